This design comes from an exercise in tuning for small area, a short achievable clock period and few clock cycles per item on the open sky130 flow, not from production work. The RTL was checked by simulation tests, not by an equivalence proof against the original design. The runs stand in the order in which they began. Some may have run side by side, so a run need not build on the results above it, and the first need not be the original design. The series may have gaps, and a smaller design here may also do less where the tests do not look. Power figures rest on the tool's default switching activity, not on a simulated workload.

[flow/config.mk]
export PLATFORM = sky130hd
export DESIGN_NAME = crc_frame_decoder
export DESIGN_NICKNAME = crc_frame_decoder
export VERILOG_FILES = /design/flow/design.v
export SDC_FILE = /design/flow/constraint.sdc
export NUM_CORES = 4
export LEC_CHECK = 0
export CAP_MARGIN = 20
export CORE_MARGIN = 2
export CORE_UTILIZATION = 40
export SLEW_MARGIN = 20
[flow/constraint.sdc]
create_clock -name core_clock -period 5.0 [get_ports {clk}]
set_input_delay 1.0000 -clock core_clock [delete_from_list [all_inputs] [get_ports {clk}]]
set_output_delay 1.0000 -clock core_clock [all_outputs]
set_load 0.01 [all_outputs]
[flow/design.v]
module crc_frame_decoder (
    input  wire         clk,
    input  wire         rst,
    input  wire         in_valid,
    output wire         in_ready,
    input  wire [159:0] in_frame,
    output wire         out_valid,
    output wire [1:0]   out_status,    
    output wire [31:0]  out_crc,       
    output wire [7:0]   out_model,     
    output wire [1:0]   out_alg,
    output wire [1:0]   out_filt,
    output wire [31:0]  out_x,
    output wire [31:0]  out_y,
    output wire [31:0]  out_z
);
    function [31:0] crc32_byte;
        input [31:0] c_in;
        input [7:0]  b;
        integer i;
        reg [31:0] c;
        begin
            c = c_in ^ {24'd0, b};
            for (i = 0; i < 8; i = i + 1)
                c = c[0] ? ((c >> 1) ^ 32'hEDB88320) : (c >> 1);
            crc32_byte = c;
        end
    endfunction
    function [31:0] crc32_frame;
        input [127:0] d;
        integer k;
        reg [31:0] c;
        begin
            c = 32'hFFFFFFFF;
            for (k = 0; k < 16; k = k + 1)
                c = crc32_byte(c, d[127 - 8*k -: 8]);
            crc32_frame = c ^ 32'hFFFFFFFF;
        end
    endfunction
    wire [31:0] crc_in = crc32_frame(in_frame[159:32]);
    reg         valid_q;
    reg         ok_q;
    reg         drive_q;
    reg [31:0]  crc_q;
    reg [7:0]   model_q;
    reg [95:0]  xyz_q;
    always @(posedge clk) begin
        valid_q <= in_valid & ~rst;
        ok_q    <= (crc_in == in_frame[31:0]);
        drive_q <= (in_frame[159:152] == 8'hFF);
        crc_q   <= crc_in;
        model_q <= in_frame[151:144];
        xyz_q   <= in_frame[127:32];
    end
    reg [1:0] alg;
    reg [1:0] filt;
    always @(*) begin
        case (model_q)
            8'd0:  begin alg = 2'd0; filt = 2'd0; end
            8'd1:  begin alg = 2'd0; filt = 2'd1; end
            8'd2:  begin alg = 2'd0; filt = 2'd2; end
            8'd3:  begin alg = 2'd1; filt = 2'd0; end
            8'd4:  begin alg = 2'd1; filt = 2'd1; end
            8'd5:  begin alg = 2'd1; filt = 2'd2; end
            8'd6:  begin alg = 2'd2; filt = 2'd0; end
            8'd7:  begin alg = 2'd2; filt = 2'd1; end
            8'd8:  begin alg = 2'd2; filt = 2'd2; end
            8'd12: begin alg = 2'd3; filt = 2'd0; end
            8'd13: begin alg = 2'd3; filt = 2'd1; end
            8'd14: begin alg = 2'd3; filt = 2'd2; end
            default: begin alg = 2'd0; filt = 2'd0; end
        endcase
    end
    assign in_ready   = 1'b1;
    assign out_valid  = valid_q;
    assign out_status = !ok_q ? 2'd2 : drive_q ? 2'd0 : 2'd1;
    assign out_crc    = crc_q;
    assign out_model  = model_q;
    assign out_alg    = alg;
    assign out_filt   = filt;
    assign out_x      = xyz_q[95:64];
    assign out_y      = xyz_q[63:32];
    assign out_z      = xyz_q[31:0];
endmodule
[flow/run.sh]
#!/bin/bash
# synth_recipe.tcl (not shown) runs the flow's synth.tcl, then flattens the netlist and writes it again
# the make line also repeats each setting of config.mk as NAME=value (left out here)
make -C /OpenROAD-flow-scripts/flow DESIGN_CONFIG=/design/flow/config.mk WORK_HOME=/design/flow/orfs CLKGATE_MAP_FILE= SYNTH_SCRIPT=/design/flow/synth_recipe.tcl finish
==> results of run 1 <==
-- layer usage --
| layer | global-route usage | wire length [um] |
|---|---|---|
| met4 | 0.0937 | 2440 |
| met3 | 0.0358 | 3350 |
| met1 | 0.338 | 27300 |
| met2 | 0.523 | 38100 |
| met5 | 0 | 0 |
-- critical path: cells and delay by family --
family,cells,cell delay (ps)
xor+xnor,23,7510
fa+ha+maj,1,230
buf+inv,13,1870
simple gates,3,640
-- cell usage in the layout (no fill, tap or decap), types with 5 or more instances in the layout --
master and n:
xor2_2 35, buf_8 6, and2_1 5, xor3_1 32
xor2_4 44, clkdlybuf4s50_1 283, dfxtp_1 143, xnor3_1 168
buf_12 48, xor3_2 37, xnor3_2 146, xnor2_2 111
dlygate4sd2_1 11, clkbuf_16 17, buf_6 117, nand2_1 5
xnor2_4 95, xor2_1 104, inv_1 5, buf_4 742
xnor2_1 308
-- sequential cells by signal, indices dropped and copies added, names as in the netlist, named ones only --
signal,cells
model_q,8
valid_q,1
crc_q,32
xyz_q,96
ok_q,1
drive_q,1
-- how the worst max path moves through the flow --
stage / startpoint / endpoint / slack (ps) / cells past startpoint
after floorplan: in_frame[157] / ok_q / -5510 / 27
after global placement: in_frame[153] / ok_q / -6900 / 31
after detailed placement: in_frame[157] / ok_q / -6820 / 30
after CTS: in_frame[153] / ok_q / -5490 / 32
after global routing: in_frame[153] / ok_q / -6020 / 36
final: in_frame[153] / ok_q / -5860 / 40
-- cell type report --
class | instances | area, um^2 | area share
sequential | 143 | 2860 | 0.0833
clock inverter | 13 | 139 | 0.00404
tap | 607 | 759 | 0.0221
clock buffer | 19 | 443 | 0.0129
inverter | 7 | 26.3 | 0.000765
multi-input combinational | 1135 | 19200 | 0.559
timing repair buffer | 1215 | 10900 | 0.318
-- per-stage QoR --
stage | setup WS, ps | instances | utilization
2_1_floorplan | -5510 | 1304 | -
3_3_place_gp | -6900 | 2853 | 0.625
3_5_place_dp | -6820 | 2853 | 0.625
4_1_cts | -5490 | 3073 | 0.711
5_1_grt | -6020 | 3139 | 0.736
6_report | -5860 | 3139 | 0.736
-- cell families after synthesis --
family	after synthesis
mux	3
buf+inv	26
fa+ha+maj	7
simple gates	35
xor+xnor	1080
flops	143
compound gates	9
other cells	1
-- what timing repair did --
| action | 4_1_cts | 5_1_grt |
|---|---|---|
| gates resized for setup | 356 | 113 |
| hold buffers | 0 | 0 |
| setup endpoints to repair | 33 | 33 |
| pin swaps | 145 | 65 |
| setup buffers | 198 | 72 |
==> results_dict.tcl, run 1 <==
set metrics [dict create \
    start_util 0.406 \
    drt-wirelength-per-cell_um 22.7 \
    ys_seq_area_frac 0.151 \
    routed_wl_mm 71.1 \
    layout_setup_ws_ps -5860 \
    crit_fanout 5 \
    portBuffers 305 \
    min_path_type "primary input to flop" \
    postPlaceCellArea_mm2 0.0292 \
    grtUsageTotal 0.282 \
    dr.first_iter.drc_count 844 \
    min_to "model_q[2]" \
    die-area_mm2 0.0491 \
    synth_nets 1474 \
    cts_buffer_depth 2 \
    synth-compound-area-share 0.00310 \
    vias_per_cell 4.69 \
    crit_slowest_cell "xnor3_1" \
    period_minus_slack_ps 10860 \
    finalSetupViolCount 33 \
    check.faults "negative setup slack" \
    max_freq_mhz 92.1 \
    final_area_mm2 0.0344 \
    diodes 0 \
    min_path_cells 2 \
    cts_buffers 17 \
    holdWs_ps 796 \
    place.gp.congestion 0.934 \
    rsz0062_at_grt "true" \
    synth_cell_types 38 \
    yosys_warnings 1 \
    synth-simple-area-share 0.0104 \
    grt_first_pass_wirelength_mm 101 \
    h-tree-depth 4 \
    slowest_delay_ps 480 \
    worst-setup-path-type "primary input to flop" \
    grt_max_degree 17 \
    synth_top_cell_area_share 0.351 \
    drc 0 \
    dp_hpwl_mm 54.1 \
    synthAdderAreaFrac 0.00462 \
    clk_pin_slew_ps 70 \
    avgSynthCellArea_um2 14.5 \
    slew_viol_final 0 \
    die_y_um 222 \
    die_w_um 222 \
    synth_area_mm2 0.0189 \
    synth.area.top_cells "xnor3_1 35%, xnor2_1 21%, dfxtp_1 15%, xor2_1 7.6%, xor3_1 7.4%" \
    cts-root-buf "clkbuf_16" \
    ant_nets 0 \
    final_net_count 2689 \
    synth_top_cell_by_area "xnor3_1" \
    slew_headroom 0.621 \
    cts.sinks 143 \
    core_mm2 0.0467 \
    synth_flop_cell "dfxtp_1" \
    hold_violations 0 \
    fillers 2982 \
    fin_setup_tns_ps -166910 \
    worst_slew_pin_slew_ps 564 \
    cp-end-kind "flop" \
    status "complete, but fails checks" \
    dr.pass1.iters 23 \
    muxShareOfSynthArea 0.00158 \
    yosysMostFrequentCell "xnor2_1" \
    antenna_found_initial 0 \
    synth_comb_area_leader "XOR/XNOR gates" \
    async_flop_share 0 \
    start_kind "primary input" \
    synth-xor-area-share 0.821 \
    synth_edf_count 0 \
    min-delay-start "in_frame[146]" \
    cts_tree "built" \
    first_global_vias 15900 \
    synth_cells 1304 \
    rows 79 \
    period_share 2.17 \
    worstPathRequired_ps 5440 \
    cp.arrival_ps 11300 \
    syn_to_final_growth_pct 81.3 \
    ys_top_cells_by_count "462 x xnor2_1, 295 x xnor3_1, 165 x xor2_1" \
    cap_viol_max_count 0 \
    vias 14700 \
    layout-drive-gt1-share 0.565 \
    io_pins 307 \
    grt-ovfl-total 0 \
    ys_seq_elements 143 \
]
Testbench counts, summed over its fixed seeds: cycles 3,208, items 3,200.
Power of run 1 is not shown: default switching activity piles up to over one toggle a cycle in this logic, so the estimate is an artifact.
==> inputs of run 2 (changes only) <==
==> flow/design.v (replaced) <==
module crc_frame_decoder (
    input  wire         clk,
    input  wire         rst,
    input  wire         in_valid,
    output wire         in_ready,
    input  wire [159:0] in_frame,
    output wire         out_valid,
    output wire [1:0]   out_status,    
    output wire [31:0]  out_crc,       
    output wire [7:0]   out_model,     
    output wire [1:0]   out_alg,
    output wire [1:0]   out_filt,
    output wire [31:0]  out_x,
    output wire [31:0]  out_y,
    output wire [31:0]  out_z
);
    localparam [31:0] CONST = 32'hECBB4B55;
    wire [31:0] u;
    wire [31:0] crc;
    wire t160, t161, t162, t163, t164, t165, t166, t167, t168, t169, t170, t171, t172, t173, t174, t175, t176, t177, t178, t179, t180, t181, t182, t183, t184, t185, t186, t187, t188, t189, t190, t191, t192, t193, t194, t195, t196, t197, t198, t199, t200, t201, t202, t203, t204, t205, t206, t207, t208, t209, t210, t211, t212, t213, t214, t215, t216, t217, t218, t219, t220, t221, t222, t223, t224, t225, t226, t227, t228, t229, t230, t231, t232, t233, t234, t235, t236, t237, t238, t239, t240, t241, t242, t243, t244, t245, t246, t247, t248, t249, t250, t251, t252, t253, t254, t255, t256, t257, t258, t259, t260, t261, t262, t263, t264, t265, t266, t267, t268, t269, t270, t271, t272, t273, t274, t275, t276, t277, t278, t279, t280, t281, t282, t283, t284, t285, t286, t287, t288, t289, t290, t291, t292, t293, t294, t295, t296, t297, t298, t299, t300, t301, t302, t303, t304, t305, t306, t307, t308, t309, t310, t311, t312, t313, t314, t315, t316, t317, t318, t319, t320, t321, t322, t323, t324, t325, t326, t327, t328, t329, t330, t331, t332, t333, t334, t335, t336, t337, t338, t339, t340, t341, t342, t343, t344, t345, t346, t347, t348, t349, t350, t351, t352, t353, t354, t355, t356, t357, t358, t359, t360, t361, t362, t363, t364, t365, t366, t367, t368, t369, t370, t371, t372, t373, t374, t375, t376, t377, t378, t379, t380, t381, t382, t383, t384, t385, t386, t387, t388, t389, t390, t391, t392, t393, t394, t395, t396, t397, t398, t399, t400, t401, t402, t403, t404, t405, t406, t407, t408, t409, t410, t411, t412, t413, t414, t415, t416, t417, t418, t419, t420, t421, t422, t423, t424, t425, t426, t427, t428, t429, t430, t431, t432, t433, t434, t435, t436, t437, t438, t439, t440, t441, t442, t443, t444, t445, t446, t447, t448, t449, t450, t451, t452, t453, t454, t455, t456, t457, t458, t459, t460, t461, t462, t463, t464, t465, t466, t467, t468, t469, t470, t471, t472, t473, t474, t475, t476, t477, t478, t479, t480, t481, t482, t483, t484, t485, t486, t487, t488, t489, t490, t491, t492, t493, t494, t495, t496, t497, t498, t499, t500, t501, t502, t503, t504, t505, t506, t507, t508, t509, t510, t511, t512, t513, t514, t515, t516, t517, t518, t519, t520, t521, t522, t523, t524, t525, t526, t527, t528, t529, t530, t531, t532, t533, t534, t535, t536, t537, t538, t539, t540, t541, t542, t543, t544, t545, t546, t547, t548, t549, t550, t551, t552, t553, t554, t555, t556, t557, t558, t559, t560, t561, t562, t563, t564, t565, t566, t567, t568, t569, t570, t571, t572, t573, t574, t575, t576, t577, t578, t579, t580, t581, t582, t583, t584, t585, t586, t587, t588, t589, t590, t591, t592, t593, t594, t595, t596, t597, t598, t599, t600, t601, t602, t603, t604, t605, t606, t607, t608, t609, t610, t611, t612, t613, t614, t615, t616, t617, t618, t619, t620, t621, t622, t623, t624, t625, t626, t627, t628, t629, t630, t631, t632, t633, t634, t635, t636, t637, t638, t639, t640, t641, t642, t643, t644, t645, t646, t647, t648, t649, t650, t651, t652, t653, t654, t655, t656, t657, t658, t659, t660, t661, t662, t663, t664, t665, t666, t667, t668, t669, t670, t671, t672, t673, t674, t675, t676, t677, t678, t679, t680, t681, t682, t683, t684, t685, t686, t687, t688, t689, t690, t691, t692, t693, t694, t695, t696, t697, t698, t699, t700, t701, t702, t703, t704, t705, t706, t707, t708, t709, t710, t711, t712, t713, t714, t715, t716, t717, t718, t719, t720, t721, t722, t723, t724, t725, t726, t727, t728, t729, t730, t731, t732, t733, t734, t735, t736, t737, t738, t739, t740, t741, t742, t743, t744, t745, t746, t747, t748, t749, t750, t751, t752, t753, t754, t755, t756, t757, t758, t759, t760, t761, t762, t763, t764, t765, t766, t767, t768, t769, t770, t771, t772, t773, t774, t775, t776, t777, t778, t779, t780, t781, t782, t783, t784, t785, t786, t787, t788, t789, t790, t791, t792, t793, t794, t795, t796, t797, t798, t799, t800, t801, t802, t803, t804, t805, t806, t807, t808, t809, t810, t811, t812, t813, t814, t815, t816, t817, t818, t819, t820, t821, t822, t823, t824, t825, t826, t827, t828, t829, t830, t831, t832, t833, t834, t835, t836, t837, t838, t839, t840, t841, t842, t843, t844, t845, t846, t847, t848, t849, t850, t851, t852, t853, t854, t855, t856, t857, t858, t859, t860, t861, t862, t863, t864, t865, t866, t867, t868, t869, t870, t871, t872, t873, t874, t875, t876, t877, t878, t879, t880, t881, t882, t883, t884, t885, t886, t887, t888, t889, t890, t891, t892, t893, t894, t895, t896, t897, t898, t899, t900, t901, t902, t903, t904, t905, t906, t907, t908, t909, t910, t911, t912, t913, t914, t915, t916, t917, t918, t919, t920, t921, t922, t923, t924, t925, t926, t927, t928, t929, t930, t931, t932, t933, t934, t935, t936, t937, t938, t939, t940, t941, t942, t943, t944, t945, t946, t947, t948, t949, t950, t951, t952, t953, t954, t955, t956, t957, t958, t959, t960, t961, t962, t963, t964, t965, t966, t967, t968, t969, t970, t971, t972, t973, t974, t975, t976, t977, t978, t979, t980, t981, t982, t983, t984, t985, t986, t987, t988, t989, t990, t991, t992, t993, t994, t995, t996, t997, t998, t999, t1000, t1001, t1002, t1003, t1004, t1005, t1006, t1007, t1008, t1009;
    crc_xor2 g1 (.a(in_frame[150]), .b(in_frame[157]), .y(t160));
    crc_xor2 g2 (.a(in_frame[63]), .b(in_frame[121]), .y(t161));
    crc_xor2 g3 (.a(in_frame[83]), .b(in_frame[133]), .y(t162));
    crc_xor2 g4 (.a(in_frame[116]), .b(in_frame[158]), .y(t163));
    crc_xor2 g5 (.a(in_frame[85]), .b(in_frame[159]), .y(t164));
    crc_xor2 g6 (.a(in_frame[125]), .b(in_frame[144]), .y(t165));
    crc_xor2 g7 (.a(in_frame[91]), .b(in_frame[119]), .y(t166));
    crc_xor2 g8 (.a(in_frame[84]), .b(in_frame[155]), .y(t167));
    crc_xor2 g9 (.a(in_frame[56]), .b(in_frame[146]), .y(t168));
    crc_xor2 g10 (.a(in_frame[58]), .b(in_frame[148]), .y(t169));
    crc_xor2 g11 (.a(in_frame[72]), .b(in_frame[128]), .y(t170));
    crc_xor2 g12 (.a(in_frame[81]), .b(in_frame[134]), .y(t171));
    crc_xor2 g13 (.a(in_frame[122]), .b(t160), .y(t172));
    crc_xor2 g14 (.a(in_frame[32]), .b(in_frame[156]), .y(t173));
    crc_xor2 g15 (.a(in_frame[93]), .b(in_frame[104]), .y(t174));
    crc_xor2 g16 (.a(in_frame[142]), .b(in_frame[143]), .y(t175));
    crc_xor2 g17 (.a(in_frame[59]), .b(in_frame[120]), .y(t176));
    crc_xor2 g18 (.a(in_frame[92]), .b(in_frame[151]), .y(t177));
    crc_xor2 g19 (.a(in_frame[117]), .b(in_frame[147]), .y(t178));
    crc_xor2 g20 (.a(in_frame[46]), .b(in_frame[60]), .y(t179));
    crc_xor2 g21 (.a(in_frame[75]), .b(in_frame[94]), .y(t180));
    crc_xor2 g22 (.a(in_frame[115]), .b(in_frame[131]), .y(t181));
    crc_xor2 g23 (.a(in_frame[137]), .b(t162), .y(t182));
    crc_xor2 g24 (.a(in_frame[82]), .b(in_frame[132]), .y(t183));
    crc_xor2 g25 (.a(in_frame[87]), .b(in_frame[136]), .y(t184));
    crc_xor2 g26 (.a(in_frame[95]), .b(in_frame[96]), .y(t185));
    crc_xor2 g27 (.a(in_frame[97]), .b(t163), .y(t186));
    crc_xor2 g28 (.a(in_frame[61]), .b(in_frame[80]), .y(t187));
    crc_xor2 g29 (.a(in_frame[123]), .b(in_frame[124]), .y(t188));
    crc_xor2 g30 (.a(in_frame[130]), .b(t164), .y(t189));
    crc_xor2 g31 (.a(in_frame[140]), .b(t167), .y(t190));
    crc_xor2 g32 (.a(in_frame[126]), .b(in_frame[127]), .y(t191));
    crc_xor2 g33 (.a(in_frame[34]), .b(in_frame[105]), .y(t192));
    crc_xor2 g34 (.a(in_frame[47]), .b(in_frame[70]), .y(t193));
    crc_xor2 g35 (.a(in_frame[113]), .b(in_frame[118]), .y(t194));
    crc_xor2 g36 (.a(in_frame[129]), .b(t161), .y(t195));
    crc_xor2 g37 (.a(in_frame[35]), .b(in_frame[106]), .y(t196));
    crc_xor2 g38 (.a(in_frame[36]), .b(in_frame[107]), .y(t197));
    crc_xor2 g39 (.a(in_frame[37]), .b(in_frame[108]), .y(t198));
    crc_xor2 g40 (.a(in_frame[98]), .b(in_frame[141]), .y(t199));
    crc_xor2 g41 (.a(in_frame[38]), .b(in_frame[109]), .y(t200));
    crc_xor2 g42 (.a(in_frame[71]), .b(in_frame[145]), .y(t201));
    crc_xor2 g43 (.a(in_frame[39]), .b(in_frame[110]), .y(t202));
    crc_xor2 g44 (.a(t165), .b(t175), .y(t203));
    crc_xor2 g45 (.a(in_frame[54]), .b(in_frame[112]), .y(t204));
    crc_xor2 g46 (.a(in_frame[62]), .b(t170), .y(t205));
    crc_xor2 g47 (.a(in_frame[73]), .b(in_frame[138]), .y(t206));
    crc_xor2 g48 (.a(in_frame[86]), .b(in_frame[89]), .y(t207));
    crc_xor2 g49 (.a(in_frame[48]), .b(t174), .y(t208));
    crc_xor2 g50 (.a(in_frame[74]), .b(in_frame[102]), .y(t209));
    crc_xor2 g51 (.a(in_frame[77]), .b(in_frame[153]), .y(t210));
    crc_xor2 g52 (.a(in_frame[90]), .b(in_frame[149]), .y(t211));
    crc_xor2 g53 (.a(in_frame[114]), .b(in_frame[139]), .y(t212));
    crc_xor2 g54 (.a(in_frame[43]), .b(in_frame[99]), .y(t213));
    crc_xor2 g55 (.a(in_frame[57]), .b(in_frame[152]), .y(t214));
    crc_xor2 g56 (.a(in_frame[76]), .b(in_frame[101]), .y(t215));
    crc_xor2 g57 (.a(in_frame[135]), .b(t169), .y(t216));
    crc_xor2 g58 (.a(in_frame[154]), .b(t178), .y(t217));
    crc_xor2 g59 (.a(in_frame[41]), .b(t186), .y(t218));
    crc_xor2 g60 (.a(in_frame[49]), .b(t176), .y(t219));
    crc_xor2 g61 (.a(in_frame[103]), .b(t173), .y(t220));
    crc_xor2 g62 (.a(in_frame[33]), .b(in_frame[42]), .y(t221));
    crc_xor2 g63 (.a(in_frame[50]), .b(in_frame[78]), .y(t222));
    crc_xor2 g64 (.a(in_frame[51]), .b(in_frame[79]), .y(t223));
    crc_xor2 g65 (.a(in_frame[52]), .b(in_frame[64]), .y(t224));
    crc_xor2 g66 (.a(in_frame[53]), .b(in_frame[65]), .y(t225));
    crc_xor2 g67 (.a(in_frame[45]), .b(in_frame[66]), .y(t226));
    crc_xor2 g68 (.a(in_frame[40]), .b(t168), .y(t227));
    crc_xor2 g69 (.a(in_frame[44]), .b(in_frame[100]), .y(t228));
    crc_xor2 g70 (.a(in_frame[67]), .b(t194), .y(t229));
    crc_xor2 g71 (.a(t166), .b(t171), .y(t230));
    crc_xor2 g72 (.a(t177), .b(t193), .y(t231));
    crc_xor2 g73 (.a(in_frame[88]), .b(t189), .y(t232));
    crc_xor2 g74 (.a(t172), .b(t187), .y(t233));
    crc_xor2 g75 (.a(in_frame[55]), .b(in_frame[68]), .y(t234));
    crc_xor2 g76 (.a(t179), .b(t181), .y(t235));
    crc_xor2 g77 (.a(t183), .b(t184), .y(t236));
    crc_xor2 g78 (.a(t197), .b(t219), .y(t237));
    crc_xor2 g79 (.a(t190), .b(t195), .y(t238));
    crc_xor2 g80 (.a(t192), .b(t199), .y(t239));
    crc_xor2 g81 (.a(t180), .b(t203), .y(t240));
    crc_xor2 g82 (.a(t185), .b(t198), .y(t241));
    crc_xor2 g83 (.a(in_frame[69]), .b(t191), .y(t242));
    crc_xor2 g84 (.a(t202), .b(t213), .y(t243));
    crc_xor2 g85 (.a(in_frame[111]), .b(t220), .y(t244));
    crc_xor2 g86 (.a(t182), .b(t205), .y(t245));
    crc_xor2 g87 (.a(t196), .b(t206), .y(t246));
    crc_xor2 g88 (.a(t209), .b(t215), .y(t247));
    crc_xor2 g89 (.a(t211), .b(t217), .y(t248));
    crc_xor2 g90 (.a(t166), .b(t232), .y(t249));
    crc_xor2 g91 (.a(t188), .b(t222), .y(t250));
    crc_xor2 g92 (.a(t173), .b(t201), .y(t251));
    crc_xor2 g93 (.a(t200), .b(t223), .y(t252));
    crc_xor2 g94 (.a(in_frame[104]), .b(t210), .y(t253));
    crc_xor2 g95 (.a(in_frame[159]), .b(t225), .y(t254));
    crc_xor2 g96 (.a(in_frame[155]), .b(t230), .y(t255));
    crc_xor2 g97 (.a(t235), .b(t255), .y(t256));
    crc_xor2 g98 (.a(in_frame[61]), .b(in_frame[119]), .y(t257));
    crc_xor2 g99 (.a(in_frame[88]), .b(in_frame[118]), .y(t258));
    crc_xor2 g100 (.a(t185), .b(t212), .y(t259));
    crc_xor2 g101 (.a(t208), .b(t216), .y(t260));
    crc_xor2 g102 (.a(in_frame[98]), .b(in_frame[136]), .y(t261));
    crc_xor2 g103 (.a(in_frame[139]), .b(t233), .y(t262));
    crc_xor2 g104 (.a(in_frame[95]), .b(in_frame[137]), .y(t263));
    crc_xor2 g105 (.a(in_frame[107]), .b(in_frame[151]), .y(t264));
    crc_xor2 g106 (.a(in_frame[152]), .b(t224), .y(t265));
    crc_xor2 g107 (.a(in_frame[108]), .b(t253), .y(t266));
    crc_xor2 g108 (.a(t204), .b(t207), .y(t267));
    crc_xor2 g109 (.a(in_frame[80]), .b(in_frame[84]), .y(t268));
    crc_xor2 g110 (.a(in_frame[114]), .b(t226), .y(t269));
    crc_xor2 g111 (.a(in_frame[134]), .b(t214), .y(t270));
    crc_xor2 g112 (.a(t200), .b(t221), .y(t271));
    crc_xor2 g113 (.a(in_frame[138]), .b(in_frame[156]), .y(t272));
    crc_xor2 g114 (.a(in_frame[149]), .b(t231), .y(t273));
    crc_xor2 g115 (.a(in_frame[70]), .b(in_frame[154]), .y(t274));
    crc_xor2 g116 (.a(in_frame[144]), .b(t182), .y(t275));
    crc_xor2 g117 (.a(in_frame[82]), .b(in_frame[142]), .y(t276));
    crc_xor2 g118 (.a(in_frame[103]), .b(t172), .y(t277));
    crc_xor2 g119 (.a(in_frame[111]), .b(t176), .y(t278));
    crc_xor2 g120 (.a(in_frame[145]), .b(t227), .y(t279));
    crc_xor2 g121 (.a(t192), .b(t207), .y(t280));
    crc_xor2 g122 (.a(t215), .b(t229), .y(t281));
    crc_xor2 g123 (.a(in_frame[47]), .b(t167), .y(t282));
    crc_xor2 g124 (.a(in_frame[68]), .b(in_frame[83]), .y(t283));
    crc_xor2 g125 (.a(in_frame[71]), .b(t210), .y(t284));
    crc_xor2 g126 (.a(in_frame[123]), .b(t218), .y(t285));
    crc_xor2 g127 (.a(in_frame[143]), .b(in_frame[146]), .y(t286));
    crc_xor2 g128 (.a(t195), .b(t246), .y(t287));
    crc_xor2 g129 (.a(in_frame[69]), .b(in_frame[97]), .y(t288));
    crc_xor2 g130 (.a(in_frame[105]), .b(t237), .y(t289));
    crc_xor2 g131 (.a(in_frame[121]), .b(t190), .y(t290));
    crc_xor2 g132 (.a(in_frame[33]), .b(in_frame[62]), .y(t291));
    crc_xor2 g133 (.a(in_frame[131]), .b(t238), .y(t292));
    crc_xor2 g134 (.a(in_frame[132]), .b(t163), .y(t293));
    crc_xor2 g135 (.a(t165), .b(t223), .y(t294));
    crc_xor2 g136 (.a(t171), .b(t239), .y(t295));
    crc_xor2 g137 (.a(in_frame[50]), .b(in_frame[141]), .y(t296));
    crc_xor2 g138 (.a(in_frame[58]), .b(in_frame[99]), .y(t297));
    crc_xor2 g139 (.a(in_frame[60]), .b(t251), .y(t298));
    crc_xor2 g140 (.a(in_frame[74]), .b(t208), .y(t299));
    crc_xor2 g141 (.a(in_frame[76]), .b(t236), .y(t300));
    crc_xor2 g142 (.a(in_frame[117]), .b(in_frame[133]), .y(t301));
    crc_xor2 g143 (.a(in_frame[135]), .b(in_frame[158]), .y(t302));
    crc_xor2 g144 (.a(t161), .b(t228), .y(t303));
    crc_xor2 g145 (.a(t188), .b(t264), .y(t304));
    crc_xor2 g146 (.a(in_frame[51]), .b(t196), .y(t305));
    crc_xor2 g147 (.a(in_frame[72]), .b(in_frame[78]), .y(t306));
    crc_xor2 g148 (.a(in_frame[90]), .b(t191), .y(t307));
    crc_xor2 g149 (.a(in_frame[91]), .b(t168), .y(t308));
    crc_xor2 g150 (.a(in_frame[101]), .b(t240), .y(t309));
    crc_xor2 g151 (.a(in_frame[140]), .b(t177), .y(t310));
    crc_xor2 g152 (.a(t184), .b(t254), .y(t311));
    crc_xor2 g153 (.a(t202), .b(t266), .y(t312));
    crc_xor2 g154 (.a(in_frame[52]), .b(in_frame[66]), .y(t313));
    crc_xor2 g155 (.a(in_frame[79]), .b(in_frame[93]), .y(t314));
    crc_xor2 g156 (.a(in_frame[106]), .b(t241), .y(t315));
    crc_xor2 g157 (.a(t162), .b(t193), .y(t316));
    crc_xor2 g158 (.a(t169), .b(t313), .y(t317));
    crc_xor2 g159 (.a(t229), .b(t316), .y(t318));
    crc_xor2 g160 (.a(in_frame[53]), .b(in_frame[94]), .y(t319));
    crc_xor2 g161 (.a(in_frame[59]), .b(t252), .y(t320));
    crc_xor2 g162 (.a(t170), .b(t234), .y(t321));
    crc_xor2 g163 (.a(in_frame[92]), .b(t261), .y(t322));
    crc_xor2 g164 (.a(in_frame[129]), .b(t242), .y(t323));
    crc_xor2 g165 (.a(in_frame[67]), .b(t234), .y(t324));
    crc_xor2 g166 (.a(in_frame[112]), .b(in_frame[130]), .y(t325));
    crc_xor2 g167 (.a(t179), .b(t243), .y(t326));
    crc_xor2 g168 (.a(in_frame[34]), .b(in_frame[139]), .y(t327));
    crc_xor2 g169 (.a(in_frame[49]), .b(in_frame[120]), .y(t328));
    crc_xor2 g170 (.a(t183), .b(t226), .y(t329));
    crc_xor2 g171 (.a(in_frame[46]), .b(in_frame[64]), .y(t330));
    crc_xor2 g172 (.a(in_frame[55]), .b(t189), .y(t331));
    crc_xor2 g173 (.a(in_frame[128]), .b(t204), .y(t332));
    crc_xor2 g174 (.a(in_frame[44]), .b(in_frame[65]), .y(t333));
    crc_xor2 g175 (.a(in_frame[37]), .b(t224), .y(t334));
    crc_xor2 g176 (.a(in_frame[115]), .b(t269), .y(t335));
    crc_xor2 g177 (.a(in_frame[100]), .b(t221), .y(t336));
    crc_xor2 g178 (.a(t160), .b(t274), .y(t337));
    crc_xor2 g179 (.a(in_frame[40]), .b(t197), .y(t338));
    crc_xor2 g180 (.a(in_frame[109]), .b(in_frame[147]), .y(t339));
    crc_xor2 g181 (.a(in_frame[75]), .b(in_frame[102]), .y(t340));
    crc_xor2 g182 (.a(t212), .b(t275), .y(t341));
    crc_xor2 g183 (.a(in_frame[92]), .b(t187), .y(t342));
    crc_xor2 g184 (.a(t218), .b(t342), .y(t343));
    crc_xor2 g185 (.a(in_frame[38]), .b(in_frame[56]), .y(t344));
    crc_xor2 g186 (.a(in_frame[150]), .b(t243), .y(t345));
    crc_xor2 g187 (.a(in_frame[48]), .b(in_frame[116]), .y(t346));
    crc_xor2 g188 (.a(in_frame[96]), .b(t217), .y(t347));
    crc_xor2 g189 (.a(in_frame[102]), .b(t206), .y(t348));
    crc_xor2 g190 (.a(in_frame[153]), .b(t214), .y(t349));
    crc_xor2 g191 (.a(t180), .b(t231), .y(t350));
    crc_xor2 g192 (.a(t216), .b(t256), .y(t351));
    crc_xor2 g193 (.a(t228), .b(t277), .y(t352));
    crc_xor2 g194 (.a(t278), .b(t349), .y(t353));
    crc_xor2 g195 (.a(t279), .b(t348), .y(t354));
    crc_xor2 g196 (.a(t351), .b(t354), .y(t355));
    crc_xor2 g197 (.a(in_frame[45]), .b(in_frame[122]), .y(t356));
    crc_xor2 g198 (.a(in_frame[57]), .b(in_frame[60]), .y(t357));
    crc_xor2 g199 (.a(t219), .b(t257), .y(t358));
    crc_xor2 g200 (.a(t220), .b(t260), .y(t359));
    crc_xor2 g201 (.a(t236), .b(t248), .y(t360));
    crc_xor2 g202 (.a(t247), .b(t259), .y(t361));
    crc_xor2 g203 (.a(t258), .b(t357), .y(t362));
    crc_xor2 g204 (.a(t282), .b(t284), .y(t363));
    crc_xor2 g205 (.a(t285), .b(t286), .y(t364));
    crc_xor2 g206 (.a(t358), .b(t362), .y(t365));
    crc_xor2 g207 (.a(in_frame[56]), .b(in_frame[89]), .y(t366));
    crc_xor2 g208 (.a(in_frame[77]), .b(in_frame[149]), .y(t367));
    crc_xor2 g209 (.a(in_frame[118]), .b(t262), .y(t368));
    crc_xor2 g210 (.a(t180), .b(t209), .y(t369));
    crc_xor2 g211 (.a(t235), .b(t245), .y(t370));
    crc_xor2 g212 (.a(t288), .b(t289), .y(t371));
    crc_xor2 g213 (.a(in_frame[76]), .b(in_frame[85]), .y(t372));
    crc_xor2 g214 (.a(in_frame[104]), .b(in_frame[148]), .y(t373));
    crc_xor2 g215 (.a(t198), .b(t263), .y(t374));
    crc_xor2 g216 (.a(t206), .b(t372), .y(t375));
    crc_xor2 g217 (.a(t207), .b(t291), .y(t376));
    crc_xor2 g218 (.a(t211), .b(t213), .y(t377));
    crc_xor2 g219 (.a(t250), .b(t293), .y(t378));
    crc_xor2 g220 (.a(t292), .b(t294), .y(t379));
    crc_xor2 g221 (.a(in_frame[62]), .b(in_frame[126]), .y(t380));
    crc_xor2 g222 (.a(in_frame[77]), .b(t302), .y(t381));
    crc_xor2 g223 (.a(in_frame[95]), .b(t265), .y(t382));
    crc_xor2 g224 (.a(in_frame[138]), .b(t300), .y(t383));
    crc_xor2 g225 (.a(in_frame[142]), .b(t298), .y(t384));
    crc_xor2 g226 (.a(t211), .b(t303), .y(t385));
    crc_xor2 g227 (.a(t249), .b(t296), .y(t386));
    crc_xor2 g228 (.a(t252), .b(t297), .y(t387));
    crc_xor2 g229 (.a(t299), .b(t304), .y(t388));
    crc_xor2 g230 (.a(t301), .b(t382), .y(t389));
    crc_xor2 g231 (.a(in_frame[63]), .b(t188), .y(t390));
    crc_xor2 g232 (.a(in_frame[100]), .b(t171), .y(t391));
    crc_xor2 g233 (.a(in_frame[131]), .b(in_frame[158]), .y(t392));
    crc_xor2 g234 (.a(t305), .b(t307), .y(t393));
    crc_xor2 g235 (.a(t306), .b(t392), .y(t394));
    crc_xor2 g236 (.a(t308), .b(t391), .y(t395));
    crc_xor2 g237 (.a(t310), .b(t312), .y(t396));
    crc_xor2 g238 (.a(in_frame[109]), .b(in_frame[117]), .y(t397));
    crc_xor2 g239 (.a(in_frame[129]), .b(t237), .y(t398));
    crc_xor2 g240 (.a(in_frame[141]), .b(t318), .y(t399));
    crc_xor2 g241 (.a(in_frame[153]), .b(t227), .y(t400));
    crc_xor2 g242 (.a(t181), .b(t190), .y(t401));
    crc_xor2 g243 (.a(t240), .b(t317), .y(t402));
    crc_xor2 g244 (.a(t314), .b(t315), .y(t403));
    crc_xor2 g245 (.a(t397), .b(t402), .y(t404));
    crc_xor2 g246 (.a(in_frame[87]), .b(in_frame[132]), .y(t405));
    crc_xor2 g247 (.a(in_frame[110]), .b(t218), .y(t406));
    crc_xor2 g248 (.a(in_frame[121]), .b(t203), .y(t407));
    crc_xor2 g249 (.a(t191), .b(t270), .y(t408));
    crc_xor2 g250 (.a(t204), .b(t319), .y(t409));
    crc_xor2 g251 (.a(t268), .b(t281), .y(t410));
    crc_xor2 g252 (.a(in_frame[51]), .b(in_frame[114]), .y(t411));
    crc_xor2 g253 (.a(in_frame[124]), .b(t164), .y(t412));
    crc_xor2 g254 (.a(t203), .b(t411), .y(t413));
    crc_xor2 g255 (.a(t267), .b(t271), .y(t414));
    crc_xor2 g256 (.a(t321), .b(t414), .y(t415));
    crc_xor2 g257 (.a(in_frame[41]), .b(t208), .y(t416));
    crc_xor2 g258 (.a(in_frame[91]), .b(t272), .y(t417));
    crc_xor2 g259 (.a(in_frame[123]), .b(t212), .y(t418));
    crc_xor2 g260 (.a(t162), .b(t247), .y(t419));
    crc_xor2 g261 (.a(t225), .b(t324), .y(t420));
    crc_xor2 g262 (.a(in_frame[42]), .b(in_frame[159]), .y(t421));
    crc_xor2 g263 (.a(in_frame[53]), .b(t242), .y(t422));
    crc_xor2 g264 (.a(in_frame[79]), .b(t283), .y(t423));
    crc_xor2 g265 (.a(in_frame[110]), .b(t327), .y(t424));
    crc_xor2 g266 (.a(t163), .b(t168), .y(t425));
    crc_xor2 g267 (.a(t175), .b(t257), .y(t426));
    crc_xor2 g268 (.a(t216), .b(t272), .y(t427));
    crc_xor2 g269 (.a(t328), .b(t424), .y(t428));
    crc_xor2 g270 (.a(in_frame[35]), .b(in_frame[87]), .y(t429));
    crc_xor2 g271 (.a(in_frame[43]), .b(in_frame[57]), .y(t430));
    crc_xor2 g272 (.a(in_frame[124]), .b(t331), .y(t431));
    crc_xor2 g273 (.a(in_frame[127]), .b(t332), .y(t432));
    crc_xor2 g274 (.a(in_frame[143]), .b(t290), .y(t433));
    crc_xor2 g275 (.a(t429), .b(t431), .y(t434));
    crc_xor2 g276 (.a(in_frame[36]), .b(in_frame[86]), .y(t435));
    crc_xor2 g277 (.a(in_frame[40]), .b(in_frame[112]), .y(t436));
    crc_xor2 g278 (.a(in_frame[49]), .b(in_frame[126]), .y(t437));
    crc_xor2 g279 (.a(in_frame[85]), .b(t172), .y(t438));
    crc_xor2 g280 (.a(in_frame[96]), .b(in_frame[152]), .y(t439));
    crc_xor2 g281 (.a(in_frame[105]), .b(t205), .y(t440));
    crc_xor2 g282 (.a(t169), .b(t435), .y(t441));
    crc_xor2 g283 (.a(t194), .b(t199), .y(t442));
    crc_xor2 g284 (.a(t230), .b(t273), .y(t443));
    crc_xor2 g285 (.a(t333), .b(t438), .y(t444));
    crc_xor2 g286 (.a(in_frame[33]), .b(in_frame[86]), .y(t445));
    crc_xor2 g287 (.a(in_frame[59]), .b(in_frame[73]), .y(t446));
    crc_xor2 g288 (.a(in_frame[99]), .b(t334), .y(t447));
    crc_xor2 g289 (.a(t251), .b(t445), .y(t448));
    crc_xor2 g290 (.a(in_frame[67]), .b(t337), .y(t449));
    crc_xor2 g291 (.a(in_frame[127]), .b(in_frame[147]), .y(t450));
    crc_xor2 g292 (.a(in_frame[39]), .b(t201), .y(t451));
    crc_xor2 g293 (.a(in_frame[50]), .b(t309), .y(t452));
    crc_xor2 g294 (.a(in_frame[113]), .b(in_frame[151]), .y(t453));
    crc_xor2 g295 (.a(t178), .b(t287), .y(t454));
    crc_xor2 g296 (.a(t181), .b(t184), .y(t455));
    crc_xor2 g297 (.a(t270), .b(t455), .y(t456));
    crc_xor2 g298 (.a(in_frame[80]), .b(t244), .y(t457));
    crc_xor2 g299 (.a(in_frame[120]), .b(in_frame[154]), .y(t458));
    crc_xor2 g300 (.a(in_frame[136]), .b(t161), .y(t459));
    crc_xor2 g301 (.a(t256), .b(t259), .y(t460));
    crc_xor2 g302 (.a(t273), .b(t339), .y(t461));
    crc_xor2 g303 (.a(t338), .b(t458), .y(t462));
    crc_xor2 g304 (.a(t460), .b(t462), .y(t463));
    crc_xor2 g305 (.a(in_frame[81]), .b(t241), .y(t464));
    crc_xor2 g306 (.a(in_frame[55]), .b(in_frame[157]), .y(t465));
    crc_xor2 g307 (.a(t164), .b(t244), .y(t466));
    crc_xor2 g308 (.a(t245), .b(t465), .y(t467));
    crc_xor2 g309 (.a(t268), .b(t295), .y(t468));
    crc_xor2 g310 (.a(t466), .b(t468), .y(t469));
    crc_xor2 g311 (.a(in_frame[72]), .b(t214), .y(t470));
    crc_xor2 g312 (.a(in_frame[84]), .b(t232), .y(t471));
    crc_xor2 g313 (.a(in_frame[90]), .b(t250), .y(t472));
    crc_xor2 g314 (.a(t227), .b(t326), .y(t473));
    crc_xor2 g315 (.a(in_frame[54]), .b(t238), .y(t474));
    crc_xor2 g316 (.a(t343), .b(t474), .y(t475));
    crc_xor2 g317 (.a(in_frame[36]), .b(in_frame[113]), .y(t476));
    crc_xor2 g318 (.a(in_frame[42]), .b(t239), .y(t477));
    crc_xor2 g319 (.a(in_frame[46]), .b(in_frame[101]), .y(t478));
    crc_xor2 g320 (.a(in_frame[71]), .b(t254), .y(t479));
    crc_xor2 g321 (.a(in_frame[73]), .b(t186), .y(t480));
    crc_xor2 g322 (.a(in_frame[115]), .b(t330), .y(t481));
    crc_xor2 g323 (.a(t341), .b(t481), .y(t482));
    crc_xor2 g324 (.a(in_frame[94]), .b(in_frame[144]), .y(t483));
    crc_xor2 g325 (.a(t201), .b(t335), .y(t484));
    crc_xor2 g326 (.a(t246), .b(t345), .y(t485));
    crc_xor2 g327 (.a(in_frame[39]), .b(in_frame[69]), .y(t486));
    crc_xor2 g328 (.a(in_frame[119]), .b(t336), .y(t487));
    crc_xor2 g329 (.a(in_frame[128]), .b(in_frame[157]), .y(t488));
    crc_xor2 g330 (.a(t329), .b(t488), .y(t489));
    crc_xor2 g331 (.a(in_frame[33]), .b(in_frame[58]), .y(t490));
    crc_xor2 g332 (.a(t174), .b(t205), .y(t491));
    crc_xor2 g333 (.a(t490), .b(t491), .y(t492));
    crc_xor2 g334 (.a(in_frame[66]), .b(t174), .y(t493));
    crc_xor2 g335 (.a(t244), .b(t493), .y(t494));
    crc_xor2 g336 (.a(in_frame[0]), .b(t276), .y(t495));
    crc_xor2 g337 (.a(t346), .b(t195), .y(t496));
    crc_xor2 g338 (.a(t280), .b(t495), .y(t497));
    crc_xor2 g339 (.a(t245), .b(t281), .y(t498));
    crc_xor2 g340 (.a(t347), .b(t350), .y(t499));
    crc_xor2 g341 (.a(t353), .b(t496), .y(t500));
    crc_xor2 g342 (.a(t497), .b(t352), .y(t501));
    crc_xor2 g343 (.a(t498), .b(t499), .y(t502));
    crc_xor2 g344 (.a(t500), .b(t501), .y(t503));
    crc_xor2 g345 (.a(t502), .b(t355), .y(t504));
    crc_xor2 g346 (.a(t503), .b(t504), .y(t505));
    crc_xor2 g347 (.a(in_frame[130]), .b(in_frame[134]), .y(t506));
    crc_xor2 g348 (.a(in_frame[1]), .b(t177), .y(t507));
    crc_xor2 g349 (.a(t283), .b(t356), .y(t508));
    crc_xor2 g350 (.a(t506), .b(t507), .y(t509));
    crc_xor2 g351 (.a(t508), .b(t287), .y(t510));
    crc_xor2 g352 (.a(t361), .b(t363), .y(t511));
    crc_xor2 g353 (.a(t509), .b(t359), .y(t512));
    crc_xor2 g354 (.a(t360), .b(t365), .y(t513));
    crc_xor2 g355 (.a(t510), .b(t511), .y(t514));
    crc_xor2 g356 (.a(t364), .b(t512), .y(t515));
    crc_xor2 g357 (.a(t513), .b(t514), .y(t516));
    crc_xor2 g358 (.a(t515), .b(t516), .y(t517));
    crc_xor2 g359 (.a(in_frame[2]), .b(t221), .y(t518));
    crc_xor2 g360 (.a(t261), .b(t366), .y(t519));
    crc_xor2 g361 (.a(t367), .b(t217), .y(t520));
    crc_xor2 g362 (.a(t250), .b(t369), .y(t521));
    crc_xor2 g363 (.a(t518), .b(t519), .y(t522));
    crc_xor2 g364 (.a(t290), .b(t520), .y(t523));
    crc_xor2 g365 (.a(t521), .b(t522), .y(t524));
    crc_xor2 g366 (.a(t249), .b(t359), .y(t525));
    crc_xor2 g367 (.a(t370), .b(t523), .y(t526));
    crc_xor2 g368 (.a(t524), .b(t368), .y(t527));
    crc_xor2 g369 (.a(t371), .b(t525), .y(t528));
    crc_xor2 g370 (.a(t526), .b(t527), .y(t529));
    crc_xor2 g371 (.a(t528), .b(t529), .y(t530));
    crc_xor2 g372 (.a(in_frame[106]), .b(in_frame[156]), .y(t531));
    crc_xor2 g373 (.a(in_frame[3]), .b(t373), .y(t532));
    crc_xor2 g374 (.a(t531), .b(t374), .y(t533));
    crc_xor2 g375 (.a(t375), .b(t376), .y(t534));
    crc_xor2 g376 (.a(t377), .b(t532), .y(t535));
    crc_xor2 g377 (.a(t277), .b(t295), .y(t536));
    crc_xor2 g378 (.a(t350), .b(t378), .y(t537));
    crc_xor2 g379 (.a(t533), .b(t534), .y(t538));
    crc_xor2 g380 (.a(t535), .b(t365), .y(t539));
    crc_xor2 g381 (.a(t536), .b(t537), .y(t540));
    crc_xor2 g382 (.a(t538), .b(t379), .y(t541));
    crc_xor2 g383 (.a(t539), .b(t540), .y(t542));
    crc_xor2 g384 (.a(t541), .b(t542), .y(t543));
    crc_xor2 g385 (.a(in_frame[125]), .b(in_frame[4]), .y(t544));
    crc_xor2 g386 (.a(t196), .b(t380), .y(t545));
    crc_xor2 g387 (.a(t544), .b(t280), .y(t546));
    crc_xor2 g388 (.a(t381), .b(t545), .y(t547));
    crc_xor2 g389 (.a(t385), .b(t387), .y(t548));
    crc_xor2 g390 (.a(t546), .b(t547), .y(t549));
    crc_xor2 g391 (.a(t262), .b(t383), .y(t550));
    crc_xor2 g392 (.a(t384), .b(t388), .y(t551));
    crc_xor2 g393 (.a(t389), .b(t548), .y(t552));
    crc_xor2 g394 (.a(t549), .b(t386), .y(t553));
    crc_xor2 g395 (.a(t550), .b(t551), .y(t554));
    crc_xor2 g396 (.a(t552), .b(t553), .y(t555));
    crc_xor2 g397 (.a(t554), .b(t555), .y(t556));
    crc_xor2 g398 (.a(in_frame[45]), .b(in_frame[48]), .y(t557));
    crc_xor2 g399 (.a(in_frame[5]), .b(t224), .y(t558));
    crc_xor2 g400 (.a(t557), .b(t182), .y(t559));
    crc_xor2 g401 (.a(t376), .b(t390), .y(t560));
    crc_xor2 g402 (.a(t394), .b(t558), .y(t561));
    crc_xor2 g403 (.a(t311), .b(t393), .y(t562));
    crc_xor2 g404 (.a(t395), .b(t559), .y(t563));
    crc_xor2 g405 (.a(t560), .b(t561), .y(t564));
    crc_xor2 g406 (.a(t289), .b(t309), .y(t565));
    crc_xor2 g407 (.a(t562), .b(t563), .y(t566));
    crc_xor2 g408 (.a(t564), .b(t368), .y(t567));
    crc_xor2 g409 (.a(t396), .b(t565), .y(t568));
    crc_xor2 g410 (.a(t566), .b(t567), .y(t569));
    crc_xor2 g411 (.a(t568), .b(t569), .y(t570));
    crc_xor2 g412 (.a(in_frame[6]), .b(t267), .y(t571));
    crc_xor2 g413 (.a(t307), .b(t311), .y(t572));
    crc_xor2 g414 (.a(t378), .b(t400), .y(t573));
    crc_xor2 g415 (.a(t401), .b(t571), .y(t574));
    crc_xor2 g416 (.a(t352), .b(t398), .y(t575));
    crc_xor2 g417 (.a(t399), .b(t403), .y(t576));
    crc_xor2 g418 (.a(t572), .b(t573), .y(t577));
    crc_xor2 g419 (.a(t574), .b(t404), .y(t578));
    crc_xor2 g420 (.a(t575), .b(t576), .y(t579));
    crc_xor2 g421 (.a(t577), .b(t578), .y(t580));
    crc_xor2 g422 (.a(t579), .b(t580), .y(t581));
    crc_xor2 g423 (.a(in_frame[64]), .b(in_frame[133]), .y(t582));
    crc_xor2 g424 (.a(in_frame[7]), .b(t405), .y(t583));
    crc_xor2 g425 (.a(t582), .b(t269), .y(t584));
    crc_xor2 g426 (.a(t304), .b(t321), .y(t585));
    crc_xor2 g427 (.a(t374), .b(t409), .y(t586));
    crc_xor2 g428 (.a(t583), .b(t248), .y(t587));
    crc_xor2 g429 (.a(t298), .b(t320), .y(t588));
    crc_xor2 g430 (.a(t407), .b(t408), .y(t589));
    crc_xor2 g431 (.a(t584), .b(t585), .y(t590));
    crc_xor2 g432 (.a(t586), .b(t406), .y(t591));
    crc_xor2 g433 (.a(t410), .b(t587), .y(t592));
    crc_xor2 g434 (.a(t588), .b(t589), .y(t593));
    crc_xor2 g435 (.a(t590), .b(t386), .y(t594));
    crc_xor2 g436 (.a(t591), .b(t592), .y(t595));
    crc_xor2 g437 (.a(t593), .b(t594), .y(t596));
    crc_xor2 g438 (.a(t595), .b(t596), .y(t597));
    crc_xor2 g439 (.a(in_frame[65]), .b(in_frame[111]), .y(t598));
    crc_xor2 g440 (.a(in_frame[8]), .b(t598), .y(t599));
    crc_xor2 g441 (.a(t229), .b(t322), .y(t600));
    crc_xor2 g442 (.a(t412), .b(t599), .y(t601));
    crc_xor2 g443 (.a(t233), .b(t323), .y(t602));
    crc_xor2 g444 (.a(t413), .b(t600), .y(t603));
    crc_xor2 g445 (.a(t601), .b(t312), .y(t604));
    crc_xor2 g446 (.a(t389), .b(t415), .y(t605));
    crc_xor2 g447 (.a(t602), .b(t603), .y(t606));
    crc_xor2 g448 (.a(t604), .b(t605), .y(t607));
    crc_xor2 g449 (.a(t606), .b(t355), .y(t608));
    crc_xor2 g450 (.a(t607), .b(t608), .y(t609));
    crc_xor2 g451 (.a(in_frame[155]), .b(in_frame[9]), .y(t610));
    crc_xor2 g452 (.a(t325), .b(t366), .y(t611));
    crc_xor2 g453 (.a(t405), .b(t610), .y(t612));
    crc_xor2 g454 (.a(t242), .b(t394), .y(t613));
    crc_xor2 g455 (.a(t417), .b(t418), .y(t614));
    crc_xor2 g456 (.a(t611), .b(t612), .y(t615));
    crc_xor2 g457 (.a(t233), .b(t326), .y(t616));
    crc_xor2 g458 (.a(t385), .b(t416), .y(t617));
    crc_xor2 g459 (.a(t419), .b(t420), .y(t618));
    crc_xor2 g460 (.a(t613), .b(t614), .y(t619));
    crc_xor2 g461 (.a(t615), .b(t616), .y(t620));
    crc_xor2 g462 (.a(t617), .b(t618), .y(t621));
    crc_xor2 g463 (.a(t619), .b(t404), .y(t622));
    crc_xor2 g464 (.a(t620), .b(t621), .y(t623));
    crc_xor2 g465 (.a(t622), .b(t623), .y(t624));
    crc_xor2 g466 (.a(in_frame[137]), .b(in_frame[10]), .y(t625));
    crc_xor2 g467 (.a(t179), .b(t185), .y(t626));
    crc_xor2 g468 (.a(t188), .b(t210), .y(t627));
    crc_xor2 g469 (.a(t421), .b(t625), .y(t628));
    crc_xor2 g470 (.a(t267), .b(t329), .y(t629));
    crc_xor2 g471 (.a(t423), .b(t425), .y(t630));
    crc_xor2 g472 (.a(t426), .b(t626), .y(t631));
    crc_xor2 g473 (.a(t627), .b(t628), .y(t632));
    crc_xor2 g474 (.a(t238), .b(t248), .y(t633));
    crc_xor2 g475 (.a(t422), .b(t427), .y(t634));
    crc_xor2 g476 (.a(t428), .b(t629), .y(t635));
    crc_xor2 g477 (.a(t630), .b(t631), .y(t636));
    crc_xor2 g478 (.a(t632), .b(t633), .y(t637));
    crc_xor2 g479 (.a(t634), .b(t635), .y(t638));
    crc_xor2 g480 (.a(t636), .b(t637), .y(t639));
    crc_xor2 g481 (.a(t638), .b(t639), .y(t640));
    crc_xor2 g482 (.a(in_frame[48]), .b(in_frame[62]), .y(t641));
    crc_xor2 g483 (.a(in_frame[11]), .b(t165), .y(t642));
    crc_xor2 g484 (.a(t222), .b(t288), .y(t643));
    crc_xor2 g485 (.a(t330), .b(t373), .y(t644));
    crc_xor2 g486 (.a(t430), .b(t641), .y(t645));
    crc_xor2 g487 (.a(t278), .b(t417), .y(t646));
    crc_xor2 g488 (.a(t642), .b(t643), .y(t647));
    crc_xor2 g489 (.a(t644), .b(t645), .y(t648));
    crc_xor2 g490 (.a(t248), .b(t432), .y(t649));
    crc_xor2 g491 (.a(t646), .b(t647), .y(t650));
    crc_xor2 g492 (.a(t648), .b(t262), .y(t651));
    crc_xor2 g493 (.a(t399), .b(t433), .y(t652));
    crc_xor2 g494 (.a(t649), .b(t650), .y(t653));
    crc_xor2 g495 (.a(t434), .b(t651), .y(t654));
    crc_xor2 g496 (.a(t652), .b(t653), .y(t655));
    crc_xor2 g497 (.a(t654), .b(t655), .y(t656));
    crc_xor2 g498 (.a(in_frame[158]), .b(in_frame[12]), .y(t657));
    crc_xor2 g499 (.a(t234), .b(t436), .y(t658));
    crc_xor2 g500 (.a(t437), .b(t439), .y(t659));
    crc_xor2 g501 (.a(t657), .b(t418), .y(t660));
    crc_xor2 g502 (.a(t441), .b(t442), .y(t661));
    crc_xor2 g503 (.a(t658), .b(t659), .y(t662));
    crc_xor2 g504 (.a(t440), .b(t660), .y(t663));
    crc_xor2 g505 (.a(t661), .b(t662), .y(t664));
    crc_xor2 g506 (.a(t384), .b(t443), .y(t665));
    crc_xor2 g507 (.a(t444), .b(t663), .y(t666));
    crc_xor2 g508 (.a(t664), .b(t379), .y(t667));
    crc_xor2 g509 (.a(t665), .b(t666), .y(t668));
    crc_xor2 g510 (.a(t667), .b(t668), .y(t669));
    crc_xor2 g511 (.a(in_frame[97]), .b(in_frame[106]), .y(t670));
    crc_xor2 g512 (.a(in_frame[113]), .b(in_frame[149]), .y(t671));
    crc_xor2 g513 (.a(in_frame[13]), .b(t296), .y(t672));
    crc_xor2 g514 (.a(t302), .b(t446), .y(t673));
    crc_xor2 g515 (.a(t670), .b(t671), .y(t674));
    crc_xor2 g516 (.a(t172), .b(t189), .y(t675));
    crc_xor2 g517 (.a(t236), .b(t310), .y(t676));
    crc_xor2 g518 (.a(t390), .b(t426), .y(t677));
    crc_xor2 g519 (.a(t672), .b(t673), .y(t678));
    crc_xor2 g520 (.a(t674), .b(t323), .y(t679));
    crc_xor2 g521 (.a(t335), .b(t400), .y(t680));
    crc_xor2 g522 (.a(t416), .b(t447), .y(t681));
    crc_xor2 g523 (.a(t448), .b(t675), .y(t682));
    crc_xor2 g524 (.a(t676), .b(t677), .y(t683));
    crc_xor2 g525 (.a(t678), .b(t679), .y(t684));
    crc_xor2 g526 (.a(t680), .b(t681), .y(t685));
    crc_xor2 g527 (.a(t682), .b(t683), .y(t686));
    crc_xor2 g528 (.a(t684), .b(t685), .y(t687));
    crc_xor2 g529 (.a(t686), .b(t687), .y(t688));
    crc_xor2 g530 (.a(in_frame[38]), .b(in_frame[41]), .y(t689));
    crc_xor2 g531 (.a(in_frame[57]), .b(in_frame[86]), .y(t690));
    crc_xor2 g532 (.a(in_frame[94]), .b(in_frame[14]), .y(t691));
    crc_xor2 g533 (.a(t325), .b(t328), .y(t692));
    crc_xor2 g534 (.a(t450), .b(t689), .y(t693));
    crc_xor2 g535 (.a(t690), .b(t691), .y(t694));
    crc_xor2 g536 (.a(t239), .b(t336), .y(t695));
    crc_xor2 g537 (.a(t425), .b(t692), .y(t696));
    crc_xor2 g538 (.a(t693), .b(t694), .y(t697));
    crc_xor2 g539 (.a(t311), .b(t413), .y(t698));
    crc_xor2 g540 (.a(t449), .b(t695), .y(t699));
    crc_xor2 g541 (.a(t696), .b(t697), .y(t700));
    crc_xor2 g542 (.a(t370), .b(t388), .y(t701));
    crc_xor2 g543 (.a(t698), .b(t699), .y(t702));
    crc_xor2 g544 (.a(t700), .b(t701), .y(t703));
    crc_xor2 g545 (.a(t702), .b(t703), .y(t704));
    crc_xor2 g546 (.a(in_frame[61]), .b(in_frame[68]), .y(t705));
    crc_xor2 g547 (.a(in_frame[108]), .b(in_frame[124]), .y(t706));
    crc_xor2 g548 (.a(in_frame[15]), .b(t170), .y(t707));
    crc_xor2 g549 (.a(t192), .b(t204), .y(t708));
    crc_xor2 g550 (.a(t213), .b(t263), .y(t709));
    crc_xor2 g551 (.a(t421), .b(t437), .y(t710));
    crc_xor2 g552 (.a(t453), .b(t705), .y(t711));
    crc_xor2 g553 (.a(t706), .b(t282), .y(t712));
    crc_xor2 g554 (.a(t293), .b(t317), .y(t713));
    crc_xor2 g555 (.a(t451), .b(t707), .y(t714));
    crc_xor2 g556 (.a(t708), .b(t709), .y(t715));
    crc_xor2 g557 (.a(t710), .b(t711), .y(t716));
    crc_xor2 g558 (.a(t456), .b(t712), .y(t717));
    crc_xor2 g559 (.a(t713), .b(t714), .y(t718));
    crc_xor2 g560 (.a(t715), .b(t716), .y(t719));
    crc_xor2 g561 (.a(t454), .b(t717), .y(t720));
    crc_xor2 g562 (.a(t718), .b(t719), .y(t721));
    crc_xor2 g563 (.a(t452), .b(t720), .y(t722));
    crc_xor2 g564 (.a(t721), .b(t722), .y(t723));
    crc_xor2 g565 (.a(in_frame[74]), .b(in_frame[83]), .y(t724));
    crc_xor2 g566 (.a(in_frame[16]), .b(t160), .y(t725));
    crc_xor2 g567 (.a(t183), .b(t430), .y(t726));
    crc_xor2 g568 (.a(t724), .b(t280), .y(t727));
    crc_xor2 g569 (.a(t305), .b(t459), .y(t728));
    crc_xor2 g570 (.a(t725), .b(t726), .y(t729));
    crc_xor2 g571 (.a(t331), .b(t422), .y(t730));
    crc_xor2 g572 (.a(t727), .b(t728), .y(t731));
    crc_xor2 g573 (.a(t729), .b(t457), .y(t732));
    crc_xor2 g574 (.a(t461), .b(t730), .y(t733));
    crc_xor2 g575 (.a(t731), .b(t452), .y(t734));
    crc_xor2 g576 (.a(t732), .b(t733), .y(t735));
    crc_xor2 g577 (.a(t463), .b(t734), .y(t736));
    crc_xor2 g578 (.a(t735), .b(t736), .y(t737));
    crc_xor2 g579 (.a(in_frame[44]), .b(in_frame[52]), .y(t738));
    crc_xor2 g580 (.a(in_frame[88]), .b(in_frame[17]), .y(t739));
    crc_xor2 g581 (.a(t181), .b(t340), .y(t740));
    crc_xor2 g582 (.a(t738), .b(t739), .y(t741));
    crc_xor2 g583 (.a(t231), .b(t332), .y(t742));
    crc_xor2 g584 (.a(t338), .b(t740), .y(t743));
    crc_xor2 g585 (.a(t741), .b(t233), .y(t744));
    crc_xor2 g586 (.a(t260), .b(t275), .y(t745));
    crc_xor2 g587 (.a(t300), .b(t393), .y(t746));
    crc_xor2 g588 (.a(t448), .b(t464), .y(t747));
    crc_xor2 g589 (.a(t742), .b(t743), .y(t748));
    crc_xor2 g590 (.a(t406), .b(t433), .y(t749));
    crc_xor2 g591 (.a(t744), .b(t745), .y(t750));
    crc_xor2 g592 (.a(t746), .b(t747), .y(t751));
    crc_xor2 g593 (.a(t748), .b(t749), .y(t752));
    crc_xor2 g594 (.a(t750), .b(t751), .y(t753));
    crc_xor2 g595 (.a(t752), .b(t753), .y(t754));
    crc_xor2 g596 (.a(in_frame[52]), .b(in_frame[89]), .y(t755));
    crc_xor2 g597 (.a(in_frame[93]), .b(in_frame[112]), .y(t756));
    crc_xor2 g598 (.a(in_frame[117]), .b(in_frame[127]), .y(t757));
    crc_xor2 g599 (.a(in_frame[18]), .b(t198), .y(t758));
    crc_xor2 g600 (.a(t201), .b(t319), .y(t759));
    crc_xor2 g601 (.a(t356), .b(t367), .y(t760));
    crc_xor2 g602 (.a(t453), .b(t755), .y(t761));
    crc_xor2 g603 (.a(t756), .b(t757), .y(t762));
    crc_xor2 g604 (.a(t271), .b(t308), .y(t763));
    crc_xor2 g605 (.a(t758), .b(t759), .y(t764));
    crc_xor2 g606 (.a(t760), .b(t761), .y(t765));
    crc_xor2 g607 (.a(t762), .b(t763), .y(t766));
    crc_xor2 g608 (.a(t764), .b(t765), .y(t767));
    crc_xor2 g609 (.a(t285), .b(t383), .y(t768));
    crc_xor2 g610 (.a(t398), .b(t467), .y(t769));
    crc_xor2 g611 (.a(t766), .b(t767), .y(t770));
    crc_xor2 g612 (.a(t469), .b(t768), .y(t771));
    crc_xor2 g613 (.a(t769), .b(t770), .y(t772));
    crc_xor2 g614 (.a(t771), .b(t772), .y(t773));
    crc_xor2 g615 (.a(in_frame[34]), .b(in_frame[86]), .y(t774));
    crc_xor2 g616 (.a(in_frame[19]), .b(t160), .y(t775));
    crc_xor2 g617 (.a(t171), .b(t194), .y(t776));
    crc_xor2 g618 (.a(t276), .b(t774), .y(t777));
    crc_xor2 g619 (.a(t241), .b(t271), .y(t778));
    crc_xor2 g620 (.a(t322), .b(t381), .y(t779));
    crc_xor2 g621 (.a(t409), .b(t470), .y(t780));
    crc_xor2 g622 (.a(t775), .b(t776), .y(t781));
    crc_xor2 g623 (.a(t777), .b(t472), .y(t782));
    crc_xor2 g624 (.a(t778), .b(t779), .y(t783));
    crc_xor2 g625 (.a(t780), .b(t781), .y(t784));
    crc_xor2 g626 (.a(t341), .b(t454), .y(t785));
    crc_xor2 g627 (.a(t471), .b(t473), .y(t786));
    crc_xor2 g628 (.a(t782), .b(t783), .y(t787));
    crc_xor2 g629 (.a(t784), .b(t785), .y(t788));
    crc_xor2 g630 (.a(t786), .b(t787), .y(t789));
    crc_xor2 g631 (.a(t788), .b(t789), .y(t790));
    crc_xor2 g632 (.a(in_frame[78]), .b(in_frame[81]), .y(t791));
    crc_xor2 g633 (.a(in_frame[93]), .b(in_frame[103]), .y(t792));
    crc_xor2 g634 (.a(in_frame[20]), .b(t197), .y(t793));
    crc_xor2 g635 (.a(t301), .b(t791), .y(t794));
    crc_xor2 g636 (.a(t792), .b(t793), .y(t795));
    crc_xor2 g637 (.a(t794), .b(t240), .y(t796));
    crc_xor2 g638 (.a(t320), .b(t361), .y(t797));
    crc_xor2 g639 (.a(t440), .b(t449), .y(t798));
    crc_xor2 g640 (.a(t795), .b(t473), .y(t799));
    crc_xor2 g641 (.a(t796), .b(t797), .y(t800));
    crc_xor2 g642 (.a(t798), .b(t434), .y(t801));
    crc_xor2 g643 (.a(t475), .b(t799), .y(t802));
    crc_xor2 g644 (.a(t800), .b(t801), .y(t803));
    crc_xor2 g645 (.a(t802), .b(t803), .y(t804));
    crc_xor2 g646 (.a(in_frame[89]), .b(in_frame[126]), .y(t805));
    crc_xor2 g647 (.a(in_frame[140]), .b(in_frame[21]), .y(t806));
    crc_xor2 g648 (.a(t168), .b(t176), .y(t807));
    crc_xor2 g649 (.a(t202), .b(t476), .y(t808));
    crc_xor2 g650 (.a(t478), .b(t805), .y(t809));
    crc_xor2 g651 (.a(t806), .b(t182), .y(t810));
    crc_xor2 g652 (.a(t265), .b(t284), .y(t811));
    crc_xor2 g653 (.a(t324), .b(t337), .y(t812));
    crc_xor2 g654 (.a(t807), .b(t808), .y(t813));
    crc_xor2 g655 (.a(t809), .b(t407), .y(t814));
    crc_xor2 g656 (.a(t427), .b(t477), .y(t815));
    crc_xor2 g657 (.a(t810), .b(t811), .y(t816));
    crc_xor2 g658 (.a(t812), .b(t813), .y(t817));
    crc_xor2 g659 (.a(t249), .b(t343), .y(t818));
    crc_xor2 g660 (.a(t403), .b(t814), .y(t819));
    crc_xor2 g661 (.a(t815), .b(t816), .y(t820));
    crc_xor2 g662 (.a(t817), .b(t818), .y(t821));
    crc_xor2 g663 (.a(t819), .b(t820), .y(t822));
    crc_xor2 g664 (.a(t821), .b(t822), .y(t823));
    crc_xor2 g665 (.a(in_frame[37]), .b(in_frame[63]), .y(t824));
    crc_xor2 g666 (.a(in_frame[68]), .b(in_frame[70]), .y(t825));
    crc_xor2 g667 (.a(in_frame[75]), .b(in_frame[82]), .y(t826));
    crc_xor2 g668 (.a(in_frame[103]), .b(in_frame[107]), .y(t827));
    crc_xor2 g669 (.a(in_frame[150]), .b(in_frame[22]), .y(t828));
    crc_xor2 g670 (.a(t166), .b(t196), .y(t829));
    crc_xor2 g671 (.a(t200), .b(t228), .y(t830));
    crc_xor2 g672 (.a(t286), .b(t306), .y(t831));
    crc_xor2 g673 (.a(t439), .b(t824), .y(t832));
    crc_xor2 g674 (.a(t825), .b(t826), .y(t833));
    crc_xor2 g675 (.a(t827), .b(t828), .y(t834));
    crc_xor2 g676 (.a(t377), .b(t829), .y(t835));
    crc_xor2 g677 (.a(t830), .b(t831), .y(t836));
    crc_xor2 g678 (.a(t832), .b(t833), .y(t837));
    crc_xor2 g679 (.a(t834), .b(t260), .y(t838));
    crc_xor2 g680 (.a(t323), .b(t477), .y(t839));
    crc_xor2 g681 (.a(t479), .b(t480), .y(t840));
    crc_xor2 g682 (.a(t835), .b(t836), .y(t841));
    crc_xor2 g683 (.a(t837), .b(t410), .y(t842));
    crc_xor2 g684 (.a(t838), .b(t839), .y(t843));
    crc_xor2 g685 (.a(t840), .b(t841), .y(t844));
    crc_xor2 g686 (.a(t482), .b(t842), .y(t845));
    crc_xor2 g687 (.a(t843), .b(t844), .y(t846));
    crc_xor2 g688 (.a(t845), .b(t846), .y(t847));
    crc_xor2 g689 (.a(in_frame[65]), .b(in_frame[98]), .y(t848));
    crc_xor2 g690 (.a(in_frame[140]), .b(in_frame[142]), .y(t849));
    crc_xor2 g691 (.a(in_frame[23]), .b(t178), .y(t850));
    crc_xor2 g692 (.a(t228), .b(t344), .y(t851));
    crc_xor2 g693 (.a(t346), .b(t483), .y(t852));
    crc_xor2 g694 (.a(t848), .b(t849), .y(t853));
    crc_xor2 g695 (.a(t247), .b(t423), .y(t854));
    crc_xor2 g696 (.a(t850), .b(t851), .y(t855));
    crc_xor2 g697 (.a(t852), .b(t853), .y(t856));
    crc_xor2 g698 (.a(t266), .b(t432), .y(t857));
    crc_xor2 g699 (.a(t854), .b(t855), .y(t858));
    crc_xor2 g700 (.a(t856), .b(t443), .y(t859));
    crc_xor2 g701 (.a(t471), .b(t484), .y(t860));
    crc_xor2 g702 (.a(t485), .b(t857), .y(t861));
    crc_xor2 g703 (.a(t858), .b(t371), .y(t862));
    crc_xor2 g704 (.a(t859), .b(t860), .y(t863));
    crc_xor2 g705 (.a(t861), .b(t862), .y(t864));
    crc_xor2 g706 (.a(t863), .b(t864), .y(t865));
    crc_xor2 g707 (.a(in_frame[32]), .b(in_frame[63]), .y(t866));
    crc_xor2 g708 (.a(in_frame[64]), .b(in_frame[122]), .y(t867));
    crc_xor2 g709 (.a(in_frame[136]), .b(in_frame[24]), .y(t868));
    crc_xor2 g710 (.a(t175), .b(t199), .y(t869));
    crc_xor2 g711 (.a(t222), .b(t226), .y(t870));
    crc_xor2 g712 (.a(t297), .b(t327), .y(t871));
    crc_xor2 g713 (.a(t339), .b(t436), .y(t872));
    crc_xor2 g714 (.a(t483), .b(t486), .y(t873));
    crc_xor2 g715 (.a(t866), .b(t867), .y(t874));
    crc_xor2 g716 (.a(t868), .b(t230), .y(t875));
    crc_xor2 g717 (.a(t375), .b(t869), .y(t876));
    crc_xor2 g718 (.a(t870), .b(t871), .y(t877));
    crc_xor2 g719 (.a(t872), .b(t873), .y(t878));
    crc_xor2 g720 (.a(t874), .b(t237), .y(t879));
    crc_xor2 g721 (.a(t299), .b(t315), .y(t880));
    crc_xor2 g722 (.a(t363), .b(t875), .y(t881));
    crc_xor2 g723 (.a(t876), .b(t877), .y(t882));
    crc_xor2 g724 (.a(t878), .b(t467), .y(t883));
    crc_xor2 g725 (.a(t879), .b(t880), .y(t884));
    crc_xor2 g726 (.a(t881), .b(t882), .y(t885));
    crc_xor2 g727 (.a(t883), .b(t884), .y(t886));
    crc_xor2 g728 (.a(t885), .b(t886), .y(t887));
    crc_xor2 g729 (.a(in_frame[35]), .b(in_frame[47]), .y(t888));
    crc_xor2 g730 (.a(in_frame[89]), .b(in_frame[118]), .y(t889));
    crc_xor2 g731 (.a(in_frame[25]), .b(t166), .y(t890));
    crc_xor2 g732 (.a(t178), .b(t222), .y(t891));
    crc_xor2 g733 (.a(t264), .b(t291), .y(t892));
    crc_xor2 g734 (.a(t888), .b(t889), .y(t893));
    crc_xor2 g735 (.a(t253), .b(t470), .y(t894));
    crc_xor2 g736 (.a(t890), .b(t891), .y(t895));
    crc_xor2 g737 (.a(t892), .b(t893), .y(t896));
    crc_xor2 g738 (.a(t387), .b(t401), .y(t897));
    crc_xor2 g739 (.a(t419), .b(t428), .y(t898));
    crc_xor2 g740 (.a(t464), .b(t894), .y(t899));
    crc_xor2 g741 (.a(t895), .b(t896), .y(t900));
    crc_xor2 g742 (.a(t444), .b(t457), .y(t901));
    crc_xor2 g743 (.a(t897), .b(t898), .y(t902));
    crc_xor2 g744 (.a(t899), .b(t900), .y(t903));
    crc_xor2 g745 (.a(t364), .b(t901), .y(t904));
    crc_xor2 g746 (.a(t902), .b(t903), .y(t905));
    crc_xor2 g747 (.a(t904), .b(t905), .y(t906));
    crc_xor2 g748 (.a(in_frame[35]), .b(in_frame[26]), .y(t907));
    crc_xor2 g749 (.a(t258), .b(t340), .y(t908));
    crc_xor2 g750 (.a(t907), .b(t265), .y(t909));
    crc_xor2 g751 (.a(t441), .b(t459), .y(t910));
    crc_xor2 g752 (.a(t908), .b(t320), .y(t911));
    crc_xor2 g753 (.a(t347), .b(t472), .y(t912));
    crc_xor2 g754 (.a(t480), .b(t487), .y(t913));
    crc_xor2 g755 (.a(t489), .b(t909), .y(t914));
    crc_xor2 g756 (.a(t910), .b(t911), .y(t915));
    crc_xor2 g757 (.a(t912), .b(t913), .y(t916));
    crc_xor2 g758 (.a(t914), .b(t396), .y(t917));
    crc_xor2 g759 (.a(t469), .b(t915), .y(t918));
    crc_xor2 g760 (.a(t916), .b(t917), .y(t919));
    crc_xor2 g761 (.a(t918), .b(t919), .y(t920));
    crc_xor2 g762 (.a(in_frame[78]), .b(in_frame[88]), .y(t921));
    crc_xor2 g763 (.a(in_frame[120]), .b(in_frame[27]), .y(t922));
    crc_xor2 g764 (.a(t199), .b(t225), .y(t923));
    crc_xor2 g765 (.a(t476), .b(t921), .y(t924));
    crc_xor2 g766 (.a(t922), .b(t186), .y(t925));
    crc_xor2 g767 (.a(t294), .b(t303), .y(t926));
    crc_xor2 g768 (.a(t334), .b(t369), .y(t927));
    crc_xor2 g769 (.a(t412), .b(t923), .y(t928));
    crc_xor2 g770 (.a(t924), .b(t279), .y(t929));
    crc_xor2 g771 (.a(t456), .b(t925), .y(t930));
    crc_xor2 g772 (.a(t926), .b(t927), .y(t931));
    crc_xor2 g773 (.a(t928), .b(t461), .y(t932));
    crc_xor2 g774 (.a(t485), .b(t492), .y(t933));
    crc_xor2 g775 (.a(t929), .b(t930), .y(t934));
    crc_xor2 g776 (.a(t931), .b(t932), .y(t935));
    crc_xor2 g777 (.a(t933), .b(t934), .y(t936));
    crc_xor2 g778 (.a(t935), .b(t936), .y(t937));
    crc_xor2 g779 (.a(in_frame[32]), .b(in_frame[41]), .y(t938));
    crc_xor2 g780 (.a(in_frame[54]), .b(in_frame[110]), .y(t939));
    crc_xor2 g781 (.a(in_frame[138]), .b(in_frame[28]), .y(t940));
    crc_xor2 g782 (.a(t165), .b(t209), .y(t941));
    crc_xor2 g783 (.a(t314), .b(t344), .y(t942));
    crc_xor2 g784 (.a(t380), .b(t938), .y(t943));
    crc_xor2 g785 (.a(t939), .b(t940), .y(t944));
    crc_xor2 g786 (.a(t322), .b(t941), .y(t945));
    crc_xor2 g787 (.a(t942), .b(t943), .y(t946));
    crc_xor2 g788 (.a(t944), .b(t318), .y(t947));
    crc_xor2 g789 (.a(t447), .b(t479), .y(t948));
    crc_xor2 g790 (.a(t489), .b(t945), .y(t949));
    crc_xor2 g791 (.a(t946), .b(t947), .y(t950));
    crc_xor2 g792 (.a(t948), .b(t949), .y(t951));
    crc_xor2 g793 (.a(t950), .b(t951), .y(t952));
    crc_xor2 g794 (.a(t463), .b(t952), .y(t953));
    crc_xor2 g795 (.a(in_frame[47]), .b(in_frame[99]), .y(t954));
    crc_xor2 g796 (.a(in_frame[135]), .b(in_frame[29]), .y(t955));
    crc_xor2 g797 (.a(t180), .b(t183), .y(t956));
    crc_xor2 g798 (.a(t198), .b(t344), .y(t957));
    crc_xor2 g799 (.a(t954), .b(t955), .y(t958));
    crc_xor2 g800 (.a(t451), .b(t956), .y(t959));
    crc_xor2 g801 (.a(t957), .b(t958), .y(t960));
    crc_xor2 g802 (.a(t408), .b(t420), .y(t961));
    crc_xor2 g803 (.a(t487), .b(t959), .y(t962));
    crc_xor2 g804 (.a(t960), .b(t494), .y(t963));
    crc_xor2 g805 (.a(t961), .b(t962), .y(t964));
    crc_xor2 g806 (.a(t475), .b(t482), .y(t965));
    crc_xor2 g807 (.a(t963), .b(t964), .y(t966));
    crc_xor2 g808 (.a(t965), .b(t966), .y(t967));
    crc_xor2 g809 (.a(in_frame[43]), .b(in_frame[148]), .y(t968));
    crc_xor2 g810 (.a(in_frame[150]), .b(in_frame[30]), .y(t969));
    crc_xor2 g811 (.a(t177), .b(t179), .y(t970));
    crc_xor2 g812 (.a(t263), .b(t274), .y(t971));
    crc_xor2 g813 (.a(t276), .b(t333), .y(t972));
    crc_xor2 g814 (.a(t340), .b(t446), .y(t973));
    crc_xor2 g815 (.a(t450), .b(t486), .y(t974));
    crc_xor2 g816 (.a(t968), .b(t969), .y(t975));
    crc_xor2 g817 (.a(t442), .b(t970), .y(t976));
    crc_xor2 g818 (.a(t971), .b(t972), .y(t977));
    crc_xor2 g819 (.a(t973), .b(t974), .y(t978));
    crc_xor2 g820 (.a(t975), .b(t976), .y(t979));
    crc_xor2 g821 (.a(t977), .b(t978), .y(t980));
    crc_xor2 g822 (.a(t249), .b(t292), .y(t981));
    crc_xor2 g823 (.a(t415), .b(t494), .y(t982));
    crc_xor2 g824 (.a(t979), .b(t980), .y(t983));
    crc_xor2 g825 (.a(t981), .b(t982), .y(t984));
    crc_xor2 g826 (.a(t983), .b(t984), .y(t985));
    crc_xor2 g827 (.a(in_frame[55]), .b(in_frame[69]), .y(t986));
    crc_xor2 g828 (.a(in_frame[75]), .b(in_frame[85]), .y(t987));
    crc_xor2 g829 (.a(in_frame[116]), .b(in_frame[133]), .y(t988));
    crc_xor2 g830 (.a(in_frame[135]), .b(in_frame[137]), .y(t989));
    crc_xor2 g831 (.a(in_frame[141]), .b(in_frame[143]), .y(t990));
    crc_xor2 g832 (.a(in_frame[144]), .b(in_frame[156]), .y(t991));
    crc_xor2 g833 (.a(in_frame[31]), .b(t161), .y(t992));
    crc_xor2 g834 (.a(t187), .b(t209), .y(t993));
    crc_xor2 g835 (.a(t258), .b(t325), .y(t994));
    crc_xor2 g836 (.a(t478), .b(t986), .y(t995));
    crc_xor2 g837 (.a(t987), .b(t988), .y(t996));
    crc_xor2 g838 (.a(t989), .b(t990), .y(t997));
    crc_xor2 g839 (.a(t991), .b(t992), .y(t998));
    crc_xor2 g840 (.a(t993), .b(t994), .y(t999));
    crc_xor2 g841 (.a(t995), .b(t996), .y(t1000));
    crc_xor2 g842 (.a(t997), .b(t345), .y(t1001));
    crc_xor2 g843 (.a(t353), .b(t395), .y(t1002));
    crc_xor2 g844 (.a(t998), .b(t999), .y(t1003));
    crc_xor2 g845 (.a(t1000), .b(t360), .y(t1004));
    crc_xor2 g846 (.a(t484), .b(t492), .y(t1005));
    crc_xor2 g847 (.a(t1001), .b(t1002), .y(t1006));
    crc_xor2 g848 (.a(t1003), .b(t1004), .y(t1007));
    crc_xor2 g849 (.a(t1005), .b(t1006), .y(t1008));
    crc_xor2 g850 (.a(t1007), .b(t1008), .y(t1009));
    assign u[0] = t505;
    crc_xnor2 g851 (.a(t505), .b(in_frame[0]), .y(crc[0]));
    assign u[1] = t517;
    crc_xor2 g852 (.a(t517), .b(in_frame[1]), .y(crc[1]));
    assign u[2] = t530;
    crc_xnor2 g853 (.a(t530), .b(in_frame[2]), .y(crc[2]));
    assign u[3] = t543;
    crc_xor2 g854 (.a(t543), .b(in_frame[3]), .y(crc[3]));
    assign u[4] = t556;
    crc_xnor2 g855 (.a(t556), .b(in_frame[4]), .y(crc[4]));
    assign u[5] = t570;
    crc_xor2 g856 (.a(t570), .b(in_frame[5]), .y(crc[5]));
    assign u[6] = t581;
    crc_xnor2 g857 (.a(t581), .b(in_frame[6]), .y(crc[6]));
    assign u[7] = t597;
    crc_xor2 g858 (.a(t597), .b(in_frame[7]), .y(crc[7]));
    assign u[8] = t609;
    crc_xnor2 g859 (.a(t609), .b(in_frame[8]), .y(crc[8]));
    assign u[9] = t624;
    crc_xnor2 g860 (.a(t624), .b(in_frame[9]), .y(crc[9]));
    assign u[10] = t640;
    crc_xor2 g861 (.a(t640), .b(in_frame[10]), .y(crc[10]));
    assign u[11] = t656;
    crc_xnor2 g862 (.a(t656), .b(in_frame[11]), .y(crc[11]));
    assign u[12] = t669;
    crc_xor2 g863 (.a(t669), .b(in_frame[12]), .y(crc[12]));
    assign u[13] = t688;
    crc_xor2 g864 (.a(t688), .b(in_frame[13]), .y(crc[13]));
    assign u[14] = t704;
    crc_xnor2 g865 (.a(t704), .b(in_frame[14]), .y(crc[14]));
    assign u[15] = t723;
    crc_xor2 g866 (.a(t723), .b(in_frame[15]), .y(crc[15]));
    assign u[16] = t737;
    crc_xnor2 g867 (.a(t737), .b(in_frame[16]), .y(crc[16]));
    assign u[17] = t754;
    crc_xnor2 g868 (.a(t754), .b(in_frame[17]), .y(crc[17]));
    assign u[18] = t773;
    crc_xor2 g869 (.a(t773), .b(in_frame[18]), .y(crc[18]));
    assign u[19] = t790;
    crc_xnor2 g870 (.a(t790), .b(in_frame[19]), .y(crc[19]));
    assign u[20] = t804;
    crc_xnor2 g871 (.a(t804), .b(in_frame[20]), .y(crc[20]));
    assign u[21] = t823;
    crc_xnor2 g872 (.a(t823), .b(in_frame[21]), .y(crc[21]));
    assign u[22] = t847;
    crc_xor2 g873 (.a(t847), .b(in_frame[22]), .y(crc[22]));
    assign u[23] = t865;
    crc_xnor2 g874 (.a(t865), .b(in_frame[23]), .y(crc[23]));
    assign u[24] = t887;
    crc_xor2 g875 (.a(t887), .b(in_frame[24]), .y(crc[24]));
    assign u[25] = t906;
    crc_xor2 g876 (.a(t906), .b(in_frame[25]), .y(crc[25]));
    assign u[26] = t920;
    crc_xnor2 g877 (.a(t920), .b(in_frame[26]), .y(crc[26]));
    assign u[27] = t937;
    crc_xnor2 g878 (.a(t937), .b(in_frame[27]), .y(crc[27]));
    assign u[28] = t953;
    crc_xor2 g879 (.a(t953), .b(in_frame[28]), .y(crc[28]));
    assign u[29] = t967;
    crc_xnor2 g880 (.a(t967), .b(in_frame[29]), .y(crc[29]));
    assign u[30] = t985;
    crc_xnor2 g881 (.a(t985), .b(in_frame[30]), .y(crc[30]));
    assign u[31] = t1009;
    crc_xnor2 g882 (.a(t1009), .b(in_frame[31]), .y(crc[31]));
    wire [8-1:0] ok_grp;
    genvar k;
    generate
        for (k = 0; k < 8; k = k + 1) begin : g_ok
            assign ok_grp[k] = (u[4*k +: 4] == CONST[4*k +: 4]);
        end
    endgenerate
    reg         valid_q;
    reg [8-1:0] ok_q;
    reg         drive_q;
    reg [31:0]  crc_q;
    reg [7:0]   model_q;
    reg [95:0]  xyz_q;
    always @(posedge clk) begin
        valid_q <= in_valid & ~rst;
        ok_q    <= ok_grp;
        drive_q <= (in_frame[159:152] == 8'hFF);
        crc_q   <= crc;
        model_q <= in_frame[151:144];
        xyz_q   <= in_frame[127:32];
    end
    reg [1:0] alg;
    reg [1:0] filt;
    always @(*) begin
        case (model_q)
            8'd0:  begin alg = 2'd0; filt = 2'd0; end
            8'd1:  begin alg = 2'd0; filt = 2'd1; end
            8'd2:  begin alg = 2'd0; filt = 2'd2; end
            8'd3:  begin alg = 2'd1; filt = 2'd0; end
            8'd4:  begin alg = 2'd1; filt = 2'd1; end
            8'd5:  begin alg = 2'd1; filt = 2'd2; end
            8'd6:  begin alg = 2'd2; filt = 2'd0; end
            8'd7:  begin alg = 2'd2; filt = 2'd1; end
            8'd8:  begin alg = 2'd2; filt = 2'd2; end
            8'd12: begin alg = 2'd3; filt = 2'd0; end
            8'd13: begin alg = 2'd3; filt = 2'd1; end
            8'd14: begin alg = 2'd3; filt = 2'd2; end
            default: begin alg = 2'd0; filt = 2'd0; end
        endcase
    end
    wire ok = &ok_q;
    assign in_ready   = 1'b1;
    assign out_valid  = valid_q;
    assign out_status = !ok ? 2'd2 : drive_q ? 2'd0 : 2'd1;
    assign out_crc    = crc_q;
    assign out_model  = model_q;
    assign out_alg    = alg;
    assign out_filt   = filt;
    assign out_x      = xyz_q[95:64];
    assign out_y      = xyz_q[63:32];
    assign out_z      = xyz_q[31:0];
endmodule
module crc_xor2 (input wire a, input wire b, output wire y);
    assign y = a ^ b;
endmodule
module crc_xnor2 (input wire a, input wire b, output wire y);
    assign y = ~(a ^ b);
endmodule
--- a/flow/config.mk
+++ b/flow/config.mk
@@ -9,3 +9,5 @@
 export CORE_MARGIN = 2
 export CORE_UTILIZATION = 40
 export SLEW_MARGIN = 20
+export SYNTH_HIERARCHICAL = 1
+export SYNTH_MINIMUM_KEEP_SIZE = 0
==> results_dict.tcl, run 2 <==
set metrics [dict create \
    path_cells "clkdlybuf4s50_1 -> xor2_1 -> xor2_1 -> xor2_1 -> xor2_1 -> xor2_1 -> xor2_1 -> xor2_1 -> nor4b_1" \
    top_layer_used "met4" \
    synth_cell_types 28 \
    crit_start "in_frame[121]" \
    async_flop_share 0 \
    synth_area_mm2 0.0111 \
    ys_top_cells_by_count "863 x xor2_1, 150 x dfxtp_1, 19 x xnor2_1" \
    grt_first_pass_wirelength_mm 75.6 \
    fin_setup_tns_ps 0 \
    dr_wl_met2_mm 25.0 \
    crit_fanout 4 \
    power.internal_mw 5.04 \
    h-tree-depth 4 \
    synth_cells 1080 \
    final_common_cell "xor2_1" \
    dr_wl_met3_mm 4.82 \
    pwr-share-comb 0.700 \
    cp.arrival_ps 5030 \
    layout-drive-gt1-share 0.122 \
    max_freq_mhz 210 \
    peakVddDrop_mv 0.276 \
    first_global_vias 9980 \
    synth_top_cell_by_area "xor2_1" \
    min-delay-start "rst" \
    slowest_delay_ps 770 \
    vias 9600 \
    synth_edf_count 0 \
    netSwitchingPower_mw 4.58 \
    dp_hpwl_mm 49.4 \
    drc 0 \
    crit_buf_inv 1 \
    start_util 0.409 \
    worst-setup-path-type "primary input to flop" \
    yosys_warnings 7 \
    crit_path_frequent_cell "xor2_1" \
    ys_seq_area_frac 0.271 \
    cp_top_family "XOR/XNOR gates" \
    p_clk_frac 0.140 \
    core_mm2 0.0271 \
    worstPathRequired_ps 5260 \
    grtUsageTotal 0.387 \
    cts-root-buf "clkbuf_16" \
    period_share 0.955 \
    layout_setup_ws_ps 227 \
    final_cell_mix "863 x xor2_1, 305 x clkdlybuf4s50_1, 155 x buf_4" \
    rsz0062_at_grt "false" \
    slew_headroom 0.439 \
    die_w_um 171 \
    ff_latch_area_mm2 0.00300 \
    period_minus_slack_ps 4770 \
    cp.depth 9 \
    ys_seq_elements 150 \
    final_cells 1943 \
    rows 60 \
    synth.area.top_cells "xor2_1 68%, dfxtp_1 27%, xnor2_1 1.5%, ha_1 0.56%, and4b_1 0.36%" \
    antenna_found_initial 0 \
    largest_register_ffs 96 \
    crit_slowest_cell "nor4b_1" \
    cts_tree "built" \
    place.gp.congestion 1.14 \
    m1WireLength_mm 23.4 \
    dr.pass1.iters 5 \
    largest_registers "xyz_q x96, crc_q x32" \
    routed_wl_mm 56.4 \
    io_pins 307 \
    finalSetupViolCount 0 \
    fillers 2368 \
    synth_flop_cell "dfxtp_1" \
    drt-wirelength-per-cell_um 29.0 \
    crit_end "ok_q[3]" \
    syn_to_final_growth_pct 47.5 \
    die_y_um 171 \
    ctsHoldBuffers 0 \
    cts_buffers 17 \
    sequentialPowerShare 0.160 \
    synth_nets 1248 \
    dp_cells 1910 \
    grt-ovfl-total 0 \
    cp-end-kind "flop" \
    clk_pin_slew_ps 80 \
    swShare 0.476 \
    portBuffers 305 \
    worst_slew_pin_slew_ps 830 \
    status "finished clean" \
    place_ws_ps 17.2 \
    regMostFlops "xyz_q" \
    cts_resized 0 \
    vias_per_cell 4.94 \
    min_path_type "primary input to flop" \
    min_path_cells 2 \
    multi_input_area_mm2 0.00806 \
    post_cts_buffers 0 \
    slew_viol_final 0 \
    p_per_area_mw_per_mm2 588 \
    dr.first_iter.drc_count 915 \
    grt_max_degree 19 \
    avgSynthCellArea_um2 10.3 \
    start_kind "primary input" \
    power_leakage_nw 7.37 \
    cts_buffer_depth 2 \
    hold_violations 0 \
    ant_nets 0 \
    synth_top_cell_area_share 0.682 \
    yosysMostFrequentCell "xor2_1" \
    cap_viol_max_count 0 \
    cts.sinks 150 \
    final_net_count 1725 \
    die-area_mm2 0.0291 \
]
[run 2: changes by cell type after synthesis, sizes merged, moves of 4 or more]
cell	change
xnor2	-495
buf	-16
xor2	+680
xor3	-69
nand3	-4
dfxtp	+7
xnor3	-314
inv	-5
[run 2: how the worst min path moves through the flow]
| stage | end | slack (ps) |
|---|---|---|
| after floorplan | model_q[0] | 1030 |
| after global placement | valid_q | 1540 |
| after detailed placement | valid_q | 1550 |
| after CTS | valid_q | 1080 |
| after global routing | xyz_q[93] | 1100 |
| final | valid_q | 1090 |
[run 2: power by group through the flow]
stage / sequential (mW) / combinational, mW / clock (mW)
6_report: 1.54 / 6.74 / 1.35
5_1_grt: 1.55 / 7.09 / 1.40
4_1_cts: 1.54 / 6.63 / 1.37
3_5_place_dp: 1.56 / 6.59 / 0
3_3_place_gp: 1.56 / 6.59 / 0
2_1_floorplan: 1.65 / 3.81 / 0
[run 2: per-module statistics from Yosys, one instance, submodules excluded]
module / area, um^2 / times used
crc_frame_decoder: 3360 / 1
crc_xnor2: 8.76 / 19
crc_xor2: 8.76 / 863
[run 2: through the flow]
| stage | utilization | area, um^2 | hold WS [ps] | power (mW) |
|---|---|---|---|---|
| final | 0.604 | 16400 | 1090 | 9.63 |
| after global routing | 0.604 | 16400 | 1100 | 10.0 |
| after CTS | 0.604 | 16400 | 1080 | 9.54 |
| after detailed placement | 0.581 | 15800 | 1550 | 8.16 |
| after global placement | 0.581 | 15800 | 1540 | 8.15 |
| after floorplan | - | 11100 | 1030 | 5.46 |
[run 2: final cells by class]
type / count / area share
sequential: 150 / 0.184
clock inverter: 15 / 0.0107
clock buffer: 17 / 0.0260
timing repair buffer: 460 / 0.258
tap: 372 / 0.0285
inverter: 2 / 0.000459
multi-input combinational: 926 / 0.493
antenna: 1 / 0.000153
[run 2: cells by family (layout without fill, tap and decap cells)]
family / after synthesis / after routing / share of synthesized area
buf+inv: 4 / 494 / 0.00203
mux: 1 / 1 / 0.000903
compound gates: 7 / 7 / 0.00406
xor+xnor: 882 / 882 / 0.697
flops: 150 / 150 / 0.271
fa+ha+maj: 5 / 5 / 0.00564
other cells: 1 / 2 / 0.000338
simple gates: 30 / 30 / 0.0196
[run 2: routing by layer]
metal	GRT usage	up-vias
met5	0	-
met2	0.609	560
met3	0.0835	141
met4	0.210	0
li1	-	4271
met1	0.493	4628
Testbench counts for the RTL of run 2, summed over its fixed seeds: cycles 3,208, items 3,200.
==> inputs of run 3 (changes only) <==
==> flow/design.v (replaced) <==
module crc_frame_decoder (
    input  wire         clk,
    input  wire         rst,
    input  wire         in_valid,
    output wire         in_ready,
    input  wire [159:0] in_frame,
    output wire         out_valid,
    output wire [1:0]   out_status,    
    output wire [31:0]  out_crc,       
    output wire [7:0]   out_model,     
    output wire [1:0]   out_alg,
    output wire [1:0]   out_filt,
    output wire [31:0]  out_x,
    output wire [31:0]  out_y,
    output wire [31:0]  out_z
);
    wire [31:0] crc;
    wire t128, t129, t130, t131, t132, t133, t134, t135, t136, t137, t138, t139, t140, t141, t142, t143, t144, t145, t146, t147, t148, t149, t150, t151, t152, t153, t154, t155, t156, t157, t158, t159, t160, t161, t162, t163, t164, t165, t166, t167, t168, t169, t170, t171, t172, t173, t174, t175, t176, t177, t178, t179, t180, t181, t182, t183, t184, t185, t186, t187, t188, t189, t190, t191, t192, t193, t194, t195, t196, t197, t198, t199, t200, t201, t202, t203, t204, t205, t206, t207, t208, t209, t210, t211, t212, t213, t214, t215, t216, t217, t218, t219, t220, t221, t222, t223, t224, t225, t226, t227, t228, t229, t230, t231, t232, t233, t234, t235, t236, t237, t238, t239, t240, t241, t242, t243, t244, t245, t246, t247, t248, t249, t250, t251, t252, t253, t254, t255, t256, t257, t258, t259, t260, t261, t262, t263, t264, t265, t266, t267, t268, t269, t270, t271, t272, t273, t274, t275, t276, t277, t278, t279, t280, t281, t282, t283, t284, t285, t286, t287, t288, t289, t290, t291, t292, t293, t294, t295, t296, t297, t298, t299, t300, t301, t302, t303, t304, t305, t306, t307, t308, t309, t310, t311, t312, t313, t314, t315, t316, t317, t318, t319, t320, t321, t322, t323, t324, t325, t326, t327, t328, t329, t330, t331, t332, t333, t334, t335, t336, t337, t338, t339, t340, t341, t342, t343, t344, t345, t346, t347, t348, t349, t350, t351, t352, t353, t354, t355, t356, t357, t358, t359, t360, t361, t362, t363, t364, t365, t366, t367, t368, t369, t370, t371, t372, t373, t374, t375, t376, t377, t378, t379, t380, t381, t382, t383, t384, t385, t386, t387, t388, t389, t390, t391, t392, t393, t394, t395, t396, t397, t398, t399, t400, t401, t402, t403, t404, t405, t406, t407, t408, t409, t410, t411, t412, t413, t414, t415, t416, t417, t418, t419, t420, t421, t422, t423, t424, t425, t426, t427, t428, t429, t430, t431, t432, t433, t434, t435, t436, t437, t438, t439, t440, t441, t442, t443, t444, t445, t446, t447, t448, t449, t450, t451, t452, t453, t454, t455, t456, t457, t458, t459, t460, t461, t462, t463, t464, t465, t466, t467, t468, t469, t470, t471, t472, t473, t474, t475, t476, t477, t478, t479, t480, t481, t482, t483, t484, t485, t486, t487, t488, t489, t490, t491, t492, t493, t494, t495, t496, t497, t498, t499, t500, t501, t502, t503, t504, t505, t506, t507, t508, t509, t510, t511, t512, t513, t514, t515, t516, t517, t518, t519, t520, t521, t522, t523, t524, t525, t526, t527, t528, t529, t530, t531, t532, t533, t534, t535, t536, t537, t538, t539, t540, t541, t542, t543, t544, t545, t546, t547, t548, t549, t550, t551, t552, t553, t554, t555, t556, t557, t558, t559, t560, t561, t562, t563, t564, t565, t566, t567, t568, t569, t570, t571, t572, t573, t574, t575, t576, t577, t578, t579, t580, t581, t582, t583, t584, t585, t586, t587, t588, t589, t590, t591, t592, t593, t594, t595, t596, t597, t598, t599, t600, t601, t602, t603, t604, t605, t606, t607, t608, t609, t610, t611, t612, t613, t614, t615, t616, t617, t618, t619, t620, t621, t622, t623, t624, t625, t626, t627, t628, t629, t630, t631, t632, t633, t634, t635, t636, t637, t638, t639, t640, t641, t642, t643, t644, t645, t646, t647, t648, t649, t650, t651, t652, t653, t654, t655, t656, t657, t658, t659, t660, t661, t662, t663, t664, t665, t666, t667, t668, t669, t670, t671, t672, t673, t674, t675, t676, t677, t678, t679, t680, t681, t682, t683, t684, t685, t686, t687, t688, t689, t690, t691, t692, t693, t694, t695, t696, t697, t698, t699, t700, t701, t702, t703, t704, t705, t706, t707, t708, t709, t710, t711, t712, t713, t714, t715, t716, t717, t718, t719, t720, t721, t722, t723, t724, t725, t726, t727, t728, t729, t730, t731, t732, t733, t734, t735, t736, t737, t738, t739, t740, t741, t742, t743, t744, t745, t746, t747, t748, t749, t750, t751, t752, t753, t754, t755, t756, t757, t758, t759, t760, t761, t762, t763, t764, t765, t766, t767, t768, t769, t770, t771, t772, t773, t774, t775, t776, t777, t778, t779, t780, t781, t782, t783, t784, t785, t786, t787, t788, t789, t790, t791, t792, t793, t794, t795, t796, t797, t798, t799, t800, t801, t802, t803, t804, t805, t806, t807, t808, t809, t810, t811, t812, t813, t814, t815, t816, t817, t818, t819, t820, t821, t822, t823, t824, t825, t826, t827, t828, t829, t830, t831, t832, t833, t834, t835, t836, t837, t838, t839, t840, t841, t842, t843, t844, t845, t846, t847, t848, t849, t850, t851, t852, t853, t854, t855, t856, t857, t858, t859, t860, t861, t862, t863, t864, t865, t866, t867, t868, t869, t870, t871, t872, t873, t874, t875, t876, t877, t878, t879, t880, t881, t882, t883, t884, t885, t886, t887, t888, t889, t890, t891, t892, t893, t894, t895, t896, t897, t898, t899, t900, t901, t902, t903, t904, t905, t906, t907, t908, t909, t910, t911, t912, t913, t914, t915, t916, t917, t918, t919, t920, t921, t922, t923, t924, t925, t926, t927, t928, t929, t930, t931, t932, t933, t934, t935, t936, t937, t938, t939, t940, t941, t942, t943;
    crc_xor2 g1 (.a(in_frame[150]), .b(in_frame[157]), .y(t128));
    crc_xor2 g2 (.a(in_frame[63]), .b(in_frame[121]), .y(t129));
    crc_xor2 g3 (.a(in_frame[83]), .b(in_frame[133]), .y(t130));
    crc_xor2 g4 (.a(in_frame[116]), .b(in_frame[158]), .y(t131));
    crc_xor2 g5 (.a(in_frame[85]), .b(in_frame[159]), .y(t132));
    crc_xor2 g6 (.a(in_frame[125]), .b(in_frame[144]), .y(t133));
    crc_xor2 g7 (.a(in_frame[91]), .b(in_frame[119]), .y(t134));
    crc_xor2 g8 (.a(in_frame[84]), .b(in_frame[155]), .y(t135));
    crc_xor2 g9 (.a(in_frame[56]), .b(in_frame[146]), .y(t136));
    crc_xor2 g10 (.a(in_frame[58]), .b(in_frame[148]), .y(t137));
    crc_xor2 g11 (.a(in_frame[72]), .b(in_frame[128]), .y(t138));
    crc_xor2 g12 (.a(in_frame[81]), .b(in_frame[134]), .y(t139));
    crc_xor2 g13 (.a(in_frame[32]), .b(in_frame[156]), .y(t140));
    crc_xor2 g14 (.a(in_frame[93]), .b(in_frame[104]), .y(t141));
    crc_xor2 g15 (.a(in_frame[142]), .b(in_frame[143]), .y(t142));
    crc_xor2 g16 (.a(in_frame[122]), .b(t128), .y(t143));
    crc_xor2 g17 (.a(in_frame[59]), .b(in_frame[120]), .y(t144));
    crc_xor2 g18 (.a(in_frame[92]), .b(in_frame[151]), .y(t145));
    crc_xor2 g19 (.a(in_frame[117]), .b(in_frame[147]), .y(t146));
    crc_xor2 g20 (.a(in_frame[46]), .b(in_frame[60]), .y(t147));
    crc_xor2 g21 (.a(in_frame[75]), .b(in_frame[94]), .y(t148));
    crc_xor2 g22 (.a(in_frame[115]), .b(in_frame[131]), .y(t149));
    crc_xor2 g23 (.a(in_frame[82]), .b(in_frame[132]), .y(t150));
    crc_xor2 g24 (.a(in_frame[87]), .b(in_frame[136]), .y(t151));
    crc_xor2 g25 (.a(in_frame[95]), .b(in_frame[96]), .y(t152));
    crc_xor2 g26 (.a(in_frame[61]), .b(in_frame[80]), .y(t153));
    crc_xor2 g27 (.a(in_frame[123]), .b(in_frame[124]), .y(t154));
    crc_xor2 g28 (.a(in_frame[126]), .b(in_frame[127]), .y(t155));
    crc_xor2 g29 (.a(in_frame[137]), .b(t130), .y(t156));
    crc_xor2 g30 (.a(in_frame[97]), .b(t131), .y(t157));
    crc_xor2 g31 (.a(in_frame[130]), .b(t132), .y(t158));
    crc_xor2 g32 (.a(in_frame[140]), .b(t135), .y(t159));
    crc_xor2 g33 (.a(in_frame[34]), .b(in_frame[105]), .y(t160));
    crc_xor2 g34 (.a(in_frame[47]), .b(in_frame[70]), .y(t161));
    crc_xor2 g35 (.a(in_frame[113]), .b(in_frame[118]), .y(t162));
    crc_xor2 g36 (.a(in_frame[35]), .b(in_frame[106]), .y(t163));
    crc_xor2 g37 (.a(in_frame[36]), .b(in_frame[107]), .y(t164));
    crc_xor2 g38 (.a(in_frame[37]), .b(in_frame[108]), .y(t165));
    crc_xor2 g39 (.a(in_frame[98]), .b(in_frame[141]), .y(t166));
    crc_xor2 g40 (.a(in_frame[38]), .b(in_frame[109]), .y(t167));
    crc_xor2 g41 (.a(in_frame[71]), .b(in_frame[145]), .y(t168));
    crc_xor2 g42 (.a(in_frame[39]), .b(in_frame[110]), .y(t169));
    crc_xor2 g43 (.a(in_frame[54]), .b(in_frame[112]), .y(t170));
    crc_xor2 g44 (.a(in_frame[129]), .b(t129), .y(t171));
    crc_xor2 g45 (.a(t133), .b(t142), .y(t172));
    crc_xor2 g46 (.a(in_frame[73]), .b(in_frame[138]), .y(t173));
    crc_xor2 g47 (.a(in_frame[86]), .b(in_frame[89]), .y(t174));
    crc_xor2 g48 (.a(in_frame[74]), .b(in_frame[102]), .y(t175));
    crc_xor2 g49 (.a(in_frame[77]), .b(in_frame[153]), .y(t176));
    crc_xor2 g50 (.a(in_frame[90]), .b(in_frame[149]), .y(t177));
    crc_xor2 g51 (.a(in_frame[114]), .b(in_frame[139]), .y(t178));
    crc_xor2 g52 (.a(in_frame[43]), .b(in_frame[99]), .y(t179));
    crc_xor2 g53 (.a(in_frame[62]), .b(t138), .y(t180));
    crc_xor2 g54 (.a(in_frame[48]), .b(t141), .y(t181));
    crc_xor2 g55 (.a(in_frame[57]), .b(in_frame[152]), .y(t182));
    crc_xor2 g56 (.a(in_frame[76]), .b(in_frame[101]), .y(t183));
    crc_xor2 g57 (.a(in_frame[33]), .b(in_frame[42]), .y(t184));
    crc_xor2 g58 (.a(in_frame[50]), .b(in_frame[78]), .y(t185));
    crc_xor2 g59 (.a(in_frame[51]), .b(in_frame[79]), .y(t186));
    crc_xor2 g60 (.a(in_frame[52]), .b(in_frame[64]), .y(t187));
    crc_xor2 g61 (.a(in_frame[53]), .b(in_frame[65]), .y(t188));
    crc_xor2 g62 (.a(in_frame[45]), .b(in_frame[66]), .y(t189));
    crc_xor2 g63 (.a(in_frame[135]), .b(t137), .y(t190));
    crc_xor2 g64 (.a(in_frame[154]), .b(t146), .y(t191));
    crc_xor2 g65 (.a(in_frame[49]), .b(t144), .y(t192));
    crc_xor2 g66 (.a(in_frame[103]), .b(t140), .y(t193));
    crc_xor2 g67 (.a(in_frame[41]), .b(t157), .y(t194));
    crc_xor2 g68 (.a(in_frame[44]), .b(in_frame[100]), .y(t195));
    crc_xor2 g69 (.a(in_frame[55]), .b(in_frame[67]), .y(t196));
    crc_xor2 g70 (.a(in_frame[40]), .b(t136), .y(t197));
    crc_xor2 g71 (.a(t134), .b(t139), .y(t198));
    crc_xor2 g72 (.a(t145), .b(t161), .y(t199));
    crc_xor2 g73 (.a(in_frame[88]), .b(t158), .y(t200));
    crc_xor2 g74 (.a(t143), .b(t153), .y(t201));
    crc_xor2 g75 (.a(in_frame[68]), .b(in_frame[69]), .y(t202));
    crc_xor2 g76 (.a(t147), .b(t149), .y(t203));
    crc_xor2 g77 (.a(t150), .b(t151), .y(t204));
    crc_xor2 g78 (.a(t160), .b(t166), .y(t205));
    crc_xor2 g79 (.a(t152), .b(t164), .y(t206));
    crc_xor2 g80 (.a(t162), .b(t170), .y(t207));
    crc_xor2 g81 (.a(t169), .b(t179), .y(t208));
    crc_xor2 g82 (.a(t159), .b(t171), .y(t209));
    crc_xor2 g83 (.a(t148), .b(t172), .y(t210));
    crc_xor2 g84 (.a(in_frame[111]), .b(t193), .y(t211));
    crc_xor2 g85 (.a(t156), .b(t165), .y(t212));
    crc_xor2 g86 (.a(t163), .b(t173), .y(t213));
    crc_xor2 g87 (.a(t175), .b(t183), .y(t214));
    crc_xor2 g88 (.a(t154), .b(t185), .y(t215));
    crc_xor2 g89 (.a(in_frame[156]), .b(t177), .y(t216));
    crc_xor2 g90 (.a(t134), .b(t167), .y(t217));
    crc_xor2 g91 (.a(t140), .b(t168), .y(t218));
    crc_xor2 g92 (.a(in_frame[104]), .b(t176), .y(t219));
    crc_xor2 g93 (.a(in_frame[159]), .b(t188), .y(t220));
    crc_xor2 g94 (.a(t155), .b(t174), .y(t221));
    crc_xor2 g95 (.a(in_frame[112]), .b(t180), .y(t222));
    crc_xor2 g96 (.a(in_frame[61]), .b(in_frame[119]), .y(t223));
    crc_xor2 g97 (.a(in_frame[68]), .b(in_frame[134]), .y(t224));
    crc_xor2 g98 (.a(in_frame[88]), .b(in_frame[118]), .y(t225));
    crc_xor2 g99 (.a(in_frame[98]), .b(in_frame[136]), .y(t226));
    crc_xor2 g100 (.a(in_frame[95]), .b(in_frame[137]), .y(t227));
    crc_xor2 g101 (.a(in_frame[62]), .b(in_frame[139]), .y(t228));
    crc_xor2 g102 (.a(in_frame[107]), .b(in_frame[151]), .y(t229));
    crc_xor2 g103 (.a(in_frame[80]), .b(in_frame[84]), .y(t230));
    crc_xor2 g104 (.a(in_frame[70]), .b(in_frame[154]), .y(t231));
    crc_xor2 g105 (.a(in_frame[115]), .b(in_frame[144]), .y(t232));
    crc_xor2 g106 (.a(in_frame[60]), .b(t186), .y(t233));
    crc_xor2 g107 (.a(in_frame[152]), .b(t187), .y(t234));
    crc_xor2 g108 (.a(in_frame[87]), .b(t196), .y(t235));
    crc_xor2 g109 (.a(in_frame[114]), .b(t189), .y(t236));
    crc_xor2 g110 (.a(t167), .b(t184), .y(t237));
    crc_xor2 g111 (.a(in_frame[92]), .b(t178), .y(t238));
    crc_xor2 g112 (.a(in_frame[155]), .b(t198), .y(t239));
    crc_xor2 g113 (.a(t190), .b(t191), .y(t240));
    crc_xor2 g114 (.a(t181), .b(t204), .y(t241));
    crc_xor2 g115 (.a(t164), .b(t192), .y(t242));
    crc_xor2 g116 (.a(in_frame[108]), .b(t219), .y(t243));
    crc_xor2 g117 (.a(in_frame[67]), .b(t220), .y(t244));
    crc_xor2 g118 (.a(in_frame[149]), .b(t199), .y(t245));
    crc_xor2 g119 (.a(in_frame[40]), .b(t206), .y(t246));
    crc_xor2 g120 (.a(t203), .b(t239), .y(t247));
    crc_xor2 g121 (.a(in_frame[142]), .b(t200), .y(t248));
    crc_xor2 g122 (.a(in_frame[55]), .b(t222), .y(t249));
    crc_xor2 g123 (.a(t194), .b(t212), .y(t250));
    crc_xor2 g124 (.a(in_frame[143]), .b(in_frame[146]), .y(t251));
    crc_xor2 g125 (.a(in_frame[69]), .b(in_frame[97]), .y(t252));
    crc_xor2 g126 (.a(in_frame[33]), .b(in_frame[85]), .y(t253));
    crc_xor2 g127 (.a(in_frame[50]), .b(in_frame[141]), .y(t254));
    crc_xor2 g128 (.a(in_frame[58]), .b(in_frame[99]), .y(t255));
    crc_xor2 g129 (.a(in_frame[117]), .b(in_frame[133]), .y(t256));
    crc_xor2 g130 (.a(in_frame[126]), .b(in_frame[138]), .y(t257));
    crc_xor2 g131 (.a(in_frame[135]), .b(in_frame[158]), .y(t258));
    crc_xor2 g132 (.a(in_frame[72]), .b(in_frame[78]), .y(t259));
    crc_xor2 g133 (.a(in_frame[131]), .b(in_frame[158]), .y(t260));
    crc_xor2 g134 (.a(in_frame[52]), .b(in_frame[66]), .y(t261));
    crc_xor2 g135 (.a(in_frame[79]), .b(in_frame[93]), .y(t262));
    crc_xor2 g136 (.a(in_frame[53]), .b(in_frame[94]), .y(t263));
    crc_xor2 g137 (.a(in_frame[89]), .b(in_frame[123]), .y(t264));
    crc_xor2 g138 (.a(in_frame[91]), .b(in_frame[138]), .y(t265));
    crc_xor2 g139 (.a(in_frame[49]), .b(in_frame[120]), .y(t266));
    crc_xor2 g140 (.a(in_frame[46]), .b(in_frame[64]), .y(t267));
    crc_xor2 g141 (.a(in_frame[44]), .b(in_frame[65]), .y(t268));
    crc_xor2 g142 (.a(in_frame[59]), .b(in_frame[73]), .y(t269));
    crc_xor2 g143 (.a(in_frame[74]), .b(in_frame[147]), .y(t270));
    crc_xor2 g144 (.a(in_frame[39]), .b(in_frame[47]), .y(t271));
    crc_xor2 g145 (.a(in_frame[75]), .b(in_frame[102]), .y(t272));
    crc_xor2 g146 (.a(in_frame[86]), .b(in_frame[90]), .y(t273));
    crc_xor2 g147 (.a(in_frame[38]), .b(in_frame[56]), .y(t274));
    crc_xor2 g148 (.a(in_frame[96]), .b(t162), .y(t275));
    crc_xor2 g149 (.a(in_frame[103]), .b(t195), .y(t276));
    crc_xor2 g150 (.a(in_frame[111]), .b(t144), .y(t277));
    crc_xor2 g151 (.a(t148), .b(t182), .y(t278));
    crc_xor2 g152 (.a(in_frame[71]), .b(t176), .y(t279));
    crc_xor2 g153 (.a(in_frame[132]), .b(t131), .y(t280));
    crc_xor2 g154 (.a(t139), .b(t225), .y(t281));
    crc_xor2 g155 (.a(t129), .b(t195), .y(t282));
    crc_xor2 g156 (.a(t154), .b(t229), .y(t283));
    crc_xor2 g157 (.a(in_frame[33]), .b(t187), .y(t284));
    crc_xor2 g158 (.a(in_frame[51]), .b(t163), .y(t285));
    crc_xor2 g159 (.a(in_frame[100]), .b(t136), .y(t286));
    crc_xor2 g160 (.a(in_frame[140]), .b(t145), .y(t287));
    crc_xor2 g161 (.a(t130), .b(t161), .y(t288));
    crc_xor2 g162 (.a(t137), .b(t261), .y(t289));
    crc_xor2 g163 (.a(t149), .b(t151), .y(t290));
    crc_xor2 g164 (.a(t138), .b(t227), .y(t291));
    crc_xor2 g165 (.a(t147), .b(t202), .y(t292));
    crc_xor2 g166 (.a(in_frame[34]), .b(t152), .y(t293));
    crc_xor2 g167 (.a(t150), .b(t189), .y(t294));
    crc_xor2 g168 (.a(t128), .b(t231), .y(t295));
    crc_xor2 g169 (.a(t146), .b(t182), .y(t296));
    crc_xor2 g170 (.a(in_frame[35]), .b(t186), .y(t297));
    crc_xor2 g171 (.a(in_frame[150]), .b(t232), .y(t298));
    crc_xor2 g172 (.a(in_frame[145]), .b(t197), .y(t299));
    crc_xor2 g173 (.a(in_frame[153]), .b(t143), .y(t300));
    crc_xor2 g174 (.a(t171), .b(t213), .y(t301));
    crc_xor2 g175 (.a(in_frame[121]), .b(t159), .y(t302));
    crc_xor2 g176 (.a(t156), .b(t181), .y(t303));
    crc_xor2 g177 (.a(in_frame[106]), .b(t192), .y(t304));
    crc_xor2 g178 (.a(t177), .b(t217), .y(t305));
    crc_xor2 g179 (.a(t218), .b(t233), .y(t306));
    crc_xor2 g180 (.a(t132), .b(t237), .y(t307));
    crc_xor2 g181 (.a(t169), .b(t234), .y(t308));
    crc_xor2 g182 (.a(t208), .b(t214), .y(t309));
    crc_xor2 g183 (.a(t205), .b(t230), .y(t310));
    crc_xor2 g184 (.a(in_frame[54]), .b(t238), .y(t311));
    crc_xor2 g185 (.a(in_frame[105]), .b(t242), .y(t312));
    crc_xor2 g186 (.a(t201), .b(t302), .y(t313));
    crc_xor2 g187 (.a(in_frame[101]), .b(t210), .y(t314));
    crc_xor2 g188 (.a(in_frame[48]), .b(in_frame[116]), .y(t315));
    crc_xor2 g189 (.a(in_frame[45]), .b(in_frame[122]), .y(t316));
    crc_xor2 g190 (.a(in_frame[57]), .b(in_frame[83]), .y(t317));
    crc_xor2 g191 (.a(in_frame[77]), .b(in_frame[149]), .y(t318));
    crc_xor2 g192 (.a(in_frame[57]), .b(in_frame[104]), .y(t319));
    crc_xor2 g193 (.a(in_frame[131]), .b(in_frame[148]), .y(t320));
    crc_xor2 g194 (.a(in_frame[109]), .b(in_frame[117]), .y(t321));
    crc_xor2 g195 (.a(in_frame[51]), .b(in_frame[114]), .y(t322));
    crc_xor2 g196 (.a(in_frame[41]), .b(in_frame[130]), .y(t323));
    crc_xor2 g197 (.a(in_frame[42]), .b(in_frame[159]), .y(t324));
    crc_xor2 g198 (.a(in_frame[79]), .b(in_frame[83]), .y(t325));
    crc_xor2 g199 (.a(in_frame[43]), .b(in_frame[127]), .y(t326));
    crc_xor2 g200 (.a(in_frame[128]), .b(in_frame[143]), .y(t327));
    crc_xor2 g201 (.a(in_frame[36]), .b(in_frame[68]), .y(t328));
    crc_xor2 g202 (.a(in_frame[49]), .b(in_frame[126]), .y(t329));
    crc_xor2 g203 (.a(in_frame[37]), .b(in_frame[41]), .y(t330));
    crc_xor2 g204 (.a(in_frame[63]), .b(in_frame[129]), .y(t331));
    crc_xor2 g205 (.a(in_frame[106]), .b(in_frame[113]), .y(t332));
    crc_xor2 g206 (.a(in_frame[94]), .b(in_frame[127]), .y(t333));
    crc_xor2 g207 (.a(in_frame[113]), .b(in_frame[124]), .y(t334));
    crc_xor2 g208 (.a(in_frame[69]), .b(in_frame[109]), .y(t335));
    crc_xor2 g209 (.a(in_frame[120]), .b(in_frame[154]), .y(t336));
    crc_xor2 g210 (.a(in_frame[52]), .b(in_frame[76]), .y(t337));
    crc_xor2 g211 (.a(in_frame[81]), .b(in_frame[110]), .y(t338));
    crc_xor2 g212 (.a(in_frame[46]), .b(in_frame[101]), .y(t339));
    crc_xor2 g213 (.a(in_frame[32]), .b(in_frame[157]), .y(t340));
    crc_xor2 g214 (.a(in_frame[100]), .b(in_frame[119]), .y(t341));
    crc_xor2 g215 (.a(in_frame[147]), .b(in_frame[150]), .y(t342));
    crc_xor2 g216 (.a(in_frame[82]), .b(t174), .y(t343));
    crc_xor2 g217 (.a(in_frame[102]), .b(t173), .y(t344));
    crc_xor2 g218 (.a(in_frame[47]), .b(t251), .y(t345));
    crc_xor2 g219 (.a(in_frame[123]), .b(t178), .y(t346));
    crc_xor2 g220 (.a(t135), .b(t224), .y(t347));
    crc_xor2 g221 (.a(in_frame[89]), .b(t134), .y(t348));
    crc_xor2 g222 (.a(t175), .b(t226), .y(t349));
    crc_xor2 g223 (.a(in_frame[62]), .b(t133), .y(t350));
    crc_xor2 g224 (.a(in_frame[76]), .b(t173), .y(t351));
    crc_xor2 g225 (.a(t165), .b(t253), .y(t352));
    crc_xor2 g226 (.a(in_frame[77]), .b(t258), .y(t353));
    crc_xor2 g227 (.a(in_frame[95]), .b(t256), .y(t354));
    crc_xor2 g228 (.a(t228), .b(t255), .y(t355));
    crc_xor2 g229 (.a(in_frame[48]), .b(t228), .y(t356));
    crc_xor2 g230 (.a(t259), .b(t260), .y(t357));
    crc_xor2 g231 (.a(in_frame[132]), .b(t155), .y(t358));
    crc_xor2 g232 (.a(in_frame[133]), .b(t182), .y(t359));
    crc_xor2 g233 (.a(in_frame[65]), .b(t202), .y(t360));
    crc_xor2 g234 (.a(in_frame[92]), .b(t196), .y(t361));
    crc_xor2 g235 (.a(t130), .b(t264), .y(t362));
    crc_xor2 g236 (.a(in_frame[139]), .b(t142), .y(t363));
    crc_xor2 g237 (.a(t131), .b(t266), .y(t364));
    crc_xor2 g238 (.a(t154), .b(t223), .y(t365));
    crc_xor2 g239 (.a(t170), .b(t324), .y(t366));
    crc_xor2 g240 (.a(in_frame[85]), .b(t166), .y(t367));
    crc_xor2 g241 (.a(in_frame[99]), .b(t155), .y(t368));
    crc_xor2 g242 (.a(in_frame[50]), .b(t160), .y(t369));
    crc_xor2 g243 (.a(in_frame[151]), .b(t168), .y(t370));
    crc_xor2 g244 (.a(in_frame[136]), .b(t129), .y(t371));
    crc_xor2 g245 (.a(t270), .b(t335), .y(t372));
    crc_xor2 g246 (.a(in_frame[144]), .b(t273), .y(t373));
    crc_xor2 g247 (.a(t149), .b(t338), .y(t374));
    crc_xor2 g248 (.a(t139), .b(t263), .y(t375));
    crc_xor2 g249 (.a(t153), .b(t339), .y(t376));
    crc_xor2 g250 (.a(t257), .b(t262), .y(t377));
    crc_xor2 g251 (.a(in_frame[128]), .b(t274), .y(t378));
    crc_xor2 g252 (.a(t269), .b(t272), .y(t379));
    crc_xor2 g253 (.a(in_frame[58]), .b(t141), .y(t380));
    crc_xor2 g254 (.a(t166), .b(t342), .y(t381));
    crc_xor2 g255 (.a(in_frame[66]), .b(t141), .y(t382));
    crc_xor2 g256 (.a(in_frame[135]), .b(t168), .y(t383));
    crc_xor2 g257 (.a(in_frame[142]), .b(t275), .y(t384));
    crc_xor2 g258 (.a(t180), .b(t278), .y(t385));
    crc_xor2 g259 (.a(t183), .b(t276), .y(t386));
    crc_xor2 g260 (.a(t152), .b(t279), .y(t387));
    crc_xor2 g261 (.a(t214), .b(t345), .y(t388));
    crc_xor2 g262 (.a(t148), .b(t215), .y(t389));
    crc_xor2 g263 (.a(t184), .b(t203), .y(t390));
    crc_xor2 g264 (.a(t143), .b(t352), .y(t391));
    crc_xor2 g265 (.a(t179), .b(t280), .y(t392));
    crc_xor2 g266 (.a(t216), .b(t281), .y(t393));
    crc_xor2 g267 (.a(t254), .b(t283), .y(t394));
    crc_xor2 g268 (.a(in_frame[90]), .b(t221), .y(t395));
    crc_xor2 g269 (.a(in_frame[91]), .b(t286), .y(t396));
    crc_xor2 g270 (.a(t284), .b(t287), .y(t397));
    crc_xor2 g271 (.a(in_frame[129]), .b(t207), .y(t398));
    crc_xor2 g272 (.a(in_frame[141]), .b(t288), .y(t399));
    crc_xor2 g273 (.a(t197), .b(t206), .y(t400));
    crc_xor2 g274 (.a(t289), .b(t290), .y(t401));
    crc_xor2 g275 (.a(in_frame[59]), .b(t235), .y(t402));
    crc_xor2 g276 (.a(in_frame[121]), .b(t172), .y(t403));
    crc_xor2 g277 (.a(t191), .b(t207), .y(t404));
    crc_xor2 g278 (.a(t236), .b(t359), .y(t405));
    crc_xor2 g279 (.a(t172), .b(t322), .y(t406));
    crc_xor2 g280 (.a(t190), .b(t361), .y(t407));
    crc_xor2 g281 (.a(t188), .b(t282), .y(t408));
    crc_xor2 g282 (.a(t216), .b(t235), .y(t409));
    crc_xor2 g283 (.a(in_frame[53]), .b(t221), .y(t410));
    crc_xor2 g284 (.a(in_frame[110]), .b(t294), .y(t411));
    crc_xor2 g285 (.a(in_frame[124]), .b(t158), .y(t412));
    crc_xor2 g286 (.a(t198), .b(t367), .y(t413));
    crc_xor2 g287 (.a(t205), .b(t295), .y(t414));
    crc_xor2 g288 (.a(t155), .b(t190), .y(t415));
    crc_xor2 g289 (.a(in_frame[72]), .b(t293), .y(t416));
    crc_xor2 g290 (.a(in_frame[37]), .b(t157), .y(t417));
    crc_xor2 g291 (.a(in_frame[75]), .b(t298), .y(t418));
    crc_xor2 g292 (.a(t217), .b(t268), .y(t419));
    crc_xor2 g293 (.a(t175), .b(t208), .y(t420));
    crc_xor2 g294 (.a(t184), .b(t382), .y(t421));
    crc_xor2 g295 (.a(t299), .b(t344), .y(t422));
    crc_xor2 g296 (.a(t193), .b(t240), .y(t423));
    crc_xor2 g297 (.a(t194), .b(t388), .y(t424));
    crc_xor2 g298 (.a(t301), .b(t347), .y(t425));
    crc_xor2 g299 (.a(t200), .b(t348), .y(t426));
    crc_xor2 g300 (.a(t303), .b(t390), .y(t427));
    crc_xor2 g301 (.a(in_frame[103]), .b(t209), .y(t428));
    crc_xor2 g302 (.a(t304), .b(t351), .y(t429));
    crc_xor2 g303 (.a(t163), .b(t305), .y(t430));
    crc_xor2 g304 (.a(t201), .b(t354), .y(t431));
    crc_xor2 g305 (.a(t306), .b(t394), .y(t432));
    crc_xor2 g306 (.a(t201), .b(t357), .y(t433));
    crc_xor2 g307 (.a(t210), .b(t321), .y(t434));
    crc_xor2 g308 (.a(t194), .b(t402), .y(t435));
    crc_xor2 g309 (.a(t243), .b(t307), .y(t436));
    crc_xor2 g310 (.a(t308), .b(t407), .y(t437));
    crc_xor2 g311 (.a(t265), .b(t409), .y(t438));
    crc_xor2 g312 (.a(t209), .b(t292), .y(t439));
    crc_xor2 g313 (.a(t133), .b(t245), .y(t440));
    crc_xor2 g314 (.a(t218), .b(t241), .y(t441));
    crc_xor2 g315 (.a(in_frame[55]), .b(t211), .y(t442));
    crc_xor2 g316 (.a(t246), .b(t285), .y(t443));
    crc_xor2 g317 (.a(in_frame[157]), .b(t211), .y(t444));
    crc_xor2 g318 (.a(t296), .b(t416), .y(t445));
    crc_xor2 g319 (.a(t153), .b(t311), .y(t446));
    crc_xor2 g320 (.a(in_frame[71]), .b(t244), .y(t447));
    crc_xor2 g321 (.a(t246), .b(t340), .y(t448));
    crc_xor2 g322 (.a(t380), .b(t420), .y(t449));
    crc_xor2 g323 (.a(t247), .b(t422), .y(t450));
    crc_xor2 g324 (.a(in_frame[118]), .b(t312), .y(t451));
    crc_xor2 g325 (.a(t248), .b(t353), .y(t452));
    crc_xor2 g326 (.a(t313), .b(t327), .y(t453));
    crc_xor2 g327 (.a(t249), .b(t413), .y(t454));
    crc_xor2 g328 (.a(t314), .b(t369), .y(t455));
    crc_xor2 g329 (.a(t250), .b(t337), .y(t456));
    crc_xor2 g330 (.a(t204), .b(t249), .y(t457));
    crc_xor2 g331 (.a(in_frame[67]), .b(t160), .y(t458));
    crc_xor2 g332 (.a(t315), .b(t156), .y(t459));
    crc_xor2 g333 (.a(t171), .b(t199), .y(t460));
    crc_xor2 g334 (.a(t277), .b(t343), .y(t461));
    crc_xor2 g335 (.a(t458), .b(t240), .y(t462));
    crc_xor2 g336 (.a(t300), .b(t384), .y(t463));
    crc_xor2 g337 (.a(t385), .b(t386), .y(t464));
    crc_xor2 g338 (.a(t459), .b(t460), .y(t465));
    crc_xor2 g339 (.a(t461), .b(t462), .y(t466));
    crc_xor2 g340 (.a(t463), .b(t464), .y(t467));
    crc_xor2 g341 (.a(t465), .b(t450), .y(t468));
    crc_xor2 g342 (.a(t466), .b(t467), .y(t469));
    crc_xnor2 g343 (.a(t468), .b(t469), .y(t470));
    crc_xor2 g344 (.a(in_frame[60]), .b(in_frame[130]), .y(t471));
    crc_xor2 g345 (.a(t145), .b(t177), .y(t472));
    crc_xor2 g346 (.a(t223), .b(t225), .y(t473));
    crc_xor2 g347 (.a(t316), .b(t317), .y(t474));
    crc_xor2 g348 (.a(t471), .b(t192), .y(t475));
    crc_xor2 g349 (.a(t346), .b(t472), .y(t476));
    crc_xor2 g350 (.a(t473), .b(t474), .y(t477));
    crc_xor2 g351 (.a(t241), .b(t387), .y(t478));
    crc_xor2 g352 (.a(t475), .b(t476), .y(t479));
    crc_xor2 g353 (.a(t477), .b(t423), .y(t480));
    crc_xor2 g354 (.a(t424), .b(t425), .y(t481));
    crc_xor2 g355 (.a(t478), .b(t479), .y(t482));
    crc_xor2 g356 (.a(t480), .b(t481), .y(t483));
    crc_xor2 g357 (.a(t482), .b(t483), .y(t484));
    crc_xor2 g358 (.a(in_frame[56]), .b(in_frame[139]), .y(t485));
    crc_xor2 g359 (.a(t252), .b(t318), .y(t486));
    crc_xor2 g360 (.a(t485), .b(t180), .y(t487));
    crc_xor2 g361 (.a(t349), .b(t486), .y(t488));
    crc_xor2 g362 (.a(t389), .b(t487), .y(t489));
    crc_xor2 g363 (.a(t488), .b(t313), .y(t490));
    crc_xor2 g364 (.a(t423), .b(t426), .y(t491));
    crc_xor2 g365 (.a(t427), .b(t489), .y(t492));
    crc_xor2 g366 (.a(t451), .b(t490), .y(t493));
    crc_xor2 g367 (.a(t491), .b(t492), .y(t494));
    crc_xnor2 g368 (.a(t493), .b(t494), .y(t495));
    crc_xor2 g369 (.a(t174), .b(t223), .y(t496));
    crc_xor2 g370 (.a(t227), .b(t319), .y(t497));
    crc_xor2 g371 (.a(t320), .b(t199), .y(t498));
    crc_xor2 g372 (.a(t205), .b(t233), .y(t499));
    crc_xor2 g373 (.a(t350), .b(t496), .y(t500));
    crc_xor2 g374 (.a(t497), .b(t389), .y(t501));
    crc_xor2 g375 (.a(t391), .b(t392), .y(t502));
    crc_xor2 g376 (.a(t393), .b(t498), .y(t503));
    crc_xor2 g377 (.a(t499), .b(t500), .y(t504));
    crc_xor2 g378 (.a(t428), .b(t429), .y(t505));
    crc_xor2 g379 (.a(t501), .b(t502), .y(t506));
    crc_xor2 g380 (.a(t503), .b(t504), .y(t507));
    crc_xor2 g381 (.a(t505), .b(t506), .y(t508));
    crc_xor2 g382 (.a(t507), .b(t508), .y(t509));
    crc_xor2 g383 (.a(in_frame[74]), .b(in_frame[76]), .y(t510));
    crc_xor2 g384 (.a(in_frame[125]), .b(t160), .y(t511));
    crc_xor2 g385 (.a(t174), .b(t257), .y(t512));
    crc_xor2 g386 (.a(t510), .b(t234), .y(t513));
    crc_xor2 g387 (.a(t282), .b(t355), .y(t514));
    crc_xor2 g388 (.a(t511), .b(t512), .y(t515));
    crc_xor2 g389 (.a(t241), .b(t513), .y(t516));
    crc_xor2 g390 (.a(t514), .b(t515), .y(t517));
    crc_xor2 g391 (.a(t430), .b(t431), .y(t518));
    crc_xor2 g392 (.a(t432), .b(t516), .y(t519));
    crc_xor2 g393 (.a(t517), .b(t452), .y(t520));
    crc_xor2 g394 (.a(t518), .b(t519), .y(t521));
    crc_xnor2 g395 (.a(t520), .b(t521), .y(t522));
    crc_xor2 g396 (.a(in_frame[45]), .b(in_frame[63]), .y(t523));
    crc_xor2 g397 (.a(t139), .b(t151), .y(t524));
    crc_xor2 g398 (.a(t154), .b(t169), .y(t525));
    crc_xor2 g399 (.a(t523), .b(t156), .y(t526));
    crc_xor2 g400 (.a(t220), .b(t285), .y(t527));
    crc_xor2 g401 (.a(t356), .b(t524), .y(t528));
    crc_xor2 g402 (.a(t525), .b(t243), .y(t529));
    crc_xor2 g403 (.a(t395), .b(t396), .y(t530));
    crc_xor2 g404 (.a(t397), .b(t526), .y(t531));
    crc_xor2 g405 (.a(t527), .b(t528), .y(t532));
    crc_xor2 g406 (.a(t314), .b(t433), .y(t533));
    crc_xor2 g407 (.a(t529), .b(t530), .y(t534));
    crc_xor2 g408 (.a(t531), .b(t532), .y(t535));
    crc_xor2 g409 (.a(t451), .b(t533), .y(t536));
    crc_xor2 g410 (.a(t534), .b(t535), .y(t537));
    crc_xor2 g411 (.a(t536), .b(t537), .y(t538));
    crc_xor2 g412 (.a(t165), .b(t262), .y(t539));
    crc_xor2 g413 (.a(t159), .b(t215), .y(t540));
    crc_xor2 g414 (.a(t276), .b(t280), .y(t541));
    crc_xor2 g415 (.a(t539), .b(t244), .y(t542));
    crc_xor2 g416 (.a(t300), .b(t304), .y(t543));
    crc_xor2 g417 (.a(t395), .b(t398), .y(t544));
    crc_xor2 g418 (.a(t399), .b(t400), .y(t545));
    crc_xor2 g419 (.a(t401), .b(t540), .y(t546));
    crc_xor2 g420 (.a(t541), .b(t434), .y(t547));
    crc_xor2 g421 (.a(t542), .b(t543), .y(t548));
    crc_xor2 g422 (.a(t544), .b(t545), .y(t549));
    crc_xor2 g423 (.a(t546), .b(t547), .y(t550));
    crc_xor2 g424 (.a(t548), .b(t549), .y(t551));
    crc_xnor2 g425 (.a(t550), .b(t551), .y(t552));
    crc_xor2 g426 (.a(in_frame[64]), .b(in_frame[110]), .y(t553));
    crc_xor2 g427 (.a(t165), .b(t183), .y(t554));
    crc_xor2 g428 (.a(t224), .b(t230), .y(t555));
    crc_xor2 g429 (.a(t263), .b(t553), .y(t556));
    crc_xor2 g430 (.a(t291), .b(t358), .y(t557));
    crc_xor2 g431 (.a(t554), .b(t555), .y(t558));
    crc_xor2 g432 (.a(t556), .b(t200), .y(t559));
    crc_xor2 g433 (.a(t305), .b(t403), .y(t560));
    crc_xor2 g434 (.a(t404), .b(t405), .y(t561));
    crc_xor2 g435 (.a(t557), .b(t558), .y(t562));
    crc_xor2 g436 (.a(t432), .b(t435), .y(t563));
    crc_xor2 g437 (.a(t559), .b(t560), .y(t564));
    crc_xor2 g438 (.a(t561), .b(t562), .y(t565));
    crc_xor2 g439 (.a(t563), .b(t564), .y(t566));
    crc_xor2 g440 (.a(t565), .b(t566), .y(t567));
    crc_xor2 g441 (.a(in_frame[111]), .b(in_frame[124]), .y(t568));
    crc_xor2 g442 (.a(t138), .b(t226), .y(t569));
    crc_xor2 g443 (.a(t568), .b(t221), .y(t570));
    crc_xor2 g444 (.a(t360), .b(t569), .y(t571));
    crc_xor2 g445 (.a(t398), .b(t406), .y(t572));
    crc_xor2 g446 (.a(t570), .b(t571), .y(t573));
    crc_xor2 g447 (.a(t431), .b(t436), .y(t574));
    crc_xor2 g448 (.a(t437), .b(t572), .y(t575));
    crc_xor2 g449 (.a(t573), .b(t450), .y(t576));
    crc_xor2 g450 (.a(t574), .b(t575), .y(t577));
    crc_xnor2 g451 (.a(t576), .b(t577), .y(t578));
    crc_xor2 g452 (.a(in_frame[56]), .b(in_frame[112]), .y(t579));
    crc_xor2 g453 (.a(in_frame[155]), .b(t178), .y(t580));
    crc_xor2 g454 (.a(t323), .b(t579), .y(t581));
    crc_xor2 g455 (.a(t181), .b(t289), .y(t582));
    crc_xor2 g456 (.a(t292), .b(t358), .y(t583));
    crc_xor2 g457 (.a(t362), .b(t580), .y(t584));
    crc_xor2 g458 (.a(t581), .b(t309), .y(t585));
    crc_xor2 g459 (.a(t408), .b(t582), .y(t586));
    crc_xor2 g460 (.a(t583), .b(t584), .y(t587));
    crc_xor2 g461 (.a(t433), .b(t434), .y(t588));
    crc_xor2 g462 (.a(t438), .b(t585), .y(t589));
    crc_xor2 g463 (.a(t586), .b(t587), .y(t590));
    crc_xor2 g464 (.a(t588), .b(t589), .y(t591));
    crc_xnor2 g465 (.a(t590), .b(t591), .y(t592));
    crc_xor2 g466 (.a(in_frame[137]), .b(in_frame[138]), .y(t593));
    crc_xor2 g467 (.a(t136), .b(t176), .y(t594));
    crc_xor2 g468 (.a(t325), .b(t593), .y(t595));
    crc_xor2 g469 (.a(t216), .b(t293), .y(t596));
    crc_xor2 g470 (.a(t363), .b(t364), .y(t597));
    crc_xor2 g471 (.a(t365), .b(t366), .y(t598));
    crc_xor2 g472 (.a(t594), .b(t595), .y(t599));
    crc_xor2 g473 (.a(t240), .b(t410), .y(t600));
    crc_xor2 g474 (.a(t411), .b(t596), .y(t601));
    crc_xor2 g475 (.a(t597), .b(t598), .y(t602));
    crc_xor2 g476 (.a(t599), .b(t439), .y(t603));
    crc_xor2 g477 (.a(t600), .b(t601), .y(t604));
    crc_xor2 g478 (.a(t602), .b(t603), .y(t605));
    crc_xor2 g479 (.a(t604), .b(t605), .y(t606));
    crc_xor2 g480 (.a(in_frame[35]), .b(in_frame[148]), .y(t607));
    crc_xor2 g481 (.a(t133), .b(t185), .y(t608));
    crc_xor2 g482 (.a(t252), .b(t267), .y(t609));
    crc_xor2 g483 (.a(t319), .b(t326), .y(t610));
    crc_xor2 g484 (.a(t607), .b(t277), .y(t611));
    crc_xor2 g485 (.a(t356), .b(t608), .y(t612));
    crc_xor2 g486 (.a(t609), .b(t610), .y(t613));
    crc_xor2 g487 (.a(t399), .b(t404), .y(t614));
    crc_xor2 g488 (.a(t412), .b(t611), .y(t615));
    crc_xor2 g489 (.a(t612), .b(t613), .y(t616));
    crc_xor2 g490 (.a(t438), .b(t614), .y(t617));
    crc_xor2 g491 (.a(t615), .b(t616), .y(t618));
    crc_xor2 g492 (.a(t453), .b(t617), .y(t619));
    crc_xnor2 g493 (.a(t618), .b(t619), .y(t620));
    crc_xor2 g494 (.a(in_frame[40]), .b(in_frame[86]), .y(t621));
    crc_xor2 g495 (.a(in_frame[105]), .b(in_frame[152]), .y(t622));
    crc_xor2 g496 (.a(t137), .b(t260), .y(t623));
    crc_xor2 g497 (.a(t268), .b(t328), .y(t624));
    crc_xor2 g498 (.a(t329), .b(t621), .y(t625));
    crc_xor2 g499 (.a(t622), .b(t143), .y(t626));
    crc_xor2 g500 (.a(t346), .b(t623), .y(t627));
    crc_xor2 g501 (.a(t624), .b(t625), .y(t628));
    crc_xor2 g502 (.a(t209), .b(t306), .y(t629));
    crc_xor2 g503 (.a(t384), .b(t626), .y(t630));
    crc_xor2 g504 (.a(t627), .b(t628), .y(t631));
    crc_xor2 g505 (.a(t440), .b(t629), .y(t632));
    crc_xor2 g506 (.a(t630), .b(t631), .y(t633));
    crc_xor2 g507 (.a(t454), .b(t632), .y(t634));
    crc_xor2 g508 (.a(t633), .b(t634), .y(t635));
    crc_xor2 g509 (.a(in_frame[86]), .b(in_frame[115]), .y(t636));
    crc_xor2 g510 (.a(in_frame[149]), .b(t142), .y(t637));
    crc_xor2 g511 (.a(t252), .b(t254), .y(t638));
    crc_xor2 g512 (.a(t258), .b(t269), .y(t639));
    crc_xor2 g513 (.a(t330), .b(t331), .y(t640));
    crc_xor2 g514 (.a(t332), .b(t636), .y(t641));
    crc_xor2 g515 (.a(t158), .b(t197), .y(t642));
    crc_xor2 g516 (.a(t236), .b(t365), .y(t643));
    crc_xor2 g517 (.a(t368), .b(t637), .y(t644));
    crc_xor2 g518 (.a(t638), .b(t639), .y(t645));
    crc_xor2 g519 (.a(t640), .b(t641), .y(t646));
    crc_xor2 g520 (.a(t300), .b(t397), .y(t647));
    crc_xor2 g521 (.a(t642), .b(t643), .y(t648));
    crc_xor2 g522 (.a(t644), .b(t645), .y(t649));
    crc_xor2 g523 (.a(t646), .b(t441), .y(t650));
    crc_xor2 g524 (.a(t647), .b(t648), .y(t651));
    crc_xor2 g525 (.a(t649), .b(t650), .y(t652));
    crc_xor2 g526 (.a(t651), .b(t652), .y(t653));
    crc_xor2 g527 (.a(in_frame[38]), .b(in_frame[57]), .y(t654));
    crc_xor2 g528 (.a(in_frame[86]), .b(t151), .y(t655));
    crc_xor2 g529 (.a(t270), .b(t323), .y(t656));
    crc_xor2 g530 (.a(t333), .b(t654), .y(t657));
    crc_xor2 g531 (.a(t283), .b(t286), .y(t658));
    crc_xor2 g532 (.a(t364), .b(t655), .y(t659));
    crc_xor2 g533 (.a(t656), .b(t657), .y(t660));
    crc_xor2 g534 (.a(t222), .b(t244), .y(t661));
    crc_xor2 g535 (.a(t406), .b(t414), .y(t662));
    crc_xor2 g536 (.a(t658), .b(t659), .y(t663));
    crc_xor2 g537 (.a(t660), .b(t427), .y(t664));
    crc_xor2 g538 (.a(t661), .b(t662), .y(t665));
    crc_xor2 g539 (.a(t663), .b(t664), .y(t666));
    crc_xnor2 g540 (.a(t665), .b(t666), .y(t667));
    crc_xor2 g541 (.a(in_frame[61]), .b(in_frame[108]), .y(t668));
    crc_xor2 g542 (.a(t271), .b(t329), .y(t669));
    crc_xor2 g543 (.a(t334), .b(t668), .y(t670));
    crc_xor2 g544 (.a(t291), .b(t296), .y(t671));
    crc_xor2 g545 (.a(t366), .b(t370), .y(t672));
    crc_xor2 g546 (.a(t669), .b(t670), .y(t673));
    crc_xor2 g547 (.a(t392), .b(t401), .y(t674));
    crc_xor2 g548 (.a(t671), .b(t672), .y(t675));
    crc_xor2 g549 (.a(t673), .b(t425), .y(t676));
    crc_xor2 g550 (.a(t674), .b(t675), .y(t677));
    crc_xor2 g551 (.a(t455), .b(t676), .y(t678));
    crc_xor2 g552 (.a(t677), .b(t678), .y(t679));
    crc_xor2 g553 (.a(in_frame[43]), .b(in_frame[80]), .y(t680));
    crc_xor2 g554 (.a(t128), .b(t150), .y(t681));
    crc_xor2 g555 (.a(t178), .b(t317), .y(t682));
    crc_xor2 g556 (.a(t336), .b(t680), .y(t683));
    crc_xor2 g557 (.a(t158), .b(t371), .y(t684));
    crc_xor2 g558 (.a(t372), .b(t681), .y(t685));
    crc_xor2 g559 (.a(t682), .b(t683), .y(t686));
    crc_xor2 g560 (.a(t245), .b(t410), .y(t687));
    crc_xor2 g561 (.a(t684), .b(t685), .y(t688));
    crc_xor2 g562 (.a(t686), .b(t247), .y(t689));
    crc_xor2 g563 (.a(t442), .b(t443), .y(t690));
    crc_xor2 g564 (.a(t687), .b(t688), .y(t691));
    crc_xor2 g565 (.a(t455), .b(t689), .y(t692));
    crc_xor2 g566 (.a(t690), .b(t691), .y(t693));
    crc_xnor2 g567 (.a(t692), .b(t693), .y(t694));
    crc_xor2 g568 (.a(in_frame[33]), .b(in_frame[44]), .y(t695));
    crc_xor2 g569 (.a(in_frame[88]), .b(t170), .y(t696));
    crc_xor2 g570 (.a(t272), .b(t695), .y(t697));
    crc_xor2 g571 (.a(t199), .b(t373), .y(t698));
    crc_xor2 g572 (.a(t374), .b(t696), .y(t699));
    crc_xor2 g573 (.a(t697), .b(t415), .y(t700));
    crc_xor2 g574 (.a(t698), .b(t699), .y(t701));
    crc_xor2 g575 (.a(t441), .b(t443), .y(t702));
    crc_xor2 g576 (.a(t700), .b(t701), .y(t703));
    crc_xor2 g577 (.a(t453), .b(t456), .y(t704));
    crc_xor2 g578 (.a(t702), .b(t703), .y(t705));
    crc_xnor2 g579 (.a(t704), .b(t705), .y(t706));
    crc_xor2 g580 (.a(in_frame[93]), .b(in_frame[113]), .y(t707));
    crc_xor2 g581 (.a(in_frame[117]), .b(in_frame[127]), .y(t708));
    crc_xor2 g582 (.a(in_frame[129]), .b(t136), .y(t709));
    crc_xor2 g583 (.a(t264), .b(t265), .y(t710));
    crc_xor2 g584 (.a(t316), .b(t318), .y(t711));
    crc_xor2 g585 (.a(t707), .b(t708), .y(t712));
    crc_xor2 g586 (.a(t370), .b(t375), .y(t713));
    crc_xor2 g587 (.a(t709), .b(t710), .y(t714));
    crc_xor2 g588 (.a(t711), .b(t712), .y(t715));
    crc_xor2 g589 (.a(t242), .b(t307), .y(t716));
    crc_xor2 g590 (.a(t310), .b(t713), .y(t717));
    crc_xor2 g591 (.a(t714), .b(t715), .y(t718));
    crc_xor2 g592 (.a(t444), .b(t716), .y(t719));
    crc_xor2 g593 (.a(t717), .b(t718), .y(t720));
    crc_xor2 g594 (.a(t456), .b(t457), .y(t721));
    crc_xor2 g595 (.a(t719), .b(t720), .y(t722));
    crc_xor2 g596 (.a(t721), .b(t722), .y(t723));
    crc_xor2 g597 (.a(in_frame[82]), .b(in_frame[84]), .y(t724));
    crc_xor2 g598 (.a(t128), .b(t147), .y(t725));
    crc_xor2 g599 (.a(t226), .b(t724), .y(t726));
    crc_xor2 g600 (.a(t197), .b(t207), .y(t727));
    crc_xor2 g601 (.a(t208), .b(t215), .y(t728));
    crc_xor2 g602 (.a(t237), .b(t238), .y(t729));
    crc_xor2 g603 (.a(t373), .b(t375), .y(t730));
    crc_xor2 g604 (.a(t725), .b(t726), .y(t731));
    crc_xor2 g605 (.a(t212), .b(t301), .y(t732));
    crc_xor2 g606 (.a(t727), .b(t728), .y(t733));
    crc_xor2 g607 (.a(t729), .b(t730), .y(t734));
    crc_xor2 g608 (.a(t731), .b(t445), .y(t735));
    crc_xor2 g609 (.a(t732), .b(t733), .y(t736));
    crc_xor2 g610 (.a(t734), .b(t452), .y(t737));
    crc_xor2 g611 (.a(t735), .b(t736), .y(t738));
    crc_xnor2 g612 (.a(t737), .b(t738), .y(t739));
    crc_xor2 g613 (.a(in_frame[78]), .b(in_frame[81]), .y(t740));
    crc_xor2 g614 (.a(in_frame[93]), .b(in_frame[105]), .y(t741));
    crc_xor2 g615 (.a(t147), .b(t167), .y(t742));
    crc_xor2 g616 (.a(t256), .b(t740), .y(t743));
    crc_xor2 g617 (.a(t741), .b(t180), .y(t744));
    crc_xor2 g618 (.a(t295), .b(t297), .y(t745));
    crc_xor2 g619 (.a(t742), .b(t743), .y(t746));
    crc_xor2 g620 (.a(t210), .b(t309), .y(t747));
    crc_xor2 g621 (.a(t400), .b(t412), .y(t748));
    crc_xor2 g622 (.a(t744), .b(t745), .y(t749));
    crc_xor2 g623 (.a(t746), .b(t428), .y(t750));
    crc_xor2 g624 (.a(t435), .b(t446), .y(t751));
    crc_xor2 g625 (.a(t747), .b(t748), .y(t752));
    crc_xor2 g626 (.a(t749), .b(t750), .y(t753));
    crc_xor2 g627 (.a(t751), .b(t752), .y(t754));
    crc_xnor2 g628 (.a(t753), .b(t754), .y(t755));
    crc_xor2 g629 (.a(in_frame[42]), .b(in_frame[140]), .y(t756));
    crc_xor2 g630 (.a(in_frame[156]), .b(t136), .y(t757));
    crc_xor2 g631 (.a(t144), .b(t328), .y(t758));
    crc_xor2 g632 (.a(t332), .b(t756), .y(t759));
    crc_xor2 g633 (.a(t376), .b(t377), .y(t760));
    crc_xor2 g634 (.a(t757), .b(t758), .y(t761));
    crc_xor2 g635 (.a(t759), .b(t387), .y(t762));
    crc_xor2 g636 (.a(t403), .b(t414), .y(t763));
    crc_xor2 g637 (.a(t760), .b(t761), .y(t764));
    crc_xor2 g638 (.a(t250), .b(t426), .y(t765));
    crc_xor2 g639 (.a(t437), .b(t762), .y(t766));
    crc_xor2 g640 (.a(t763), .b(t764), .y(t767));
    crc_xor2 g641 (.a(t765), .b(t766), .y(t768));
    crc_xnor2 g642 (.a(t767), .b(t768), .y(t769));
    crc_xor2 g643 (.a(in_frame[42]), .b(in_frame[70]), .y(t770));
    crc_xor2 g644 (.a(in_frame[73]), .b(in_frame[82]), .y(t771));
    crc_xor2 g645 (.a(in_frame[107]), .b(in_frame[152]), .y(t772));
    crc_xor2 g646 (.a(t178), .b(t179), .y(t773));
    crc_xor2 g647 (.a(t202), .b(t251), .y(t774));
    crc_xor2 g648 (.a(t259), .b(t267), .y(t775));
    crc_xor2 g649 (.a(t331), .b(t770), .y(t776));
    crc_xor2 g650 (.a(t771), .b(t772), .y(t777));
    crc_xor2 g651 (.a(t275), .b(t773), .y(t778));
    crc_xor2 g652 (.a(t774), .b(t775), .y(t779));
    crc_xor2 g653 (.a(t776), .b(t777), .y(t780));
    crc_xor2 g654 (.a(t303), .b(t310), .y(t781));
    crc_xor2 g655 (.a(t386), .b(t415), .y(t782));
    crc_xor2 g656 (.a(t417), .b(t418), .y(t783));
    crc_xor2 g657 (.a(t778), .b(t779), .y(t784));
    crc_xor2 g658 (.a(t780), .b(t430), .y(t785));
    crc_xor2 g659 (.a(t447), .b(t781), .y(t786));
    crc_xor2 g660 (.a(t782), .b(t783), .y(t787));
    crc_xor2 g661 (.a(t784), .b(t785), .y(t788));
    crc_xor2 g662 (.a(t786), .b(t787), .y(t789));
    crc_xor2 g663 (.a(t788), .b(t789), .y(t790));
    crc_xor2 g664 (.a(in_frame[84]), .b(in_frame[97]), .y(t791));
    crc_xor2 g665 (.a(in_frame[98]), .b(in_frame[140]), .y(t792));
    crc_xor2 g666 (.a(t146), .b(t168), .y(t793));
    crc_xor2 g667 (.a(t170), .b(t195), .y(t794));
    crc_xor2 g668 (.a(t315), .b(t325), .y(t795));
    crc_xor2 g669 (.a(t333), .b(t791), .y(t796));
    crc_xor2 g670 (.a(t792), .b(t198), .y(t797));
    crc_xor2 g671 (.a(t213), .b(t236), .y(t798));
    crc_xor2 g672 (.a(t298), .b(t360), .y(t799));
    crc_xor2 g673 (.a(t378), .b(t793), .y(t800));
    crc_xor2 g674 (.a(t794), .b(t795), .y(t801));
    crc_xor2 g675 (.a(t796), .b(t243), .y(t802));
    crc_xor2 g676 (.a(t245), .b(t309), .y(t803));
    crc_xor2 g677 (.a(t797), .b(t798), .y(t804));
    crc_xor2 g678 (.a(t799), .b(t800), .y(t805));
    crc_xor2 g679 (.a(t801), .b(t248), .y(t806));
    crc_xor2 g680 (.a(t312), .b(t802), .y(t807));
    crc_xor2 g681 (.a(t803), .b(t804), .y(t808));
    crc_xor2 g682 (.a(t805), .b(t806), .y(t809));
    crc_xor2 g683 (.a(t807), .b(t808), .y(t810));
    crc_xnor2 g684 (.a(t809), .b(t810), .y(t811));
    crc_xor2 g685 (.a(in_frame[34]), .b(in_frame[63]), .y(t812));
    crc_xor2 g686 (.a(in_frame[64]), .b(in_frame[94]), .y(t813));
    crc_xor2 g687 (.a(in_frame[122]), .b(in_frame[136]), .y(t814));
    crc_xor2 g688 (.a(in_frame[144]), .b(t135), .y(t815));
    crc_xor2 g689 (.a(t185), .b(t189), .y(t816));
    crc_xor2 g690 (.a(t255), .b(t271), .y(t817));
    crc_xor2 g691 (.a(t812), .b(t813), .y(t818));
    crc_xor2 g692 (.a(t814), .b(t181), .y(t819));
    crc_xor2 g693 (.a(t279), .b(t363), .y(t820));
    crc_xor2 g694 (.a(t372), .b(t815), .y(t821));
    crc_xor2 g695 (.a(t816), .b(t817), .y(t822));
    crc_xor2 g696 (.a(t818), .b(t212), .y(t823));
    crc_xor2 g697 (.a(t819), .b(t820), .y(t824));
    crc_xor2 g698 (.a(t821), .b(t822), .y(t825));
    crc_xor2 g699 (.a(t429), .b(t448), .y(t826));
    crc_xor2 g700 (.a(t823), .b(t824), .y(t827));
    crc_xor2 g701 (.a(t825), .b(t454), .y(t828));
    crc_xor2 g702 (.a(t826), .b(t827), .y(t829));
    crc_xor2 g703 (.a(t828), .b(t829), .y(t830));
    crc_xor2 g704 (.a(in_frame[80]), .b(in_frame[118]), .y(t831));
    crc_xor2 g705 (.a(t185), .b(t229), .y(t832));
    crc_xor2 g706 (.a(t266), .b(t831), .y(t833));
    crc_xor2 g707 (.a(t159), .b(t219), .y(t834));
    crc_xor2 g708 (.a(t297), .b(t355), .y(t835));
    crc_xor2 g709 (.a(t362), .b(t374), .y(t836));
    crc_xor2 g710 (.a(t832), .b(t833), .y(t837));
    crc_xor2 g711 (.a(t211), .b(t391), .y(t838));
    crc_xor2 g712 (.a(t419), .b(t834), .y(t839));
    crc_xor2 g713 (.a(t835), .b(t836), .y(t840));
    crc_xor2 g714 (.a(t837), .b(t424), .y(t841));
    crc_xor2 g715 (.a(t445), .b(t838), .y(t842));
    crc_xor2 g716 (.a(t839), .b(t840), .y(t843));
    crc_xor2 g717 (.a(t841), .b(t842), .y(t844));
    crc_xor2 g718 (.a(t843), .b(t844), .y(t845));
    crc_xor2 g719 (.a(in_frame[36]), .b(in_frame[96]), .y(t846));
    crc_xor2 g720 (.a(in_frame[128]), .b(t137), .y(t847));
    crc_xor2 g721 (.a(t273), .b(t341), .y(t848));
    crc_xor2 g722 (.a(t846), .b(t157), .y(t849));
    crc_xor2 g723 (.a(t191), .b(t215), .y(t850));
    crc_xor2 g724 (.a(t281), .b(t287), .y(t851));
    crc_xor2 g725 (.a(t294), .b(t297), .y(t852));
    crc_xor2 g726 (.a(t371), .b(t379), .y(t853));
    crc_xor2 g727 (.a(t847), .b(t848), .y(t854));
    crc_xor2 g728 (.a(t308), .b(t310), .y(t855));
    crc_xor2 g729 (.a(t849), .b(t850), .y(t856));
    crc_xor2 g730 (.a(t851), .b(t852), .y(t857));
    crc_xor2 g731 (.a(t853), .b(t854), .y(t858));
    crc_xor2 g732 (.a(t436), .b(t444), .y(t859));
    crc_xor2 g733 (.a(t855), .b(t856), .y(t860));
    crc_xor2 g734 (.a(t857), .b(t858), .y(t861));
    crc_xor2 g735 (.a(t859), .b(t860), .y(t862));
    crc_xnor2 g736 (.a(t861), .b(t862), .y(t863));
    crc_xor2 g737 (.a(in_frame[36]), .b(in_frame[78]), .y(t864));
    crc_xor2 g738 (.a(in_frame[88]), .b(in_frame[109]), .y(t865));
    crc_xor2 g739 (.a(in_frame[120]), .b(in_frame[134]), .y(t866));
    crc_xor2 g740 (.a(t132), .b(t186), .y(t867));
    crc_xor2 g741 (.a(t334), .b(t864), .y(t868));
    crc_xor2 g742 (.a(t865), .b(t866), .y(t869));
    crc_xor2 g743 (.a(t213), .b(t284), .y(t870));
    crc_xor2 g744 (.a(t290), .b(t381), .y(t871));
    crc_xor2 g745 (.a(t867), .b(t868), .y(t872));
    crc_xor2 g746 (.a(t869), .b(t299), .y(t873));
    crc_xor2 g747 (.a(t385), .b(t408), .y(t874));
    crc_xor2 g748 (.a(t417), .b(t870), .y(t875));
    crc_xor2 g749 (.a(t871), .b(t872), .y(t876));
    crc_xor2 g750 (.a(t440), .b(t449), .y(t877));
    crc_xor2 g751 (.a(t873), .b(t874), .y(t878));
    crc_xor2 g752 (.a(t875), .b(t876), .y(t879));
    crc_xor2 g753 (.a(t877), .b(t878), .y(t880));
    crc_xnor2 g754 (.a(t879), .b(t880), .y(t881));
    crc_xor2 g755 (.a(in_frame[99]), .b(t162), .y(t882));
    crc_xor2 g756 (.a(t187), .b(t330), .y(t883));
    crc_xor2 g757 (.a(t336), .b(t288), .y(t884));
    crc_xor2 g758 (.a(t349), .b(t350), .y(t885));
    crc_xor2 g759 (.a(t377), .b(t378), .y(t886));
    crc_xor2 g760 (.a(t882), .b(t883), .y(t887));
    crc_xor2 g761 (.a(t311), .b(t411), .y(t888));
    crc_xor2 g762 (.a(t884), .b(t885), .y(t889));
    crc_xor2 g763 (.a(t886), .b(t887), .y(t890));
    crc_xor2 g764 (.a(t247), .b(t447), .y(t891));
    crc_xor2 g765 (.a(t448), .b(t888), .y(t892));
    crc_xor2 g766 (.a(t889), .b(t890), .y(t893));
    crc_xor2 g767 (.a(t891), .b(t892), .y(t894));
    crc_xor2 g768 (.a(t893), .b(t894), .y(t895));
    crc_xor2 g769 (.a(t150), .b(t188), .y(t896));
    crc_xor2 g770 (.a(t196), .b(t224), .y(t897));
    crc_xor2 g771 (.a(t232), .b(t267), .y(t898));
    crc_xor2 g772 (.a(t271), .b(t274), .y(t899));
    crc_xor2 g773 (.a(t341), .b(t278), .y(t900));
    crc_xor2 g774 (.a(t368), .b(t383), .y(t901));
    crc_xor2 g775 (.a(t896), .b(t897), .y(t902));
    crc_xor2 g776 (.a(t898), .b(t899), .y(t903));
    crc_xor2 g777 (.a(t209), .b(t211), .y(t904));
    crc_xor2 g778 (.a(t421), .b(t900), .y(t905));
    crc_xor2 g779 (.a(t901), .b(t902), .y(t906));
    crc_xor2 g780 (.a(t903), .b(t250), .y(t907));
    crc_xor2 g781 (.a(t446), .b(t904), .y(t908));
    crc_xor2 g782 (.a(t905), .b(t906), .y(t909));
    crc_xor2 g783 (.a(t907), .b(t908), .y(t910));
    crc_xnor2 g784 (.a(t909), .b(t910), .y(t911));
    crc_xor2 g785 (.a(in_frame[39]), .b(t145), .y(t912));
    crc_xor2 g786 (.a(t231), .b(t320), .y(t913));
    crc_xor2 g787 (.a(t326), .b(t207), .y(t914));
    crc_xor2 g788 (.a(t291), .b(t343), .y(t915));
    crc_xor2 g789 (.a(t379), .b(t381), .y(t916));
    crc_xor2 g790 (.a(t912), .b(t913), .y(t917));
    crc_xor2 g791 (.a(t419), .b(t421), .y(t918));
    crc_xor2 g792 (.a(t914), .b(t915), .y(t919));
    crc_xor2 g793 (.a(t916), .b(t917), .y(t920));
    crc_xor2 g794 (.a(t248), .b(t439), .y(t921));
    crc_xor2 g795 (.a(t442), .b(t918), .y(t922));
    crc_xor2 g796 (.a(t919), .b(t920), .y(t923));
    crc_xor2 g797 (.a(t921), .b(t922), .y(t924));
    crc_xnor2 g798 (.a(t923), .b(t924), .y(t925));
    crc_xor2 g799 (.a(in_frame[69]), .b(in_frame[116]), .y(t926));
    crc_xor2 g800 (.a(in_frame[130]), .b(in_frame[137]), .y(t927));
    crc_xor2 g801 (.a(in_frame[141]), .b(in_frame[143]), .y(t928));
    crc_xor2 g802 (.a(in_frame[153]), .b(t129), .y(t929));
    crc_xor2 g803 (.a(t253), .b(t926), .y(t930));
    crc_xor2 g804 (.a(t927), .b(t928), .y(t931));
    crc_xor2 g805 (.a(t191), .b(t277), .y(t932));
    crc_xor2 g806 (.a(t376), .b(t383), .y(t933));
    crc_xor2 g807 (.a(t929), .b(t930), .y(t934));
    crc_xor2 g808 (.a(t931), .b(t393), .y(t935));
    crc_xor2 g809 (.a(t396), .b(t405), .y(t936));
    crc_xor2 g810 (.a(t418), .b(t932), .y(t937));
    crc_xor2 g811 (.a(t933), .b(t934), .y(t938));
    crc_xor2 g812 (.a(t449), .b(t935), .y(t939));
    crc_xor2 g813 (.a(t936), .b(t937), .y(t940));
    crc_xor2 g814 (.a(t938), .b(t457), .y(t941));
    crc_xor2 g815 (.a(t939), .b(t940), .y(t942));
    crc_xnor2 g816 (.a(t941), .b(t942), .y(t943));
    assign crc[0] = t470;
    assign crc[1] = t484;
    assign crc[2] = t495;
    assign crc[3] = t509;
    assign crc[4] = t522;
    assign crc[5] = t538;
    assign crc[6] = t552;
    assign crc[7] = t567;
    assign crc[8] = t578;
    assign crc[9] = t592;
    assign crc[10] = t606;
    assign crc[11] = t620;
    assign crc[12] = t635;
    assign crc[13] = t653;
    assign crc[14] = t667;
    assign crc[15] = t679;
    assign crc[16] = t694;
    assign crc[17] = t706;
    assign crc[18] = t723;
    assign crc[19] = t739;
    assign crc[20] = t755;
    assign crc[21] = t769;
    assign crc[22] = t790;
    assign crc[23] = t811;
    assign crc[24] = t830;
    assign crc[25] = t845;
    assign crc[26] = t863;
    assign crc[27] = t881;
    assign crc[28] = t895;
    assign crc[29] = t911;
    assign crc[30] = t925;
    assign crc[31] = t943;
    reg         valid_q;
    reg         drive_q;
    reg [31:0]  crc_q;
    reg [31:0]  rx_q;
    reg [7:0]   model_q;
    reg [95:0]  xyz_q;
    always @(posedge clk) begin
        valid_q <= in_valid & ~rst;
        drive_q <= (in_frame[159:152] == 8'hFF);
        crc_q   <= crc;
        rx_q    <= in_frame[31:0];
        model_q <= in_frame[151:144];
        xyz_q   <= in_frame[127:32];
    end
    reg [1:0] alg;
    reg [1:0] filt;
    always @(*) begin
        case (model_q)
            8'd0:  begin alg = 2'd0; filt = 2'd0; end
            8'd1:  begin alg = 2'd0; filt = 2'd1; end
            8'd2:  begin alg = 2'd0; filt = 2'd2; end
            8'd3:  begin alg = 2'd1; filt = 2'd0; end
            8'd4:  begin alg = 2'd1; filt = 2'd1; end
            8'd5:  begin alg = 2'd1; filt = 2'd2; end
            8'd6:  begin alg = 2'd2; filt = 2'd0; end
            8'd7:  begin alg = 2'd2; filt = 2'd1; end
            8'd8:  begin alg = 2'd2; filt = 2'd2; end
            8'd12: begin alg = 2'd3; filt = 2'd0; end
            8'd13: begin alg = 2'd3; filt = 2'd1; end
            8'd14: begin alg = 2'd3; filt = 2'd2; end
            default: begin alg = 2'd0; filt = 2'd0; end
        endcase
    end
    wire ok = (crc_q == rx_q);
    assign in_ready   = 1'b1;
    assign out_valid  = valid_q;
    assign out_status = !ok ? 2'd2 : drive_q ? 2'd0 : 2'd1;
    assign out_crc    = crc_q;
    assign out_model  = model_q;
    assign out_alg    = alg;
    assign out_filt   = filt;
    assign out_x      = xyz_q[95:64];
    assign out_y      = xyz_q[63:32];
    assign out_z      = xyz_q[31:0];
endmodule
module crc_xor2 (input wire a, input wire b, output wire y);
    assign y = a ^ b;
endmodule
module crc_xnor2 (input wire a, input wire b, output wire y);
    assign y = ~(a ^ b);
endmodule
==> flow/flow/run.sh (new file) <==
#!/bin/bash
set -euo pipefail
bash standard.sh \
  "BUFFER_PORTS_ARGS=-buffer_cell sky130_fd_sc_hd__buf_1" \
  "CTS_ARGS=-sink_clustering_enable -repair_clock_nets -dont_use_dummy_load" \
  finish > standard_make.log 2>&1
==> flow/standard.sh (new file) <==
#!/bin/bash
# synth_recipe.tcl (not shown) runs the flow's synth.tcl, then flattens the netlist and writes it again
# the make line also repeats each setting of config.mk as NAME=value (left out here)
make -C /OpenROAD-flow-scripts/flow DESIGN_CONFIG=/design/flow/config.mk WORK_HOME=/design/flow/orfs CLKGATE_MAP_FILE= SYNTH_SCRIPT=/design/flow/synth_recipe.tcl "${@:-finish}"
--- a/flow/config.mk
+++ b/flow/config.mk
@@ -5,9 +5,10 @@
 export SDC_FILE = /design/flow/constraint.sdc
 export NUM_CORES = 4
 export LEC_CHECK = 0
-export CAP_MARGIN = 20
+export CAP_MARGIN = 0
 export CORE_MARGIN = 2
-export CORE_UTILIZATION = 40
-export SLEW_MARGIN = 20
+export CORE_UTILIZATION = 70
+export SETUP_SLACK_MARGIN = 1.5
+export SLEW_MARGIN = 0
 export SYNTH_HIERARCHICAL = 1
 export SYNTH_MINIMUM_KEEP_SIZE = 0
removed: flow/run.sh
==> results_dict.tcl, run 3 <==
set metrics [dict create \
    min_path_type "primary input to flop" \
    antenna_found_initial 1 \
    ys_seq_area_frac 0.310 \
    final_cell_mix "797 x xor2_1, 303 x buf_1, 174 x dfxtp_1" \
    grt_first_pass_wirelength_mm 61.3 \
    final_area_mm2 0.0134 \
    yosys_warnings 7 \
    start_util 0.713 \
    layout-drive-gt1-share 0.0431 \
    cp.arrival_ps 3950 \
    drc 0 \
    h-tree-depth 4 \
    ant_nets 0 \
    synth_top_cell_area_share 0.630 \
    yosysMostFrequentCell "xor2_1" \
    core_mm2 0.0158 \
    portBuffers 305 \
    status "finished clean" \
    rsz0062_at_grt "true" \
    dp_hpwl_mm 35.8 \
    worst_slew_pin_slew_ps 878 \
    crit_fanout 5 \
    ys_seq_elements 174 \
    drt-wirelength-per-cell_um 27.3 \
    die_y_um 131 \
    final_net_count 1586 \
    avgSynthCellArea_um2 10.5 \
    fin_util 0.848 \
    dr.pass1.iters 6 \
    max_freq_mhz 278 \
    grt-ovfl-total 0 \
    p_per_area_mw_per_mm2 563 \
    cts_buffer_depth 2 \
    diodes 0 \
    hold_violations 0 \
    fillers 938 \
    start_kind "primary input" \
    min_path_cells 1 \
    grtUsageTotal 0.521 \
    place.gp.congestion 1.22 \
    cts.sinks 174 \
    finalSetupViolCount 0 \
    dr.first_iter.drc_count 1329 \
    peakVddDrop_mv 0.318 \
    power_leakage_nw 5.83 \
    ctsHoldBuffers 0 \
    io_pins 307 \
    period_share 0.719 \
    final_common_cell "xor2_1" \
    synth_edf_count 0 \
    min-delay-start "in_frame[3]" \
    worstPathRequired_ps 5360 \
    synth_cell_types 23 \
    cts_tree "built" \
    synth_nets 1239 \
    regMostFlops "xyz_q" \
    post_cts_buffers 0 \
    slew_viol_final 0 \
    cts-root-buf "clkbuf_16" \
    first_global_vias 9471 \
    cts_buffers 17 \
    slew_headroom 0.412 \
    vias 9505 \
    cap_viol_max_count 0 \
    rows 46 \
    async_flop_share 0 \
    die_w_um 131 \
    worst-setup-path-type "primary input to flop" \
    synth_area_mm2 0.0112 \
    cp-end-kind "flop" \
    largest_registers "xyz_q x96, crc_q x32, rx_q x32" \
    grt_max_degree 17 \
    synth_cells 1071 \
    die-area_mm2 0.0171 \
    vias_per_cell 5.82 \
    postPlaceCellArea_mm2 0.0128 \
    synth_top_cell_by_area "xor2_1" \
    synth.area.top_cells "xor2_1 63%, dfxtp_1 31%, xnor2_1 3.0%, ha_1 0.56%, nand4_1 0.44%" \
    syn_to_final_growth_pct 18.9 \
    synth_flop_cell "dfxtp_1" \
    crit_start "in_frame[117]" \
    clk_pin_slew_ps 70 \
    period_minus_slack_ps 3590 \
    ys_top_cells_by_count "809 x xor2_1, 174 x dfxtp_1, 39 x xnor2_1" \
    largest_register_ffs 96 \
    routed_wl_mm 44.6 \
    fin_setup_tns_ps 0 \
]
==> run 3: final timing paths <==
check	endpoint	slack, ps
setup / recovery	crc_q[2]	1410
hold / removal	rx_q[3]	650
==> run 3: Yosys stat by module, one instance, submodules excluded <==
module / copies in the design / flops+latches / area [um^2] / cells
crc_xor2: 797 / 0 / 8.76 / 1
crc_frame_decoder: 1 / 174 / 4100 / 255
crc_xnor2: 19 / 0 / 8.76 / 1
==> run 3: logic make-up after synthesis <==
group,after synthesis,synth area share
buffers and inverters,4,0.00167
XOR/XNOR,848,0.660
adder cells (fa/ha/maj),5,0.00556
AND/OR/NAND/NOR,31,0.0181
flip-flops,174,0.310
AO/OA/AOI/OAI,8,0.00445
other,1,0.000333
==> run 3: critical path: stages <==
cell and delay, ps:
buf_1 320, xor2_1 630, xor2_4 460, xor2_1 410
xor2_1 340, xor2_1 440, xor2_1 220, xnor2_1 140
==> run 3: power breakdown <==
part	switching (mW)	internal [mW]	total, mW
combinational	2.92	1.71	4.63
clock	0.496	0.590	1.09
sequential	0.140	1.67	1.81
total	3.56	3.97	7.53
==> run 3: final cells by class <==
| type | instances | area [um^2] | area share |
|---|---|---|---|
| Sequential cell | 174 | 3480 | 0.260 |
| Tap cell | 216 | 270 | 0.0202 |
| Clock buffer | 17 | 425 | 0.0318 |
| Inverter | 2 | 7.51 | 0.000561 |
| Multi-Input combinational cell | 893 | 7860 | 0.587 |
| Timing Repair Buffer | 330 | 1340 | 0.0998 |
==> run 3: what timing repair did <==
| action | 4_1_cts | 5_1_grt |
|---|---|---|
| pin swaps | 0 | 0 |
| endpoints found under the setup margin | 9 | 18 |
| resized for setup | 5 | 11 |
| cloned | 0 | 0 |
==> run 3: routing by layer <==
| layer | up-vias | global-route usage | routed length (um) |
|---|---|---|---|
| met2 | 905 | 0.802 | 19200 |
| met4 | 0 | 0.386 | 4210 |
| met5 | - | 0 | 0 |
| met3 | 288 | 0.170 | 5850 |
| met1 | 4362 | 0.606 | 15300 |
| li1 | 3950 | - | - |
==> run 3: per-stage QoR <==
stage | power, mW | setup WS (ps) | hold WS [ps] | instances
after detailed placement | 6.18 | 710 | 1100 | 1615
final | 7.53 | 1410 | 648 | 1632
after CTS | 7.34 | 1510 | 646 | 1632
after floorplan | 4.88 | 2050 | 1030 | 1071
after global routing | 7.78 | 1400 | 642 | 1632
after global placement | 6.06 | 685 | 1090 | 1615
Testbench counts for the RTL of run 3, summed over its fixed seeds: cycles 3,208, items 3,200.
==> inputs of run 4 (changes only) <==
==> flow/design.v (replaced) <==
module crc_frame_decoder (
    input  wire         clk,
    input  wire         rst,
    input  wire         in_valid,
    output wire         in_ready,
    input  wire [159:0] in_frame,
    output wire         out_valid,
    output wire [1:0]   out_status,    
    output wire [31:0]  out_crc,       
    output wire [7:0]   out_model,     
    output wire [1:0]   out_alg,
    output wire [1:0]   out_filt,
    output wire [31:0]  out_x,
    output wire [31:0]  out_y,
    output wire [31:0]  out_z
);
    wire [31:0] crc;
    wire t128, t129, t130, t131, t132, t133, t134, t135, t136, t137, t138, t139, t140, t141, t142, t143, t144, t145, t146, t147, t148, t149, t150, t151, t152, t153, t154, t155, t156, t157, t158, t159, t160, t161, t162, t163, t164, t165, t166, t167, t168, t169, t170, t171, t172, t173, t174, t175, t176, t177, t178, t179, t180, t181, t182, t183, t184, t185, t186, t187, t188, t189, t190, t191, t192, t193, t194, t195, t196, t197, t198, t199, t200, t201, t202, t203, t204, t205, t206, t207, t208, t209, t210, t211, t212, t213, t214, t215, t216, t217, t218, t219, t220, t221, t222, t223, t224, t225, t226, t227, t228, t229, t230, t231, t232, t233, t234, t235, t236, t237, t238, t239, t240, t241, t242, t243, t244, t245, t246, t247, t248, t249, t250, t251, t252, t253, t254, t255, t256, t257, t258, t259, t260, t261, t262, t263, t264, t265, t266, t267, t268, t269, t270, t271, t272, t273, t274, t275, t276, t277, t278, t279, t280, t281, t282, t283, t284, t285, t286, t287, t288, t289, t290, t291, t292, t293, t294, t295, t296, t297, t298, t299, t300, t301, t302, t303, t304, t305, t306, t307, t308, t309, t310, t311, t312, t313, t314, t315, t316, t317, t318, t319, t320, t321, t322, t323, t324, t325, t326, t327, t328, t329, t330, t331, t332, t333, t334, t335, t336, t337, t338, t339, t340, t341, t342, t343, t344, t345, t346, t347, t348, t349, t350, t351, t352, t353, t354, t355, t356, t357, t358, t359, t360, t361, t362, t363, t364, t365, t366, t367, t368, t369, t370, t371, t372, t373, t374, t375, t376, t377, t378, t379, t380, t381, t382, t383, t384, t385, t386, t387, t388, t389, t390, t391, t392, t393, t394, t395, t396, t397, t398, t399, t400, t401, t402, t403, t404, t405, t406, t407, t408, t409, t410, t411, t412, t413, t414, t415, t416, t417, t418, t419, t420, t421, t422, t423, t424, t425, t426, t427, t428, t429, t430, t431, t432, t433, t434, t435, t436, t437, t438, t439, t440, t441, t442, t443, t444, t445, t446, t447, t448, t449, t450, t451, t452, t453, t454, t455, t456, t457, t458, t459, t460, t461, t462, t463, t464, t465, t466, t467, t468, t469, t470, t471, t472, t473, t474, t475, t476, t477, t478, t479, t480, t481, t482, t483, t484, t485, t486, t487, t488, t489, t490, t491, t492, t493, t494, t495, t496, t497, t498, t499, t500, t501, t502, t503, t504, t505, t506, t507, t508, t509, t510, t511, t512, t513, t514, t515, t516, t517, t518, t519, t520, t521, t522, t523, t524, t525, t526, t527, t528, t529, t530, t531, t532, t533, t534, t535, t536, t537, t538, t539, t540, t541, t542, t543, t544, t545, t546, t547, t548, t549, t550, t551, t552, t553, t554, t555, t556, t557, t558, t559, t560, t561, t562, t563, t564, t565, t566, t567, t568, t569, t570, t571, t572, t573, t574, t575, t576, t577, t578, t579, t580, t581, t582, t583, t584, t585, t586, t587, t588, t589, t590, t591, t592, t593, t594, t595, t596, t597, t598, t599, t600, t601, t602, t603, t604, t605, t606, t607, t608, t609, t610, t611, t612, t613, t614, t615, t616, t617, t618, t619, t620, t621, t622, t623, t624, t625, t626, t627, t628, t629, t630, t631, t632, t633, t634, t635, t636, t637, t638, t639, t640, t641, t642, t643, t644, t645, t646, t647, t648, t649, t650, t651, t652, t653, t654, t655, t656, t657, t658, t659, t660, t661, t662, t663, t664, t665, t666, t667, t668, t669, t670, t671, t672, t673, t674, t675, t676, t677, t678, t679, t680, t681, t682, t683, t684, t685, t686, t687, t688, t689, t690, t691, t692, t693, t694, t695, t696, t697, t698, t699, t700, t701, t702, t703, t704, t705, t706, t707, t708, t709, t710, t711, t712, t713, t714, t715, t716, t717, t718, t719, t720, t721, t722, t723, t724, t725, t726, t727, t728, t729, t730, t731, t732, t733, t734, t735, t736, t737, t738, t739, t740, t741, t742, t743, t744, t745, t746, t747, t748, t749, t750, t751, t752, t753, t754, t755, t756, t757, t758, t759, t760, t761, t762, t763, t764, t765, t766, t767, t768, t769, t770, t771, t772, t773, t774, t775, t776, t777, t778, t779, t780, t781, t782, t783, t784, t785, t786, t787, t788, t789, t790, t791, t792, t793, t794, t795, t796, t797, t798, t799, t800, t801, t802, t803, t804, t805, t806, t807, t808, t809, t810, t811, t812, t813, t814, t815, t816, t817, t818, t819, t820, t821, t822, t823, t824, t825, t826, t827, t828, t829, t830, t831, t832, t833, t834, t835, t836, t837, t838, t839, t840, t841, t842, t843, t844, t845, t846, t847, t848, t849, t850, t851, t852, t853, t854, t855, t856, t857, t858, t859, t860, t861, t862, t863, t864, t865, t866, t867, t868, t869, t870, t871, t872, t873, t874, t875, t876, t877, t878, t879, t880, t881, t882, t883, t884, t885, t886, t887, t888, t889, t890, t891, t892, t893, t894, t895, t896, t897, t898, t899, t900, t901, t902, t903, t904, t905, t906, t907, t908, t909, t910, t911, t912, t913, t914, t915, t916, t917, t918, t919, t920, t921, t922;
    crc_xor2 g1 (.a(in_frame[150]), .b(in_frame[157]), .y(t128));
    crc_xor2 g2 (.a(in_frame[116]), .b(in_frame[158]), .y(t129));
    crc_xor2 g3 (.a(in_frame[83]), .b(in_frame[133]), .y(t130));
    crc_xor2 g4 (.a(in_frame[121]), .b(in_frame[156]), .y(t131));
    crc_xor2 g5 (.a(in_frame[125]), .b(in_frame[144]), .y(t132));
    crc_xor2 g6 (.a(in_frame[124]), .b(in_frame[159]), .y(t133));
    crc_xor2 g7 (.a(in_frame[85]), .b(in_frame[119]), .y(t134));
    crc_xor2 g8 (.a(in_frame[84]), .b(in_frame[155]), .y(t135));
    crc_xor2 g9 (.a(in_frame[63]), .b(in_frame[134]), .y(t136));
    crc_xor2 g10 (.a(in_frame[33]), .b(in_frame[104]), .y(t137));
    crc_xor2 g11 (.a(in_frame[72]), .b(in_frame[128]), .y(t138));
    crc_xor2 g12 (.a(in_frame[80]), .b(in_frame[91]), .y(t139));
    crc_xor2 g13 (.a(in_frame[142]), .b(in_frame[143]), .y(t140));
    crc_xor2 g14 (.a(in_frame[58]), .b(in_frame[148]), .y(t141));
    crc_xor2 g15 (.a(in_frame[56]), .b(in_frame[146]), .y(t142));
    crc_xor2 g16 (.a(in_frame[122]), .b(t128), .y(t143));
    crc_xor2 g17 (.a(in_frame[62]), .b(in_frame[120]), .y(t144));
    crc_xor2 g18 (.a(in_frame[93]), .b(in_frame[136]), .y(t145));
    crc_xor2 g19 (.a(in_frame[81]), .b(in_frame[92]), .y(t146));
    crc_xor2 g20 (.a(in_frame[117]), .b(in_frame[147]), .y(t147));
    crc_xor2 g21 (.a(in_frame[46]), .b(in_frame[154]), .y(t148));
    crc_xor2 g22 (.a(in_frame[59]), .b(in_frame[140]), .y(t149));
    crc_xor2 g23 (.a(in_frame[86]), .b(in_frame[151]), .y(t150));
    crc_xor2 g24 (.a(in_frame[112]), .b(in_frame[127]), .y(t151));
    crc_xor2 g25 (.a(in_frame[75]), .b(in_frame[94]), .y(t152));
    crc_xor2 g26 (.a(in_frame[82]), .b(in_frame[132]), .y(t153));
    crc_xor2 g27 (.a(in_frame[95]), .b(in_frame[96]), .y(t154));
    crc_xor2 g28 (.a(in_frame[115]), .b(in_frame[131]), .y(t155));
    crc_xor2 g29 (.a(in_frame[137]), .b(t130), .y(t156));
    crc_xor2 g30 (.a(in_frame[61]), .b(t131), .y(t157));
    crc_xor2 g31 (.a(in_frame[97]), .b(t129), .y(t158));
    crc_xor2 g32 (.a(in_frame[37]), .b(in_frame[108]), .y(t159));
    crc_xor2 g33 (.a(in_frame[118]), .b(in_frame[123]), .y(t160));
    crc_xor2 g34 (.a(in_frame[98]), .b(in_frame[141]), .y(t161));
    crc_xor2 g35 (.a(in_frame[60]), .b(in_frame[114]), .y(t162));
    crc_xor2 g36 (.a(in_frame[34]), .b(in_frame[105]), .y(t163));
    crc_xor2 g37 (.a(in_frame[47]), .b(in_frame[70]), .y(t164));
    crc_xor2 g38 (.a(in_frame[36]), .b(in_frame[107]), .y(t165));
    crc_xor2 g39 (.a(in_frame[130]), .b(in_frame[149]), .y(t166));
    crc_xor2 g40 (.a(in_frame[35]), .b(in_frame[106]), .y(t167));
    crc_xor2 g41 (.a(in_frame[39]), .b(in_frame[110]), .y(t168));
    crc_xor2 g42 (.a(in_frame[71]), .b(in_frame[126]), .y(t169));
    crc_xor2 g43 (.a(in_frame[113]), .b(in_frame[129]), .y(t170));
    crc_xor2 g44 (.a(in_frame[38]), .b(in_frame[109]), .y(t171));
    crc_xor2 g45 (.a(in_frame[87]), .b(t133), .y(t172));
    crc_xor2 g46 (.a(t132), .b(t140), .y(t173));
    crc_xor2 g47 (.a(in_frame[32]), .b(t134), .y(t174));
    crc_xor2 g48 (.a(in_frame[77]), .b(in_frame[153]), .y(t175));
    crc_xor2 g49 (.a(in_frame[73]), .b(in_frame[138]), .y(t176));
    crc_xor2 g50 (.a(in_frame[99]), .b(in_frame[139]), .y(t177));
    crc_xor2 g51 (.a(in_frame[145]), .b(in_frame[152]), .y(t178));
    crc_xor2 g52 (.a(in_frame[74]), .b(in_frame[102]), .y(t179));
    crc_xor2 g53 (.a(in_frame[57]), .b(t136), .y(t180));
    crc_xor2 g54 (.a(in_frame[49]), .b(t135), .y(t181));
    crc_xor2 g55 (.a(in_frame[89]), .b(t139), .y(t182));
    crc_xor2 g56 (.a(in_frame[65]), .b(in_frame[100]), .y(t183));
    crc_xor2 g57 (.a(in_frame[48]), .b(in_frame[76]), .y(t184));
    crc_xor2 g58 (.a(in_frame[51]), .b(in_frame[79]), .y(t185));
    crc_xor2 g59 (.a(in_frame[45]), .b(in_frame[66]), .y(t186));
    crc_xor2 g60 (.a(in_frame[88]), .b(in_frame[90]), .y(t187));
    crc_xor2 g61 (.a(in_frame[52]), .b(in_frame[64]), .y(t188));
    crc_xor2 g62 (.a(in_frame[50]), .b(in_frame[78]), .y(t189));
    crc_xor2 g63 (.a(in_frame[135]), .b(t141), .y(t190));
    crc_xor2 g64 (.a(in_frame[40]), .b(t146), .y(t191));
    crc_xor2 g65 (.a(in_frame[55]), .b(t138), .y(t192));
    crc_xor2 g66 (.a(in_frame[54]), .b(t151), .y(t193));
    crc_xor2 g67 (.a(in_frame[41]), .b(t158), .y(t194));
    crc_xor2 g68 (.a(in_frame[43]), .b(in_frame[69]), .y(t195));
    crc_xor2 g69 (.a(in_frame[68]), .b(in_frame[101]), .y(t196));
    crc_xor2 g70 (.a(in_frame[53]), .b(in_frame[67]), .y(t197));
    crc_xor2 g71 (.a(in_frame[103]), .b(in_frame[111]), .y(t198));
    crc_xor2 g72 (.a(t137), .b(t150), .y(t199));
    crc_xor2 g73 (.a(t145), .b(t153), .y(t200));
    crc_xor2 g74 (.a(t142), .b(t168), .y(t201));
    crc_xor2 g75 (.a(in_frame[44]), .b(t143), .y(t202));
    crc_xor2 g76 (.a(in_frame[42]), .b(t156), .y(t203));
    crc_xor2 g77 (.a(t147), .b(t160), .y(t204));
    crc_xor2 g78 (.a(t152), .b(t155), .y(t205));
    crc_xor2 g79 (.a(in_frame[104]), .b(t184), .y(t206));
    crc_xor2 g80 (.a(t161), .b(t163), .y(t207));
    crc_xor2 g81 (.a(t154), .b(t159), .y(t208));
    crc_xor2 g82 (.a(t144), .b(t148), .y(t209));
    crc_xor2 g83 (.a(t172), .b(t173), .y(t210));
    crc_xor2 g84 (.a(t176), .b(t180), .y(t211));
    crc_xor2 g85 (.a(t157), .b(t166), .y(t212));
    crc_xor2 g86 (.a(t162), .b(t191), .y(t213));
    crc_xor2 g87 (.a(in_frame[114]), .b(in_frame[115]), .y(t214));
    crc_xor2 g88 (.a(t171), .b(t185), .y(t215));
    crc_xor2 g89 (.a(t149), .b(t189), .y(t216));
    crc_xor2 g90 (.a(t183), .b(t197), .y(t217));
    crc_xor2 g91 (.a(t132), .b(t164), .y(t218));
    crc_xor2 g92 (.a(t170), .b(t171), .y(t219));
    crc_xor2 g93 (.a(t169), .b(t178), .y(t220));
    crc_xor2 g94 (.a(t131), .b(t174), .y(t221));
    crc_xor2 g95 (.a(in_frame[43]), .b(in_frame[121]), .y(t222));
    crc_xor2 g96 (.a(in_frame[63]), .b(in_frame[123]), .y(t223));
    crc_xor2 g97 (.a(in_frame[91]), .b(in_frame[142]), .y(t224));
    crc_xor2 g98 (.a(in_frame[44]), .b(in_frame[150]), .y(t225));
    crc_xor2 g99 (.a(in_frame[83]), .b(in_frame[120]), .y(t226));
    crc_xor2 g100 (.a(in_frame[108]), .b(in_frame[136]), .y(t227));
    crc_xor2 g101 (.a(in_frame[70]), .b(in_frame[93]), .y(t228));
    crc_xor2 g102 (.a(in_frame[90]), .b(in_frame[126]), .y(t229));
    crc_xor2 g103 (.a(in_frame[84]), .b(in_frame[94]), .y(t230));
    crc_xor2 g104 (.a(in_frame[59]), .b(in_frame[71]), .y(t231));
    crc_xor2 g105 (.a(in_frame[60]), .b(in_frame[89]), .y(t232));
    crc_xor2 g106 (.a(in_frame[95]), .b(in_frame[137]), .y(t233));
    crc_xor2 g107 (.a(in_frame[53]), .b(t167), .y(t234));
    crc_xor2 g108 (.a(t164), .b(t165), .y(t235));
    crc_xor2 g109 (.a(in_frame[46]), .b(t177), .y(t236));
    crc_xor2 g110 (.a(in_frame[144]), .b(t214), .y(t237));
    crc_xor2 g111 (.a(in_frame[151]), .b(t179), .y(t238));
    crc_xor2 g112 (.a(in_frame[118]), .b(t195), .y(t239));
    crc_xor2 g113 (.a(t167), .b(t196), .y(t240));
    crc_xor2 g114 (.a(in_frame[130]), .b(t128), .y(t241));
    crc_xor2 g115 (.a(t175), .b(t188), .y(t242));
    crc_xor2 g116 (.a(in_frame[133]), .b(t192), .y(t243));
    crc_xor2 g117 (.a(in_frame[103]), .b(t181), .y(t244));
    crc_xor2 g118 (.a(in_frame[48]), .b(t143), .y(t245));
    crc_xor2 g119 (.a(in_frame[32]), .b(t200), .y(t246));
    crc_xor2 g120 (.a(t187), .b(t204), .y(t247));
    crc_xor2 g121 (.a(in_frame[85]), .b(t201), .y(t248));
    crc_xor2 g122 (.a(t173), .b(t182), .y(t249));
    crc_xor2 g123 (.a(in_frame[119]), .b(t190), .y(t250));
    crc_xor2 g124 (.a(t138), .b(t205), .y(t251));
    crc_xor2 g125 (.a(t203), .b(t207), .y(t252));
    crc_xor2 g126 (.a(in_frame[76]), .b(t194), .y(t253));
    crc_xor2 g127 (.a(in_frame[74]), .b(in_frame[147]), .y(t254));
    crc_xor2 g128 (.a(in_frame[110]), .b(in_frame[140]), .y(t255));
    crc_xor2 g129 (.a(in_frame[73]), .b(in_frame[75]), .y(t256));
    crc_xor2 g130 (.a(in_frame[143]), .b(in_frame[146]), .y(t257));
    crc_xor2 g131 (.a(in_frame[52]), .b(in_frame[87]), .y(t258));
    crc_xor2 g132 (.a(in_frame[113]), .b(in_frame[138]), .y(t259));
    crc_xor2 g133 (.a(in_frame[56]), .b(in_frame[98]), .y(t260));
    crc_xor2 g134 (.a(in_frame[42]), .b(in_frame[102]), .y(t261));
    crc_xor2 g135 (.a(in_frame[135]), .b(in_frame[141]), .y(t262));
    crc_xor2 g136 (.a(in_frame[131]), .b(in_frame[158]), .y(t263));
    crc_xor2 g137 (.a(in_frame[134]), .b(in_frame[159]), .y(t264));
    crc_xor2 g138 (.a(in_frame[39]), .b(in_frame[47]), .y(t265));
    crc_xor2 g139 (.a(in_frame[40]), .b(in_frame[109]), .y(t266));
    crc_xor2 g140 (.a(in_frame[72]), .b(in_frame[152]), .y(t267));
    crc_xor2 g141 (.a(in_frame[117]), .b(in_frame[138]), .y(t268));
    crc_xor2 g142 (.a(in_frame[118]), .b(in_frame[155]), .y(t269));
    crc_xor2 g143 (.a(in_frame[66]), .b(in_frame[132]), .y(t270));
    crc_xor2 g144 (.a(in_frame[105]), .b(in_frame[139]), .y(t271));
    crc_xor2 g145 (.a(in_frame[57]), .b(in_frame[107]), .y(t272));
    crc_xor2 g146 (.a(in_frame[88]), .b(in_frame[92]), .y(t273));
    crc_xor2 g147 (.a(in_frame[58]), .b(in_frame[81]), .y(t274));
    crc_xor2 g148 (.a(in_frame[65]), .b(in_frame[68]), .y(t275));
    crc_xor2 g149 (.a(in_frame[61]), .b(t149), .y(t276));
    crc_xor2 g150 (.a(in_frame[69]), .b(t133), .y(t277));
    crc_xor2 g151 (.a(in_frame[37]), .b(t188), .y(t278));
    crc_xor2 g152 (.a(t144), .b(t165), .y(t279));
    crc_xor2 g153 (.a(in_frame[51]), .b(t155), .y(t280));
    crc_xor2 g154 (.a(t153), .b(t198), .y(t281));
    crc_xor2 g155 (.a(t148), .b(t154), .y(t282));
    crc_xor2 g156 (.a(in_frame[129]), .b(t152), .y(t283));
    crc_xor2 g157 (.a(in_frame[99]), .b(t147), .y(t284));
    crc_xor2 g158 (.a(in_frame[157]), .b(t186), .y(t285));
    crc_xor2 g159 (.a(t166), .b(t186), .y(t286));
    crc_xor2 g160 (.a(t129), .b(t142), .y(t287));
    crc_xor2 g161 (.a(t141), .b(t270), .y(t288));
    crc_xor2 g162 (.a(in_frame[153]), .b(t170), .y(t289));
    crc_xor2 g163 (.a(in_frame[149]), .b(t185), .y(t290));
    crc_xor2 g164 (.a(in_frame[63]), .b(t228), .y(t291));
    crc_xor2 g165 (.a(t150), .b(t163), .y(t292));
    crc_xor2 g166 (.a(in_frame[34]), .b(t189), .y(t293));
    crc_xor2 g167 (.a(t175), .b(t226), .y(t294));
    crc_xor2 g168 (.a(t145), .b(t266), .y(t295));
    crc_xor2 g169 (.a(t137), .b(t178), .y(t296));
    crc_xor2 g170 (.a(t165), .b(t179), .y(t297));
    crc_xor2 g171 (.a(in_frame[80]), .b(t135), .y(t298));
    crc_xor2 g172 (.a(in_frame[64]), .b(t139), .y(t299));
    crc_xor2 g173 (.a(in_frame[54]), .b(t222), .y(t300));
    crc_xor2 g174 (.a(in_frame[122]), .b(t231), .y(t301));
    crc_xor2 g175 (.a(t177), .b(t215), .y(t302));
    crc_xor2 g176 (.a(t208), .b(t293), .y(t303));
    crc_xor2 g177 (.a(t201), .b(t242), .y(t304));
    crc_xor2 g178 (.a(t218), .b(t290), .y(t305));
    crc_xor2 g179 (.a(in_frame[86]), .b(t193), .y(t306));
    crc_xor2 g180 (.a(t217), .b(t236), .y(t307));
    crc_xor2 g181 (.a(t206), .b(t240), .y(t308));
    crc_xor2 g182 (.a(in_frame[128]), .b(t193), .y(t309));
    crc_xor2 g183 (.a(t200), .b(t262), .y(t310));
    crc_xor2 g184 (.a(in_frame[82]), .b(t219), .y(t311));
    crc_xor2 g185 (.a(in_frame[112]), .b(t181), .y(t312));
    crc_xor2 g186 (.a(t161), .b(t192), .y(t313));
    crc_xor2 g187 (.a(t174), .b(t182), .y(t314));
    crc_xor2 g188 (.a(t146), .b(t199), .y(t315));
    crc_xor2 g189 (.a(in_frame[50]), .b(t220), .y(t316));
    crc_xor2 g190 (.a(in_frame[97]), .b(t245), .y(t317));
    crc_xor2 g191 (.a(in_frame[154]), .b(t247), .y(t318));
    crc_xor2 g192 (.a(t211), .b(t251), .y(t319));
    crc_xor2 g193 (.a(t209), .b(t212), .y(t320));
    crc_xor2 g194 (.a(in_frame[55]), .b(t249), .y(t321));
    crc_xor2 g195 (.a(t216), .b(t244), .y(t322));
    crc_xor2 g196 (.a(t157), .b(t194), .y(t323));
    crc_xor2 g197 (.a(t130), .b(t202), .y(t324));
    crc_xor2 g198 (.a(in_frame[129]), .b(in_frame[139]), .y(t325));
    crc_xor2 g199 (.a(in_frame[35]), .b(in_frame[101]), .y(t326));
    crc_xor2 g200 (.a(in_frame[127]), .b(in_frame[159]), .y(t327));
    crc_xor2 g201 (.a(in_frame[109]), .b(in_frame[155]), .y(t328));
    crc_xor2 g202 (.a(in_frame[84]), .b(in_frame[96]), .y(t329));
    crc_xor2 g203 (.a(in_frame[92]), .b(in_frame[127]), .y(t330));
    crc_xor2 g204 (.a(in_frame[38]), .b(in_frame[49]), .y(t331));
    crc_xor2 g205 (.a(in_frame[79]), .b(in_frame[106]), .y(t332));
    crc_xor2 g206 (.a(in_frame[67]), .b(in_frame[117]), .y(t333));
    crc_xor2 g207 (.a(in_frame[142]), .b(in_frame[158]), .y(t334));
    crc_xor2 g208 (.a(in_frame[99]), .b(in_frame[106]), .y(t335));
    crc_xor2 g209 (.a(in_frame[56]), .b(in_frame[93]), .y(t336));
    crc_xor2 g210 (.a(in_frame[145]), .b(in_frame[156]), .y(t337));
    crc_xor2 g211 (.a(in_frame[54]), .b(in_frame[119]), .y(t338));
    crc_xor2 g212 (.a(in_frame[100]), .b(in_frame[116]), .y(t339));
    crc_xor2 g213 (.a(in_frame[78]), .b(in_frame[103]), .y(t340));
    crc_xor2 g214 (.a(in_frame[111]), .b(in_frame[143]), .y(t341));
    crc_xor2 g215 (.a(in_frame[51]), .b(in_frame[101]), .y(t342));
    crc_xor2 g216 (.a(in_frame[45]), .b(in_frame[49]), .y(t343));
    crc_xor2 g217 (.a(in_frame[33]), .b(in_frame[77]), .y(t344));
    crc_xor2 g218 (.a(in_frame[60]), .b(in_frame[77]), .y(t345));
    crc_xor2 g219 (.a(in_frame[36]), .b(in_frame[152]), .y(t346));
    crc_xor2 g220 (.a(in_frame[72]), .b(in_frame[78]), .y(t347));
    crc_xor2 g221 (.a(in_frame[53]), .b(in_frame[149]), .y(t348));
    crc_xor2 g222 (.a(in_frame[131]), .b(in_frame[148]), .y(t349));
    crc_xor2 g223 (.a(t229), .b(t347), .y(t350));
    crc_xor2 g224 (.a(in_frame[132]), .b(t159), .y(t351));
    crc_xor2 g225 (.a(t162), .b(t272), .y(t352));
    crc_xor2 g226 (.a(t195), .b(t328), .y(t353));
    crc_xor2 g227 (.a(t142), .b(t198), .y(t354));
    crc_xor2 g228 (.a(t134), .b(t176), .y(t355));
    crc_xor2 g229 (.a(in_frame[64]), .b(t265), .y(t356));
    crc_xor2 g230 (.a(t260), .b(t264), .y(t357));
    crc_xor2 g231 (.a(t149), .b(t224), .y(t358));
    crc_xor2 g232 (.a(in_frame[110]), .b(t197), .y(t359));
    crc_xor2 g233 (.a(in_frame[91]), .b(t177), .y(t360));
    crc_xor2 g234 (.a(t136), .b(t271), .y(t361));
    crc_xor2 g235 (.a(t225), .b(t273), .y(t362));
    crc_xor2 g236 (.a(in_frame[67]), .b(t147), .y(t363));
    crc_xor2 g237 (.a(in_frame[41]), .b(t151), .y(t364));
    crc_xor2 g238 (.a(t232), .b(t349), .y(t365));
    crc_xor2 g239 (.a(t227), .b(t261), .y(t366));
    crc_xor2 g240 (.a(t152), .b(t263), .y(t367));
    crc_xor2 g241 (.a(t175), .b(t274), .y(t368));
    crc_xor2 g242 (.a(in_frame[69]), .b(t140), .y(t369));
    crc_xor2 g243 (.a(in_frame[41]), .b(t169), .y(t370));
    crc_xor2 g244 (.a(t167), .b(t187), .y(t371));
    crc_xor2 g245 (.a(in_frame[47]), .b(t257), .y(t372));
    crc_xor2 g246 (.a(t256), .b(t329), .y(t373));
    crc_xor2 g247 (.a(in_frame[96]), .b(t224), .y(t374));
    crc_xor2 g248 (.a(in_frame[151]), .b(t233), .y(t375));
    crc_xor2 g249 (.a(in_frame[65]), .b(t155), .y(t376));
    crc_xor2 g250 (.a(in_frame[159]), .b(t148), .y(t377));
    crc_xor2 g251 (.a(in_frame[137]), .b(t186), .y(t378));
    crc_xor2 g252 (.a(t130), .b(t259), .y(t379));
    crc_xor2 g253 (.a(in_frame[101]), .b(t339), .y(t380));
    crc_xor2 g254 (.a(t258), .b(t268), .y(t381));
    crc_xor2 g255 (.a(t230), .b(t344), .y(t382));
    crc_xor2 g256 (.a(in_frame[102]), .b(t184), .y(t383));
    crc_xor2 g257 (.a(in_frame[38]), .b(t338), .y(t384));
    crc_xor2 g258 (.a(in_frame[94]), .b(t254), .y(t385));
    crc_xor2 g259 (.a(in_frame[120]), .b(t332), .y(t386));
    crc_xor2 g260 (.a(in_frame[90]), .b(t299), .y(t387));
    crc_xor2 g261 (.a(t182), .b(t279), .y(t388));
    crc_xor2 g262 (.a(t172), .b(t223), .y(t389));
    crc_xor2 g263 (.a(t205), .b(t235), .y(t390));
    crc_xor2 g264 (.a(in_frame[144]), .b(t156), .y(t391));
    crc_xor2 g265 (.a(t208), .b(t386), .y(t392));
    crc_xor2 g266 (.a(t291), .b(t340), .y(t393));
    crc_xor2 g267 (.a(t234), .b(t342), .y(t394));
    crc_xor2 g268 (.a(t294), .b(t325), .y(t395));
    crc_xor2 g269 (.a(t350), .b(t367), .y(t396));
    crc_xor2 g270 (.a(t137), .b(t204), .y(t397));
    crc_xor2 g271 (.a(t183), .b(t238), .y(t398));
    crc_xor2 g272 (.a(t239), .b(t341), .y(t399));
    crc_xor2 g273 (.a(t136), .b(t285), .y(t400));
    crc_xor2 g274 (.a(t241), .b(t300), .y(t401));
    crc_xor2 g275 (.a(t160), .b(t361), .y(t402));
    crc_xor2 g276 (.a(t225), .b(t237), .y(t403));
    crc_xor2 g277 (.a(t180), .b(t281), .y(t404));
    crc_xor2 g278 (.a(t217), .b(t287), .y(t405));
    crc_xor2 g279 (.a(in_frame[52]), .b(t288), .y(t406));
    crc_xor2 g280 (.a(t230), .b(t286), .y(t407));
    crc_xor2 g281 (.a(t190), .b(t277), .y(t408));
    crc_xor2 g282 (.a(in_frame[35]), .b(t216), .y(t409));
    crc_xor2 g283 (.a(t199), .b(t280), .y(t410));
    crc_xor2 g284 (.a(t158), .b(t373), .y(t411));
    crc_xor2 g285 (.a(in_frame[140]), .b(t220), .y(t412));
    crc_xor2 g286 (.a(t233), .b(t365), .y(t413));
    crc_xor2 g287 (.a(in_frame[147]), .b(t362), .y(t414));
    crc_xor2 g288 (.a(t191), .b(t383), .y(t415));
    crc_xor2 g289 (.a(t169), .b(t190), .y(t416));
    crc_xor2 g290 (.a(t174), .b(t369), .y(t417));
    crc_xor2 g291 (.a(in_frame[79]), .b(t357), .y(t418));
    crc_xor2 g292 (.a(t181), .b(t255), .y(t419));
    crc_xor2 g293 (.a(t209), .b(t269), .y(t420));
    crc_xor2 g294 (.a(t218), .b(t379), .y(t421));
    crc_xor2 g295 (.a(in_frame[145]), .b(t235), .y(t422));
    crc_xor2 g296 (.a(t283), .b(t298), .y(t423));
    crc_xor2 g297 (.a(t278), .b(t370), .y(t424));
    crc_xor2 g298 (.a(t238), .b(t372), .y(t425));
    crc_xor2 g299 (.a(t302), .b(t326), .y(t426));
    crc_xor2 g300 (.a(t213), .b(t275), .y(t427));
    crc_xor2 g301 (.a(t248), .b(t296), .y(t428));
    crc_xor2 g302 (.a(t343), .b(t388), .y(t429));
    crc_xor2 g303 (.a(in_frame[136]), .b(t213), .y(t430));
    crc_xor2 g304 (.a(t210), .b(t227), .y(t431));
    crc_xor2 g305 (.a(t170), .b(t312), .y(t432));
    crc_xor2 g306 (.a(in_frame[135]), .b(t203), .y(t433));
    crc_xor2 g307 (.a(in_frame[36]), .b(t305), .y(t434));
    crc_xor2 g308 (.a(t207), .b(t315), .y(t435));
    crc_xor2 g309 (.a(t239), .b(t311), .y(t436));
    crc_xor2 g310 (.a(in_frame[141]), .b(t210), .y(t437));
    crc_xor2 g311 (.a(t202), .b(t292), .y(t438));
    crc_xor2 g312 (.a(t232), .b(t250), .y(t439));
    crc_xor2 g313 (.a(t243), .b(t333), .y(t440));
    crc_xor2 g314 (.a(t193), .b(t221), .y(t441));
    crc_xor2 g315 (.a(t248), .b(t401), .y(t442));
    crc_xor2 g316 (.a(t267), .b(t303), .y(t443));
    crc_xor2 g317 (.a(t154), .b(t246), .y(t444));
    crc_xor2 g318 (.a(t310), .b(t389), .y(t445));
    crc_xor2 g319 (.a(t206), .b(t212), .y(t446));
    crc_xor2 g320 (.a(t314), .b(t397), .y(t447));
    crc_xor2 g321 (.a(t309), .b(t422), .y(t448));
    crc_xor2 g322 (.a(t250), .b(t308), .y(t449));
    crc_xor2 g323 (.a(t229), .b(t306), .y(t450));
    crc_xor2 g324 (.a(t141), .b(t221), .y(t451));
    crc_xor2 g325 (.a(t307), .b(t336), .y(t452));
    crc_xor2 g326 (.a(t316), .b(t375), .y(t453));
    crc_xor2 g327 (.a(t213), .b(t297), .y(t454));
    crc_xor2 g328 (.a(in_frame[123]), .b(t252), .y(t455));
    crc_xor2 g329 (.a(t160), .b(t322), .y(t456));
    crc_xor2 g330 (.a(t317), .b(t320), .y(t457));
    crc_xor2 g331 (.a(t253), .b(t426), .y(t458));
    crc_xor2 g332 (.a(t323), .b(t416), .y(t459));
    crc_xor2 g333 (.a(t196), .b(t321), .y(t460));
    crc_xor2 g334 (.a(in_frame[121]), .b(in_frame[82]), .y(t461));
    crc_xor2 g335 (.a(in_frame[59]), .b(t164), .y(t462));
    crc_xor2 g336 (.a(t461), .b(t178), .y(t463));
    crc_xor2 g337 (.a(t374), .b(t463), .y(t464));
    crc_xor2 g338 (.a(t156), .b(t462), .y(t465));
    crc_xor2 g339 (.a(t363), .b(t354), .y(t466));
    crc_xor2 g340 (.a(t289), .b(t380), .y(t467));
    crc_xor2 g341 (.a(t464), .b(t467), .y(t468));
    crc_xor2 g342 (.a(t415), .b(t420), .y(t469));
    crc_xor2 g343 (.a(t465), .b(t466), .y(t470));
    crc_xor2 g344 (.a(t468), .b(t439), .y(t471));
    crc_xor2 g345 (.a(t319), .b(t470), .y(t472));
    crc_xor2 g346 (.a(t438), .b(t469), .y(t473));
    crc_xor2 g347 (.a(t471), .b(t473), .y(t474));
    crc_xnor2 g348 (.a(t472), .b(t474), .y(t475));
    crc_xor2 g349 (.a(in_frame[45]), .b(in_frame[92]), .y(t476));
    crc_xor2 g350 (.a(in_frame[87]), .b(t476), .y(t477));
    crc_xor2 g351 (.a(t162), .b(t477), .y(t478));
    crc_xor2 g352 (.a(t301), .b(t211), .y(t479));
    crc_xor2 g353 (.a(t194), .b(t212), .y(t480));
    crc_xor2 g354 (.a(t395), .b(t244), .y(t481));
    crc_xor2 g355 (.a(t425), .b(t478), .y(t482));
    crc_xor2 g356 (.a(t479), .b(t482), .y(t483));
    crc_xor2 g357 (.a(t444), .b(t318), .y(t484));
    crc_xor2 g358 (.a(t480), .b(t481), .y(t485));
    crc_xor2 g359 (.a(t449), .b(t483), .y(t486));
    crc_xor2 g360 (.a(t484), .b(t485), .y(t487));
    crc_xor2 g361 (.a(t486), .b(t487), .y(t488));
    crc_xor2 g362 (.a(in_frame[88]), .b(t345), .y(t489));
    crc_xor2 g363 (.a(t145), .b(t260), .y(t490));
    crc_xor2 g364 (.a(t271), .b(t297), .y(t491));
    crc_xor2 g365 (.a(t489), .b(t490), .y(t492));
    crc_xor2 g366 (.a(t251), .b(t491), .y(t493));
    crc_xor2 g367 (.a(t203), .b(t492), .y(t494));
    crc_xor2 g368 (.a(t408), .b(t447), .y(t495));
    crc_xor2 g369 (.a(t493), .b(t494), .y(t496));
    crc_xor2 g370 (.a(t322), .b(t495), .y(t497));
    crc_xor2 g371 (.a(t457), .b(t496), .y(t498));
    crc_xnor2 g372 (.a(t497), .b(t498), .y(t499));
    crc_xor2 g373 (.a(in_frame[43]), .b(in_frame[124]), .y(t500));
    crc_xor2 g374 (.a(in_frame[76]), .b(t335), .y(t501));
    crc_xor2 g375 (.a(t129), .b(t187), .y(t502));
    crc_xor2 g376 (.a(t134), .b(t500), .y(t503));
    crc_xor2 g377 (.a(t144), .b(t501), .y(t504));
    crc_xor2 g378 (.a(t283), .b(t157), .y(t505));
    crc_xor2 g379 (.a(t502), .b(t351), .y(t506));
    crc_xor2 g380 (.a(t143), .b(t503), .y(t507));
    crc_xor2 g381 (.a(t504), .b(t507), .y(t508));
    crc_xor2 g382 (.a(t505), .b(t211), .y(t509));
    crc_xor2 g383 (.a(t305), .b(t506), .y(t510));
    crc_xor2 g384 (.a(t413), .b(t508), .y(t511));
    crc_xor2 g385 (.a(t509), .b(t435), .y(t512));
    crc_xor2 g386 (.a(t510), .b(t511), .y(t513));
    crc_xor2 g387 (.a(t512), .b(t456), .y(t514));
    crc_xor2 g388 (.a(t513), .b(t514), .y(t515));
    crc_xor2 g389 (.a(in_frame[95]), .b(in_frame[125]), .y(t516));
    crc_xor2 g390 (.a(in_frame[107]), .b(in_frame[133]), .y(t517));
    crc_xor2 g391 (.a(in_frame[58]), .b(in_frame[74]), .y(t518));
    crc_xor2 g392 (.a(in_frame[62]), .b(in_frame[100]), .y(t519));
    crc_xor2 g393 (.a(t516), .b(t334), .y(t520));
    crc_xor2 g394 (.a(t517), .b(t519), .y(t521));
    crc_xor2 g395 (.a(t188), .b(t268), .y(t522));
    crc_xor2 g396 (.a(t518), .b(t345), .y(t523));
    crc_xor2 g397 (.a(t520), .b(t523), .y(t524));
    crc_xor2 g398 (.a(t371), .b(t521), .y(t525));
    crc_xor2 g399 (.a(t522), .b(t314), .y(t526));
    crc_xor2 g400 (.a(t524), .b(t302), .y(t527));
    crc_xor2 g401 (.a(t525), .b(t316), .y(t528));
    crc_xor2 g402 (.a(t526), .b(t528), .y(t529));
    crc_xor2 g403 (.a(t527), .b(t438), .y(t530));
    crc_xor2 g404 (.a(t446), .b(t445), .y(t531));
    crc_xor2 g405 (.a(t529), .b(t531), .y(t532));
    crc_xnor2 g406 (.a(t530), .b(t532), .y(t533));
    crc_xor2 g407 (.a(in_frame[127]), .b(t183), .y(t534));
    crc_xor2 g408 (.a(t276), .b(t156), .y(t535));
    crc_xor2 g409 (.a(t534), .b(t304), .y(t536));
    crc_xor2 g410 (.a(t535), .b(t402), .y(t537));
    crc_xor2 g411 (.a(t396), .b(t394), .y(t538));
    crc_xor2 g412 (.a(t245), .b(t315), .y(t539));
    crc_xor2 g413 (.a(t536), .b(t539), .y(t540));
    crc_xor2 g414 (.a(t431), .b(t429), .y(t541));
    crc_xor2 g415 (.a(t537), .b(t538), .y(t542));
    crc_xor2 g416 (.a(t540), .b(t542), .y(t543));
    crc_xor2 g417 (.a(t541), .b(t543), .y(t544));
    crc_xor2 g418 (.a(in_frame[117]), .b(in_frame[89]), .y(t545));
    crc_xor2 g419 (.a(t545), .b(t289), .y(t546));
    crc_xor2 g420 (.a(t295), .b(t405), .y(t547));
    crc_xor2 g421 (.a(t546), .b(t390), .y(t548));
    crc_xor2 g422 (.a(t392), .b(t406), .y(t549));
    crc_xor2 g423 (.a(t547), .b(t549), .y(t550));
    crc_xor2 g424 (.a(t437), .b(t548), .y(t551));
    crc_xor2 g425 (.a(t324), .b(t450), .y(t552));
    crc_xor2 g426 (.a(t550), .b(t552), .y(t553));
    crc_xor2 g427 (.a(t551), .b(t456), .y(t554));
    crc_xnor2 g428 (.a(t553), .b(t554), .y(t555));
    crc_xor2 g429 (.a(in_frame[113]), .b(in_frame[134]), .y(t556));
    crc_xor2 g430 (.a(in_frame[59]), .b(t556), .y(t557));
    crc_xor2 g431 (.a(t196), .b(t351), .y(t558));
    crc_xor2 g432 (.a(t215), .b(t352), .y(t559));
    crc_xor2 g433 (.a(t359), .b(t557), .y(t560));
    crc_xor2 g434 (.a(t299), .b(t558), .y(t561));
    crc_xor2 g435 (.a(t559), .b(t407), .y(t562));
    crc_xor2 g436 (.a(t560), .b(t243), .y(t563));
    crc_xor2 g437 (.a(t561), .b(t437), .y(t564));
    crc_xor2 g438 (.a(t318), .b(t563), .y(t565));
    crc_xor2 g439 (.a(t562), .b(t453), .y(t566));
    crc_xor2 g440 (.a(t253), .b(t441), .y(t567));
    crc_xor2 g441 (.a(t564), .b(t567), .y(t568));
    crc_xor2 g442 (.a(t565), .b(t566), .y(t569));
    crc_xor2 g443 (.a(t568), .b(t569), .y(t570));
    crc_xor2 g444 (.a(in_frame[95]), .b(in_frame[126]), .y(t571));
    crc_xor2 g445 (.a(in_frame[46]), .b(in_frame[111]), .y(t572));
    crc_xor2 g446 (.a(in_frame[134]), .b(in_frame[61]), .y(t573));
    crc_xor2 g447 (.a(in_frame[98]), .b(t269), .y(t574));
    crc_xor2 g448 (.a(t571), .b(t572), .y(t575));
    crc_xor2 g449 (.a(t573), .b(t296), .y(t576));
    crc_xor2 g450 (.a(t219), .b(t355), .y(t577));
    crc_xor2 g451 (.a(t574), .b(t280), .y(t578));
    crc_xor2 g452 (.a(t575), .b(t143), .y(t579));
    crc_xor2 g453 (.a(t366), .b(t576), .y(t580));
    crc_xor2 g454 (.a(t577), .b(t304), .y(t581));
    crc_xor2 g455 (.a(t408), .b(t306), .y(t582));
    crc_xor2 g456 (.a(t249), .b(t579), .y(t583));
    crc_xor2 g457 (.a(t578), .b(t580), .y(t584));
    crc_xor2 g458 (.a(t581), .b(t583), .y(t585));
    crc_xor2 g459 (.a(t427), .b(t440), .y(t586));
    crc_xor2 g460 (.a(t582), .b(t584), .y(t587));
    crc_xor2 g461 (.a(t585), .b(t586), .y(t588));
    crc_xnor2 g462 (.a(t587), .b(t588), .y(t589));
    crc_xor2 g463 (.a(t168), .b(t179), .y(t590));
    crc_xor2 g464 (.a(t223), .b(t162), .y(t591));
    crc_xor2 g465 (.a(t364), .b(t288), .y(t592));
    crc_xor2 g466 (.a(t353), .b(t381), .y(t593));
    crc_xor2 g467 (.a(t590), .b(t591), .y(t594));
    crc_xor2 g468 (.a(t396), .b(t594), .y(t595));
    crc_xor2 g469 (.a(t592), .b(t593), .y(t596));
    crc_xor2 g470 (.a(t595), .b(t596), .y(t597));
    crc_xor2 g471 (.a(t452), .b(t446), .y(t598));
    crc_xor2 g472 (.a(t324), .b(t460), .y(t599));
    crc_xor2 g473 (.a(t597), .b(t598), .y(t600));
    crc_xnor2 g474 (.a(t599), .b(t600), .y(t601));
    crc_xor2 g475 (.a(in_frame[34]), .b(in_frame[42]), .y(t602));
    crc_xor2 g476 (.a(in_frame[138]), .b(in_frame[68]), .y(t603));
    crc_xor2 g477 (.a(in_frame[79]), .b(t602), .y(t604));
    crc_xor2 g478 (.a(t153), .b(t348), .y(t605));
    crc_xor2 g479 (.a(t140), .b(t147), .y(t606));
    crc_xor2 g480 (.a(t223), .b(t603), .y(t607));
    crc_xor2 g481 (.a(t287), .b(t378), .y(t608));
    crc_xor2 g482 (.a(t604), .b(t607), .y(t609));
    crc_xor2 g483 (.a(t282), .b(t157), .y(t610));
    crc_xor2 g484 (.a(t605), .b(t277), .y(t611));
    crc_xor2 g485 (.a(t606), .b(t608), .y(t612));
    crc_xor2 g486 (.a(t609), .b(t395), .y(t613));
    crc_xor2 g487 (.a(t610), .b(t611), .y(t614));
    crc_xor2 g488 (.a(t419), .b(t612), .y(t615));
    crc_xor2 g489 (.a(t450), .b(t439), .y(t616));
    crc_xor2 g490 (.a(t613), .b(t614), .y(t617));
    crc_xor2 g491 (.a(t615), .b(t617), .y(t618));
    crc_xor2 g492 (.a(t616), .b(t618), .y(t619));
    crc_xor2 g493 (.a(in_frame[148]), .b(in_frame[104]), .y(t620));
    crc_xor2 g494 (.a(in_frame[139]), .b(in_frame[55]), .y(t621));
    crc_xor2 g495 (.a(in_frame[57]), .b(in_frame[141]), .y(t622));
    crc_xor2 g496 (.a(in_frame[85]), .b(t620), .y(t623));
    crc_xor2 g497 (.a(t135), .b(t621), .y(t624));
    crc_xor2 g498 (.a(t622), .b(t172), .y(t625));
    crc_xor2 g499 (.a(t623), .b(t624), .y(t626));
    crc_xor2 g500 (.a(t363), .b(t409), .y(t627));
    crc_xor2 g501 (.a(t399), .b(t626), .y(t628));
    crc_xor2 g502 (.a(t387), .b(t309), .y(t629));
    crc_xor2 g503 (.a(t625), .b(t421), .y(t630));
    crc_xor2 g504 (.a(t627), .b(t628), .y(t631));
    crc_xor2 g505 (.a(t629), .b(t630), .y(t632));
    crc_xor2 g506 (.a(t457), .b(t632), .y(t633));
    crc_xnor2 g507 (.a(t631), .b(t633), .y(t634));
    crc_xor2 g508 (.a(in_frame[62]), .b(t150), .y(t635));
    crc_xor2 g509 (.a(t263), .b(t635), .y(t636));
    crc_xor2 g510 (.a(t374), .b(t313), .y(t637));
    crc_xor2 g511 (.a(t202), .b(t402), .y(t638));
    crc_xor2 g512 (.a(t636), .b(t412), .y(t639));
    crc_xor2 g513 (.a(t432), .b(t639), .y(t640));
    crc_xor2 g514 (.a(t434), .b(t427), .y(t641));
    crc_xor2 g515 (.a(t637), .b(t638), .y(t642));
    crc_xor2 g516 (.a(t451), .b(t640), .y(t643));
    crc_xor2 g517 (.a(t641), .b(t642), .y(t644));
    crc_xor2 g518 (.a(t643), .b(t644), .y(t645));
    crc_xor2 g519 (.a(in_frame[40]), .b(in_frame[73]), .y(t646));
    crc_xor2 g520 (.a(in_frame[50]), .b(in_frame[158]), .y(t647));
    crc_xor2 g521 (.a(t646), .b(t335), .y(t648));
    crc_xor2 g522 (.a(t214), .b(t330), .y(t649));
    crc_xor2 g523 (.a(t142), .b(t337), .y(t650));
    crc_xor2 g524 (.a(t647), .b(t199), .y(t651));
    crc_xor2 g525 (.a(t289), .b(t276), .y(t652));
    crc_xor2 g526 (.a(t648), .b(t650), .y(t653));
    crc_xor2 g527 (.a(t286), .b(t649), .y(t654));
    crc_xor2 g528 (.a(t417), .b(t651), .y(t655));
    crc_xor2 g529 (.a(t424), .b(t652), .y(t656));
    crc_xor2 g530 (.a(t653), .b(t654), .y(t657));
    crc_xor2 g531 (.a(t317), .b(t657), .y(t658));
    crc_xor2 g532 (.a(t655), .b(t656), .y(t659));
    crc_xor2 g533 (.a(t445), .b(t658), .y(t660));
    crc_xor2 g534 (.a(t659), .b(t660), .y(t661));
    crc_xor2 g535 (.a(in_frame[48]), .b(in_frame[70]), .y(t662));
    crc_xor2 g536 (.a(t331), .b(t138), .y(t663));
    crc_xor2 g537 (.a(t662), .b(t145), .y(t664));
    crc_xor2 g538 (.a(t352), .b(t364), .y(t665));
    crc_xor2 g539 (.a(t663), .b(t385), .y(t666));
    crc_xor2 g540 (.a(t209), .b(t241), .y(t667));
    crc_xor2 g541 (.a(t664), .b(t410), .y(t668));
    crc_xor2 g542 (.a(t210), .b(t667), .y(t669));
    crc_xor2 g543 (.a(t665), .b(t666), .y(t670));
    crc_xor2 g544 (.a(t405), .b(t668), .y(t671));
    crc_xor2 g545 (.a(t669), .b(t670), .y(t672));
    crc_xor2 g546 (.a(t671), .b(t672), .y(t673));
    crc_xnor2 g547 (.a(t455), .b(t673), .y(t674));
    crc_xor2 g548 (.a(in_frame[42]), .b(in_frame[61]), .y(t675));
    crc_xor2 g549 (.a(t163), .b(t265), .y(t676));
    crc_xor2 g550 (.a(t675), .b(t129), .y(t677));
    crc_xor2 g551 (.a(t240), .b(t300), .y(t678));
    crc_xor2 g552 (.a(t676), .b(t677), .y(t679));
    crc_xor2 g553 (.a(t284), .b(t678), .y(t680));
    crc_xor2 g554 (.a(t406), .b(t679), .y(t681));
    crc_xor2 g555 (.a(t432), .b(t453), .y(t682));
    crc_xor2 g556 (.a(t680), .b(t431), .y(t683));
    crc_xor2 g557 (.a(t319), .b(t681), .y(t684));
    crc_xor2 g558 (.a(t682), .b(t684), .y(t685));
    crc_xor2 g559 (.a(t683), .b(t685), .y(t686));
    crc_xor2 g560 (.a(in_frame[126]), .b(in_frame[50]), .y(t687));
    crc_xor2 g561 (.a(in_frame[139]), .b(t128), .y(t688));
    crc_xor2 g562 (.a(t226), .b(t327), .y(t689));
    crc_xor2 g563 (.a(t166), .b(t254), .y(t690));
    crc_xor2 g564 (.a(t687), .b(t292), .y(t691));
    crc_xor2 g565 (.a(t688), .b(t689), .y(t692));
    crc_xor2 g566 (.a(t690), .b(t353), .y(t693));
    crc_xor2 g567 (.a(t282), .b(t691), .y(t694));
    crc_xor2 g568 (.a(t692), .b(t404), .y(t695));
    crc_xor2 g569 (.a(t394), .b(t390), .y(t696));
    crc_xor2 g570 (.a(t693), .b(t221), .y(t697));
    crc_xor2 g571 (.a(t430), .b(t697), .y(t698));
    crc_xor2 g572 (.a(t694), .b(t696), .y(t699));
    crc_xor2 g573 (.a(t321), .b(t695), .y(t700));
    crc_xor2 g574 (.a(t698), .b(t700), .y(t701));
    crc_xnor2 g575 (.a(t699), .b(t701), .y(t702));
    crc_xor2 g576 (.a(in_frame[75]), .b(in_frame[143]), .y(t703));
    crc_xor2 g577 (.a(t255), .b(t703), .y(t704));
    crc_xor2 g578 (.a(t258), .b(t371), .y(t705));
    crc_xor2 g579 (.a(t208), .b(t298), .y(t706));
    crc_xor2 g580 (.a(t704), .b(t246), .y(t707));
    crc_xor2 g581 (.a(t410), .b(t705), .y(t708));
    crc_xor2 g582 (.a(t706), .b(t202), .y(t709));
    crc_xor2 g583 (.a(t415), .b(t391), .y(t710));
    crc_xor2 g584 (.a(t707), .b(t710), .y(t711));
    crc_xor2 g585 (.a(t708), .b(t448), .y(t712));
    crc_xor2 g586 (.a(t709), .b(t711), .y(t713));
    crc_xor2 g587 (.a(t459), .b(t712), .y(t714));
    crc_xnor2 g588 (.a(t713), .b(t714), .y(t715));
    crc_xor2 g589 (.a(in_frame[85]), .b(in_frame[151]), .y(t716));
    crc_xor2 g590 (.a(in_frame[81]), .b(in_frame[157]), .y(t717));
    crc_xor2 g591 (.a(t159), .b(t717), .y(t718));
    crc_xor2 g592 (.a(t151), .b(t264), .y(t719));
    crc_xor2 g593 (.a(t337), .b(t716), .y(t720));
    crc_xor2 g594 (.a(t348), .b(t301), .y(t721));
    crc_xor2 g595 (.a(t219), .b(t192), .y(t722));
    crc_xor2 g596 (.a(t718), .b(t354), .y(t723));
    crc_xor2 g597 (.a(t719), .b(t381), .y(t724));
    crc_xor2 g598 (.a(t382), .b(t720), .y(t725));
    crc_xor2 g599 (.a(t246), .b(t721), .y(t726));
    crc_xor2 g600 (.a(t722), .b(t725), .y(t727));
    crc_xor2 g601 (.a(t723), .b(t724), .y(t728));
    crc_xor2 g602 (.a(t429), .b(t726), .y(t729));
    crc_xor2 g603 (.a(t727), .b(t728), .y(t730));
    crc_xor2 g604 (.a(t253), .b(t455), .y(t731));
    crc_xor2 g605 (.a(t729), .b(t730), .y(t732));
    crc_xor2 g606 (.a(t731), .b(t732), .y(t733));
    crc_xor2 g607 (.a(in_frame[98]), .b(in_frame[112]), .y(t734));
    crc_xor2 g608 (.a(in_frame[144]), .b(in_frame[86]), .y(t735));
    crc_xor2 g609 (.a(t734), .b(t133), .y(t736));
    crc_xor2 g610 (.a(t334), .b(t735), .y(t737));
    crc_xor2 g611 (.a(t382), .b(t234), .y(t738));
    crc_xor2 g612 (.a(t736), .b(t737), .y(t739));
    crc_xor2 g613 (.a(t236), .b(t738), .y(t740));
    crc_xor2 g614 (.a(t311), .b(t739), .y(t741));
    crc_xor2 g615 (.a(t247), .b(t211), .y(t742));
    crc_xor2 g616 (.a(t740), .b(t430), .y(t743));
    crc_xor2 g617 (.a(t442), .b(t433), .y(t744));
    crc_xor2 g618 (.a(t741), .b(t443), .y(t745));
    crc_xor2 g619 (.a(t742), .b(t743), .y(t746));
    crc_xor2 g620 (.a(t744), .b(t745), .y(t747));
    crc_xnor2 g621 (.a(t746), .b(t747), .y(t748));
    crc_xor2 g622 (.a(in_frame[62]), .b(in_frame[105]), .y(t749));
    crc_xor2 g623 (.a(t749), .b(t276), .y(t750));
    crc_xor2 g624 (.a(t282), .b(t210), .y(t751));
    crc_xor2 g625 (.a(t423), .b(t393), .y(t752));
    crc_xor2 g626 (.a(t750), .b(t454), .y(t753));
    crc_xor2 g627 (.a(t751), .b(t752), .y(t754));
    crc_xor2 g628 (.a(t442), .b(t440), .y(t755));
    crc_xor2 g629 (.a(t753), .b(t755), .y(t756));
    crc_xor2 g630 (.a(t754), .b(t458), .y(t757));
    crc_xnor2 g631 (.a(t756), .b(t757), .y(t758));
    crc_xor2 g632 (.a(in_frame[67]), .b(t346), .y(t759));
    crc_xor2 g633 (.a(t228), .b(t134), .y(t760));
    crc_xor2 g634 (.a(t273), .b(t149), .y(t761));
    crc_xor2 g635 (.a(t259), .b(t377), .y(t762));
    crc_xor2 g636 (.a(t759), .b(t241), .y(t763));
    crc_xor2 g637 (.a(t760), .b(t761), .y(t764));
    crc_xor2 g638 (.a(t762), .b(t764), .y(t765));
    crc_xor2 g639 (.a(t304), .b(t392), .y(t766));
    crc_xor2 g640 (.a(t763), .b(t765), .y(t767));
    crc_xor2 g641 (.a(t766), .b(t252), .y(t768));
    crc_xor2 g642 (.a(t767), .b(t459), .y(t769));
    crc_xor2 g643 (.a(t460), .b(t768), .y(t770));
    crc_xnor2 g644 (.a(t769), .b(t770), .y(t771));
    crc_xor2 g645 (.a(in_frame[149]), .b(in_frame[37]), .y(t772));
    crc_xor2 g646 (.a(in_frame[107]), .b(t772), .y(t773));
    crc_xor2 g647 (.a(t267), .b(t169), .y(t774));
    crc_xor2 g648 (.a(t257), .b(t327), .y(t775));
    crc_xor2 g649 (.a(t773), .b(t775), .y(t776));
    crc_xor2 g650 (.a(t774), .b(t387), .y(t777));
    crc_xor2 g651 (.a(t776), .b(t393), .y(t778));
    crc_xor2 g652 (.a(t307), .b(t411), .y(t779));
    crc_xor2 g653 (.a(t403), .b(t777), .y(t780));
    crc_xor2 g654 (.a(t436), .b(t449), .y(t781));
    crc_xor2 g655 (.a(t778), .b(t252), .y(t782));
    crc_xor2 g656 (.a(t779), .b(t780), .y(t783));
    crc_xor2 g657 (.a(t781), .b(t782), .y(t784));
    crc_xor2 g658 (.a(t783), .b(t784), .y(t785));
    crc_xor2 g659 (.a(in_frame[116]), .b(in_frame[88]), .y(t786));
    crc_xor2 g660 (.a(in_frame[105]), .b(in_frame[71]), .y(t787));
    crc_xor2 g661 (.a(in_frame[108]), .b(in_frame[97]), .y(t788));
    crc_xor2 g662 (.a(t331), .b(t168), .y(t789));
    crc_xor2 g663 (.a(t195), .b(t786), .y(t790));
    crc_xor2 g664 (.a(t146), .b(t788), .y(t791));
    crc_xor2 g665 (.a(t787), .b(t284), .y(t792));
    crc_xor2 g666 (.a(t789), .b(t358), .y(t793));
    crc_xor2 g667 (.a(t790), .b(t294), .y(t794));
    crc_xor2 g668 (.a(t791), .b(t355), .y(t795));
    crc_xor2 g669 (.a(t308), .b(t407), .y(t796));
    crc_xor2 g670 (.a(t792), .b(t398), .y(t797));
    crc_xor2 g671 (.a(t793), .b(t795), .y(t798));
    crc_xor2 g672 (.a(t418), .b(t794), .y(t799));
    crc_xor2 g673 (.a(t403), .b(t796), .y(t800));
    crc_xor2 g674 (.a(t448), .b(t799), .y(t801));
    crc_xor2 g675 (.a(t797), .b(t798), .y(t802));
    crc_xor2 g676 (.a(t800), .b(t802), .y(t803));
    crc_xnor2 g677 (.a(t801), .b(t803), .y(t804));
    crc_xor2 g678 (.a(in_frame[106]), .b(t176), .y(t805));
    crc_xor2 g679 (.a(t385), .b(t279), .y(t806));
    crc_xor2 g680 (.a(t295), .b(t301), .y(t807));
    crc_xor2 g681 (.a(t206), .b(t805), .y(t808));
    crc_xor2 g682 (.a(t360), .b(t368), .y(t809));
    crc_xor2 g683 (.a(t356), .b(t417), .y(t810));
    crc_xor2 g684 (.a(t806), .b(t303), .y(t811));
    crc_xor2 g685 (.a(t807), .b(t400), .y(t812));
    crc_xor2 g686 (.a(t808), .b(t313), .y(t813));
    crc_xor2 g687 (.a(t312), .b(t809), .y(t814));
    crc_xor2 g688 (.a(t391), .b(t810), .y(t815));
    crc_xor2 g689 (.a(t811), .b(t814), .y(t816));
    crc_xor2 g690 (.a(t812), .b(t813), .y(t817));
    crc_xor2 g691 (.a(t815), .b(t817), .y(t818));
    crc_xor2 g692 (.a(t816), .b(t818), .y(t819));
    crc_xor2 g693 (.a(in_frame[156]), .b(t272), .y(t820));
    crc_xor2 g694 (.a(t198), .b(t144), .y(t821));
    crc_xor2 g695 (.a(t368), .b(t376), .y(t822));
    crc_xor2 g696 (.a(t820), .b(t821), .y(t823));
    crc_xor2 g697 (.a(t419), .b(t425), .y(t824));
    crc_xor2 g698 (.a(t822), .b(t823), .y(t825));
    crc_xor2 g699 (.a(t447), .b(t324), .y(t826));
    crc_xor2 g700 (.a(t824), .b(t443), .y(t827));
    crc_xor2 g701 (.a(t825), .b(t826), .y(t828));
    crc_xor2 g702 (.a(t827), .b(t458), .y(t829));
    crc_xor2 g703 (.a(t828), .b(t829), .y(t830));
    crc_xor2 g704 (.a(in_frame[100]), .b(in_frame[80]), .y(t831));
    crc_xor2 g705 (.a(in_frame[128]), .b(t133), .y(t832));
    crc_xor2 g706 (.a(t346), .b(t168), .y(t833));
    crc_xor2 g707 (.a(t831), .b(t281), .y(t834));
    crc_xor2 g708 (.a(t832), .b(t242), .y(t835));
    crc_xor2 g709 (.a(t215), .b(t833), .y(t836));
    crc_xor2 g710 (.a(t366), .b(t834), .y(t837));
    crc_xor2 g711 (.a(t411), .b(t409), .y(t838));
    crc_xor2 g712 (.a(t835), .b(t400), .y(t839));
    crc_xor2 g713 (.a(t836), .b(t318), .y(t840));
    crc_xor2 g714 (.a(t837), .b(t839), .y(t841));
    crc_xor2 g715 (.a(t435), .b(t451), .y(t842));
    crc_xor2 g716 (.a(t838), .b(t840), .y(t843));
    crc_xor2 g717 (.a(t841), .b(t842), .y(t844));
    crc_xnor2 g718 (.a(t843), .b(t844), .y(t845));
    crc_xor2 g719 (.a(in_frame[113]), .b(in_frame[78]), .y(t846));
    crc_xor2 g720 (.a(in_frame[99]), .b(in_frame[58]), .y(t847));
    crc_xor2 g721 (.a(t161), .b(t847), .y(t848));
    crc_xor2 g722 (.a(t222), .b(t144), .y(t849));
    crc_xor2 g723 (.a(t846), .b(t848), .y(t850));
    crc_xor2 g724 (.a(t278), .b(t234), .y(t851));
    crc_xor2 g725 (.a(t295), .b(t172), .y(t852));
    crc_xor2 g726 (.a(t849), .b(t158), .y(t853));
    crc_xor2 g727 (.a(t398), .b(t414), .y(t854));
    crc_xor2 g728 (.a(t850), .b(t853), .y(t855));
    crc_xor2 g729 (.a(t851), .b(t852), .y(t856));
    crc_xor2 g730 (.a(t854), .b(t856), .y(t857));
    crc_xor2 g731 (.a(t855), .b(t319), .y(t858));
    crc_xor2 g732 (.a(t434), .b(t428), .y(t859));
    crc_xor2 g733 (.a(t857), .b(t859), .y(t860));
    crc_xnor2 g734 (.a(t858), .b(t860), .y(t861));
    crc_xor2 g735 (.a(in_frame[128]), .b(t384), .y(t862));
    crc_xor2 g736 (.a(t359), .b(t376), .y(t863));
    crc_xor2 g737 (.a(t285), .b(t360), .y(t864));
    crc_xor2 g738 (.a(t424), .b(t864), .y(t865));
    crc_xor2 g739 (.a(t862), .b(t418), .y(t866));
    crc_xor2 g740 (.a(t863), .b(t421), .y(t867));
    crc_xor2 g741 (.a(t420), .b(t454), .y(t868));
    crc_xor2 g742 (.a(t444), .b(t867), .y(t869));
    crc_xor2 g743 (.a(t865), .b(t866), .y(t870));
    crc_xor2 g744 (.a(t868), .b(t870), .y(t871));
    crc_xor2 g745 (.a(t869), .b(t871), .y(t872));
    crc_xor2 g746 (.a(in_frame[32]), .b(in_frame[68]), .y(t873));
    crc_xor2 g747 (.a(in_frame[66]), .b(in_frame[55]), .y(t874));
    crc_xor2 g748 (.a(t137), .b(t159), .y(t875));
    crc_xor2 g749 (.a(t873), .b(t330), .y(t876));
    crc_xor2 g750 (.a(t874), .b(t875), .y(t877));
    crc_xor2 g751 (.a(t384), .b(t237), .y(t878));
    crc_xor2 g752 (.a(t356), .b(t876), .y(t879));
    crc_xor2 g753 (.a(t423), .b(t404), .y(t880));
    crc_xor2 g754 (.a(t877), .b(t879), .y(t881));
    crc_xor2 g755 (.a(t878), .b(t412), .y(t882));
    crc_xor2 g756 (.a(t323), .b(t433), .y(t883));
    crc_xor2 g757 (.a(t880), .b(t882), .y(t884));
    crc_xor2 g758 (.a(t881), .b(t452), .y(t885));
    crc_xor2 g759 (.a(t883), .b(t885), .y(t886));
    crc_xnor2 g760 (.a(t884), .b(t886), .y(t887));
    crc_xor2 g761 (.a(in_frame[39]), .b(in_frame[130]), .y(t888));
    crc_xor2 g762 (.a(in_frame[66]), .b(t261), .y(t889));
    crc_xor2 g763 (.a(t198), .b(t256), .y(t890));
    crc_xor2 g764 (.a(t888), .b(t275), .y(t891));
    crc_xor2 g765 (.a(t135), .b(t199), .y(t892));
    crc_xor2 g766 (.a(t377), .b(t889), .y(t893));
    crc_xor2 g767 (.a(t890), .b(t358), .y(t894));
    crc_xor2 g768 (.a(t891), .b(t291), .y(t895));
    crc_xor2 g769 (.a(t892), .b(t313), .y(t896));
    crc_xor2 g770 (.a(t414), .b(t895), .y(t897));
    crc_xor2 g771 (.a(t893), .b(t894), .y(t898));
    crc_xor2 g772 (.a(t413), .b(t436), .y(t899));
    crc_xor2 g773 (.a(t441), .b(t898), .y(t900));
    crc_xor2 g774 (.a(t896), .b(t897), .y(t901));
    crc_xor2 g775 (.a(t899), .b(t901), .y(t902));
    crc_xnor2 g776 (.a(t900), .b(t902), .y(t903));
    crc_xor2 g777 (.a(in_frame[87]), .b(in_frame[153]), .y(t904));
    crc_xor2 g778 (.a(in_frame[150]), .b(in_frame[75]), .y(t905));
    crc_xor2 g779 (.a(in_frame[112]), .b(t139), .y(t906));
    crc_xor2 g780 (.a(t904), .b(t274), .y(t907));
    crc_xor2 g781 (.a(t231), .b(t179), .y(t908));
    crc_xor2 g782 (.a(t905), .b(t187), .y(t909));
    crc_xor2 g783 (.a(t380), .b(t909), .y(t910));
    crc_xor2 g784 (.a(t284), .b(t906), .y(t911));
    crc_xor2 g785 (.a(t378), .b(t180), .y(t912));
    crc_xor2 g786 (.a(t907), .b(t237), .y(t913));
    crc_xor2 g787 (.a(t908), .b(t910), .y(t914));
    crc_xor2 g788 (.a(t399), .b(t913), .y(t915));
    crc_xor2 g789 (.a(t243), .b(t912), .y(t916));
    crc_xor2 g790 (.a(t911), .b(t310), .y(t917));
    crc_xor2 g791 (.a(t914), .b(t320), .y(t918));
    crc_xor2 g792 (.a(t915), .b(t428), .y(t919));
    crc_xor2 g793 (.a(t916), .b(t917), .y(t920));
    crc_xor2 g794 (.a(t918), .b(t920), .y(t921));
    crc_xnor2 g795 (.a(t919), .b(t921), .y(t922));
    assign crc[0] = t475;
    assign crc[1] = t488;
    assign crc[2] = t499;
    assign crc[3] = t515;
    assign crc[4] = t533;
    assign crc[5] = t544;
    assign crc[6] = t555;
    assign crc[7] = t570;
    assign crc[8] = t589;
    assign crc[9] = t601;
    assign crc[10] = t619;
    assign crc[11] = t634;
    assign crc[12] = t645;
    assign crc[13] = t661;
    assign crc[14] = t674;
    assign crc[15] = t686;
    assign crc[16] = t702;
    assign crc[17] = t715;
    assign crc[18] = t733;
    assign crc[19] = t748;
    assign crc[20] = t758;
    assign crc[21] = t771;
    assign crc[22] = t785;
    assign crc[23] = t804;
    assign crc[24] = t819;
    assign crc[25] = t830;
    assign crc[26] = t845;
    assign crc[27] = t861;
    assign crc[28] = t872;
    assign crc[29] = t887;
    assign crc[30] = t903;
    assign crc[31] = t922;
    reg         valid_q;
    reg         drive_q;
    reg [31:0]  crc_q;
    reg [31:0]  rx_q;
    reg [7:0]   model_q;
    reg [95:0]  xyz_q;
    always @(posedge clk) begin
        valid_q <= in_valid & ~rst;
        drive_q <= (in_frame[159:152] == 8'hFF);
        crc_q   <= crc;
        rx_q    <= in_frame[31:0];
        model_q <= in_frame[151:144];
        xyz_q   <= in_frame[127:32];
    end
    reg [1:0] alg;
    reg [1:0] filt;
    always @(*) begin
        case (model_q)
            8'd0:  begin alg = 2'd0; filt = 2'd0; end
            8'd1:  begin alg = 2'd0; filt = 2'd1; end
            8'd2:  begin alg = 2'd0; filt = 2'd2; end
            8'd3:  begin alg = 2'd1; filt = 2'd0; end
            8'd4:  begin alg = 2'd1; filt = 2'd1; end
            8'd5:  begin alg = 2'd1; filt = 2'd2; end
            8'd6:  begin alg = 2'd2; filt = 2'd0; end
            8'd7:  begin alg = 2'd2; filt = 2'd1; end
            8'd8:  begin alg = 2'd2; filt = 2'd2; end
            8'd12: begin alg = 2'd3; filt = 2'd0; end
            8'd13: begin alg = 2'd3; filt = 2'd1; end
            8'd14: begin alg = 2'd3; filt = 2'd2; end
            default: begin alg = 2'd0; filt = 2'd0; end
        endcase
    end
    wire ok = (crc_q == rx_q);
    assign in_ready   = 1'b1;
    assign out_valid  = valid_q;
    assign out_status = !ok ? 2'd2 : drive_q ? 2'd0 : 2'd1;
    assign out_crc    = crc_q;
    assign out_model  = model_q;
    assign out_alg    = alg;
    assign out_filt   = filt;
    assign out_x      = xyz_q[95:64];
    assign out_y      = xyz_q[63:32];
    assign out_z      = xyz_q[31:0];
endmodule
module crc_xor2 (input wire a, input wire b, output wire y);
    assign y = a ^ b;
endmodule
module crc_xnor2 (input wire a, input wire b, output wire y);
    assign y = ~(a ^ b);
endmodule
==> flow/flow/run.sh (replaced) <==
#!/bin/bash
set -euo pipefail
bash standard.sh \
  "BUFFER_PORTS_ARGS=-buffer_cell sky130_fd_sc_hd__buf_1" \
  "CTS_ARGS=-sink_clustering_enable -repair_clock_nets -dont_use_dummy_load -buf_list sky130_fd_sc_hd__clkbuf_8" \
  finish > standard_make.log 2>&1
==> results_dict.tcl, run 4 <==
set metrics [dict create \
    dp_hpwl_mm 35.2 \
    worst-setup-path-type "primary input to flop" \
    synth_top_cell_by_area "xor2_1" \
    io_pins 307 \
    synth_nets 1218 \
    yosysMostFrequentCell "xor2_1" \
    cts_buffer_depth 2 \
    cts_tree "built" \
    p_clk_frac 0.103 \
    diodes 0 \
    clk_pin_slew_ps 80 \
    antenna_found_initial 0 \
    core_mm2 0.0153 \
    cp-end-kind "flop" \
    worst_slew_pin_slew_ps 1010 \
    routed_wl_mm 41.9 \
    die_y_um 130 \
    layout-drive-gt1-share 0.0353 \
    min_path_cells 1 \
    synth.area.top_cells "xor2_1 62%, dfxtp_1 31%, xnor2_1 3.1%, ha_1 0.57%, nand4_1 0.45%" \
    min_to "rx_q[10]" \
    grt-ovfl-total 0 \
    regMostFlops "xyz_q" \
    crit_fanout 4 \
    die-area_mm2 0.0168 \
    period_share 0.705 \
    place.gp.congestion 1.18 \
    min_path_type "primary input to flop" \
    cts-root-buf "clkbuf_8" \
    yosys_warnings 7 \
    dr.pass1.iters 8 \
    status "finished clean" \
    hold_violations 0 \
    post_cts_buffers 0 \
    rows 45 \
    grt_first_pass_wirelength_mm 58.3 \
    portBuffers 305 \
    max_freq_mhz 284 \
    cts_buffers 17 \
    syn_to_final_growth_pct 16.6 \
    synth_flop_cell "dfxtp_1" \
    cts.sinks 174 \
    synth_edf_count 0 \
    vias_per_cell 5.72 \
    slew_headroom 0.326 \
    final_net_count 1560 \
    power_leakage_nw 5.61 \
    rsz0062_at_grt "false" \
    crit_start "in_frame[134]" \
    ctsHoldBuffers 0 \
    largest_register_ffs 96 \
    ys_seq_area_frac 0.315 \
    sequentialPowerShare 0.253 \
    start_util 0.723 \
    period_minus_slack_ps 3530 \
    die_w_um 130 \
    avgSynthCellArea_um2 10.5 \
    ys_seq_elements 174 \
    drc 0 \
    peakVddDrop_mv 0.285 \
    p_per_area_mw_per_mm2 549 \
    vias 9154 \
    grt_max_degree 17 \
    finalSetupViolCount 0 \
    power.internal_mw 3.67 \
    min-delay-start "in_frame[10]" \
    final_cell_mix "780 x xor2_1, 305 x buf_1, 174 x dfxtp_1" \
    worstPathRequired_ps 5390 \
    slew_viol_final 0 \
    synth_area_mm2 0.0111 \
    synth_top_cell_area_share 0.624 \
    synth_cell_types 23 \
    final_common_cell "xor2_1" \
    holdWs_ps 623 \
    grtUsageTotal 0.496 \
    h-tree-depth 4 \
    ant_nets 0 \
    cp.arrival_ps 3920 \
    drt-wirelength-per-cell_um 26.1 \
    fin_setup_tns_ps 0 \
    pwr-share-comb 0.644 \
    start_kind "primary input" \
    largest_registers "xyz_q x96, crc_q x32, rx_q x32" \
    ys_top_cells_by_count "788 x xor2_1, 174 x dfxtp_1, 39 x xnor2_1" \
    netSwitchingPower_mw 3.42 \
    synth_cells 1050 \
    async_flop_share 0 \
    swShare 0.483 \
    dr.first_iter.drc_count 1146 \
    first_global_vias 9314 \
    cap_viol_max_count 0 \
]
==> run 4: changes by cell type in the layout (fill, tap and decap cells not counted), sizes merged <==
cell,delta
xor2,-21
buf,-4
clkbuf,-1
==> run 4: power by group through the flow <==
stage	Clock, mW	Combinational, mW	Sequential [mW]
finish	0.728	4.57	1.79
global route	0.785	4.76	1.81
CTS	0.735	4.40	1.80
detailed placement	0	4.36	1.83
global placement	0	4.25	1.82
floorplan	0	2.99	1.89
==> run 4: worst max-delay path by stage <==
stage / to / slack (ps) / cells past startpoint
after CTS: crc_q[25] / 1530 / 8
after detailed placement: crc_q[25] / 920 / 8
after global routing: crc_q[1] / 1520 / 8
after floorplan: crc_q[18] / 2040 / 7
after global placement: crc_q[6] / 980 / 8
final: crc_q[15] / 1470 / 8
==> run 4: layout make-up <==
class,count,area [um^2]
Multi-Input combinational cell,872,7620
Fill cell,930,2410
Clock buffer,17,234
Inverter,2,7.51
Sequential cell,174,3480
Timing Repair Buffer,325,1290
Tap cell,211,264
==> run 4: cell families (layout without fill, tap and decap cells) <==
kind of cell	count (synthesis)	in the layout	synth area share
AOI/OAI and AO/OA	8	8	0.00452
other	1	1	0.000339
DFF	174	174	0.315
xor gates and xnor gates	827	827	0.655
buffers and inverters	4	344	0.00170
adders and majority gates	5	5	0.00565
and+or+nand+nor	31	31	0.0184
==> run 4: critical path: stages <==
cell and delay (ps):
buf_1 360, xor2_1 430, xor2_1 480, xor2_1 600
xor2_2 370, xor2_1 250, xor2_1 250, xor2_1 170
==> run 4: timing repair <==
item                                   4_1_cts  5_1_grt
gates resized for setup                      3        5
endpoints found under the hold margin        0        0
setup endpoints to repair                    3       10
==> run 4: through the flow <==
stage                     std cells  setup WS (ps)  utilization  power (mW)  area (um^2)
after floorplan                1050           2040            -        4.88        11100
after global placement         1584            981        0.824        6.06        12600
after detailed placement       1584            922        0.824        6.19        12600
after CTS                      1601           1530        0.840        6.93        12900
after global routing           1601           1520        0.843        7.36        12900
final                          1601           1470        0.843        7.09        12900
==> run 4: Yosys stat by module, one instance, submodules excluded <==
module	cells inside	flip-flops and latches
crc_frame_decoder	255	174
crc_xnor2	1	0
crc_xor2	1	0
==> run 4: metal layers <==
layer / GRT usage / vias to the layer above / wire (um)
met5: 0.00882 / - / 22
met2: 0.780 / 782 / 18500
met1: 0.574 / 4263 / 14500
met4: 0.345 / 2 / 3680
met3: 0.162 / 234 / 5200
li1: - / 3873 / -
Testbench counts for the RTL of run 4, summed over its fixed seeds: cycles 3,208, items 3,200.
==> inputs of run 5 (changes only) <==
--- a/flow/config.mk
+++ b/flow/config.mk
@@ -8,6 +8,7 @@
 export CAP_MARGIN = 0
 export CORE_MARGIN = 2
 export CORE_UTILIZATION = 70
+export GPL_ROUTABILITY_DRIVEN = 0
 export SETUP_SLACK_MARGIN = 1.5
 export SLEW_MARGIN = 0
 export SYNTH_HIERARCHICAL = 1
==> results_dict.tcl, run 5 <==
set metrics [dict create \
    status "finished clean" \
    synth_top_cell_area_share 0.624 \
    hold_violations 0 \
    synth_flop_cell "dfxtp_1" \
    min_path_type "primary input to flop" \
    drt-wirelength-per-cell_um 24.9 \
    clk_pin_slew_ps 80 \
    io_pins 307 \
    ys_seq_elements 174 \
    cts-root-buf "clkbuf_8" \
    async_flop_share 0 \
    slew_headroom 0.234 \
    avgSynthCellArea_um2 10.5 \
    final_common_cell "xor2_1" \
    crit_start "in_frame[133]" \
    period_minus_slack_ps 3540 \
    synth_top_cell_by_area "xor2_1" \
    antenna_found_initial 0 \
    finalSetupViolCount 0 \
    rsz0062_at_grt "true" \
    vias_per_cell 5.64 \
    start_kind "primary input" \
    dr.first_iter.drc_count 1264 \
    cp.arrival_ps 3910 \
    start_util 0.723 \
    die_y_um 130 \
    routed_wl_mm 39.9 \
    dr.pass1.iters 5 \
    cts_buffer_depth 2 \
    synth_area_mm2 0.0111 \
    first_global_vias 8940 \
    h-tree-depth 4 \
    final_cells 1600 \
    die-area_mm2 0.0168 \
    cts_tree "built" \
    vias 9018 \
    portBuffers 305 \
    regMostFlops "xyz_q" \
    ys_seq_area_frac 0.315 \
    dp_cells 1583 \
    syn_to_final_growth_pct 16.6 \
    dp_hpwl_mm 33.4 \
    grt-ovfl-total 0 \
    max_freq_mhz 283 \
    synth_cell_types 23 \
    grt_first_pass_wirelength_mm 55.3 \
    yosysMostFrequentCell "xor2_1" \
    final_net_count 1559 \
    diodes 0 \
    holdWs_ps 621 \
    core_mm2 0.0153 \
    fillers 988 \
    yosys_warnings 7 \
    die_w_um 130 \
    cts.sinks 174 \
    peakVddDrop_mv 0.249 \
    grtUsageTotal 0.473 \
    synth_edf_count 0 \
    drc 0 \
    ys_top_cells_by_count "788 x xor2_1, 174 x dfxtp_1, 39 x xnor2_1" \
    ant_nets 0 \
    largest_register_ffs 96 \
    fin_setup_tns_ps 0 \
    crit_fanout 4 \
    largest_registers "xyz_q x96, crc_q x32, rx_q x32" \
    rows 45 \
    cts_buffers 17 \
    cp-end-kind "flop" \
    crit_end "crc_q[18]" \
    period_share 0.707 \
    worst_slew_pin_slew_ps 1140 \
    grt_max_degree 17 \
    worstPathRequired_ps 5380 \
    final_cell_mix "780 x xor2_1, 305 x buf_1, 174 x dfxtp_1" \
    slew_viol_final 0 \
    layout-drive-gt1-share 0.0346 \
    synth.area.top_cells "xor2_1 62%, dfxtp_1 31%, xnor2_1 3.1%, ha_1 0.57%, nand4_1 0.45%" \
    power_leakage_nw 5.61 \
    p_per_area_mw_per_mm2 545 \
    cap_viol_max_count 0 \
    synth_nets 1218 \
    synth_cells 1050 \
    worst-setup-path-type "primary input to flop" \
]
run 5: cells by family (layout without fill, tap and decap cells):
family          after synthesis  after routing  synth area share
buf+inv                       4            343           0.00170
simple gates                 31             31            0.0184
other cells                   1              1          0.000339
flops                       174            174             0.315
compound gates                8              8           0.00452
fa+ha+maj                     5              5           0.00565
xor+xnor                    827            827             0.655
run 5: worst max-delay path: stages:
cell and delay (ps):
buf_1 290, xor2_1 660, xor2_2 450, xor2_2 380, xor2_1 380, xor2_1 340, xor2_1 210, xor2_1 200
run 5: cell type report:
cell class	count	area, um^2	share of cell area
multi-input combinational	872	7620	0.591
sequential	174	3480	0.270
tap	211	264	0.0205
clock buffer	17	234	0.0181
timing repair buffer	324	1290	0.0998
inverter	2	7.51	0.000582
run 5: metal layers:
metal | vias up | GRT usage | share of wire
met1 | 4141 | 0.539 | 0.34
met3 | 250 | 0.186 | 0.14
met2 | 753 | 0.731 | 0.43
li1 | 3874 | - | -
met4 | 0 | 0.328 | 0.091
met5 | - | 0 | 0
run 5: through the flow:
step	total power, mW	instance area [um^2]	util	setup slack (ps)
global route	7.32	12900	0.842	1390
CTS	6.87	12900	0.839	1510
detailed placement	6.13	12600	0.823	938
floorplan	4.88	11100	-	2040
global placement	6.03	12600	0.823	1010
finish	7.03	12900	0.842	1460
run 5: repair_timing:
action / 4_1_cts / 5_1_grt
gates resized for setup: 2 / 6
setup endpoints to repair: 3 / 12
hold buffers: 0 / 0
setup buffers: 0 / 0
run 5: worst min path at each step:
stage / startpoint / to / cells after the start
detailed placement: in_frame[6] / rx_q[6] / 1
CTS: in_frame[0] / rx_q[0] / 1
global route: in_frame[6] / rx_q[6] / 1
floorplan: in_frame[144] / model_q[0] / 0
global placement: in_frame[16] / rx_q[16] / 1
finish: in_frame[0] / rx_q[0] / 1
run 5: per-module statistics from Yosys (local to each module, per instance):
module | area [um^2] | times used
crc_xor2 | 8.76 | 776
crc_frame_decoder | 4100 | 1
crc_xnor2 | 8.76 | 19
run 5: power by group:
| group | switching [mW] | internal [mW] |
|---|---|---|
| sequential | 0.127 | 1.67 |
| combinational | 2.81 | 1.70 |
| clock | 0.424 | 0.300 |
| total | 3.37 | 3.67 |
==> inputs of run 6 (changes only) <==
--- a/flow/design.v
+++ b/flow/design.v
@@ -876,10 +876,28 @@
             default: begin alg = 2'd0; filt = 2'd0; end
         endcase
     end
-    wire ok = (crc_q == rx_q);
+    wire [31:0] eq;
+    wire [7:0]  eq_n;
+    wire [3:0]  eq_a;
+    wire        bad;
+    wire        st0;
+    genvar k;
+    generate
+        for (k = 0; k < 32; k = k + 1) begin : g_eq
+            crc_xnor2 u_eq (.a(crc_q[k]), .b(rx_q[k]), .y(eq[k]));
+        end
+        for (k = 0; k < 8; k = k + 1) begin : g_n
+            crc_nand4 u_n (.a(eq[4*k]), .b(eq[4*k+1]), .c(eq[4*k+2]), .d(eq[4*k+3]), .y(eq_n[k]));
+        end
+        for (k = 0; k < 4; k = k + 1) begin : g_a
+            crc_nor2 u_a (.a(eq_n[2*k]), .b(eq_n[2*k+1]), .y(eq_a[k]));
+        end
+    endgenerate
+    crc_nand4 u_bad (.a(eq_a[0]), .b(eq_a[1]), .c(eq_a[2]), .d(eq_a[3]), .y(bad));
+    crc_nor2  u_st0 (.a(bad), .b(drive_q), .y(st0));
     assign in_ready   = 1'b1;
     assign out_valid  = valid_q;
-    assign out_status = !ok ? 2'd2 : drive_q ? 2'd0 : 2'd1;
+    assign out_status = {bad, st0};
     assign out_crc    = crc_q;
     assign out_model  = model_q;
     assign out_alg    = alg;
@@ -894,3 +912,9 @@
 module crc_xnor2 (input wire a, input wire b, output wire y);
     assign y = ~(a ^ b);
 endmodule
+module crc_nand4 (input wire a, input wire b, input wire c, input wire d, output wire y);
+    assign y = ~(a & b & c & d);
+endmodule
+module crc_nor2 (input wire a, input wire b, output wire y);
+    assign y = ~(a | b);
+endmodule
--- a/flow/config.mk
+++ b/flow/config.mk
@@ -9,7 +9,7 @@
 export CORE_MARGIN = 2
 export CORE_UTILIZATION = 70
 export GPL_ROUTABILITY_DRIVEN = 0
-export SETUP_SLACK_MARGIN = 1.5
+export SETUP_SLACK_MARGIN = 1.7
 export SLEW_MARGIN = 0
 export SYNTH_HIERARCHICAL = 1
 export SYNTH_MINIMUM_KEEP_SIZE = 0
==> results_dict.tcl, run 6 <==
set metrics [dict create \
    crit_slowest_cell "xor2_1" \
    diodes 0 \
    cts.sinks 174 \
    antenna_found_initial 0 \
    final_net_count 1551 \
    avgSynthCellArea_um2 10.5 \
    io_pins 307 \
    final_cell_mix "746 x xor2_1, 304 x buf_1, 174 x dfxtp_1" \
    crit_fanout 4 \
    yosysMostFrequentCell "xor2_1" \
    slew_viol_final 0 \
    ctsHoldBuffers 0 \
    syn_to_final_growth_pct 17.7 \
    clk_pin_slew_ps 80 \
    synth_nets 1220 \
    async_flop_share 0 \
    vias_per_cell 5.66 \
    layout-drive-gt1-share 0.0456 \
    final_common_cell "xor2_1" \
    vias 9011 \
    dr.first_iter.drc_count 1159 \
    synth_cell_types 23 \
    drt-wirelength-per-cell_um 25.5 \
    grtUsageTotal 0.471 \
    regMostFlops "xyz_q" \
    ys_top_cells_by_count "776 x xor2_1, 174 x dfxtp_1, 51 x xnor2_1" \
    synth_cells 1052 \
    rsz0062_at_grt "true" \
    rows 45 \
    fin_setup_tns_ps 0 \
    largest_registers "xyz_q x96, crc_q x32, rx_q x32" \
    ys_seq_area_frac 0.314 \
    cts-root-buf "clkbuf_8" \
    crit_path_frequent_cell "xor2_1" \
    cp-end-kind "flop" \
    path_cells "buf_1 -> xor2_1 -> xor2_2 -> xor2_2 -> xor2_1 -> xor2_1 -> xor2_1 -> xor2_1" \
    min_path_type "primary input to flop" \
    cts_tree "built" \
    post_cts_buffers 0 \
    die_y_um 130 \
    routed_wl_mm 40.6 \
    slew_headroom 0.347 \
    yosys_warnings 7 \
    start_kind "primary input" \
    p_per_area_mw_per_mm2 541 \
    drc 0 \
    synth_top_cell_by_area "xor2_1" \
    cp_top_family "XOR/XNOR gates" \
    hold_violations 0 \
    ys_seq_elements 174 \
    period_minus_slack_ps 3410 \
    worstPathRequired_ps 5390 \
    crit_buf_inv 1 \
    core_mm2 0.0153 \
    synth_top_cell_area_share 0.614 \
    portBuffers 305 \
    die_w_um 130 \
    status "finished clean" \
    synth_edf_count 0 \
    grt-ovfl-total 0 \
    min_to "rx_q[23]" \
    power_leakage_nw 5.60 \
    cts_buffers 17 \
    worst-setup-path-type "primary input to flop" \
    peakVddDrop_mv 0.293 \
    cp.arrival_ps 3790 \
    grt_max_degree 17 \
    min_path_cells 1 \
    h-tree-depth 4 \
    slowest_delay_ps 590 \
    synth_area_mm2 0.0111 \
    cts_buffer_depth 2 \
    p_total_mw 7.05 \
    min-delay-start "in_frame[23]" \
    synth_flop_cell "dfxtp_1" \
    period_share 0.681 \
    worst_slew_pin_slew_ps 977 \
    finalSetupViolCount 0 \
    ant_nets 0 \
    dr.pass1.iters 5 \
    grt_first_pass_wirelength_mm 54.7 \
    max_freq_mhz 294 \
    largest_register_ffs 96 \
    cap_viol_max_count 0 \
    synth.area.top_cells "xor2_1 61%, dfxtp_1 31%, xnor2_1 4.0%, nand4_1 0.62%, ha_1 0.56%" \
    die-area_mm2 0.0168 \
    start_util 0.723 \
    dp_hpwl_mm 33.2 \
    first_global_vias 8772 \
]
run 6: area by class of cell:
cell class / instances / area (um^2)
clock buffers: 17 / 234
inverters: 2 / 7.51
flip-flops and latches: 174 / 3480
repair buffers: 316 / 1230
fillers: 929 / 2280
well taps: 211 / 264
multi-input cells: 872 / 7820
run 6: worst max path at each step:
stage / start / end / depth (start not counted)
final: in_frame[134] / crc_q[15] / 8
after detailed placement: in_frame[159] / crc_q[7] / 8
after CTS: in_frame[133] / crc_q[18] / 8
after floorplan: in_frame[133] / crc_q[18] / 7
after global routing: in_frame[150] / crc_q[11] / 8
after global placement: in_frame[133] / crc_q[18] / 8
run 6: per-layer routing:
| metal | up-vias | share of wire | global-route usage |
|---|---|---|---|
| li1 | 3827 | - | - |
| met1 | 4108 | 0.34 | 0.543 |
| met2 | 792 | 0.43 | 0.726 |
| met3 | 284 | 0.13 | 0.172 |
| met4 | 0 | 0.092 | 0.331 |
| met5 | - | 0 | 0 |
run 6: cells by family after synthesis:
kind of cell / count (synthesis) / share of synthesized area
DFF: 174 / 0.314
adders and majority gates: 5 / 0.00565
muxes: 1 / 0.000904
xor gates and xnor gates: 827 / 0.654
AOI/OAI and AO/OA: 7 / 0.00407
and+or+nand+nor: 31 / 0.0174
buffers and inverters: 6 / 0.00339
other: 1 / 0.000339
run 6: repair_timing:
action	4_1_cts	5_1_grt
setup endpoints to repair	16	19
pin swaps	0	0
gates resized for setup	12	22
run 6: stage by stage:
| step | setup WS, ps | util | hold slack, ps | instances | area, um^2 |
|---|---|---|---|---|---|
| after floorplan | 2040 | - | 1030 | 1052 | 11100 |
| after global placement | 842 | 0.819 | 1090 | 1575 | 12500 |
| after detailed placement | 847 | 0.819 | 1090 | 1575 | 12500 |
| after CTS | 1650 | 0.840 | 606 | 1592 | 12900 |
| after global routing | 1650 | 0.851 | 591 | 1592 | 13000 |
| final | 1590 | 0.851 | 620 | 1592 | 13000 |
run 6: modules after synthesis (local to each module, per instance):
module,copies in the design,cells inside,flops+latches,cell area (um^2)
crc_frame_decoder,1,211,174,3760
crc_nand4,9,1,0,6.26
crc_xor2,776,1,0,8.76
crc_xnor2,51,1,0,8.76
crc_nor2,5,1,0,3.75
run 6: power by group:
group	internal (mW)	switching, mW
clock	0.300	0.427
sequential	1.67	0.126
combinational	1.71	2.82
total	3.68	3.37
Testbench counts for the RTL of run 6, summed over its fixed seeds: cycles 3,208, items 3,200.
==> inputs of run 7 (changes only) <==
--- a/flow/config.mk
+++ b/flow/config.mk
@@ -7,7 +7,7 @@
 export LEC_CHECK = 0
 export CAP_MARGIN = 0
 export CORE_MARGIN = 2
-export CORE_UTILIZATION = 70
+export CORE_UTILIZATION = 60
 export GPL_ROUTABILITY_DRIVEN = 0
 export SETUP_SLACK_MARGIN = 1.7
 export SLEW_MARGIN = 0
==> results_dict.tcl, run 7 <==
set metrics [dict create \
    finalSetupViolCount 0 \
    routed_wl_mm 38.8 \
    cp-end-kind "flop" \
    drc 0 \
    rsz0062_at_grt "false" \
    crit_path_frequent_cell "xor2_1" \
    postPlaceCellArea_mm2 0.0126 \
    final_area_mm2 0.0130 \
    grt_first_pass_wirelength_mm 54.2 \
    min-delay-start "in_frame[22]" \
    ys_seq_elements 174 \
    largest_register_ffs 96 \
    status "finished clean" \
    slew_headroom 0.487 \
    synth_flop_cell "dfxtp_1" \
    peakVddDrop_mv 0.417 \
    cp.arrival_ps 3650 \
    p_per_area_mw_per_mm2 534 \
    synth_area_mm2 0.0111 \
    min_path_type "primary input to flop" \
    worst_slew_pin_slew_ps 767 \
    die_y_um 140 \
    cts.sinks 174 \
    worstPathRequired_ps 5330 \
    holdWs_ps 623 \
    layout-drive-gt1-share 0.0425 \
    post_cts_buffers 0 \
    syn_to_final_growth_pct 17.5 \
    period_minus_slack_ps 3320 \
    dp_cells 1600 \
    die_w_um 140 \
    min_path_cells 1 \
    grt-ovfl-total 0 \
    io_pins 307 \
    cap_viol_max_count 0 \
    regMostFlops "xyz_q" \
    final_common_cell "xor2_1" \
    synth_top_cell_by_area "xor2_1" \
    ant_nets 0 \
    ctsHoldBuffers 0 \
    ys_seq_area_frac 0.314 \
    worst-setup-path-type "primary input to flop" \
    async_flop_share 0 \
    min_to "rx_q[22]" \
    hold_violations 0 \
    max_freq_mhz 301 \
    diodes 0 \
    final_cell_mix "756 x xor2_1, 305 x buf_1, 174 x dfxtp_1" \
    grt_max_degree 17 \
    rows 49 \
    synth_edf_count 0 \
    avgSynthCellArea_um2 10.5 \
    cts_tree "built" \
    core_mm2 0.0180 \
    dr.pass1.iters 5 \
    die-area_mm2 0.0196 \
    largest_registers "xyz_q x96, crc_q x32, rx_q x32" \
    path_cells "buf_1 -> xor2_2 -> xor2_1 -> xor2_1 -> xor2_1 -> xor2_1 -> xor2_1 -> xnor2_1" \
    first_global_vias 8491 \
    layout_setup_ws_ps 1680 \
    portBuffers 305 \
    multi_input_area_mm2 0.00773 \
    h-tree-depth 4 \
    dr.first_iter.drc_count 856 \
    ys_top_cells_by_count "776 x xor2_1, 174 x dfxtp_1, 51 x xnor2_1" \
    period_share 0.664 \
    clk_pin_slew_ps 90 \
    start_kind "primary input" \
    synth_cell_types 23 \
    vias 8495 \
    synth.area.top_cells "xor2_1 61%, dfxtp_1 31%, xnor2_1 4.0%, nand4_1 0.62%, ha_1 0.56%" \
    fin_setup_tns_ps 0 \
    place_ws_ps 996 \
    final_net_count 1558 \
    synth_nets 1220 \
    cts_buffer_depth 2 \
    power_leakage_nw 5.62 \
    slew_viol_final 0 \
    cts_buffers 17 \
    grtUsageTotal 0.390 \
    final_cells 1617 \
    yosysMostFrequentCell "xor2_1" \
    dp_hpwl_mm 33.5 \
    crit_slowest_cell "xor2_2" \
    crit_fanout 4 \
    yosys_warnings 7 \
    cts-root-buf "clkbuf_8" \
    start_util 0.615 \
    slowest_delay_ps 480 \
    drt-wirelength-per-cell_um 24.0 \
    synth_top_cell_area_share 0.614 \
    fillers 1473 \
    vias_per_cell 5.25 \
    ff_latch_area_mm2 0.00348 \
    synth_cells 1052 \
    antenna_found_initial 0 \
]
-- run 7: cell counts after synthesis --
Identical to the previous run, type by type.
-- run 7: power breakdown --
group          switching (mW)  internal (mW)
clock                   0.429          0.300
combinational            2.71           1.72
sequential              0.128           1.67
total                    3.27           3.68
-- run 7: Yosys stat by module, one instance, submodules excluded --
module             flops+latches  cell area [um^2]  cells inside
crc_nand4                      0              6.26             1
crc_nor2                       0              3.75             1
crc_xor2                       0              8.76             1
crc_xnor2                      0              8.76             1
crc_frame_decoder            174              3760           211
-- run 7: kinds of logic after synthesis --
family | count (synthesis) | synth area share
XOR/XNOR | 827 | 0.654
flip-flops | 174 | 0.314
AND/OR/NAND/NOR | 31 | 0.0174
AO/OA/AOI/OAI | 7 | 0.00407
buffers and inverters | 6 | 0.00339
adder cells (fa/ha/maj) | 5 | 0.00565
other | 1 | 0.000339
multiplexers | 1 | 0.000904
-- run 7: worst max-delay path, delay by kind of cell --
family	cells	cell delay, ps
buffers and inverters	1	440
xor gates and xnor gates	7	2190
-- run 7: area by class of cell --
| type | instances | area share |
|---|---|---|
| repair buffers | 323 | 0.0983 |
| flip-flops and latches | 174 | 0.268 |
| inverters | 2 | 0.000577 |
| clock buffers | 17 | 0.0180 |
| multi-input cells | 872 | 0.594 |
| well taps | 229 | 0.0220 |
-- run 7: how the worst max path moves through the flow --
stage                  startpoint         to  slack, ps  depth (start not counted)
floorplan           in_frame[133]  crc_q[18]       2040                          7
global placement    in_frame[134]  crc_q[15]        980                          8
detailed placement  in_frame[134]  crc_q[15]       1000                          8
CTS                 in_frame[134]  crc_q[15]       1710                          8
global route        in_frame[157]  crc_q[25]       1670                          9
finish              in_frame[155]   crc_q[6]       1680                          8
-- run 7: per-layer routing --
metal | routed length, um | part of all wire | vias up | GRT usage
met4 | 2900 | 0.075 | 0 | 0.246
met5 | 0 | 0 | - | 0
met2 | 16900 | 0.44 | 561 | 0.599
met1 | 15100 | 0.39 | 3935 | 0.487
met3 | 3830 | 0.099 | 136 | 0.104
li1 | - | - | 3863 | -
-- run 7: through the flow --
step,total power [mW],utilization
after global placement,6.07,0.700
final,6.95,0.722
after CTS,6.85,0.716
after floorplan,4.89,-
after detailed placement,6.12,0.700
after global routing,7.30,0.722
-- run 7: repair_timing --
| item | 4_1_cts | 5_1_grt |
|---|---|---|
| gates resized for setup | 8 | 14 |
| pin swaps | 0 | 0 |
| setup endpoints to repair | 18 | 14 |
==> inputs of run 8 (changes only) <==
--- a/flow/config.mk
+++ b/flow/config.mk
@@ -9,7 +9,7 @@
 export CORE_MARGIN = 2
 export CORE_UTILIZATION = 60
 export GPL_ROUTABILITY_DRIVEN = 0
-export SETUP_SLACK_MARGIN = 1.7
+export SETUP_SLACK_MARGIN = 1.85
 export SLEW_MARGIN = 0
 export SYNTH_HIERARCHICAL = 1
 export SYNTH_MINIMUM_KEEP_SIZE = 0
==> results_dict.tcl, run 8 <==
set metrics [dict create \
    status "finished clean" \
    dp_hpwl_mm 33.5 \
    die-area_mm2 0.0196 \
    yosys_warnings 7 \
    synth_cells 1052 \
    largest_register_ffs 96 \
    dp_cells 1600 \
    dr.pass1.iters 5 \
    antenna_found_initial 0 \
    final_area_mm2 0.0132 \
    peakVddDrop_mv 0.419 \
    final_cells 1619 \
    first_global_vias 8533 \
    regMostFlops "xyz_q" \
    syn_to_final_growth_pct 19.6 \
    cts_buffers 17 \
    synth_flop_cell "dfxtp_1" \
    h-tree-depth 4 \
    clk_pin_slew_ps 90 \
    die_w_um 140 \
    cts-root-buf "clkbuf_8" \
    crit_slowest_cell "xor2_2" \
    avgSynthCellArea_um2 10.5 \
    grtUsageTotal 0.392 \
    slowest_delay_ps 430 \
    layout-drive-gt1-share 0.0619 \
    routed_wl_mm 38.9 \
    worst-setup-path-type "primary input to flop" \
    period_minus_slack_ps 3160 \
    finalSetupViolCount 0 \
    cp.arrival_ps 3520 \
    slew_headroom 0.521 \
    ys_top_cells_by_count "776 x xor2_1, 174 x dfxtp_1, 51 x xnor2_1" \
    p_per_area_mw_per_mm2 527 \
    synth.area.top_cells "xor2_1 61%, dfxtp_1 31%, xnor2_1 4.0%, nand4_1 0.62%, ha_1 0.56%" \
    fillers 1432 \
    ant_nets 0 \
    drc 0 \
    vias_per_cell 5.23 \
    start_kind "primary input" \
    fin_setup_tns_ps 0 \
    synth_edf_count 0 \
    max_freq_mhz 316 \
    cts_tree "built" \
    yosysMostFrequentCell "xor2_1" \
    grt-ovfl-total 0 \
    cts_buffer_depth 2 \
    worstPathRequired_ps 5360 \
    grt_max_degree 17 \
    final_net_count 1560 \
    io_pins 307 \
    synth_top_cell_by_area "xor2_1" \
    portBuffers 305 \
    synth_nets 1220 \
    die_y_um 140 \
    slew_viol_final 0 \
    drt-wirelength-per-cell_um 24.0 \
    path_cells "buf_1 -> xor2_2 -> xor2_2 -> xor2_4 -> xor2_2 -> xor2_1 -> xor2_1 -> xor2_1" \
    crit_fanout 4 \
    start_util 0.615 \
    ys_seq_area_frac 0.314 \
    ys_seq_elements 174 \
    postPlaceCellArea_mm2 0.0126 \
    period_share 0.633 \
    synth_cell_types 23 \
    ff_latch_area_mm2 0.00348 \
    cp-end-kind "flop" \
    final_common_cell "xor2_1" \
    grt_first_pass_wirelength_mm 54.4 \
    rows 49 \
    dr.first_iter.drc_count 727 \
    ctsHoldBuffers 0 \
    synth_top_cell_area_share 0.614 \
    vias 8472 \
    diodes 0 \
    hold_violations 0 \
    cap_viol_max_count 0 \
    min_path_type "primary input to flop" \
    cts.sinks 174 \
    final_cell_mix "733 x xor2_1, 303 x buf_1, 174 x dfxtp_1" \
    worst_slew_pin_slew_ps 715 \
    largest_registers "xyz_q x96, crc_q x32, rx_q x32" \
    power_leakage_nw 5.67 \
    core_mm2 0.0180 \
    async_flop_share 0 \
    synth_area_mm2 0.0111 \
    rsz0062_at_grt "true" \
    multi_input_area_mm2 0.00794 \
]
run 8: worst max-delay path, delay by kind of cell:
kind,cells,cell delay (ps)
xor gates and xnor gates,7,2110
buffers and inverters,1,400
run 8: cells by family (layout without fill, tap and decap cells):
logic type	count (synthesis)	count (layout)	share of synthesized area
other	1	1	0.000339
AND/OR/NAND/NOR	31	31	0.0174
AO/OA/AOI/OAI	7	7	0.00407
flip-flops	174	174	0.314
buffers and inverters	6	344	0.00339
multiplexers	1	1	0.000904
XOR/XNOR	827	827	0.654
adder cells (fa/ha/maj)	5	5	0.00565
run 8: what timing repair did:
| action | CTS | global route |
|---|---|---|
| setup buffers | 0 | 2 |
| pin swaps | 0 | 1 |
| endpoints found under the setup margin | 25 | 21 |
| gates resized for setup | 23 | 27 |
run 8: layout make-up:
class                      count  area share
tap                          229      0.0216
clock buffer                  17      0.0177
inverter                       2    0.000567
multi-input combinational    872       0.599
timing repair buffer         325      0.0980
sequential                   174       0.263
run 8: worst paths after layout:
| check | from | endpoint | slack (ps) | cells after the start |
|---|---|---|---|---|
| worst max-delay path | in_frame[134] | crc_q[15] | 1840 | 8 |
| worst min-delay path | in_frame[22] | rx_q[22] | 620 | 1 |
run 8: metal layers:
metal,vias to the layer above,routed length [um],track usage
met5,-,0,0
met4,0,3130,0.259
met3,160,3920,0.103
met2,588,16900,0.598
met1,3880,14900,0.488
li1,3844,-,-
run 8: where the power goes:
group / leakage, nW / internal, mW / switching, mW
Sequential: 1.47 / 1.67 / 0.129
Clock: 0.122 / 0.300 / 0.430
Combinational: 4.08 / 1.73 / 2.72
run 8: stage by stage:
step	util	setup WS, ps	power, mW	hold slack (ps)
2_1_floorplan	-	2040	4.89	1030
3_3_place_gp	0.700	983	6.07	1090
3_5_place_dp	0.700	996	6.12	1090
4_1_cts	0.722	1850	6.86	603
5_1_grt	0.735	1790	7.32	586
6_report	0.735	1840	6.98	624
run 8: modules after synthesis, one instance, submodules excluded:
module / flops+latches / cells / copies in the design / cell area [um^2]
crc_xnor2: 0 / 1 / 51 / 8.76
crc_nand4: 0 / 1 / 9 / 6.26
crc_nor2: 0 / 1 / 5 / 3.75
crc_frame_decoder: 174 / 211 / 1 / 3760
crc_xor2: 0 / 1 / 776 / 8.76

==> re-timing with driven ports <==
How much do the figures lean on ideal ports? The routed layouts below were timed once more, with nothing changed but the port constraints. Step 1 sets driving cells, clkbuf_16 on the clock port and buf_2 on the other inputs (assumed; they add their load-dependent delay and slew). Step 2 times the ports against the registers' clock, not the clock port: input delays grow and output delays shrink by t, the midpoint of the rising clock arrivals with the driver on. Slacks: ideal ports / drivers / drivers and shift; pairs: ideal ports / drivers.
run | shift t [ns] | slack for setup (ns) | latest minus earliest clock arrival (ns)
run 1 | 0.559 | -5.856 / -5.838 / -6.398 | 0.016 / 0.015
run 2 | 0.485 | 0.227 / 0.241 / -0.244 | 0.020 / 0.020
run 3 | 0.485 | 1.407 / 1.436 / 0.951 | 0.028 / 0.028
run 4 | 0.496 | 1.474 / 1.492 / 0.996 | 0.032 / 0.033
run 5 | 0.501 | 1.463 / 1.477 / 0.976 | 0.029 / 0.028
run 6 | 0.504 | 1.593 / 1.616 / 1.112 | 0.034 / 0.034
run 7 | 0.499 | 1.682 / 1.696 / 1.197 | 0.036 / 0.036
run 8 | 0.497 | 1.836 / 1.855 / 1.358 | 0.036 / 0.036
With both steps, setup timing fails in run 2, where it was met with ideal ports. The setup slack of run 1, which loses most, moves by +0.018 ns with the drivers and by -0.542 ns with both steps.
